Context: an optimization exercise on an open-source flow, tuned for small area and a short achievable clock period. The choices shown serve that exercise and are no tape-out recipe.
RTL that was checked went through simulation tests only; none was proved equivalent to the original.
Order is by start time. A run may have started before the one above it ended, and the first run may already hold edits.
Not every run is shown, and edits may drop behaviour that the tests do not exercise.
For runs 4, 5, 8, 9, 11, 17, 22 and 28, only the layout was checked, not whether the RTL still works.
Power is estimated from default activity; no workload was simulated.

File: flow/constraint.sdc
create_clock -name core_clock -period 60.0 [get_ports {clk}]
set_input_delay 12.0000 -clock core_clock [delete_from_list [all_inputs] [get_ports {clk}]]
set_output_delay 12.0000 -clock core_clock [all_outputs]
set_load 0.01 [all_outputs]
File: flow/design.v
module wavegen (
    input  wire        clk,
    input  wire        rst,             
    input  wire [7:0]  cmd,
    input  wire        cmd_valid,
    output wire        cmd_ready,
    output reg         pin,
    output wire        running,
    output wire [31:0] freq_out,
    output wire [31:0] inc_out,
    output wire [7:0]  duty_high_out,
    output wire [7:0]  duty_low_out
);
    localparam [20:0] F_MIN   = 21'd125;         
    localparam [20:0] F_MAX   = 21'd1_250_000;   
    localparam [20:0] BY_S    = 21'd125;         
    localparam [20:0] BY_L    = 21'd1_250;       
    localparam [20:0] F_RST   = 21'd2_500;       
    localparam [34:0] NUM     = 35'd1_562_500;   
    localparam [3:0]  J_RST   = 4'd5;
    reg [20:0] freq8;        
    reg        inc_sel;
    reg [3:0]  duty_j;       
    reg        run;
    reg [20:0] rem_r;        
    reg [13:0] quo;          
    reg [3:0]  dcnt;
    reg        ready;
    reg [13:0] clkdiv_m1;    
    reg [3:0]  pattern_j;
    reg [3:0]  fifo [0:3];
    reg [2:0]  fifo_cnt;
    reg [3:0]  cur_j;
    reg [3:0]  osr_rem;
    reg [13:0] tick_cnt;
    wire [3:0] op     = cmd[7:4];
    wire       sel    = cmd[0];
    wire       zero   = (cmd[3:1] == 3'b000);
    wire       accept = cmd_valid && ready;
    wire c_start = accept && zero && op == 4'h1 && !sel;
    wire c_inc   = accept && zero && op == 4'h2;
    wire c_dec   = accept && zero && op == 4'h3;
    wire c_sel   = accept && zero && op == 4'h4;
    wire c_step  = accept && zero && op == 4'h5 && !sel;
    wire c_sync  = accept && zero && op == 4'h6 && !sel;
    wire c_stop  = accept && zero && op == 4'h7 && !sel;
    wire [20:0] inc_s = (freq8 > F_MAX - BY_S) ? F_MAX : freq8 + BY_S;
    wire [20:0] inc_l = (freq8 > F_MAX - BY_L) ? F_MAX : freq8 + BY_L;
    wire [20:0] dec_s = (freq8 >= BY_S + F_MIN) ? freq8 - BY_S : F_MIN;
    wire [20:0] dec_l = (freq8 >= BY_L + F_MIN) ? freq8 - BY_L : F_MIN;
    always @(posedge clk) begin
        if (rst) begin
            freq8   <= F_RST;
            inc_sel <= 1'b1;
            duty_j  <= J_RST;
            run     <= 1'b0;
        end else begin
            if (c_inc)
                freq8 <= sel ? inc_l : inc_s;
            if (c_dec)
                freq8 <= sel ? dec_l : dec_s;
            if (c_sel)
                inc_sel <= sel;
            if (c_step)
                duty_j <= (duty_j == 4'd9) ? 4'd1 : duty_j + 4'd1;
            if (c_start)
                run <= 1'b1;
            if (c_stop)
                run <= 1'b0;
        end
    end
    wire [21:0] rem2 = {rem_r, quo[13]};
    wire [22:0] diff = {1'b0, rem2} - {2'b00, freq8};
    wire        qbit = !diff[22];
    always @(posedge clk) begin
        if (rst || c_inc || c_dec) begin
            rem_r <= NUM[34:14];
            quo   <= NUM[13:0];
            dcnt  <= 4'd13;
            ready <= 1'b0;
        end else if (!ready) begin
            rem_r <= qbit ? diff[20:0] : rem2[20:0];
            quo   <= {quo[12:0], qbit};
            dcnt  <= dcnt - 4'd1;
            if (dcnt == 4'd0)
                ready <= 1'b1;
        end
    end
    wire do_start = c_start && !run;
    wire do_sync  = c_sync && run;
    always @(posedge clk) begin
        if (do_start || do_sync) begin
            clkdiv_m1 <= quo;
            pattern_j <= duty_j;
        end
    end
    wire tz   = (tick_cnt == 14'd0);
    wire rz   = (osr_rem == 4'd0);
    wire fe   = (fifo_cnt == 3'd0);
    wire pull = tz && rz && !fe;
    wire push = !fifo_cnt[2];
    always @(posedge clk) begin
        if (rst) begin
            pin <= 1'b0;
        end else if (do_start) begin
            pin      <= 1'b1;
            osr_rem  <= 4'd0;
            fifo_cnt <= 3'd0;
            tick_cnt <= quo;
        end else if (run && !c_stop) begin
            tick_cnt <= tz ? clkdiv_m1 : tick_cnt - 14'd1;
            if (tz) begin
                if (rz) begin
                    if (!fe) begin
                        pin     <= 1'b0;           
                        cur_j   <= fifo[0];
                        osr_rem <= 4'd9;
                    end
                end else begin
                    pin     <= (osr_rem <= cur_j);
                    osr_rem <= osr_rem - 4'd1;
                end
            end
            if (pull) begin
                fifo[0] <= fifo[1];
                fifo[1] <= fifo[2];
                fifo[2] <= fifo[3];
            end
            if (push)
                fifo[pull ? fifo_cnt[1:0] - 2'd1 : fifo_cnt[1:0]] <= pattern_j;
            fifo_cnt <= fifo_cnt + {2'b00, push} - {2'b00, pull};
        end
    end
    reg [6:0] dh, dl;
    always @(*) begin
        case (duty_j)
            4'd1:    begin dh = 7'd10; dl = 7'd90; end
            4'd2:    begin dh = 7'd20; dl = 7'd80; end
            4'd3:    begin dh = 7'd30; dl = 7'd70; end
            4'd4:    begin dh = 7'd40; dl = 7'd60; end
            4'd5:    begin dh = 7'd50; dl = 7'd50; end
            4'd6:    begin dh = 7'd60; dl = 7'd40; end
            4'd7:    begin dh = 7'd70; dl = 7'd30; end
            4'd8:    begin dh = 7'd80; dl = 7'd20; end
            default: begin dh = 7'd90; dl = 7'd10; end
        endcase
    end
    assign cmd_ready     = ready;
    assign running       = run;
    assign freq_out      = {8'd0, freq8, 3'd0};
    assign inc_out       = inc_sel ? 32'd10_000 : 32'd1_000;
    assign duty_high_out = {1'b0, dh};
    assign duty_low_out  = {1'b0, dl};
endmodule
File: flow/config.mk
export PLATFORM = sky130hd
export DESIGN_NAME = wavegen
export DESIGN_NICKNAME = wavegen
export VERILOG_FILES = /design/flow/design.v
export SDC_FILE = /design/flow/constraint.sdc
export NUM_CORES = 4
export LEC_CHECK = 0
export CAP_MARGIN = 20
export CORE_MARGIN = 2
export CORE_UTILIZATION = 40
export SLEW_MARGIN = 20
File: flow/run.sh
#!/bin/bash
# synth_recipe.tcl (not shown) runs the flow's synth.tcl, then flattens the netlist and writes it again
# the make line also repeats each setting of config.mk as NAME=value (left out here)
make -C /OpenROAD-flow-scripts/flow DESIGN_CONFIG=/design/flow/config.mk WORK_HOME=/design/flow/orfs CLKGATE_MAP_FILE= SYNTH_SCRIPT=/design/flow/synth_recipe.tcl finish
==> results.sh, run 1 <==
export IMPL_status="finished clean"
export IMPL_netlist_area_sq_mm=0.00972
export IMPL_die_y_um=160
export IMPL_end_kind="flip-flop"
export IMPL_final_setup_viol_count=0
export IMPL_final_cell_mix="98 x nor2_1, 94 x nand2_1, 77 x a21oi_1, 77 x dfxtp_1, 72 x o21ai_0"
export IMPL_pwr_density_cell_mw_per_mm2=27.5
export IMPL_placementRows=57
export IMPL_rrSetupSlack_ps=56070
export IMPL_synth_cell_types=99
export IMPL_cpPeakStageDelay_ps=850
export IMPL_post_cts_buffers=0
export IMPL_slowest_stage="nor4_1"
export IMPL_ctsResizeCount=0
export IMPL_cp_cell_sequence="clkdlybuf4s50_1 > or2_2 > nor4_1 > and2_1 > nand2_1 > nor3b_1 > o21ai_0 > a21oi_1 > mux2_2"
export IMPL_min_path_type="flip-flop to flip-flop"
export IMPL_finalWeightedCongestion=0.941
export IMPL_final_layout_size_suffix_gt1_share_pct=9.21
export IMPL_synth_flop_cell="dfxtp_1"
export IMPL_ys_warn_count=1
export IMPL_cap_violations=0
export IMPL_max_slew_margin_pct=30.5
export IMPL_drt_iter0_markers=584
export IMPL_min_path_cells=0
export IMPL_maxSlewViolCount=0
export IMPL_numClockSinks=137
export IMPL_area_growth_pct=11.6
export IMPL_syn_avg_cell_area_sq_um=8.66
export IMPL_dr_pass1_iters=5
export IMPL_dieArea_sq_mm=0.0256
export IMPL_critical_path_top_delay_family="simple AND/OR/NAND/NOR gates"
export IMPL_grt_pass1_wl_um=41000
export IMPL_grt_max_degree=45
export IMPL_crit_cells=9
export IMPL_r2r_start="freq8[7]"
export IMPL_hold_buffers=0
export IMPL_insertion_delay_ps=430
export IMPL_clk_pin_slew_worst_paths_ps=70
export IMPL_ir_drop_mv=0.0348
export IMPL_cts_buffers=17
export IMPL_ios=94
export IMPL_crit_buf_inv=1
export IMPL_r2r_end="rem_r[6]"
export IMPL_setup_slack_ps=44970
export IMPL_cts_buffer_depth=2
export IMPL_root_buffer="clkbuf_16"
export IMPL_initial_core_util_pct=40.3
export IMPL_drc=0
export IMPL_synth_seq_cells=137
export IMPL_tns_ps=0
export IMPL_routedWlPerCell_um=17.3
export IMPL_place_ws_ps=44520
export IMPL_fin_crit_sh_pct=25.0
export IMPL_worstPathRequired_ps=60310
export IMPL_h_tree_depth=4
export IMPL_crit_start="cmd[3]"
export IMPL_p_leak_nw=3.90
export IMPL_dp_hpwl_um=18000
export IMPL_synthCells=1123
export IMPL_ys_seq_area_share_pct=34.3
export IMPL_grt_usage_pct=19.9
export IMPL_coreArea_sq_mm=0.0241
export IMPL_gr_total_overflow=0
export IMPL_path_max_fanout=11
export IMPL_port_buffer_count=53
export IMPL_antenna_found_initial=0
export IMPL_postRouteAntennaNets=0
export IMPL_arrival_ps=15330
export IMPL_synth_edf_count=59
export IMPL_synth_async_reset_ratio_pct=0
export IMPL_startpoint_type="input pin"
export IMPL_nets=1196
export IMPL_finalHoldViolCount=0
export IMPL_tightest_slew_ps=1030
export IMPL_path_class="input pin to flip-flop"
export IMPL_rsz0062_at_grt="no"
export IMPL_fmax_mhz=66.6
export IMPL_n_antenna_cell=0
export IMPL_ff2ff_path_depth=11
export IMPL_p_total_mw=0.298
export IMPL_hold_slack_ps=423
export IMPL_grt_pass1_vias=7809
export IMPL_drt_wl_total_um=25500
export IMPL_fin_skew_ps=14.6
export IMPL_dieWidth_um=160
export IMPL_finalWorstPathRequiredPeriod_ps=15030
export IMPL_mostFrequentLayoutCell="nor2_1"
export IMPL_hp_start="fifo[0][1]"
export IMPL_via_per_inst=5.66
export IMPL_hold_end="cur_j[1]"
export IMPL_cts_tree="built"
export IMPL_vias=8342
## per-layer routing
layer,track usage [%],vias up,wire length [um]
met2,31.8,296,11600
met3,3.12,69,1440
li1,-,4056,-
met1,26.5,3921,11600
met5,0,-,0
met4,9.01,0,923
## kinds of logic (layout without fill, tap and decap cells)
group | count (synthesis) | count (layout) | share of synthesized area (%)
simple gates | 378 | 378 | 19.9
xor+xnor | 52 | 52 | 4.68
fa+ha+maj | 47 | 47 | 6.20
buf+inv | 162 | 152 | 8.71
flops | 137 | 137 | 34.3
compound gates | 303 | 303 | 21.4
other cells | 2 | 40 | 0.0772
mux | 42 | 42 | 4.70
## power by group
group	internal (mW)	total (mW)	switching [mW]
combinational	0.0378	0.0831	0.0453
clock	0.0568	0.105	0.0483
sequential	0.104	0.110	0.00602
total	0.198	0.298	0.0996
## per-stage QoR
step | util, % | instances | cell area [sq um]
finish | 45.0 | 1475 | 10800
global route | 45.0 | 1475 | 10800
CTS | 45.0 | 1475 | 10800
detailed placement | 42.5 | 1443 | 10300
global placement | 42.5 | 1443 | 10300
floorplan | - | 1161 | 9870
## registers in the layout (all words and copies together), names as in the netlist
| signal | cells |
|---|---|
| duty_low_out | 5 |
| duty_j | 4 |
| run | 1 |
| pin | 1 |
| cur_j | 4 |
| fifo_cnt | 3 |
| freq8 | 21 |
| duty_high_out | 5 |
| ready | 1 |
| osr_rem | 4 |
| inc_sel | 1 |
| rem_r | 21 |
| fifo | 16 |
| dcnt | 4 |
| quo | 14 |
| pattern_j | 4 |
| clkdiv_m1 | 14 |
| tick_cnt | 14 |
## how the worst max path moves through the flow
stage	end
after floorplan	duty_high_out[4]
after global placement	duty_low_out[1]
after detailed placement	duty_low_out[1]
after CTS	duty_low_out[1]
after global routing	duty_high_out[3]
final	duty_low_out[1]
## cell type report
type | instances | area (sq um)
clock inverter | 14 | 153
timing repair buffer | 65 | 621
fill | 2388 | 13300
inverter | 55 | 206
sequential | 137 | 3330
tap | 324 | 405
clock buffer | 18 | 439
multi-input combinational | 862 | 5690
## Yosys cell counts (8+ instances only)
cell type   n  area share (%)
nor4_1      9            0.58
nand4_1    13            0.84
and2_1     12            0.77
nor2b_1     9            0.58
mux2_2     12             1.4
o21ai_0    72             3.7
buf_2      14            0.72
a211oi_1   18             1.4
xnor2_1    40             3.6
inv_1      51             2.0
ha_1       45             5.8
or2_2       8            0.51
a21o_1      8            0.62
nand3_1    27             1.4
nor3_1     43             2.2
a221oi_1   11            0.99
mux2i_1    22             2.3
clkbuf_1   33             1.3
nand2b_1   13            0.84
and3_1     11            0.71
xor2_1     12             1.1
o31ai_1     8            0.62
a21oi_1    77             4.0
nand2_1    94             3.6
edfxtp_1   59              18
buf_4      49             3.8
nor2_1     99             3.8
dfxtp_1    78              16
==> inputs of run 2 (changes only) <==
==> flow/design.v (replaced) <==
module wavegen (
    input  wire        clk,
    input  wire        rst,             
    input  wire [7:0]  cmd,
    input  wire        cmd_valid,
    output wire        cmd_ready,
    output reg         pin,
    output wire        running,
    output wire [31:0] freq_out,
    output wire [31:0] inc_out,
    output wire [7:0]  duty_high_out,
    output wire [7:0]  duty_low_out
);
    localparam [20:0] F_MAX = 21'd1_250_000;   
    localparam [34:0] NUM   = 35'd1_562_500;   
    reg [20:0] freq8;        
    reg        inc_sel;
    reg [5:0]  dh;           
    reg [5:0]  dl;           
    reg        run;
    reg        ready;
    reg [20:0] rem_r;        
    reg [13:0] quo;          
    reg [3:0]  dcnt;         
    reg [13:0] clkdiv_m1;    
    reg [13:0] tick_cnt;
    reg [3:0]  pattern_j;
    reg [3:0]  fq0, fq1, fq2, fq3;   
    reg [2:0]  fifo_cnt;
    reg [3:0]  cur_j;
    reg [3:0]  osr_rem;
    wire [11:0] lo_is, lo_il, lo_ds, lo_dl;
    wire [9:0]  hi_p, hi_m;
    wavegen_addk #(.W(11), .K(11'd125),  .SUB(0)) u_is (.a(freq8[10:0]), .s(lo_is));
    wavegen_addk #(.W(11), .K(11'd1250), .SUB(0)) u_il (.a(freq8[10:0]), .s(lo_il));
    wavegen_addk #(.W(11), .K(11'd125),  .SUB(1)) u_ds (.a(freq8[10:0]), .s(lo_ds));
    wavegen_addk #(.W(11), .K(11'd1250), .SUB(1)) u_dl (.a(freq8[10:0]), .s(lo_dl));
    wavegen_addk #(.W(10), .K(10'd1),    .SUB(0)) u_hp (.a(freq8[20:11]), .s({hp_c, hi_p}));
    wavegen_addk #(.W(10), .K(10'd1),    .SUB(1)) u_hm (.a(freq8[20:11]), .s({hm_c, hi_m}));
    wire hp_c, hm_c;
    wire [3:0] sat = {freq8 < 21'd1375, freq8 < 21'd250,
                      freq8 > F_MAX - 21'd1250, freq8 > F_MAX - 21'd125};
    wire [21:0] rem2 = {rem_r, quo[13]};
    wire [21:0] diff;
    wire        qbit;            
    wavegen_sub22 u_div (.a(rem2), .b({1'b0, freq8}), .d(diff), .nb(qbit));
    wire        dload = !ready && dcnt == 4'd15;
    always @(posedge clk) begin
        if (dload) begin
            rem_r <= NUM[34:14];
            quo   <= NUM[13:0];
        end else begin
            rem_r <= qbit ? diff[20:0] : rem2[20:0];
            if (!ready)
                quo <= {quo[12:0], qbit};
        end
    end
    reg [3:0] duty_j;
    always @(*) begin
        case (dh)
            6'd5:    duty_j = 4'd1;
            6'd10:   duty_j = 4'd2;
            6'd15:   duty_j = 4'd3;
            6'd20:   duty_j = 4'd4;
            6'd25:   duty_j = 4'd5;
            6'd30:   duty_j = 4'd6;
            6'd35:   duty_j = 4'd7;
            6'd40:   duty_j = 4'd8;
            default: duty_j = 4'd9;
        endcase
    end
    wire [5:0] dh_step = (dh == 6'd45) ? 6'd5  : dh + 6'd5;
    wire [5:0] dl_step = (dl == 6'd5)  ? 6'd45 : dl - 6'd5;
    wire tz   = (tick_cnt == 14'd0);
    wire rz   = (osr_rem == 4'd0);
    wire pull = tz & rz;
    wire push = !fifo_cnt[2];
    wire [13:0] tick_dec;
    wavegen_addk #(.W(14), .K(14'd1), .SUB(1)) u_tk (.a(tick_cnt), .s({tk_b, tick_dec}));
    wire tk_b;
    reg [3:0] head;
    always @(*) begin
        case (fifo_cnt[1:0])
            2'd3:    head = fq1;
            2'd2:    head = fq2;
            2'd1:    head = fq3;
            default: head = fq0;
        endcase
    end
    wire pin_tick = rz ? 1'b0 : (osr_rem <= cur_j);
    always @(posedge clk) begin
        if (!run) begin
            tick_cnt <= quo;
            osr_rem  <= 4'd0;
            fifo_cnt <= 3'd0;
        end else begin
            tick_cnt <= tz ? clkdiv_m1 : tick_dec;
            if (tz)
                osr_rem <= rz ? 4'd9 : osr_rem - 4'd1;
            if (push && !pull)
                fifo_cnt <= fifo_cnt + 3'd1;
            else if (pull && !push)
                fifo_cnt <= fifo_cnt - 3'd1;
        end
        if (pull)
            cur_j <= head;
        if (push) begin
            fq3 <= pattern_j;
            fq2 <= fq3;
            fq1 <= fq2;
            fq0 <= fq1;
        end
    end
    wire [20:0] freq8_d;
    wire        inc_sel_d, run_d, ready_d, pin_d, div_load;
    wire [5:0]  dh_d, dl_d;
    wire [3:0]  dcnt_d;
    wavegen_late u_late (
        .rst(rst), .cmd(cmd), .cmd_valid(cmd_valid),
        .ready(ready), .run(run), .pin(pin), .inc_sel(inc_sel),
        .freq8(freq8), .lo_is(lo_is), .lo_il(lo_il), .lo_ds(lo_ds), .lo_dl(lo_dl),
        .hi_p(hi_p), .hi_m(hi_m), .sat(sat),
        .dh(dh), .dl(dl), .dh_step(dh_step), .dl_step(dl_step),
        .dcnt(dcnt), .tz(tz), .pin_tick(pin_tick),
        .freq8_d(freq8_d), .inc_sel_d(inc_sel_d), .dh_d(dh_d), .dl_d(dl_d),
        .run_d(run_d), .ready_d(ready_d), .dcnt_d(dcnt_d), .pin_d(pin_d),
        .div_load(div_load)
    );
    always @(posedge clk) begin
        freq8   <= freq8_d;
        inc_sel <= inc_sel_d;
        dh      <= dh_d;
        dl      <= dl_d;
        run     <= run_d;
        ready   <= ready_d;
        dcnt    <= dcnt_d;
        pin     <= pin_d;
        if (div_load) begin
            clkdiv_m1 <= quo;
            pattern_j <= duty_j;
        end
    end
    assign cmd_ready     = ready;
    assign running       = run;
    assign freq_out      = {8'd0, freq8, 3'd0};
    assign inc_out       = inc_sel ? 32'd10_000 : 32'd1_000;
    assign duty_high_out = {1'b0, dh, 1'b0};
    assign duty_low_out  = {1'b0, dl, 1'b0};
endmodule
module wavegen_late (
    input  wire        rst,
    input  wire [7:0]  cmd,
    input  wire        cmd_valid,
    input  wire        ready,
    input  wire        run,
    input  wire        pin,
    input  wire        inc_sel,
    input  wire [20:0] freq8,
    input  wire [11:0] lo_is, lo_il, lo_ds, lo_dl,
    input  wire [9:0]  hi_p, hi_m,
    input  wire [3:0]  sat,
    input  wire [5:0]  dh, dl, dh_step, dl_step,
    input  wire [3:0]  dcnt,
    input  wire        tz,
    input  wire        pin_tick,
    output wire [20:0] freq8_d,
    output wire        inc_sel_d,
    output wire [5:0]  dh_d, dl_d,
    output wire        run_d,
    output wire        ready_d,
    output wire [3:0]  dcnt_d,
    output wire        pin_d,
    output wire        div_load
);
    localparam [20:0] F_MIN = 21'd125;
    localparam [20:0] F_MAX = 21'd1_250_000;
    localparam [20:0] F_RST = 21'd2_500;
    wire acc     = cmd_valid & ready & (cmd[3:1] == 3'b000);
    wire c_fr    = acc & (cmd[7:5] == 3'b001);             
    wire c_sel   = acc & (cmd[7:4] == 4'h4);
    wire acc0    = acc & !cmd[0];
    wire c_start = acc0 & (cmd[7:4] == 4'h1);
    wire c_step  = acc0 & (cmd[7:4] == 4'h5);
    wire c_sync  = acc0 & (cmd[7:4] == 4'h6);
    wire c_stop  = acc0 & (cmd[7:4] == 4'h7);
    wire dec     = cmd[4];
    wire sel     = cmd[0];
    reg [11:0] lo;
    reg        sat_x;
    always @(*) begin
        case ({dec, sel})
            2'b00:   begin lo = lo_is; sat_x = sat[0]; end
            2'b01:   begin lo = lo_il; sat_x = sat[1]; end
            2'b10:   begin lo = lo_ds; sat_x = sat[2]; end
            default: begin lo = lo_dl; sat_x = sat[3]; end
        endcase
    end
    wire [9:0]  hi    = lo[11] ? (dec ? hi_m : hi_p) : freq8[20:11];
    wire [20:0] f_new = sat_x ? (dec ? F_MIN : F_MAX) : {hi, lo[10:0]};
    assign freq8_d   = rst ? F_RST : c_fr ? f_new : freq8;
    assign inc_sel_d = rst ? 1'b1 : c_sel ? sel : inc_sel;
    assign dh_d      = rst ? 6'd25 : c_step ? dh_step : dh;
    assign dl_d      = rst ? 6'd25 : c_step ? dl_step : dl;
    assign run_d     = !rst & (c_start | (run & !c_stop));
    assign ready_d   = !rst & !c_fr & (ready | dcnt == 4'd0);
    assign dcnt_d    = (rst | c_fr) ? 4'd15 : (!ready && dcnt == 4'd15) ? 4'd13 : dcnt - 4'd1;
    assign pin_d     = rst ? 1'b0 :
                       !run ? (c_start | pin) :
                       (tz & !c_stop) ? pin_tick : pin;
    assign div_load  = !run | c_sync;
endmodule
module wavegen_addk #(parameter W = 8, parameter [W-1:0] K = 0, parameter SUB = 0) (
    input  wire [W-1:0] a,
    output wire [W:0]   s
);
    wire [W:0] c;
    assign c[0] = 1'b0;
    genvar i;
    generate
        for (i = 0; i < W; i = i + 1) begin : g
            assign s[i] = a[i] ^ K[i] ^ c[i];
            if (SUB == 0)
                assign c[i+1] = K[i] ? (a[i] | c[i]) : (a[i] & c[i]);
            else
                assign c[i+1] = K[i] ? (!a[i] | c[i]) : (!a[i] & c[i]);
        end
    endgenerate
    assign s[W] = c[W];
endmodule
module wavegen_sub22 (
    input  wire [21:0] a,
    input  wire [21:0] b,
    output wire [21:0] d,
    output wire        nb
);
    wire [22:0] c;               
    assign c[0] = 1'b0;
    genvar i;
    generate
        for (i = 0; i < 22; i = i + 1) begin : g
            wire p = a[i] ^ b[i];
            assign d[i]   = p ^ c[i];
            assign c[i+1] = p ? b[i] : c[i];
        end
    endgenerate
    assign nb = !c[22];
endmodule
==> flow/flow/run.sh (new file) <==
#!/bin/bash
# Layout flow: the standard ORFS flow (standard.sh), with three settings
# added on top of the standard flow's config.mk:
#  - SETUP_SLACK_MARGIN: repair_timing keeps working until every path has this
#    much slack at the design's clock period, so the gates on the paths from
#    the inputs and to the outputs get sized and buffered for speed;
#  - ADDER_MAP_FILE empty: Yosys does not extract half/full adder cells, so
#    ABC maps the (ripple) arithmetic to plain gates, which is smaller here.
# The clock period, constraints and synthesis script are the standard flow's.
set -euo pipefail
W=$(pwd)
MARGIN=$(cat flow/margin.txt)
cat > "$W/flow_config.mk" <<EOM
include $W/config.mk
export SETUP_SLACK_MARGIN = $MARGIN
export ADDER_MAP_FILE =
EOM
sed "s#DESIGN_CONFIG=[^ ]*#DESIGN_CONFIG=$W/flow_config.mk#" standard.sh > flow_standard.sh
bash flow_standard.sh > flow_make.log 2>&1
==> flow/flow/margin.txt (new file) <==
46.5
==> flow/standard.sh (new file) <==
#!/bin/bash
# synth_recipe.tcl (not shown) runs the flow's synth.tcl, then flattens the netlist and writes it again
# the make line also repeats each setting of config.mk as NAME=value (left out here)
make -C /OpenROAD-flow-scripts/flow DESIGN_CONFIG=/design/flow/config.mk WORK_HOME=/design/flow/orfs CLKGATE_MAP_FILE= SYNTH_SCRIPT=/design/flow/synth_recipe.tcl "${@:-finish}"
--- a/flow/config.mk
+++ b/flow/config.mk
@@ -9,3 +9,4 @@
 export CORE_MARGIN = 2
 export CORE_UTILIZATION = 40
+export CTS_BUF_LIST = sky130_fd_sc_hd__clkbuf_8
 export SLEW_MARGIN = 20
removed: flow/run.sh
==> run 2 against run 1 <==
Effect of this change:
- still clean
- sequential cell count fell by 2
- setup slack improved by 1600 ps
- worst hold slack got worse by 2.5 ps
==> results.sh, run 2 <==
export IMPL_gr_total_overflow=0
export IMPL_synth_commonest_cells="97 x dfxtp_1, 92 x nor2_1, 70 x nand2_1, 62 x a21oi_1, 61 x o21ai_0"
export IMPL_startpoint_type="flip-flop"
export IMPL_final_layout_size_suffix_gt1_share_pct=15.5
export IMPL_slowest_stage="clkdlybuf4s50_1"
export IMPL_p_total_mw=0.248
export IMPL_synth_edf_count=38
export IMPL_grt_pass1_vias=6042
export IMPL_arrival_ps=1460
export IMPL_fmax_mhz=74.3
export IMPL_dr_pass1_iters=5
export IMPL_final_setup_viol_count=0
export IMPL_cts_buffers=17
export IMPL_reg_top3="freq8 x21, rem_r x21"
export IMPL_die_y_um=144
export IMPL_placementRows=51
export IMPL_wl_met3_um=813
export IMPL_cap_violations=0
export IMPL_end_kind="output pin"
export IMPL_dp_hpwl_um=12800
export IMPL_ys_warn_count=2
export IMPL_fillers=1927
export IMPL_clk_pin_slew_worst_paths_ps=80
export IMPL_vias=6844
export IMPL_met2_length_um=9160
export IMPL_maxSlewViolCount=0
export IMPL_synth_flop_cell="dfxtp_1"
export IMPL_critical_path_top_delay_family="buffers and inverters"
export IMPL_wl_met1_um=9310
export IMPL_rsz0062_at_grt="yes"
export IMPL_path_class="flip-flop to output pin"
export IMPL_crit_buf_inv=1
export IMPL_status="finished clean"
export IMPL_synth_cell_types=80
export IMPL_min_path_type="flip-flop to flip-flop"
export IMPL_synth_seq_cells=135
export IMPL_maxUsedRoutingLayer="met4"
export IMPL_cpPeakStageDelay_ps=570
export IMPL_drt_wl_total_um=19500
export IMPL_via_per_inst=5.41
export IMPL_nets=999
export IMPL_p_leak_nw=3.52
export IMPL_ir_drop_mv=0.0140
export IMPL_netlist_area_sq_mm=0.00788
export IMPL_postRouteAntennaNets=0
export IMPL_fin_crit_sh_pct=22.4
export IMPL_max_slew_margin_pct=32.7
export IMPL_grt_pass1_wl_um=31500
export IMPL_routedWlPerCell_um=15.4
export IMPL_grt_usage_pct=19.0
export IMPL_cp_cell_sequence="clkdlybuf4s50_1"
export IMPL_dieWidth_um=144
export IMPL_tns_ps=0
export IMPL_synth_async_reset_ratio_pct=0
export IMPL_area_growth_pct=19.6
export IMPL_insertion_delay_ps=450
export IMPL_fin_skew_ps=17.4
export IMPL_grt_max_degree=40
export IMPL_dieArea_sq_mm=0.0208
export IMPL_pwr_density_cell_mw_per_mm2=26.3
export IMPL_synth_top_area_cell="dfxtp_1"
export IMPL_ys_seq_area_share_pct=39.1
export IMPL_drc=0
export IMPL_cts_buffer_depth=2
export IMPL_cts_tree="built"
export IMPL_port_buffer_count=53
export IMPL_multiInputGateArea_sq_mm=0.00438
export IMPL_antenna_found_initial=0
export IMPL_path_max_fanout=10
export IMPL_finalWeightedCongestion=0.863
export IMPL_coreArea_sq_mm=0.0194
export IMPL_finalHoldViolCount=0
export IMPL_ios=94
export IMPL_tightest_slew_ps=1010
export IMPL_synth_most_common_cell="dfxtp_1"
export IMPL_hold_buffers=0
export IMPL_synth_area_leaders="dfxtp_1 25%, edfxtp_1 14%, buf_4 4.5%, nor2_1 4.4%, a21oi_1 3.9%"
export IMPL_initial_core_util_pct=40.6
export IMPL_synth_top_area_share_pct=24.6
export IMPL_h_tree_depth=4
export IMPL_worstPathRequired_ps=48000
export IMPL_numClockSinks=135
export IMPL_mostFrequentLayoutCell="nor2_1"
export IMPL_n_antenna_cell=0
export IMPL_final_cell_mix="89 x nor2_1, 72 x dfxtp_1, 68 x nand2_1, 61 x a21oi_1, 57 x o21ai_0"
export IMPL_finalWorstPathRequiredPeriod_ps=13460
export IMPL_root_buffer="clkbuf_8"
export IMPL_synthCells=935
export IMPL_drt_iter0_markers=586
export IMPL_syn_avg_cell_area_sq_um=8.43
export IMPL_regArea_sq_mm=0.00316
==> run 2: worst reg2reg max path, stage by stage (launching register included) <==
cell,delay [ps]
dfxtp_1,310
buf_4,210
nand2b_1,130
maj3_2,370
a221oi_2,430
a32o_2,250
a221oi_4,110
o41ai_4,300
nand3b_1,210
a222oi_1,750
o22a_2,630
or3_1,200
nand3_1,120
==> run 2: kinds of logic (layout without fill, tap and decap cells) <==
family | after synthesis | in the layout | share of synthesized area, %
buf+inv | 149 | 177 | 9.71
xor+xnor | 45 | 45 | 5.00
fa+ha+maj | 11 | 11 | 1.41
simple gates | 322 | 322 | 20.5
other cells | 2 | 40 | 0.0953
mux | 19 | 19 | 3.08
compound gates | 252 | 252 | 21.1
flops | 135 | 135 | 39.1
==> run 2: routing by layer <==
layer,global-route usage (%),vias up
met5,0,-
met4,7.00,0
met3,3.18,21
met2,29.7,166
met1,26.3,3245
li1,-,3412
==> run 2: final cells by class <==
| class | instances | area share (%) |
|---|---|---|
| well taps | 265 | 3.52 |
| clock buffers | 18 | 2.63 |
| repair buffers | 101 | 10.9 |
| clock inverters | 14 | 1.22 |
| multi-input cells | 689 | 46.5 |
| inverters | 44 | 1.75 |
| flip-flops and latches | 135 | 33.5 |
==> run 2: stage by stage <==
step	area (sq um)	std cells	util, %	hold WS (ps)	setup WS (ps)
after CTS	9200	1245	47.4	430	46500
final	9430	1266	48.6	421	46540
after detailed placement	8430	1194	43.4	405	44980
after floorplan	8120	973	-	400	46490
after global routing	9430	1266	48.6	432	46490
after global placement	8430	1194	43.4	401	45010
==> run 2: power breakdown <==
group | total, mW | switching (mW) | internal [mW]
registers | 0.120 | 0.0126 | 0.107
clock network | 0.0701 | 0.0367 | 0.0334
logic | 0.0579 | 0.0313 | 0.0266
==> run 2: final timing paths <==
path	from	end	slack, ps	cells past startpoint
setup / recovery	freq8[7]	freq_out[10]	46540	1
hold / removal	pattern_j[1]	fq3[1]	420	0
setup reg to reg	freq8[0]	rem_r[6]	55790	12
hold reg to reg	pattern_j[1]	fq3[1]	420	0
==> run 2: repair_timing <==
action                                  4_1_cts  5_1_grt
setup buffers                                15       21
endpoints found under the setup margin       79       34
gates cloned                                  4        0
resized for setup                            84       27
pin swaps                                     9        9
==> inputs of run 3 (changes only) <==
==> flow/flow/margin.txt (replaced) <==
47
--- a/flow/config.mk
+++ b/flow/config.mk
@@ -6,4 +6,5 @@
 export NUM_CORES = 4
 export LEC_CHECK = 0
+export ABC_AREA = 1
 export CAP_MARGIN = 20
 export CORE_MARGIN = 2
==> run 3 against run 2 <==
Effect of this change:
- still clean
- first-iteration DRC count is 7.8% lower
- global-route usage is 1.9 points higher
- clock power is 13% higher
- critical path depth is 14 higher
- largest cell class unchanged
- highest routed layer unchanged
==> results.sh, run 3 <==
export IMPL_status="finished clean"
export IMPL_fin_crit_sh_pct=22.2
export IMPL_vias=7173
export IMPL_dp_hpwl_um=13800
export IMPL_clk_pin_slew_worst_paths_ps=80
export IMPL_worstPathRequired_ps=60360
export IMPL_ir_drop_mv=0.0159
export IMPL_antenna_found_initial=0
export IMPL_synth_flop_cell="dfxtp_1"
export IMPL_synth_edf_count=38
export IMPL_path_class="input pin to flip-flop"
export IMPL_gr_total_overflow=0
export IMPL_numClockSinks=135
export IMPL_routedWlPerCell_um=15.0
export IMPL_port_buffer_count=53
export IMPL_drt_iter0_markers=540
export IMPL_nets=1178
export IMPL_dpl_cell_count=1291
export IMPL_drc=0
export IMPL_cts_buffer_depth=2
export IMPL_insertion_delay_ps=470
export IMPL_ff2ff_path_depth=22
export IMPL_clkPwrFrac_pct=28.0
export IMPL_placementRows=50
export IMPL_finalWorstPathRequiredPeriod_ps=13300
export IMPL_grt_max_degree=34
export IMPL_synth_top_area_cell="dfxtp_1"
export IMPL_grt_usage_pct=20.9
export IMPL_synth_area_leaders="dfxtp_1 25%, edfxtp_1 15%, nand2_1 9.2%, nor2_1 6.7%, inv_1 6.7%"
export IMPL_synth_top_area_share_pct=25.3
export IMPL_pwr_density_cell_mw_per_mm2=28.8
export IMPL_fin_skew_ps=15.4
export IMPL_r2r_start="tick_cnt[0]"
export IMPL_synthCells=1047
export IMPL_final_cells=1415
export IMPL_sequentialPowerShare_pct=41.4
export IMPL_ios=94
export IMPL_startpoint_type="input pin"
export IMPL_end_kind="flip-flop"
export IMPL_p_leak_nw=4.33
export IMPL_area_growth_pct=28.4
export IMPL_postRouteAntennaNets=0
export IMPL_synth_most_common_cell="nand2_1"
export IMPL_syn_avg_cell_area_sq_um=7.32
export IMPL_cp_cell_sequence="buf_12 > clkinvlp_4 > nor2_4 > nand4_1 > a311oi_2 > nor2_1 > inv_2 > nor2_4 > inv_4 > nand2_4 > nand2_4 > o211ai_1 > a21oi_1 > xor2_1 > nor2_1"
export IMPL_ys_seq_area_share_pct=40.2
export IMPL_arrival_ps=13650
export IMPL_rrSetupSlack_ps=56660
export IMPL_crit_start="cmd[4]"
export IMPL_mostFrequentLayoutCell="nand2_1"
export IMPL_maxSlewViolCount=0
export IMPL_cpPeakStageDelay_ps=200
export IMPL_slowest_stage="a311oi_2"
export IMPL_place_ws_ps=44800
export IMPL_grt_pass1_wl_um=33400
export IMPL_h_tree_depth=4
export IMPL_dieWidth_um=142
export IMPL_r2r_end="fifo_cnt[1]"
export IMPL_grt_pass1_vias=6455
export IMPL_final_setup_viol_count=0
export IMPL_via_per_inst=5.07
export IMPL_p_sw_mw=0.106
export IMPL_setup_slack_ps=46700
export IMPL_root_buffer="clkbuf_8"
export IMPL_synth_cell_types=52
export IMPL_netlist_area_sq_mm=0.00767
export IMPL_reg_top3="freq8 x21, rem_r x21"
export IMPL_dieArea_sq_mm=0.0203
export IMPL_max_slew_margin_pct=54.7
export IMPL_cts_tree="built"
export IMPL_final_cell_mix="179 x nand2_1, 121 x inv_1, 120 x nor2_1, 72 x buf_4, 64 x nand3_1"
export IMPL_tightest_slew_ps=679
export IMPL_ys_warn_count=2
export IMPL_coreArea_sq_mm=0.0188
export IMPL_min_path_type="flip-flop to flip-flop"
export IMPL_finalWeightedCongestion=0.941
export IMPL_rsz0062_at_grt="yes"
export IMPL_initial_core_util_pct=40.9
export IMPL_synth_commonest_cells="188 x nand2_1, 137 x nor2_1, 136 x inv_1, 97 x dfxtp_1, 68 x nand3_1"
export IMPL_p_int_mw=0.178
export IMPL_path_max_fanout=5
export IMPL_post_route_util_pct=52.4
export IMPL_tns_ps=0
export IMPL_synth_seq_cells=135
export IMPL_finalHoldViolCount=0
export IMPL_fmax_mhz=75.2
export IMPL_die_y_um=142
export IMPL_fin_area_sq_mm=0.00984
export IMPL_swShare_pct=37.4
export IMPL_final_layout_size_suffix_gt1_share_pct=28.5
export IMPL_synth_async_reset_ratio_pct=0
export IMPL_dpl_cell_area_sq_mm=0.00825
export IMPL_dr_pass1_iters=5
export IMPL_cap_violations=0
export IMPL_p_comb_share_pct=30.6
export IMPL_crit_path_end="freq8[14]"
export IMPL_drt_wl_total_um=21200
export IMPL_cts_buffers=17
run 3: per-layer routing:
layer	routed length [um]	vias up	global-route usage (%)
li1	-	3594	-
met1	9330	3303	27.0
met2	10000	229	34.5
met3	1290	47	4.34
met4	568	0	7.61
met5	0	-	0
run 3: critical path, delay by kind of cell:
| family | cells | cell delay [ps] |
|---|---|---|
| and+or+nand+nor | 7 | 620 |
| AOI/OAI and AO/OA | 3 | 480 |
| buffers and inverters | 4 | 390 |
| xor gates and xnor gates | 1 | 160 |
run 3: layout make-up:
class,instances,area [sq um]
Fill cell,1788,8930
Clock buffer,18,248
Clock inverter,14,156
Antenna cell,1,2.50
Sequential cell,135,3200
Inverter,144,581
Tap cell,234,293
Multi-Input combinational cell,725,4120
Timing Repair Buffer,144,1230
run 3: metrics by stage:
| stage | hold WS, ps | power, mW |
|---|---|---|
| after global placement | 401 | 0.203 |
| final | 422 | 0.283 |
| after global routing | 434 | 0.304 |
| after detailed placement | 407 | 0.204 |
| after floorplan | 389 | 0.197 |
| after CTS | 428 | 0.283 |
run 3: worst min-delay path by stage:
stage | slack (ps) | cells after the start | from | endpoint
finish | 420 | 0 | pattern_j[3] | fq3[3]
detailed placement | 410 | 0 | pattern_j[3] | fq3[3]
floorplan | 390 | 1 | dcnt[0] | dcnt[0]
global route | 430 | 0 | pattern_j[3] | fq3[3]
global placement | 400 | 0 | pattern_j[3] | fq3[3]
CTS | 430 | 0 | pattern_j[1] | fq3[1]
run 3: power by group through the flow:
stage / sequential [mW] / clock, mW / combinational [mW]
after floorplan: 0.118 / 0 / 0.0789
after global placement: 0.120 / 0 / 0.0829
after detailed placement: 0.121 / 0 / 0.0834
after CTS: 0.118 / 0.0807 / 0.0850
after global routing: 0.119 / 0.0847 / 0.0998
final: 0.117 / 0.0793 / 0.0868
run 3: what timing repair did:
| item | CTS | global route |
|---|---|---|
| hold buffers | 0 | 0 |
| pin swaps | 34 | 31 |
| gates cloned | 1 | 0 |
| setup buffers | 64 | 25 |
| resized for setup | 335 | 93 |
| setup endpoints to repair | 102 | 49 |
run 3: logic make-up after synthesis:
kind of cell / count (synthesis) / synth area share, %
buf+inv: 226 / 14.0
compound gates: 182 / 13.8
flops: 135 / 40.2
other cells: 2 / 0.0979
simple gates: 462 / 27.2
xor+xnor: 40 / 4.67
==> inputs of run 4 (changes only) <==
--- a/flow/design.v
+++ b/flow/design.v
@@ -31,12 +31,18 @@
     reg [3:0]  osr_rem;
     wire [11:0] lo_is, lo_il, lo_ds, lo_dl;
-    wire [9:0]  hi_p, hi_m;
     wavegen_addk #(.W(11), .K(11'd125),  .SUB(0)) u_is (.a(freq8[10:0]), .s(lo_is));
     wavegen_addk #(.W(11), .K(11'd1250), .SUB(0)) u_il (.a(freq8[10:0]), .s(lo_il));
     wavegen_addk #(.W(11), .K(11'd125),  .SUB(1)) u_ds (.a(freq8[10:0]), .s(lo_ds));
     wavegen_addk #(.W(11), .K(11'd1250), .SUB(1)) u_dl (.a(freq8[10:0]), .s(lo_dl));
-    wavegen_addk #(.W(10), .K(10'd1),    .SUB(0)) u_hp (.a(freq8[20:11]), .s({hp_c, hi_p}));
-    wavegen_addk #(.W(10), .K(10'd1),    .SUB(1)) u_hm (.a(freq8[20:11]), .s({hm_c, hi_m}));
-    wire hp_c, hm_c;
+    wire [9:0]  hi_p, hi_m;
+    assign hi_p[0] = 1'b1;
+    assign hi_m[0] = 1'b1;
+    genvar gi;
+    generate
+        for (gi = 1; gi < 10; gi = gi + 1) begin : g_hi
+            assign hi_p[gi] = hi_p[gi-1] &  freq8[10+gi];
+            assign hi_m[gi] = hi_m[gi-1] & !freq8[10+gi];
+        end
+    endgenerate
     wire [3:0] sat = {freq8 < 21'd1375, freq8 < 21'd250,
                       freq8 > F_MAX - 21'd1250, freq8 > F_MAX - 21'd125};
@@ -72,11 +78,11 @@
     wire [5:0] dh_step = (dh == 6'd45) ? 6'd5  : dh + 6'd5;
     wire [5:0] dl_step = (dl == 6'd5)  ? 6'd45 : dl - 6'd5;
-    wire tz   = (tick_cnt == 14'd0);
+    wire tz   = tk_b;               
+    wire [13:0] tick_dec;
+    wire        tk_b;
+    wavegen_addk #(.W(14), .K(14'd1), .SUB(1)) u_tk (.a(tick_cnt), .s({tk_b, tick_dec}));
     wire rz   = (osr_rem == 4'd0);
     wire pull = tz & rz;
     wire push = !fifo_cnt[2];
-    wire [13:0] tick_dec;
-    wavegen_addk #(.W(14), .K(14'd1), .SUB(1)) u_tk (.a(tick_cnt), .s({tk_b, tick_dec}));
-    wire tk_b;
     reg [3:0] head;
     always @(*) begin
@@ -196,5 +202,6 @@
         endcase
     end
-    wire [9:0]  hi    = lo[11] ? (dec ? hi_m : hi_p) : freq8[20:11];
+    wire        cy    = lo[11];
+    wire [9:0]  hi    = freq8[20:11] ^ ({10{cy & !dec}} & hi_p | {10{cy & dec}} & hi_m);
     wire [20:0] f_new = sat_x ? (dec ? F_MIN : F_MAX) : {hi, lo[10:0]};
     assign freq8_d   = rst ? F_RST : c_fr ? f_new : freq8;
==> flow/flow/margin.txt (replaced) <==
46.5
--- a/flow/config.mk
+++ b/flow/config.mk
@@ -6,5 +6,4 @@
 export NUM_CORES = 4
 export LEC_CHECK = 0
-export ABC_AREA = 1
 export CAP_MARGIN = 20
 export CORE_MARGIN = 2
==> run 4 against run 3 <==
Effect of this change:
- clock power is 6.9% lower
- critical endpoint is now freq8[6]
- area after synthesis is 1.1% higher
- largest power group unchanged
- via count is 9.6% lower
==> results.sh, run 4 <==
export IMPL_startpoint_type="input pin"
export IMPL_routedWlPerCell_um=15.7
export IMPL_dieWidth_um=143
export IMPL_h_tree_depth=4
export IMPL_antenna_found_initial=0
export IMPL_ios=94
export IMPL_synth_most_common_cell="dfxtp_1"
export IMPL_synth_seq_cells=135
export IMPL_grt_usage_pct=18.8
export IMPL_grt_max_degree=38
export IMPL_via_per_inst=5.35
export IMPL_fin_crit_sh_pct=22.4
export IMPL_status="finished clean"
export IMPL_netlist_area_sq_mm=0.00775
export IMPL_setup_slack_ps=46550
export IMPL_arrival_ps=13760
export IMPL_drt_iter0_markers=525
export IMPL_dieArea_sq_mm=0.0205
export IMPL_min_path_type="flip-flop to flip-flop"
export IMPL_syn_avg_cell_area_sq_um=8.59
export IMPL_postRouteAntennaNets=0
export IMPL_cp_cell_sequence="buf_2 > or2_2 > nor2_1 > a21oi_4 > nand2b_4 > and2_4 > or2_4 > or3b_1"
export IMPL_cts_buffers=17
export IMPL_placementRows=50
export IMPL_worstPathRequired_ps=60320
export IMPL_p_leak_nw=3.45
export IMPL_path_max_fanout=22
export IMPL_reg_top3="freq8 x21, rem_r x21"
export IMPL_synth_async_reset_ratio_pct=0
export IMPL_synth_top_area_share_pct=25.0
export IMPL_numClockSinks=135
export IMPL_insertion_delay_ps=440
export IMPL_drc=0
export IMPL_synth_top_area_cell="dfxtp_1"
export IMPL_fin_skew_ps=13.5
export IMPL_fmax_mhz=74.4
export IMPL_cpPeakStageDelay_ps=340
export IMPL_end_kind="flip-flop"
export IMPL_grt_pass1_vias=5720
export IMPL_hold_buffers=0
export IMPL_tightest_slew_ps=855
export IMPL_cap_violations=0
export IMPL_ys_seq_area_share_pct=39.8
export IMPL_port_buffer_count=53
export IMPL_finalWorstPathRequiredPeriod_ps=13450
export IMPL_rsz0062_at_grt="no"
export IMPL_n_antenna_cell=0
export IMPL_nets=950
export IMPL_ir_drop_mv=0.0132
export IMPL_tns_ps=0
export IMPL_path_class="input pin to flip-flop"
export IMPL_maxSlewViolCount=0
export IMPL_synth_cell_types=83
export IMPL_synth_commonest_cells="97 x dfxtp_1, 76 x nand2_1, 76 x nor2_1, 58 x o21ai_0, 53 x a21oi_1"
export IMPL_ys_warn_count=2
export IMPL_initial_core_util_pct=41.2
export IMPL_gr_total_overflow=0
export IMPL_synth_area_leaders="dfxtp_1 25%, edfxtp_1 15%, buf_4 4.5%, o21ai_0 3.7%, nand2_1 3.7%"
export IMPL_dp_hpwl_um=12900
export IMPL_pwr_density_cell_mw_per_mm2=27.7
export IMPL_drt_wl_total_um=19100
export IMPL_cts_buffer_depth=2
export IMPL_finalWeightedCongestion=0.851
export IMPL_finalHoldViolCount=0
export IMPL_cts_tree="built"
export IMPL_final_setup_viol_count=0
export IMPL_place_ws_ps=45020
export IMPL_area_growth_pct=17.5
export IMPL_final_layout_size_suffix_gt1_share_pct=14.9
export IMPL_vias=6483
export IMPL_dr_pass1_iters=7
export IMPL_final_cell_mix="72 x nand2_1, 71 x nor2_1, 70 x dfxtp_1, 53 x o21ai_0, 50 x a21oi_1"
export IMPL_synth_edf_count=38
export IMPL_root_buffer="clkbuf_8"
export IMPL_coreArea_sq_mm=0.0188
export IMPL_clk_pin_slew_worst_paths_ps=80
export IMPL_grt_pass1_wl_um=30500
export IMPL_mostFrequentLayoutCell="nand2_1"
export IMPL_synth_flop_cell="dfxtp_1"
export IMPL_slowest_stage="buf_2"
export IMPL_synthCells=902
export IMPL_max_slew_margin_pct=41.5
export IMPL_die_y_um=143
-- run 4: cell count changes in the layout (fill, tap and decap cells not counted), sizes merged, moves of 13 or more --
cell           delta
o31ai            +13
buf             -108
nand2b           +19
maj3             +14
nor2             -65
dlymetal6s2s     +15
or4              +13
inv              -94
nand2           -118
or3              +13
nand3            -68
clkdlybuf4s50    +34
-- run 4: critical path: cells and delay by family --
family / cells / cell delay (ps)
compound gates: 1 / 220
buf+inv: 1 / 340
simple gates: 6 / 1190
-- run 4: logic make-up (layout without fill, tap and decap cells) --
family / count (synthesis) / after routing / synth area share [%]
AND/OR/NAND/NOR: 302 / 302 / 20.2
AO/OA/AOI/OAI: 233 / 233 / 19.7
buffers and inverters: 149 / 160 / 9.67
flip-flops: 135 / 135 / 39.8
XOR/XNOR: 50 / 50 / 5.65
multiplexers: 17 / 18 / 3.02
adder cells (fa/ha/maj): 14 / 14 / 1.84
other: 2 / 40 / 0.0969
-- run 4: what timing repair did --
| item | 4_1_cts | 5_1_grt |
|---|---|---|
| endpoints found under the setup margin | 82 | 39 |
| pin swaps | 8 | 11 |
| setup buffers | 9 | 10 |
| hold endpoints to repair | 0 | 0 |
| gates cloned | 2 | 0 |
| resized for setup | 71 | 29 |
-- run 4: report_power, final --
| part | switching, mW | internal, mW | total (mW) | leakage, nW |
|---|---|---|---|---|
| sequential | 0.0121 | 0.107 | 0.119 | 1.19 |
| clock | 0.0367 | 0.0371 | 0.0738 | 0.200 |
| combinational | 0.0319 | 0.0274 | 0.0593 | 2.06 |
| total | 0.0807 | 0.172 | 0.252 | 3.45 |
-- run 4: final cells by class --
class,count,area (sq um)
repair buffers,82,806
clock inverters,15,154
inverters,46,173
well taps,260,325
clock buffers,17,234
fillers,1773,9720
multi-input cells,657,4250
flip-flops and latches,135,3160
-- run 4: layer usage --
metal	GRT usage, %	routed length [um]	vias up
met1	27.1	9180	3056
met2	28.6	8710	169
met5	0	0	-
met3	3.55	902	20
met4	5.88	255	0
li1	-	-	3238
-- run 4: stage by stage --
stage          util, %  total power, mW  hold WS [ps]  instances  cell area (sq um)
2_1_floorplan        -            0.172           400        940               8020
3_3_place_gp      44.2            0.179           402       1159               8330
3_5_place_dp      44.2            0.180           405       1159               8330
4_1_cts           47.7            0.255           419       1202               8980
5_1_grt           48.4            0.270           426       1212               9110
6_report          48.4            0.252           419       1212               9110
-- run 4: final timing paths --
kind	start	to	slack, ps	depth (start not counted)
hold / removal	pattern_j[0]	fq3[0]	420	0
setup reg to reg	freq8[1]	rem_r[18]	56550	12
hold reg to reg	pattern_j[0]	fq3[0]	420	0
setup / recovery	cmd[0]	freq8[6]	46550	8
==> inputs of run 5 (changes only) <==
==> flow/flow/run.sh (replaced) <==
#!/bin/bash
# Layout flow: the standard ORFS flow (standard.sh) with the settings in
# flow/extra.mk added on top of the standard flow's config.mk:
#  - SETUP_SLACK_MARGIN: repair_timing keeps working until every path has this
#    much slack at the design's clock period, so the gates on the paths from
#    the inputs and to the outputs get sized and buffered for speed;
#  - ADDER_MAP_FILE empty: Yosys does not extract half/full adder cells, so
#    ABC maps the (ripple) arithmetic to plain gates, which is smaller here;
#  - BUFFER_PORTS_ARGS: the cell the port buffers start from.
# The clock period, constraints and synthesis script are the standard flow's.
set -euo pipefail
W=$(pwd)
{ echo "include $W/config.mk"; cat flow/extra.mk; } > "$W/flow_config.mk"
sed "s#DESIGN_CONFIG=[^ ]*#DESIGN_CONFIG=$W/flow_config.mk#" standard.sh > flow_standard.sh
bash flow_standard.sh > flow_make.log 2>&1
==> flow/flow/extra.mk (new file) <==
export SETUP_SLACK_MARGIN = 46.5
export ADDER_MAP_FILE =
export BUFFER_PORTS_ARGS = -buffer_cell sky130_fd_sc_hd__buf_2
removed: flow/flow/margin.txt
==> run 5 against run 4 <==
Effect of this change:
- total power shrank 0.36%
- area after synthesis unchanged
- critical path depth grew 2
- critical endpoint unchanged
- sequential cell count unchanged
- highest routed layer unchanged
- global-route usage fell by 0.69 points
- via count shrank 2.1%
- design area shrank 6.1%
- first-iteration DRC count shrank 18%
- clock skew is 2.4 ps higher
- cell count down 1.2%
- clock power down 0.8%
- clock-buffer cell count did not move
==> results.sh, run 5 <==
export IMPL_status="finished clean"
export IMPL_synth_seq_cells=135
export IMPL_ir_drop_mv=0.0126
export IMPL_tightest_slew_ps=884
export IMPL_synthCells=902
export IMPL_regArea_sq_mm=0.00309
export IMPL_fmax_mhz=74.7
export IMPL_end_kind="flip-flop"
export IMPL_hold_buffers=0
export IMPL_cts_buffers=17
export IMPL_rsz0062_at_grt="no"
export IMPL_r2r_end="rem_r[8]"
export IMPL_p_leak_nw=3.21
export IMPL_fillers=1835
export IMPL_insertion_delay_ps=460
export IMPL_drc=0
export IMPL_dieWidth_um=143
export IMPL_synth_top_area_cell="dfxtp_1"
export IMPL_path_class="input pin to flip-flop"
export IMPL_fin_crit_sh_pct=22.3
export IMPL_setup_slack_ps=46610
export IMPL_fin_skew_ps=15.9
export IMPL_post_route_util_pct=45.4
export IMPL_grt_max_degree=38
export IMPL_tns_ps=0
export IMPL_synth_top_area_share_pct=25.0
export IMPL_cap_violations=0
export IMPL_synth_flop_cell="dfxtp_1"
export IMPL_place_ws_ps=45480
export IMPL_grt_pass1_wl_um=29500
export IMPL_rrSetupSlack_ps=56460
export IMPL_mostFrequentLayoutCell="dfxtp_1"
export IMPL_h_tree_depth=4
export IMPL_startpoint_type="input pin"
export IMPL_pwr_density_cell_mw_per_mm2=29.4
export IMPL_synth_most_common_cell="dfxtp_1"
export IMPL_p_total_mw=0.252
export IMPL_multiInputGateArea_sq_mm=0.00420
export IMPL_slowest_stage="or3b_1"
export IMPL_synth_edf_count=38
export IMPL_drt_wl_total_um=18400
export IMPL_area_growth_pct=10.3
export IMPL_initial_core_util_pct=41.2
export IMPL_worstPathRequired_ps=60340
export IMPL_numClockSinks=135
export IMPL_final_layout_size_suffix_gt1_share_pct=15.9
export IMPL_port_buffer_count=53
export IMPL_netlist_area_sq_mm=0.00775
export IMPL_ys_seq_area_share_pct=39.8
export IMPL_cts_buffer_depth=2
export IMPL_dpl_cell_area_sq_mm=0.00806
export IMPL_path_max_fanout=22
export IMPL_synth_cell_types=83
export IMPL_hp_start="pattern_j[0]"
export IMPL_min_path_type="flip-flop to flip-flop"
export IMPL_synth_commonest_cells="97 x dfxtp_1, 76 x nand2_1, 76 x nor2_1, 58 x o21ai_0, 53 x a21oi_1"
export IMPL_ios=94
export IMPL_max_slew_margin_pct=39.6
export IMPL_dieArea_sq_mm=0.0205
export IMPL_final_setup_viol_count=0
export IMPL_cts_tree="built"
export IMPL_via_per_inst=5.30
export IMPL_maxSlewViolCount=0
export IMPL_arrival_ps=13720
export IMPL_dpl_cell_count=1159
export IMPL_reg_top3="freq8 x21, rem_r x21"
export IMPL_hold_end="fq3[0]"
export IMPL_dp_hpwl_um=12800
export IMPL_grt_pass1_vias=5749
export IMPL_ff2ff_path_depth=10
export IMPL_r2r_start="freq8[6]"
export IMPL_finalWeightedCongestion=0.884
export IMPL_die_y_um=143
export IMPL_root_buffer="clkbuf_8"
export IMPL_synth_async_reset_ratio_pct=0
export IMPL_final_cells=1198
export IMPL_syn_avg_cell_area_sq_um=8.59
export IMPL_dr_pass1_iters=5
export IMPL_cp_cell_sequence="buf_4 > nand2_4 > nor2_1 > o21ai_1 > o31a_1 > nor4_4 > nand2b_4 > and2_4 > or2_1 > or3b_1"
export IMPL_grt_usage_pct=18.1
export IMPL_finalHoldViolCount=0
export IMPL_gr_total_overflow=0
export IMPL_drt_iter0_markers=428
export IMPL_postRouteAntennaNets=0
export IMPL_finalWorstPathRequiredPeriod_ps=13390
export IMPL_vias=6348
export IMPL_routedWlPerCell_um=15.4
export IMPL_n_antenna_cell=0
export IMPL_crit_buf_inv=1
export IMPL_placementRows=50
export IMPL_coreArea_sq_mm=0.0188
export IMPL_hold_slack_ps=429
export IMPL_antenna_found_initial=0
export IMPL_ys_warn_count=2
export IMPL_nets=936
export IMPL_min_path_cells=0
export IMPL_fin_area_sq_mm=0.00855
export IMPL_final_cell_mix="94 x dfxtp_1, 74 x nor2_1, 72 x nand2_1, 54 x o21ai_0"
export IMPL_clk_pin_slew_worst_paths_ps=80
export IMPL_synth_area_leaders="dfxtp_1 25%, edfxtp_1 15%, buf_4 4.5%, o21ai_0 3.7%, nand2_1 3.7%"
export IMPL_cpPeakStageDelay_ps=370
export IMPL_critical_path_top_delay_family="simple AND/OR/NAND/NOR gates"
[run 5: cell counts after synthesis]
No cell type changed its count.
[run 5: final cells by class]
type / count / area share (%)
clock inverters: 15 / 1.68
inverters: 46 / 2.02
flip-flops and latches: 135 / 36.1
multi-input cells: 656 / 49.1
clock buffers: 17 / 2.74
repair buffers: 69 / 4.61
well taps: 260 / 3.80
[run 5: how the worst max path moves through the flow]
stage / cells after the start / endpoint / slack, ps / from
CTS: 1 / freq_out[8] / 46510 / freq8[5]
detailed placement: 8 / freq8[10] / 45480 / cmd[4]
global route: 10 / dl[5] / 46490 / cmd[2]
global placement: 8 / freq8[19] / 45580 / cmd[4]
floorplan: 3 / clkdiv_m1[0] / 46270 / cmd[0]
finish: 10 / freq8[6] / 46610 / cmd[0]
[run 5: worst reg2reg max path: stages (launching register included)]
cell and delay (ps):
dfxtp_1 670, xnor2_1 170, a21boi_1 170, a211o_1 330
nor4b_2 390, nor2_1 110, o221ai_2 300, a221oi_4 90
o32a_4 530, or4_1 550, a21oi_1 150
[run 5: logic make-up (layout without fill, tap and decap cells)]
| group | count (synthesis) | count (layout) | synth area share (%) |
|---|---|---|---|
| simple gates | 302 | 302 | 20.2 |
| compound gates | 233 | 233 | 19.7 |
| buf+inv | 149 | 147 | 9.67 |
| flops | 135 | 135 | 39.8 |
| xor+xnor | 50 | 50 | 5.65 |
| mux | 17 | 17 | 3.02 |
| fa+ha+maj | 14 | 14 | 1.84 |
| other cells | 2 | 40 | 0.0969 |
[run 5: power by group]
group	internal, mW	switching [mW]	total (mW)
clock network	0.0336	0.0396	0.0732
logic	0.0267	0.0315	0.0583
registers	0.108	0.0120	0.120
[run 5: layer usage]
metal	vias to the layer above	global-route usage, %	share of wire [%]
met1	2983	25.0	48
met5	-	0	0
met4	0	6.40	2.1
met2	138	28.4	46
met3	27	3.59	3.9
li1	3200	-	-
[run 5: timing repair]
item,in CTS,in global routing
cloned,0,0
pin swaps,2,2
setup buffers,2,5
gates resized for setup,4,13
endpoints found under the setup margin,24,16
==> inputs of run 6 (changes only) <==
--- a/flow/design.v
+++ b/flow/design.v
@@ -48,7 +48,7 @@
                       freq8 > F_MAX - 21'd1250, freq8 > F_MAX - 21'd125};
     wire [21:0] rem2 = {rem_r, quo[13]};
-    wire [21:0] diff;
+    wire [21:0] flip;            
     wire        qbit;            
-    wavegen_sub22 u_div (.a(rem2), .b({1'b0, freq8}), .d(diff), .nb(qbit));
+    wavegen_sub22 u_div (.a(rem2), .b({1'b0, freq8}), .x(flip), .nb(qbit));
     wire        dload = !ready && dcnt == 4'd15;
     always @(posedge clk) begin
@@ -57,5 +57,5 @@
             quo   <= NUM[13:0];
         end else begin
-            rem_r <= qbit ? diff[20:0] : rem2[20:0];
+            rem_r <= rem2[20:0] ^ ({21{qbit}} & flip[20:0]);
             if (!ready)
                 quo <= {quo[12:0], qbit};
@@ -238,5 +238,5 @@
     input  wire [21:0] a,
     input  wire [21:0] b,
-    output wire [21:0] d,
+    output wire [21:0] x,
     output wire        nb
 );
@@ -247,5 +247,5 @@
         for (i = 0; i < 22; i = i + 1) begin : g
             wire p = a[i] ^ b[i];
-            assign d[i]   = p ^ c[i];
+            assign x[i]   = b[i] ^ c[i];
             assign c[i+1] = p ? b[i] : c[i];
         end
==> flow/flow/extra.mk (replaced) <==
export SETUP_SLACK_MARGIN = 46.5
export ADDER_MAP_FILE =
export BUFFER_PORTS_ARGS = -buffer_cell sky130_fd_sc_hd__buf_1
==> run 6 against run 5 <==
Effect of this change:
- still clean
- wire length is 7.0% lower
- core utilization is 0.088 points higher
- highest routed layer unchanged
- largest cell class unchanged
- critical path type unchanged
- via count is 0.27% lower
- worst hold slack worse by 8.6 ps
==> results.sh, run 6 <==
export IMPL_status="finished clean"
export IMPL_finalHoldViolCount=0
export IMPL_cpPeakStageDelay_ps=290
export IMPL_hp_start="pattern_j[2]"
export IMPL_insertion_delay_ps=450
export IMPL_dieArea_sq_mm=0.0201
export IMPL_slowest_stage="o31ai_4"
export IMPL_hold_end="fq3[2]"
export IMPL_final_cell_mix="97 x dfxtp_1, 76 x nor2_1, 62 x o21ai_0, 60 x nand2_1, 51 x buf_1"
export IMPL_drc=0
export IMPL_dp_hpwl_um=11500
export IMPL_numClockSinks=135
export IMPL_grt_pass1_wl_um=27500
export IMPL_initial_core_util_pct=40.7
export IMPL_port_buffer_count=53
export IMPL_synth_commonest_cells="97 x dfxtp_1, 78 x nor2_1, 65 x o21ai_0, 61 x nand2_1, 48 x buf_4"
export IMPL_r2r_end="rem_r[0]"
export IMPL_drt_iter0_markers=390
export IMPL_final_layout_size_suffix_gt1_share_pct=12.3
export IMPL_tightest_slew_ps=1040
export IMPL_antenna_found_initial=0
export IMPL_dieWidth_um=142
export IMPL_syn_avg_cell_area_sq_um=8.59
export IMPL_synth_top_area_share_pct=25.6
export IMPL_synth_seq_cells=135
export IMPL_clk_pin_slew_worst_paths_ps=80
export IMPL_p_leak_nw=3.00
export IMPL_pwr_density_cell_mw_per_mm2=29.2
export IMPL_drt_wl_total_um=17100
export IMPL_worstPathRequired_ps=60350
export IMPL_rsz0062_at_grt="yes"
export IMPL_tns_ps=0
export IMPL_ys_warn_count=2
export IMPL_synth_edf_count=38
export IMPL_reg_top3="freq8 x21, rem_r x21"
export IMPL_startpoint_type="input pin"
export IMPL_synthCells=883
export IMPL_routedWlPerCell_um=14.7
export IMPL_path_class="input pin to flip-flop"
export IMPL_postRouteAntennaNets=0
export IMPL_cp_cell_sequence="buf_8 > buf_12 > buf_4 > buf_4 > or2_4 > o31ai_4 > buf_12 > nor4_1 > a311oi_1 > a31oi_1 > a2111oi_2"
export IMPL_cts_buffer_depth=2
export IMPL_dr_pass1_iters=5
export IMPL_ys_seq_area_share_pct=40.6
export IMPL_finalWorstPathRequiredPeriod_ps=13570
export IMPL_critical_path_top_delay_family="compound AO/OA/AOI/OAI gates"
export IMPL_min_path_cells=0
export IMPL_netlist_area_sq_mm=0.00759
export IMPL_finalWeightedCongestion=0.865
export IMPL_fmax_mhz=73.7
export IMPL_final_cells=1168
export IMPL_vias=6331
export IMPL_place_ws_ps=45740
export IMPL_post_route_util_pct=45.5
export IMPL_grt_pass1_vias=5568
export IMPL_end_kind="flip-flop"
export IMPL_fillers=1865
export IMPL_path_max_fanout=8
export IMPL_r2r_start="freq8[0]"
export IMPL_hold_buffers=0
export IMPL_synth_flop_cell="dfxtp_1"
export IMPL_rrSetupSlack_ps=55880
export IMPL_fin_crit_sh_pct=22.6
export IMPL_synth_top_area_cell="dfxtp_1"
export IMPL_synth_async_reset_ratio_pct=0
export IMPL_grt_max_degree=40
export IMPL_ir_drop_mv=0.0154
export IMPL_root_buffer="clkbuf_8"
export IMPL_crit_buf_inv=5
export IMPL_setup_slack_ps=46430
export IMPL_fin_skew_ps=16.5
export IMPL_maxSlewViolCount=0
export IMPL_arrival_ps=13910
export IMPL_synth_cell_types=76
export IMPL_synth_most_common_cell="dfxtp_1"
export IMPL_final_setup_viol_count=0
export IMPL_cts_tree="built"
export IMPL_min_path_type="flip-flop to flip-flop"
export IMPL_gr_total_overflow=0
export IMPL_cts_buffers=17
export IMPL_cap_violations=0
export IMPL_via_per_inst=5.42
export IMPL_max_slew_margin_pct=30.4
export IMPL_placementRows=50
export IMPL_n_antenna_cell=0
export IMPL_grt_usage_pct=16.9
export IMPL_ff2ff_path_depth=13
export IMPL_die_y_um=142
export IMPL_ios=94
export IMPL_nets=932
export IMPL_area_growth_pct=11.8
export IMPL_dpl_cell_count=1113
export IMPL_h_tree_depth=4
export IMPL_mostFrequentLayoutCell="dfxtp_1"
export IMPL_synth_area_leaders="dfxtp_1 26%, edfxtp_1 15%, buf_4 4.7%, o21ai_0 4.3%, nor2_1 3.9%"
export IMPL_coreArea_sq_mm=0.0186
[run 6: stage by stage]
stage | total power, mW | hold WS, ps | instance area, sq um
after global routing | 0.263 | 430 | 8480
after CTS | 0.249 | 423 | 8220
after global placement | 0.177 | 401 | 7790
after detailed placement | 0.178 | 405 | 7790
after floorplan | 0.169 | 400 | 7850
final | 0.248 | 421 | 8480
[run 6: how the worst max path moves through the flow]
stage | startpoint | end | slack [ps] | cells past startpoint
after floorplan | cmd[7] | dl[4] | 46330 | 9
after global placement | cmd[7] | freq8[12] | 45750 | 8
after detailed placement | cmd[7] | freq8[12] | 45740 | 8
after CTS | cmd[4] | freq8[12] | 46510 | 10
after global routing | cmd[4] | freq8[12] | 46360 | 11
final | cmd[4] | freq8[12] | 46430 | 11
[run 6: final cells by class]
type	instances	area, sq um	share of cell area, %
multi-input cells	640	4070	48.0
clock inverters	14	116	1.37
clock buffers	18	248	2.92
flip-flops and latches	135	3080	36.3
well taps	234	293	3.45
inverters	44	165	1.95
repair buffers	83	507	5.97
[run 6: what timing repair did]
action                                 4_1_cts  5_1_grt
pin swaps                                    2       14
endpoints found under the hold margin        0        0
gates resized for setup                      6       25
setup buffers                                6       15
setup endpoints to repair                   12       17
gates cloned                                 0        2
[run 6: power by group]
group	switching (mW)	internal [mW]	leakage, nW
logic	0.0315	0.0263	1.63
clock network	0.0390	0.0306	0.186
registers	0.0116	0.109	1.18
[run 6: cells by family after synthesis]
kind of cell	count (synthesis)	share of synthesized area, %
flip-flops	135	40.6
buffers and inverters	146	9.76
multiplexers	14	2.54
adder cells (fa/ha/maj)	11	1.48
other	2	0.0990
XOR/XNOR	47	5.42
AO/OA/AOI/OAI	232	19.6
AND/OR/NAND/NOR	296	20.5
[run 6: per-layer routing]
| metal | wire length (um) | vias up | global-route usage (%) |
|---|---|---|---|
| met3 | 780 | 27 | 3.64 |
| met1 | 8090 | 2982 | 22.7 |
| met5 | 0 | - | 0 |
| met2 | 7970 | 178 | 27.0 |
| met4 | 286 | 0 | 5.68 |
| li1 | - | 3144 | - |
==> inputs of run 7 (changes only) <==
==> flow/flow/extra.mk (replaced) <==
export SETUP_SLACK_MARGIN = 47
export ADDER_MAP_FILE =
export BUFFER_PORTS_ARGS = -buffer_cell sky130_fd_sc_hd__buf_2
==> run 7 against run 6 <==
Effect of this change:
- still clean
- sequential cell count did not move
- design area rose by 15%
- total power rose by 0.92%
- cell count rose by 5.7%
- via count rose by 6.7%
- clock power rose by 3.0%
- largest cell class unchanged
- first-iteration DRC count rose by 21%
==> results.sh, run 7 <==
export IMPL_status="finished clean"
export IMPL_slowest_stage="a311o_2"
export IMPL_syn_avg_cell_area_sq_um=8.59
export IMPL_ir_drop_mv=0.0149
export IMPL_r2r_start="freq8[6]"
export IMPL_grt_max_degree=40
export IMPL_ff2ff_path_depth=15
export IMPL_dieWidth_um=142
export IMPL_synthCells=883
export IMPL_n_antenna_cell=0
export IMPL_post_route_util_pct=52.2
export IMPL_rrSetupSlack_ps=56090
export IMPL_pwr_density_cell_mw_per_mm2=25.7
export IMPL_h_tree_depth=4
export IMPL_numClockSinks=135
export IMPL_mostFrequentLayoutCell="buf_4"
export IMPL_rsz0062_at_grt="yes"
export IMPL_critical_path_top_delay_family="compound AO/OA/AOI/OAI gates"
export IMPL_dp_hpwl_um=11500
export IMPL_area_growth_pct=28.2
export IMPL_netlist_area_sq_mm=0.00759
export IMPL_ios=94
export IMPL_synth_top_area_share_pct=25.6
export IMPL_vias=6754
export IMPL_final_cell_mix="67 x buf_4, 64 x nor2_1, 61 x dfxtp_1, 58 x nand2_1, 43 x inv_1"
export IMPL_hold_end="fq3[3]"
export IMPL_final_layout_size_suffix_gt1_share_pct=32.2
export IMPL_startpoint_type="input pin"
export IMPL_cpPeakStageDelay_ps=320
export IMPL_final_setup_viol_count=0
export IMPL_synth_cell_types=76
export IMPL_multiInputGateArea_sq_mm=0.00442
export IMPL_dieArea_sq_mm=0.0201
export IMPL_r2r_end="rem_r[1]"
export IMPL_initial_core_util_pct=40.7
export IMPL_synth_edf_count=38
export IMPL_drc=0
export IMPL_coreArea_sq_mm=0.0186
export IMPL_p_leak_nw=3.65
export IMPL_fmax_mhz=75.0
export IMPL_worstPathRequired_ps=60340
export IMPL_grt_usage_pct=19.0
export IMPL_drt_iter0_markers=473
export IMPL_nets=999
export IMPL_finalWorstPathRequiredPeriod_ps=13340
export IMPL_fillers=1670
export IMPL_cts_tree="built"
export IMPL_fin_crit_sh_pct=22.2
export IMPL_cp_cell_sequence="buf_16 > nor3b_2 > nor3_1 > a311o_2 > buf_4 > nor2_4 > a311oi_1 > a31oi_1 > a2111oi_2"
export IMPL_synth_area_leaders="dfxtp_1 26%, edfxtp_1 15%, buf_4 4.7%, o21ai_0 4.3%, nor2_1 3.9%"
export IMPL_path_class="input pin to flip-flop"
export IMPL_root_buffer="clkbuf_8"
export IMPL_finalWeightedCongestion=0.841
export IMPL_clk_pin_slew_worst_paths_ps=80
export IMPL_synth_async_reset_ratio_pct=0
export IMPL_tightest_slew_ps=1030
export IMPL_grt_pass1_wl_um=30300
export IMPL_port_buffer_count=53
export IMPL_min_path_type="flip-flop to flip-flop"
export IMPL_synth_top_area_cell="dfxtp_1"
export IMPL_cts_buffers=17
export IMPL_regArea_sq_mm=0.00320
export IMPL_end_kind="flip-flop"
export IMPL_hp_start="pattern_j[3]"
export IMPL_antenna_found_initial=0
export IMPL_grt_pass1_vias=5969
export IMPL_maxSlewViolCount=0
export IMPL_ys_seq_area_share_pct=40.6
export IMPL_postRouteAntennaNets=0
export IMPL_synth_flop_cell="dfxtp_1"
export IMPL_synth_seq_cells=135
export IMPL_dr_pass1_iters=5
export IMPL_fin_skew_ps=13.2
export IMPL_reg_top3="freq8 x21, rem_r x21"
export IMPL_cts_buffer_depth=2
export IMPL_tns_ps=0
export IMPL_placementRows=50
export IMPL_max_slew_margin_pct=31.6
export IMPL_cap_violations=0
export IMPL_finalHoldViolCount=0
export IMPL_arrival_ps=13680
export IMPL_crit_buf_inv=2
export IMPL_routedWlPerCell_um=15.8
export IMPL_synth_commonest_cells="97 x dfxtp_1, 78 x nor2_1, 65 x o21ai_0, 61 x nand2_1, 48 x buf_4"
export IMPL_drt_wl_total_um=19500
export IMPL_die_y_um=142
export IMPL_path_max_fanout=13
export IMPL_insertion_delay_ps=450
export IMPL_via_per_inst=5.47
export IMPL_gr_total_overflow=0
export IMPL_synth_most_common_cell="dfxtp_1"
export IMPL_min_path_cells=0
export IMPL_ys_warn_count=2
run 7: changes by cell type in the layout (fill, tap and decap cells not counted), sizes merged:
cell      delta
buf         +65
and3b        +2
bufbuf       +2
clkbuf       -2
clkinvlp     +2
inv          -2
bufinv       +1
clkinv       -1
run 7: cells by family (layout without fill, tap and decap cells):
group | after synthesis | in the layout | synth area share [%]
muxes | 14 | 14 | 2.54
other | 2 | 40 | 0.0990
buffers and inverters | 146 | 224 | 9.76
DFF | 135 | 135 | 40.6
and+or+nand+nor | 296 | 298 | 20.5
AOI/OAI and AO/OA | 232 | 232 | 19.6
adders and majority gates | 11 | 11 | 1.48
xor gates and xnor gates | 47 | 47 | 5.42
run 7: what timing repair did:
item,4_1_cts,5_1_grt
setup buffers,59,30
pin swaps,22,46
resized for setup,120,81
cloned,4,0
endpoints found under the setup margin,97,56
hold buffers,0,0
run 7: area by class of cell:
type / instances / share of cell area [%]
flip-flops and latches: 135 / 32.9
clock buffers: 18 / 2.55
inverters: 44 / 1.75
clock inverters: 14 / 1.29
multi-input cells: 642 / 45.5
repair buffers: 148 / 13.0
well taps: 234 / 3.01
run 7: per-stage QoR:
| stage | cell area (sq um) | cells | hold WS (ps) | total power [mW] | worst slack, ps |
|---|---|---|---|---|---|
| 2_1_floorplan | 7980 | 921 | 400 | 0.170 | 46360 |
| 3_3_place_gp | 7910 | 1110 | 402 | 0.177 | 45730 |
| 3_5_place_dp | 7910 | 1110 | 408 | 0.178 | 45640 |
| 4_1_cts | 9180 | 1205 | 427 | 0.251 | 46690 |
| 5_1_grt | 9730 | 1235 | 434 | 0.266 | 46620 |
| 6_report | 9730 | 1235 | 427 | 0.250 | 46660 |
run 7: layer usage:
layer / track usage, % / wire [um] / vias up
li1: - / - / 3297
met1: 24.9 / 8570 / 3223
met2: 31.3 / 9550 / 203
met3: 3.71 / 1030 / 31
met4: 6.47 / 348 / 0
met5: 0 / 0 / -
run 7: worst register-to-register path, cell delays in order, from the launching register on:
cell      delay [ps]
dfxtp_2          320
buf_6            120
buf_4            190
nor2b_1          240
a211oi_1          90
nor4_1           440
o21ai_4          180
o221a_2          340
nor2_1           210
o211ai_1         160
a31oi_1          300
o31ai_4          110
o21ai_2          200
a311o_1          580
and3_1           250
o21ai_1           50
run 7: where the power goes:
part	leakage (nW)	switching [mW]	internal [mW]	total [mW]
sequential	1.20	0.0115	0.107	0.119
combinational	2.27	0.0319	0.0274	0.0594
clock	0.185	0.0377	0.0340	0.0717
total	3.65	0.0812	0.169	0.250
run 7: worst max-delay path by stage:
stage                           end  slack, ps   start  depth (start not counted)
final                     freq8[12]      46660  cmd[0]                          9
after global routing      freq8[12]      46620  cmd[4]                         11
after CTS                     dl[4]      46690  cmd[7]                          9
after detailed placement  freq8[12]      45640  cmd[7]                          8
after global placement    freq8[12]      45730  cmd[7]                          8
after floorplan               dl[4]      46360  cmd[7]                          9
==> inputs of run 8 (changes only) <==
--- a/flow/design.v
+++ b/flow/design.v
@@ -45,11 +45,14 @@
         end
     endgenerate
-    wire [3:0] sat = {freq8 < 21'd1375, freq8 < 21'd250,
-                      freq8 > F_MAX - 21'd1250, freq8 > F_MAX - 21'd125};
+    wire [3:0] sat = {freq8[20:8] < 13'd5,
+                      freq8[20:7] == 14'd0,
+                      freq8[20:9] >= 12'd2439,
+                      &(freq8 | ~F_MAX)};
     wire [21:0] rem2 = {rem_r, quo[13]};
     wire [21:0] flip;            
     wire        qbit;            
     wavegen_sub22 u_div (.a(rem2), .b({1'b0, freq8}), .x(flip), .nb(qbit));
-    wire        dload = !ready && dcnt == 4'd15;
+    wire        dload = !ready && dcnt == 4'd14;
+    wire        dstep = !ready && dcnt[3:1] != 3'b111;    
     always @(posedge clk) begin
         if (dload) begin
@@ -58,5 +61,5 @@
         end else begin
             rem_r <= rem2[20:0] ^ ({21{qbit}} & flip[20:0]);
-            if (!ready)
+            if (dstep)
                 quo <= {quo[12:0], qbit};
         end
@@ -97,5 +100,5 @@
     always @(posedge clk) begin
         if (!run) begin
-            tick_cnt <= quo;
+            tick_cnt <= clkdiv_m1;
             osr_rem  <= 4'd0;
             fifo_cnt <= 3'd0;
@@ -210,10 +213,10 @@
     assign dl_d      = rst ? 6'd25 : c_step ? dl_step : dl;
     assign run_d     = !rst & (c_start | (run & !c_stop));
-    assign ready_d   = !rst & !c_fr & (ready | dcnt == 4'd0);
-    assign dcnt_d    = (rst | c_fr) ? 4'd15 : (!ready && dcnt == 4'd15) ? 4'd13 : dcnt - 4'd1;
+    assign ready_d   = !rst & !c_fr & (ready | dcnt == 4'd15);
+    assign dcnt_d    = (rst | c_fr) ? 4'd14 : dcnt - 4'd1;
     assign pin_d     = rst ? 1'b0 :
                        !run ? (c_start | pin) :
                        (tz & !c_stop) ? pin_tick : pin;
-    assign div_load  = !run | c_sync;
+    assign div_load  = !run | c_sync | c_stop;    
 endmodule
 module wavegen_addk #(parameter W = 8, parameter [W-1:0] K = 0, parameter SUB = 0) (
==> flow/flow/extra.mk (replaced) <==
export SETUP_SLACK_MARGIN = 46
export ADDER_MAP_FILE =
export BUFFER_PORTS_ARGS = -buffer_cell sky130_fd_sc_hd__buf_2
==> run 8 against run 7 <==
Effect of this change:
- critical endpoint is now freq8[11]
- sequential cell count unchanged
- global-route usage shrank 1.4 points
- via count is 4.5% lower
- critical path type unchanged
- worst hold slack got worse by 2.9 ps
- critical path depth shrank 2
- first-iteration DRC count decreased by 13%
- sequential power rose by 4%
==> results.sh, run 8 <==
export IMPL_status="finished clean"
export IMPL_swShare_pct=35.0
export IMPL_fmax_mhz=72.3
export IMPL_placementRows=51
export IMPL_cap_violations=0
export IMPL_fin_skew_ps=10.6
export IMPL_tightest_slew_ps=1100
export IMPL_grt_pass1_wl_um=28900
export IMPL_synth_async_reset_ratio_pct=0
export IMPL_numClockSinks=135
export IMPL_reg_top3="freq8 x21, rem_r x21"
export IMPL_dieArea_sq_mm=0.0206
export IMPL_pwr_density_cell_mw_per_mm2=32.6
export IMPL_area_growth_pct=8.18
export IMPL_post_cts_buffers=0
export IMPL_wl_met3_um=646
export IMPL_grt_usage_pct=17.5
export IMPL_synth_area_leaders="dfxtp_1 25%, edfxtp_1 15%, nand2_1 4.7%, buf_4 4.4%, o21ai_0 4.0%"
export IMPL_dp_hpwl_um=12500
export IMPL_synth_top_area_cell="dfxtp_1"
export IMPL_final_cell_mix="97 x dfxtp_1, 96 x nand2_1, 71 x nor2_1, 62 x o21ai_0, 52 x buf_2"
export IMPL_startpoint_type="input pin"
export IMPL_gr_total_overflow=0
export IMPL_arrival_ps=14170
export IMPL_p_comb_share_pct=27.6
export IMPL_path_class="input pin to flip-flop"
export IMPL_finalWorstPathRequiredPeriod_ps=13830
export IMPL_synth_flop_cell="dfxtp_1"
export IMPL_worstPathRequired_ps=60340
export IMPL_synth_edf_count=38
export IMPL_fillers=1954
export IMPL_drc=0
export IMPL_dr_pass1_iters=5
export IMPL_p_int_mw=0.179
export IMPL_insertion_delay_ps=450
export IMPL_port_buffer_count=53
export IMPL_clkPwrFrac_pct=27.4
export IMPL_die_y_um=144
export IMPL_drt_iter0_markers=412
export IMPL_r2r_start="freq8[0]"
export IMPL_drt_wl_total_um=17700
export IMPL_h_tree_depth=4
export IMPL_end_kind="flip-flop"
export IMPL_rsz0062_at_grt="no"
export IMPL_n_antenna_cell=0
export IMPL_p_sw_mw=0.0961
export IMPL_cts_buffers=17
export IMPL_netlist_area_sq_mm=0.00780
export IMPL_tns_ps=0
export IMPL_ys_warn_count=2
export IMPL_syn_avg_cell_area_sq_um=8.53
export IMPL_r2r_end="rem_r[1]"
export IMPL_final_layout_size_suffix_gt1_share_pct=11.7
export IMPL_dieWidth_um=144
export IMPL_via_per_inst=5.32
export IMPL_post_route_util_pct=43.8
export IMPL_multiInputGateArea_sq_mm=0.00422
export IMPL_synth_top_area_share_pct=24.9
export IMPL_hp_start="pattern_j[0]"
export IMPL_rrSetupSlack_ps=55630
export IMPL_synth_commonest_cells="97 x dfxtp_1, 97 x nand2_1, 72 x nor2_1, 63 x o21ai_0, 48 x a21oi_1"
export IMPL_grt_pass1_vias=5747
export IMPL_postRouteAntennaNets=0
export IMPL_grt_max_degree=34
export IMPL_ff2ff_path_depth=11
export IMPL_root_buffer="clkbuf_8"
export IMPL_finalWeightedCongestion=0.904
export IMPL_nets=944
export IMPL_regArea_sq_mm=0.00308
export IMPL_hold_buffers=0
export IMPL_coreArea_sq_mm=0.0193
export IMPL_ctsResizeCount=1
export IMPL_finalHoldViolCount=0
export IMPL_min_path_type="flip-flop to flip-flop"
export IMPL_ir_drop_mv=0.0210
export IMPL_maxSlewViolCount=0
export IMPL_synthCells=915
export IMPL_clk_pin_slew_worst_paths_ps=90
export IMPL_final_setup_viol_count=0
export IMPL_wl_met1_um=8310
export IMPL_ys_seq_area_share_pct=39.5
export IMPL_max_slew_margin_pct=26.6
export IMPL_cts_buffer_depth=2
export IMPL_crit_start="cmd[4]"
export IMPL_sequentialPowerShare_pct=45.0
export IMPL_cts_tree="built"
export IMPL_met2_length_um=8590
export IMPL_path_max_fanout=33
export IMPL_antenna_found_initial=0
export IMPL_synth_seq_cells=135
export IMPL_fin_crit_sh_pct=23.0
export IMPL_routedWlPerCell_um=14.6
export IMPL_initial_core_util_pct=40.5
export IMPL_vias=6447
export IMPL_synth_cell_types=76
export IMPL_crit_path_end="freq8[11]"
export IMPL_ios=94
export IMPL_p_leak_nw=3.21
export IMPL_mostFrequentLayoutCell="dfxtp_1"
export IMPL_maxUsedRoutingLayer="met4"
run 8: area by class of cell:
cell class,count,share of cell area [%]
clock buffers,17,2.77
repair buffers,57,3.53
well taps,265,3.93
multi-input cells,692,50.0
clock inverters,15,1.90
inverters,30,1.33
flip-flops and latches,135,36.5
run 8: worst min path at each step:
stage | cells past startpoint | to | slack, ps
3_3_place_gp | 0 | fq3[3] | 400
2_1_floorplan | 0 | fq3[0] | 400
5_1_grt | 0 | fq3[0] | 450
6_report | 0 | fq3[0] | 420
3_5_place_dp | 0 | fq3[0] | 410
4_1_cts | 0 | fq3[0] | 430
run 8: kinds of logic after synthesis:
group | after synthesis | share of synthesized area [%]
AND/OR/NAND/NOR | 345 | 22.6
flip-flops | 135 | 39.5
XOR/XNOR | 52 | 5.84
AO/OA/AOI/OAI | 226 | 19.1
adder cells (fa/ha/maj) | 9 | 1.15
other | 2 | 0.0963
buffers and inverters | 126 | 8.44
multiplexers | 20 | 3.24
run 8: metrics by stage:
step	setup slack (ps)	hold slack, ps	cell area [sq um]	power, mW	instances
finish	46170	425	8440	0.275	1211
global placement	45470	402	8030	0.200	1179
floorplan	46100	400	7940	0.188	953
CTS	46010	428	8420	0.277	1211
global route	46000	446	8440	0.293	1211
detailed placement	45390	411	8030	0.201	1179
run 8: power groups by stage:
stage	sequential, mW	clock (mW)	combinational, mW
3_3_place_gp	0.125	0	0.0748
3_5_place_dp	0.125	0	0.0754
6_report	0.124	0.0755	0.0759
2_1_floorplan	0.121	0	0.0667
4_1_cts	0.123	0.0779	0.0758
5_1_grt	0.126	0.0814	0.0860
run 8: critical path, cell delays in order:
cell,delay [ps]
buf_4,280
nand3_1,160
or3_1,410
or4_1,620
a31oi_1,310
nor2_1,60
a311o_1,310
run 8: per-layer routing:
layer  GRT usage (%)  vias up
met5               0        -
met4            5.99        0
met3            3.03       16
met2            29.8      165
met1            22.5     3031
li1                -     3235
==> inputs of run 9 (changes only) <==
==> flow/flow/extra.mk (replaced) <==
export SETUP_SLACK_MARGIN = 46.5
export ADDER_MAP_FILE =
export BUFFER_PORTS_ARGS = -buffer_cell sky130_fd_sc_hd__buf_2
==> run 9 against run 8 <==
Effect of this change:
- still clean on timing, DRC and antenna
- total power is 0.73% higher
- die area stayed put
- core utilization is 0.81 points higher
- cell count hardly changed
- non-clock buffer count is 1 lower
- sequential power hardly changed
- clock power is 1% higher
- via count is 0.56% lower
- clock skew is 7.2 ps higher
==> results.sh, run 9 <==
export IMPL_ff2ff_path_depth=11
export IMPL_synth_area_leaders="dfxtp_1 25%, edfxtp_1 15%, nand2_1 4.7%, buf_4 4.4%, o21ai_0 4.0%"
export IMPL_dpl_cell_count=1177
export IMPL_via_per_inst=5.30
export IMPL_die_y_um=144
export IMPL_dieWidth_um=144
export IMPL_grt_pass1_vias=5565
export IMPL_cts_buffers=17
export IMPL_initial_core_util_pct=40.5
export IMPL_drt_iter0_markers=364
export IMPL_syn_avg_cell_area_sq_um=8.53
export IMPL_multiInputGateArea_sq_mm=0.00433
export IMPL_crit_path_end="freq8[12]"
export IMPL_drt_wl_total_um=17800
export IMPL_root_buffer="clkbuf_8"
export IMPL_cap_violations=0
export IMPL_synth_async_reset_ratio_pct=0
export IMPL_final_cell_mix="95 x nand2_1, 91 x dfxtp_1, 71 x nor2_1, 59 x o21ai_0, 51 x buf_2"
export IMPL_dr_pass1_iters=5
export IMPL_ys_warn_count=2
export IMPL_finalWeightedCongestion=0.862
export IMPL_final_cells=1210
export IMPL_max_slew_margin_pct=44.5
export IMPL_synth_seq_cells=135
export IMPL_dieArea_sq_mm=0.0206
export IMPL_drc=0
export IMPL_final_setup_viol_count=0
export IMPL_regArea_sq_mm=0.00309
export IMPL_r2r_start="freq8[0]"
export IMPL_grt_usage_pct=17.7
export IMPL_synth_top_area_share_pct=24.9
export IMPL_rsz0062_at_grt="yes"
export IMPL_p_total_mw=0.277
export IMPL_r2r_end="rem_r[10]"
export IMPL_tightest_slew_ps=830
export IMPL_synth_top_area_cell="dfxtp_1"
export IMPL_place_ws_ps=45660
export IMPL_antenna_found_initial=0
export IMPL_numClockSinks=135
export IMPL_reg_top3="freq8 x21, rem_r x21"
export IMPL_cts_tree="built"
export IMPL_fin_skew_ps=17.9
export IMPL_h_tree_depth=4
export IMPL_ys_seq_area_share_pct=39.5
export IMPL_end_kind="flip-flop"
export IMPL_grt_pass1_wl_um=28700
export IMPL_synthCells=915
export IMPL_synth_flop_cell="dfxtp_1"
export IMPL_tns_ps=0
export IMPL_fmax_mhz=74.2
export IMPL_p_leak_nw=3.25
export IMPL_post_route_util_pct=44.6
export IMPL_grt_max_degree=34
export IMPL_vias=6411
export IMPL_clk_pin_slew_worst_paths_ps=90
export IMPL_fillers=1964
export IMPL_placementRows=51
export IMPL_status="finished clean"
export IMPL_ios=94
export IMPL_cts_buffer_depth=2
export IMPL_insertion_delay_ps=460
export IMPL_synth_commonest_cells="97 x dfxtp_1, 97 x nand2_1, 72 x nor2_1, 63 x o21ai_0, 48 x a21oi_1"
export IMPL_startpoint_type="input pin"
export IMPL_finalHoldViolCount=0
export IMPL_mostFrequentLayoutCell="nand2_1"
export IMPL_setup_slack_ps=46530
export IMPL_crit_start="cmd[4]"
export IMPL_netlist_area_sq_mm=0.00780
export IMPL_worstPathRequired_ps=60400
export IMPL_pwr_density_cell_mw_per_mm2=32.2
export IMPL_synth_edf_count=38
export IMPL_postRouteAntennaNets=0
export IMPL_n_antenna_cell=0
export IMPL_gr_total_overflow=0
export IMPL_coreArea_sq_mm=0.0193
export IMPL_final_layout_size_suffix_gt1_share_pct=14.1
export IMPL_arrival_ps=13870
export IMPL_fin_area_sq_mm=0.00860
export IMPL_port_buffer_count=53
export IMPL_min_path_type="flip-flop to flip-flop"
export IMPL_nets=943
export IMPL_finalWorstPathRequiredPeriod_ps=13470
export IMPL_dp_hpwl_um=12500
export IMPL_fin_crit_sh_pct=22.5
export IMPL_synth_cell_types=76
export IMPL_area_growth_pct=10.2
export IMPL_path_class="input pin to flip-flop"
export IMPL_hold_buffers=0
export IMPL_routedWlPerCell_um=14.7
export IMPL_hold_slack_ps=426
export IMPL_dpl_cell_area_sq_mm=0.00810
export IMPL_rrSetupSlack_ps=55960
export IMPL_maxSlewViolCount=0
export IMPL_path_max_fanout=33
export IMPL_ir_drop_mv=0.0219
-- run 9: final cells by class --
class / instances / area share (%)
Sequential cell: 135 / 36.0
Multi-Input combinational cell: 692 / 50.4
Inverter: 30 / 1.31
Clock inverter: 15 / 2.04
Timing Repair Buffer: 56 / 3.70
Tap cell: 265 / 3.86
Clock buffer: 17 / 2.72
-- run 9: critical path: stages --
cell and delay [ps]:
buf_12 160, nand3_2 120, or3_4 380, or4_4 560, nand2_8 150, nor3_1 60
a311oi_1 260, a31oi_1 70, nor2_1 110
-- run 9: metal layers --
layer	GRT usage, %	part of all wire (%)	vias up
met2	28.1	47	146
met3	4.30	4.4	21
met5	0	0	-
li1	-	-	3232
met4	5.88	1.7	0
met1	23.6	47	3012
-- run 9: logic make-up (layout without fill, tap and decap cells) --
logic type	Yosys count	in the layout	share of synthesized area [%]
and+or+nand+nor	345	345	22.6
AOI/OAI and AO/OA	226	226	19.1
DFF	135	135	39.5
buffers and inverters	126	118	8.44
xor gates and xnor gates	52	52	5.84
muxes	20	20	3.24
adders and majority gates	9	9	1.15
other	2	40	0.0963
-- run 9: repair_timing --
action / in CTS / in global routing
setup buffers: 0 / 1
pin swaps: 0 / 1
endpoints found under the setup margin: 25 / 46
endpoints found under the hold margin: 0 / 0
gates resized for setup: 8 / 13
-- run 9: report_power, final --
part / switching, mW / internal, mW / total (mW)
Combinational: 0.0416 / 0.0353 / 0.0769
Sequential: 0.0143 / 0.109 / 0.124
Clock: 0.0443 / 0.0322 / 0.0765
-- run 9: worst min-delay path by stage --
stage	cells past startpoint	start	end	slack, ps
after floorplan	0	pattern_j[0]	fq3[0]	400
after global placement	0	pattern_j[2]	fq3[2]	400
after detailed placement	0	pattern_j[3]	fq3[3]	410
after CTS	0	pattern_j[3]	fq3[3]	430
after global routing	0	pattern_j[0]	fq3[0]	440
final	0	pattern_j[3]	fq3[3]	430
==> inputs of run 10 (changes only) <==
--- a/flow/design.v
+++ b/flow/design.v
@@ -45,14 +45,11 @@
         end
     endgenerate
-    wire [3:0] sat = {freq8[20:8] < 13'd5,
-                      freq8[20:7] == 14'd0,
-                      freq8[20:9] >= 12'd2439,
-                      &(freq8 | ~F_MAX)};
+    wire [3:0] sat = {freq8 < 21'd1375, freq8 < 21'd250,
+                      freq8 > F_MAX - 21'd1250, freq8 > F_MAX - 21'd125};
     wire [21:0] rem2 = {rem_r, quo[13]};
     wire [21:0] flip;            
     wire        qbit;            
     wavegen_sub22 u_div (.a(rem2), .b({1'b0, freq8}), .x(flip), .nb(qbit));
-    wire        dload = !ready && dcnt == 4'd14;
-    wire        dstep = !ready && dcnt[3:1] != 3'b111;    
+    wire        dload = !ready && dcnt == 4'd15;
     always @(posedge clk) begin
         if (dload) begin
@@ -61,5 +58,5 @@
         end else begin
             rem_r <= rem2[20:0] ^ ({21{qbit}} & flip[20:0]);
-            if (dstep)
+            if (!ready)
                 quo <= {quo[12:0], qbit};
         end
@@ -100,5 +97,5 @@
     always @(posedge clk) begin
         if (!run) begin
-            tick_cnt <= clkdiv_m1;
+            tick_cnt <= quo;
             osr_rem  <= 4'd0;
             fifo_cnt <= 3'd0;
@@ -213,10 +210,10 @@
     assign dl_d      = rst ? 6'd25 : c_step ? dl_step : dl;
     assign run_d     = !rst & (c_start | (run & !c_stop));
-    assign ready_d   = !rst & !c_fr & (ready | dcnt == 4'd15);
-    assign dcnt_d    = (rst | c_fr) ? 4'd14 : dcnt - 4'd1;
+    assign ready_d   = !rst & !c_fr & (ready | dcnt == 4'd0);
+    assign dcnt_d    = (rst | c_fr) ? 4'd15 : (!ready && dcnt == 4'd15) ? 4'd13 : dcnt - 4'd1;
     assign pin_d     = rst ? 1'b0 :
                        !run ? (c_start | pin) :
                        (tz & !c_stop) ? pin_tick : pin;
-    assign div_load  = !run | c_sync | c_stop;    
+    assign div_load  = !run | c_sync;
 endmodule
 module wavegen_addk #(parameter W = 8, parameter [W-1:0] K = 0, parameter SUB = 0) (
--- a/flow/config.mk
+++ b/flow/config.mk
@@ -6,4 +6,5 @@
 export NUM_CORES = 4
 export LEC_CHECK = 0
+export ABC_AREA = 1
 export CAP_MARGIN = 20
 export CORE_MARGIN = 2
==> run 10 against run 9 <==
Effect of this change:
- still clean
- total power down 6.6%
- combinational power down 8.7%
- wire length is 1.0% higher
- clock skew decreased by 3.7 ps
- first-iteration DRC count grew 23%
- cell count increased by 10%
- global-route usage up 0.60 points
- clock-buffer cell count rose by 1
- critical path depth up 10
==> results.sh, run 10 <==
export IMPL_ios=94
export IMPL_final_setup_viol_count=0
export IMPL_crit_buf_inv=5
export IMPL_placementRows=50
export IMPL_fin_crit_sh_pct=22.7
export IMPL_synth_cell_types=49
export IMPL_h_tree_depth=4
export IMPL_tns_ps=0
export IMPL_die_y_um=141
export IMPL_status="finished clean"
export IMPL_grt_pass1_vias=6111
export IMPL_ys_warn_count=2
export IMPL_cts_buffers=17
export IMPL_fin_skew_ps=14.2
export IMPL_worstPathRequired_ps=60330
export IMPL_place_ws_ps=45570
export IMPL_finalHoldViolCount=0
export IMPL_path_class="input pin to flip-flop"
export IMPL_max_slew_margin_pct=50.9
export IMPL_p_int_mw=0.165
export IMPL_vias=6625
export IMPL_dieWidth_um=141
export IMPL_fillers=1899
export IMPL_grt_max_degree=42
export IMPL_clk_pin_slew_worst_paths_ps=80
export IMPL_path_max_fanout=6
export IMPL_gr_total_overflow=0
export IMPL_n_antenna_cell=0
export IMPL_reg_top3="freq8 x21, rem_r x21"
export IMPL_synth_most_common_cell="nand2_1"
export IMPL_rsz0062_at_grt="yes"
export IMPL_sequentialPowerShare_pct=46.5
export IMPL_startpoint_type="input pin"
export IMPL_initial_core_util_pct=40.6
export IMPL_antenna_found_initial=0
export IMPL_numClockSinks=135
export IMPL_routedWlPerCell_um=13.5
export IMPL_dp_hpwl_um=12800
export IMPL_cts_tree="built"
export IMPL_synth_edf_count=38
export IMPL_ys_seq_area_share_pct=40.9
export IMPL_grt_pass1_wl_um=29500
export IMPL_mostFrequentLayoutCell="nand2_1"
export IMPL_postRouteAntennaNets=0
export IMPL_synth_area_leaders="dfxtp_1 26%, edfxtp_1 15%, nand2_1 11%, nand3_1 5.4%, nor2_1 4.8%"
export IMPL_end_kind="flip-flop"
export IMPL_syn_avg_cell_area_sq_um=7.39
export IMPL_drt_iter0_markers=448
export IMPL_synth_flop_cell="dfxtp_1"
export IMPL_tightest_slew_ps=736
export IMPL_synthCells=1020
export IMPL_fmax_mhz=73.3
export IMPL_coreArea_sq_mm=0.0186
export IMPL_final_cell_mix="222 x nand2_1, 96 x dfxtp_1, 91 x inv_1, 90 x nor2_1, 79 x nand3_1"
export IMPL_p_leak_nw=3.77
export IMPL_via_per_inst=4.98
export IMPL_ir_drop_mv=0.0219
export IMPL_setup_slack_ps=46370
export IMPL_swShare_pct=36.0
export IMPL_dr_pass1_iters=5
export IMPL_min_path_type="flip-flop to flip-flop"
export IMPL_insertion_delay_ps=450
export IMPL_arrival_ps=13960
export IMPL_synth_seq_cells=135
export IMPL_drc=0
export IMPL_pwr_density_cell_mw_per_mm2=30.3
export IMPL_netlist_area_sq_mm=0.00754
export IMPL_cp_cell_sequence="buf_12 > buf_12 > inv_6 > nor2_4 > inv_4 > a21oi_4 > nand3_2 > o2111ai_2 > nand2_2 > nor2_4 > nand4_1 > nor2_1 > inv_2 > nor2_4 > nand2_2 > o21ai_2 > xor2_1 > nor2_1 > o22ai_2"
export IMPL_finalWorstPathRequiredPeriod_ps=13630
export IMPL_synth_async_reset_ratio_pct=0
export IMPL_cap_violations=0
export IMPL_clkPwrFrac_pct=26.3
export IMPL_port_buffer_count=53
export IMPL_drt_wl_total_um=18000
export IMPL_maxSlewViolCount=0
export IMPL_cpMostUsedCell="nor2_4"
export IMPL_cts_buffer_depth=2
export IMPL_nets=1095
export IMPL_p_comb_share_pct=27.1
export IMPL_p_sw_mw=0.0932
export IMPL_grt_usage_pct=18.3
export IMPL_hold_buffers=0
export IMPL_dieArea_sq_mm=0.0200
export IMPL_finalWeightedCongestion=0.952
export IMPL_hold_slack_ps=424
export IMPL_synth_top_area_cell="dfxtp_1"
export IMPL_synth_top_area_share_pct=25.7
export IMPL_final_layout_size_suffix_gt1_share_pct=20.1
export IMPL_area_growth_pct=13.4
export IMPL_synth_commonest_cells="226 x nand2_1, 97 x dfxtp_1, 97 x nor2_1, 95 x inv_1, 82 x nand3_1"
export IMPL_root_buffer="clkbuf_8"
export IMPL_cpPeakStageDelay_ps=150
export IMPL_critical_path_top_delay_family="simple AND/OR/NAND/NOR gates"
export IMPL_slowest_stage="nor2_4"
## run 10: cell type report
cell class	instances	area (sq um)	share of cell area, %
clock inverter	14	104	1.21
clock buffer	18	248	2.90
sequential	135	3080	36.1
inverter	121	473	5.53
timing repair buffer	82	544	6.37
tap	234	293	3.42
multi-input combinational	727	3800	44.5
## run 10: per-stage QoR
step / std cells / cell area (sq um) / power, mW / utilization (%)
finish: 1331 / 8550 / 0.259 / 46.0
global route: 1331 / 8550 / 0.279 / 46.0
CTS: 1320 / 8370 / 0.261 / 45.1
detailed placement: 1273 / 7830 / 0.192 / 42.1
global placement: 1273 / 7830 / 0.190 / 42.1
floorplan: 1058 / 7760 / 0.184 / -
## run 10: final timing paths
| check | cells after the start | slack (ps) | endpoint | startpoint |
|---|---|---|---|---|
| max reg2reg | 25 | 56630 | rem_r[8] | freq8[0] |
| min reg2reg | 0 | 420 | fq3[3] | pattern_j[3] |
| min | 0 | 420 | fq3[3] | pattern_j[3] |
| max | 19 | 46370 | freq8[20] | cmd[4] |
## run 10: repair_timing
action                                  4_1_cts  5_1_grt
setup buffers                                15       11
gates resized for setup                      19       28
endpoints found under the setup margin       15       14
pin swaps                                    14       19
## run 10: power by group through the flow
stage               Sequential [mW]  Clock, mW  Combinational (mW)
floorplan                     0.120          0              0.0648
global placement              0.122          0              0.0684
detailed placement            0.122          0              0.0694
CTS                           0.120     0.0704              0.0706
global route                  0.123     0.0742              0.0817
finish                        0.120     0.0681              0.0702
## run 10: metal layers
layer / vias to the layer above / track usage [%] / part of all wire (%)
li1: 3402 / - / -
met1: 3009 / 23.4 / 46
met2: 171 / 29.5 / 46
met3: 43 / 3.91 / 4.9
met4: 0 / 8.63 / 3.1
met5: - / 0 / 0
## run 10: kinds of logic (layout without fill, tap and decap cells)
kind of cell / count (synthesis) / count (layout) / share of synthesized area, %
AND/OR/NAND/NOR: 481 / 481 / 29.1
buffers and inverters: 196 / 235 / 12.7
AO/OA/AOI/OAI: 169 / 169 / 13.0
flip-flops: 135 / 135 / 40.9
XOR/XNOR: 37 / 37 / 4.30
other: 2 / 40 / 0.0996
==> inputs of run 11 (changes only) <==
--- a/flow/design.v
+++ b/flow/design.v
@@ -30,9 +30,9 @@
     reg [3:0]  cur_j;
     reg [3:0]  osr_rem;
-    wire [11:0] lo_is, lo_il, lo_ds, lo_dl;
-    wavegen_addk #(.W(11), .K(11'd125),  .SUB(0)) u_is (.a(freq8[10:0]), .s(lo_is));
-    wavegen_addk #(.W(11), .K(11'd1250), .SUB(0)) u_il (.a(freq8[10:0]), .s(lo_il));
-    wavegen_addk #(.W(11), .K(11'd125),  .SUB(1)) u_ds (.a(freq8[10:0]), .s(lo_ds));
-    wavegen_addk #(.W(11), .K(11'd1250), .SUB(1)) u_dl (.a(freq8[10:0]), .s(lo_dl));
+    wire [11:0] sum_is, sum_il, sum_ds, sum_dl;
+    wavegen_addk #(.W(11), .K(11'd125),  .SUB(0)) u_is (.a(freq8[10:0]), .s(sum_is));
+    wavegen_addk #(.W(11), .K(11'd1250), .SUB(0)) u_il (.a(freq8[10:0]), .s(sum_il));
+    wavegen_addk #(.W(11), .K(11'd125),  .SUB(1)) u_ds (.a(freq8[10:0]), .s(sum_ds));
+    wavegen_addk #(.W(11), .K(11'd1250), .SUB(1)) u_dl (.a(freq8[10:0]), .s(sum_dl));
     wire [9:0]  hi_p, hi_m;
     assign hi_p[0] = 1'b1;
@@ -45,11 +45,18 @@
         end
     endgenerate
-    wire [3:0] sat = {freq8 < 21'd1375, freq8 < 21'd250,
-                      freq8 > F_MAX - 21'd1250, freq8 > F_MAX - 21'd125};
+    wire [3:0] sat = {freq8[20:8] < 13'd5,
+                      freq8[20:7] == 14'd0,
+                      freq8[20:9] >= 12'd2439,
+                      &(freq8 | ~F_MAX)};
+    wire [11:0] lo_is = sat[0] ? {1'b0, 11'd720}      : sum_is;
+    wire [11:0] lo_il = sat[1] ? {freq8[11], 11'd720} : sum_il;
+    wire [11:0] lo_ds = sat[2] ? {1'b0, 11'd125}      : sum_ds;
+    wire [11:0] lo_dl = sat[3] ? {1'b0, 11'd125}      : sum_dl;
     wire [21:0] rem2 = {rem_r, quo[13]};
     wire [21:0] flip;            
     wire        qbit;            
     wavegen_sub22 u_div (.a(rem2), .b({1'b0, freq8}), .x(flip), .nb(qbit));
-    wire        dload = !ready && dcnt == 4'd15;
+    wire        dload = !ready && dcnt == 4'd14;
+    wire        dstep = !ready && dcnt[3:1] != 3'b111;    
     always @(posedge clk) begin
         if (dload) begin
@@ -58,5 +65,5 @@
         end else begin
             rem_r <= rem2[20:0] ^ ({21{qbit}} & flip[20:0]);
-            if (!ready)
+            if (dstep)
                 quo <= {quo[12:0], qbit};
         end
@@ -97,5 +104,5 @@
     always @(posedge clk) begin
         if (!run) begin
-            tick_cnt <= quo;
+            tick_cnt <= clkdiv_m1;
             osr_rem  <= 4'd0;
             fifo_cnt <= 3'd0;
@@ -126,5 +133,5 @@
         .ready(ready), .run(run), .pin(pin), .inc_sel(inc_sel),
         .freq8(freq8), .lo_is(lo_is), .lo_il(lo_il), .lo_ds(lo_ds), .lo_dl(lo_dl),
-        .hi_p(hi_p), .hi_m(hi_m), .sat(sat),
+        .hi_p(hi_p), .hi_m(hi_m),
         .dh(dh), .dl(dl), .dh_step(dh_step), .dl_step(dl_step),
         .dcnt(dcnt), .tz(tz), .pin_tick(pin_tick),
@@ -165,5 +172,4 @@
     input  wire [11:0] lo_is, lo_il, lo_ds, lo_dl,
     input  wire [9:0]  hi_p, hi_m,
-    input  wire [3:0]  sat,
     input  wire [5:0]  dh, dl, dh_step, dl_step,
     input  wire [3:0]  dcnt,
@@ -193,16 +199,15 @@
     wire sel     = cmd[0];
     reg [11:0] lo;
-    reg        sat_x;
     always @(*) begin
         case ({dec, sel})
-            2'b00:   begin lo = lo_is; sat_x = sat[0]; end
-            2'b01:   begin lo = lo_il; sat_x = sat[1]; end
-            2'b10:   begin lo = lo_ds; sat_x = sat[2]; end
-            default: begin lo = lo_dl; sat_x = sat[3]; end
+            2'b00:   begin lo = lo_is; end
+            2'b01:   begin lo = lo_il; end
+            2'b10:   begin lo = lo_ds; end
+            default: begin lo = lo_dl; end
         endcase
     end
     wire        cy    = lo[11];
     wire [9:0]  hi    = freq8[20:11] ^ ({10{cy & !dec}} & hi_p | {10{cy & dec}} & hi_m);
-    wire [20:0] f_new = sat_x ? (dec ? F_MIN : F_MAX) : {hi, lo[10:0]};
+    wire [20:0] f_new = {hi, lo[10:0]};
     assign freq8_d   = rst ? F_RST : c_fr ? f_new : freq8;
     assign inc_sel_d = rst ? 1'b1 : c_sel ? sel : inc_sel;
@@ -210,10 +215,10 @@
     assign dl_d      = rst ? 6'd25 : c_step ? dl_step : dl;
     assign run_d     = !rst & (c_start | (run & !c_stop));
-    assign ready_d   = !rst & !c_fr & (ready | dcnt == 4'd0);
-    assign dcnt_d    = (rst | c_fr) ? 4'd15 : (!ready && dcnt == 4'd15) ? 4'd13 : dcnt - 4'd1;
+    assign ready_d   = !rst & !c_fr & (ready | dcnt == 4'd15);
+    assign dcnt_d    = (rst | c_fr) ? 4'd14 : dcnt - 4'd1;
     assign pin_d     = rst ? 1'b0 :
                        !run ? (c_start | pin) :
                        (tz & !c_stop) ? pin_tick : pin;
-    assign div_load  = !run | c_sync;
+    assign div_load  = !run | c_sync | c_stop;    
 endmodule
 module wavegen_addk #(parameter W = 8, parameter [W-1:0] K = 0, parameter SUB = 0) (
--- a/flow/config.mk
+++ b/flow/config.mk
@@ -6,5 +6,4 @@
 export NUM_CORES = 4
 export LEC_CHECK = 0
-export ABC_AREA = 1
 export CAP_MARGIN = 20
 export CORE_MARGIN = 2
==> run 11 against run 10 <==
Effect of this change:
- fmax up 1.6%
- combinational power down 4.6%
- critical path depth down 18
- core utilization down 1.5 points
- sequential power up 3%
- synthesized cell count down 8.1%
- sequential share of layout area down 0.49 points
- total power down 0.41%
- clock-buffer cell count down 1
- non-clock buffer count down 21
- design area up 1.6%
- critical endpoint is now freq_out[13]
- largest cell class unchanged
==> results.sh, run 11 <==
export IMPL_cap_violations=0
export IMPL_numClockSinks=135
export IMPL_finalWorstPathRequiredPeriod_ps=13420
export IMPL_gr_total_overflow=0
export IMPL_swShare_pct=34.2
export IMPL_drt_iter0_markers=521
export IMPL_p_total_mw=0.258
export IMPL_tns_ps=0
export IMPL_drc=0
export IMPL_die_y_um=145
export IMPL_ios=94
export IMPL_rsz0062_at_grt="no"
export IMPL_insertion_delay_ps=450
export IMPL_fin_area_sq_mm=0.00869
export IMPL_min_path_type="flip-flop to flip-flop"
export IMPL_ys_warn_count=2
export IMPL_final_layout_size_suffix_gt1_share_pct=14.3
export IMPL_synth_async_reset_ratio_pct=0
export IMPL_antenna_found_initial=0
export IMPL_initial_core_util_pct=40.9
export IMPL_cpPeakStageDelay_ps=730
export IMPL_placementRows=51
export IMPL_synth_edf_count=38
export IMPL_wl_met3_um=857
export IMPL_dp_hpwl_um=12900
export IMPL_max_slew_margin_pct=44.0
export IMPL_maxUsedRoutingLayer="met4"
export IMPL_reg_top3="freq8 x21, rem_r x21"
export IMPL_dieArea_sq_mm=0.0211
export IMPL_fin_skew_ps=17.2
export IMPL_synth_most_common_cell="dfxtp_1"
export IMPL_finalHoldViolCount=0
export IMPL_final_cell_mix="90 x dfxtp_1, 76 x nand2_1, 71 x nor2_1, 54 x a21oi_1, 51 x buf_2"
export IMPL_synth_cell_types=88
export IMPL_slowest_stage="dfxtp_1"
export IMPL_synthCells=937
export IMPL_path_class="flip-flop to output pin"
export IMPL_startpoint_type="flip-flop"
export IMPL_ir_drop_mv=0.0201
export IMPL_wl_met1_um=8860
export IMPL_synth_top_area_cell="dfxtp_1"
export IMPL_tightest_slew_ps=836
export IMPL_root_buffer="clkbuf_8"
export IMPL_clkPwrFrac_pct=25.8
export IMPL_met2_length_um=8900
export IMPL_postRouteAntennaNets=0
export IMPL_mostFrequentLayoutCell="dfxtp_1"
export IMPL_finalWeightedCongestion=0.862
export IMPL_critical_path_top_delay_family="flip-flops"
export IMPL_dpl_cell_area_sq_mm=0.00825
export IMPL_fin_crit_sh_pct=22.4
export IMPL_hold_slack_ps=431
export IMPL_n_antenna_cell=0
export IMPL_syn_avg_cell_area_sq_um=8.53
export IMPL_h_tree_depth=4
export IMPL_synth_area_leaders="dfxtp_1 24%, edfxtp_1 14%, xnor2_1 4.6%, buf_4 4.4%, nand2_1 3.7%"
export IMPL_p_sw_mw=0.0881
export IMPL_grt_max_degree=31
export IMPL_cts_buffers=17
export IMPL_drt_wl_total_um=18900
export IMPL_port_buffer_count=53
export IMPL_coreArea_sq_mm=0.0195
export IMPL_ys_seq_area_share_pct=38.6
export IMPL_hold_buffers=0
export IMPL_p_leak_nw=3.21
export IMPL_grt_pass1_wl_um=31200
export IMPL_grt_usage_pct=17.9
export IMPL_post_route_util_pct=44.5
export IMPL_p_int_mw=0.169
export IMPL_fmax_mhz=74.5
export IMPL_status="finished clean"
export IMPL_dr_pass1_iters=5
export IMPL_grt_pass1_vias=6023
export IMPL_maxSlewViolCount=0
export IMPL_cts_buffer_depth=2
export IMPL_pwr_density_cell_mw_per_mm2=29.7
export IMPL_netlist_area_sq_mm=0.00799
export IMPL_synth_commonest_cells="97 x dfxtp_1, 78 x nand2_1, 75 x nor2_1, 54 x a21oi_1, 49 x o21ai_0"
export IMPL_crit_buf_inv=1
export IMPL_cp_cell_sequence="buf_2"
export IMPL_end_kind="output pin"
export IMPL_synth_seq_cells=135
export IMPL_area_growth_pct=8.74
export IMPL_clk_pin_slew_worst_paths_ps=80
export IMPL_dieWidth_um=145
export IMPL_p_comb_share_pct=26.0
export IMPL_routedWlPerCell_um=15.4
export IMPL_synth_flop_cell="dfxtp_1"
export IMPL_synth_top_area_share_pct=24.3
export IMPL_arrival_ps=1420
export IMPL_via_per_inst=5.51
export IMPL_sequentialPowerShare_pct=48.2
export IMPL_path_max_fanout=17
export IMPL_nets=963
export IMPL_cts_tree="built"
export IMPL_worstPathRequired_ps=48000
export IMPL_vias=6780
export IMPL_final_setup_viol_count=0
[run 11: changes by cell type in the layout (fill, tap and decap cells not counted), moves of 13 or more]
cell,change
nand2_1,-146
inv_1,-61
nand3_1,-58
xnor2_1,+34
inv_2,-23
nand2b_1,+23
nand3_2,-20
nor2_1,-19
xor2_1,-16
buf_4,-15
nor2b_1,+15
o31ai_1,+15
or4_1,+14
nor3_1,+13
[run 11: final cells by class]
class	count	area, sq um
well taps	265	332
clock inverters	15	106
repair buffers	61	338
fillers	1988	10800
clock buffers	17	234
multi-input cells	704	4450
flip-flops and latches	135	3090
inverters	33	139
[run 11: per-stage QoR]
stage	setup WS, ps	std cells
after floorplan	46350	975
after global placement	45530	1192
after detailed placement	45430	1192
after CTS	46500	1227
after global routing	46490	1230
final	46580	1230
[run 11: logic make-up after synthesis]
logic type	Yosys count	share of synthesized area [%]
AO/OA/AOI/OAI	271	22.7
AND/OR/NAND/NOR	316	20.5
multiplexers	11	2.00
buffers and inverters	137	8.75
XOR/XNOR	55	6.03
flip-flops	135	38.6
other	2	0.0940
adder cells (fa/ha/maj)	10	1.27
[run 11: path summary, 6_finish.rpt]
check | slack, ps | depth (start not counted) | endpoint | start
max | 46580 | 1 | freq_out[13] | freq8[10]
min | 430 | 0 | fq3[2] | pattern_j[2]
max reg2reg | 56510 | 10 | rem_r[12] | freq8[10]
min reg2reg | 430 | 0 | fq3[2] | pattern_j[2]
[run 11: repair_timing]
item | 4_1_cts | 5_1_grt
setup endpoints to repair | 20 | 41
gates resized for setup | 6 | 15
setup buffers | 2 | 3
pin swaps | 3 | 6
cloned | 1 | 0
[run 11: power groups by stage]
stage	registers, mW	logic, mW	clock network [mW]
floorplan	0.122	0.0590	0
global placement	0.126	0.0652	0
detailed placement	0.126	0.0662	0
CTS	0.124	0.0669	0.0691
global route	0.127	0.0757	0.0731
finish	0.124	0.0670	0.0665
[run 11: per-layer routing]
layer,up-vias,track usage [%]
met5,-,0
li1,3376,-
met3,28,3.24
met2,170,29.3
met4,0,5.54
met1,3206,24.2
==> inputs of run 12 (changes only) <==
--- a/flow/design.v
+++ b/flow/design.v
@@ -16,6 +16,5 @@
     reg [20:0] freq8;        
     reg        inc_sel;
-    reg [5:0]  dh;           
-    reg [5:0]  dl;           
+    reg [3:0]  duty_j;       
     reg        run;
     reg        ready;
@@ -30,9 +29,9 @@
     reg [3:0]  cur_j;
     reg [3:0]  osr_rem;
-    wire [11:0] sum_is, sum_il, sum_ds, sum_dl;
-    wavegen_addk #(.W(11), .K(11'd125),  .SUB(0)) u_is (.a(freq8[10:0]), .s(sum_is));
-    wavegen_addk #(.W(11), .K(11'd1250), .SUB(0)) u_il (.a(freq8[10:0]), .s(sum_il));
-    wavegen_addk #(.W(11), .K(11'd125),  .SUB(1)) u_ds (.a(freq8[10:0]), .s(sum_ds));
-    wavegen_addk #(.W(11), .K(11'd1250), .SUB(1)) u_dl (.a(freq8[10:0]), .s(sum_dl));
+    wire [11:0] lo_is, lo_il, lo_ds, lo_dl;
+    wavegen_addk #(.W(11), .K(11'd125),  .SUB(0)) u_is (.a(freq8[10:0]), .s(lo_is));
+    wavegen_addk #(.W(11), .K(11'd1250), .SUB(0)) u_il (.a(freq8[10:0]), .s(lo_il));
+    wavegen_addk #(.W(11), .K(11'd125),  .SUB(1)) u_ds (.a(freq8[10:0]), .s(lo_ds));
+    wavegen_addk #(.W(11), .K(11'd1250), .SUB(1)) u_dl (.a(freq8[10:0]), .s(lo_dl));
     wire [9:0]  hi_p, hi_m;
     assign hi_p[0] = 1'b1;
@@ -49,8 +48,4 @@
                       freq8[20:9] >= 12'd2439,
                       &(freq8 | ~F_MAX)};
-    wire [11:0] lo_is = sat[0] ? {1'b0, 11'd720}      : sum_is;
-    wire [11:0] lo_il = sat[1] ? {freq8[11], 11'd720} : sum_il;
-    wire [11:0] lo_ds = sat[2] ? {1'b0, 11'd125}      : sum_ds;
-    wire [11:0] lo_dl = sat[3] ? {1'b0, 11'd125}      : sum_dl;
     wire [21:0] rem2 = {rem_r, quo[13]};
     wire [21:0] flip;            
@@ -69,20 +64,10 @@
         end
     end
-    reg [3:0] duty_j;
-    always @(*) begin
-        case (dh)
-            6'd5:    duty_j = 4'd1;
-            6'd10:   duty_j = 4'd2;
-            6'd15:   duty_j = 4'd3;
-            6'd20:   duty_j = 4'd4;
-            6'd25:   duty_j = 4'd5;
-            6'd30:   duty_j = 4'd6;
-            6'd35:   duty_j = 4'd7;
-            6'd40:   duty_j = 4'd8;
-            default: duty_j = 4'd9;
-        endcase
-    end
-    wire [5:0] dh_step = (dh == 6'd45) ? 6'd5  : dh + 6'd5;
-    wire [5:0] dl_step = (dl == 6'd5)  ? 6'd45 : dl - 6'd5;
+    wire [3:0] j_step = (duty_j == 4'd9) ? 4'd1 : duty_j + 4'd1;
+    wire [5:0] dh = (duty_j == 4'd1) ? 6'd5  : (duty_j == 4'd2) ? 6'd10 :
+                    (duty_j == 4'd3) ? 6'd15 : (duty_j == 4'd4) ? 6'd20 :
+                    (duty_j == 4'd5) ? 6'd25 : (duty_j == 4'd6) ? 6'd30 :
+                    (duty_j == 4'd7) ? 6'd35 : (duty_j == 4'd8) ? 6'd40 : 6'd45;
+    wire [5:0] dl = 6'd50 - dh;
     wire tz   = tk_b;               
     wire [13:0] tick_dec;
@@ -127,5 +112,5 @@
     wire [20:0] freq8_d;
     wire        inc_sel_d, run_d, ready_d, pin_d, div_load;
-    wire [5:0]  dh_d, dl_d;
+    wire [3:0]  duty_j_d;
     wire [3:0]  dcnt_d;
     wavegen_late u_late (
@@ -133,8 +118,8 @@
         .ready(ready), .run(run), .pin(pin), .inc_sel(inc_sel),
         .freq8(freq8), .lo_is(lo_is), .lo_il(lo_il), .lo_ds(lo_ds), .lo_dl(lo_dl),
-        .hi_p(hi_p), .hi_m(hi_m),
-        .dh(dh), .dl(dl), .dh_step(dh_step), .dl_step(dl_step),
+        .hi_p(hi_p), .hi_m(hi_m), .sat(sat),
+        .duty_j(duty_j), .j_step(j_step),
         .dcnt(dcnt), .tz(tz), .pin_tick(pin_tick),
-        .freq8_d(freq8_d), .inc_sel_d(inc_sel_d), .dh_d(dh_d), .dl_d(dl_d),
+        .freq8_d(freq8_d), .inc_sel_d(inc_sel_d), .duty_j_d(duty_j_d),
         .run_d(run_d), .ready_d(ready_d), .dcnt_d(dcnt_d), .pin_d(pin_d),
         .div_load(div_load)
@@ -143,6 +128,5 @@
         freq8   <= freq8_d;
         inc_sel <= inc_sel_d;
-        dh      <= dh_d;
-        dl      <= dl_d;
+        duty_j  <= duty_j_d;
         run     <= run_d;
         ready   <= ready_d;
@@ -172,5 +156,6 @@
     input  wire [11:0] lo_is, lo_il, lo_ds, lo_dl,
     input  wire [9:0]  hi_p, hi_m,
-    input  wire [5:0]  dh, dl, dh_step, dl_step,
+    input  wire [3:0]  sat,
+    input  wire [3:0]  duty_j, j_step,
     input  wire [3:0]  dcnt,
     input  wire        tz,
@@ -178,5 +163,5 @@
     output wire [20:0] freq8_d,
     output wire        inc_sel_d,
-    output wire [5:0]  dh_d, dl_d,
+    output wire [3:0]  duty_j_d,
     output wire        run_d,
     output wire        ready_d,
@@ -199,19 +184,19 @@
     wire sel     = cmd[0];
     reg [11:0] lo;
+    reg        sat_x;
     always @(*) begin
         case ({dec, sel})
-            2'b00:   begin lo = lo_is; end
-            2'b01:   begin lo = lo_il; end
-            2'b10:   begin lo = lo_ds; end
-            default: begin lo = lo_dl; end
+            2'b00:   begin lo = lo_is; sat_x = sat[0]; end
+            2'b01:   begin lo = lo_il; sat_x = sat[1]; end
+            2'b10:   begin lo = lo_ds; sat_x = sat[2]; end
+            default: begin lo = lo_dl; sat_x = sat[3]; end
         endcase
     end
     wire        cy    = lo[11];
     wire [9:0]  hi    = freq8[20:11] ^ ({10{cy & !dec}} & hi_p | {10{cy & dec}} & hi_m);
-    wire [20:0] f_new = {hi, lo[10:0]};
+    wire [20:0] f_new = sat_x ? (dec ? F_MIN : F_MAX) : {hi, lo[10:0]};
     assign freq8_d   = rst ? F_RST : c_fr ? f_new : freq8;
     assign inc_sel_d = rst ? 1'b1 : c_sel ? sel : inc_sel;
-    assign dh_d      = rst ? 6'd25 : c_step ? dh_step : dh;
-    assign dl_d      = rst ? 6'd25 : c_step ? dl_step : dl;
+    assign duty_j_d  = rst ? 4'd5 : c_step ? j_step : duty_j;
     assign run_d     = !rst & (c_start | (run & !c_stop));
     assign ready_d   = !rst & !c_fr & (ready | dcnt == 4'd15);
==> run 12 against run 11 <==
Effect of this change:
- synthesized cell count shrank 12%
- via count shrank 13%
- core utilization grew 2.6 points
- sequential share of layout area grew 0.37 points
- area after synthesis shrank 11%
- setup slack lost 210 ps
- sequential power shrank 6%
- first-iteration DRC count shrank 16%
- cell count shrank 9.8%
- critical path type is now input pin to flip-flop
- fmax shrank 1.5%
- global-route usage shrank 1.0 points
- still clean
- non-clock buffer count grew 23
==> results.sh, run 12 <==
export IMPL_grt_max_degree=40
export IMPL_cap_violations=0
export IMPL_drt_iter0_markers=439
export IMPL_tns_ps=0
export IMPL_maxSlewViolCount=0
export IMPL_final_cell_mix="84 x dfxtp_1, 67 x o21ai_0, 60 x nor2_1, 57 x a21oi_1, 52 x nand2_1"
export IMPL_netlist_area_sq_mm=0.00711
export IMPL_fin_skew_ps=10.3
export IMPL_gr_total_overflow=0
export IMPL_r2r_start="freq8[0]"
export IMPL_placementRows=48
export IMPL_cts_buffer_depth=2
export IMPL_crit_buf_inv=1
export IMPL_coreArea_sq_mm=0.0174
export IMPL_dpl_cell_count=1048
export IMPL_r2r_end="rem_r[15]"
export IMPL_critical_path_top_delay_family="simple AND/OR/NAND/NOR gates"
export IMPL_routedWlPerCell_um=14.1
export IMPL_cts_tree="built"
export IMPL_synth_edf_count=38
export IMPL_ys_warn_count=2
export IMPL_synth_area_leaders="dfxtp_1 25%, edfxtp_1 16%, o21ai_0 5.0%, buf_4 5.0%, a21oi_1 4.4%"
export IMPL_worstPathRequired_ps=60390
export IMPL_hp_start="pattern_j[3]"
export IMPL_synth_top_area_cell="dfxtp_1"
export IMPL_synth_flop_cell="dfxtp_1"
export IMPL_min_path_type="flip-flop to flip-flop"
export IMPL_grt_pass1_vias=5242
export IMPL_synth_async_reset_ratio_pct=0
export IMPL_postRouteAntennaNets=0
export IMPL_port_buffer_count=53
export IMPL_dr_pass1_iters=5
export IMPL_rrSetupSlack_ps=56200
export IMPL_synth_top_area_share_pct=25.0
export IMPL_hold_slack_ps=423
export IMPL_nets=882
export IMPL_antenna_found_initial=0
export IMPL_reg_top3="freq8 x21, rem_r x21"
export IMPL_dp_hpwl_um=10300
export IMPL_synth_cell_types=72
export IMPL_dpl_cell_area_sq_mm=0.00730
export IMPL_via_per_inst=5.31
export IMPL_mostFrequentLayoutCell="dfxtp_1"
export IMPL_finalWeightedCongestion=0.872
export IMPL_vias=5886
export IMPL_post_route_util_pct=47.1
export IMPL_fmax_mhz=73.4
export IMPL_arrival_ps=14020
export IMPL_ir_drop_mv=0.0145
export IMPL_final_setup_viol_count=0
export IMPL_final_cells=1109
export IMPL_grt_usage_pct=16.9
export IMPL_final_layout_size_suffix_gt1_share_pct=18.8
export IMPL_slowest_stage="or4_1"
export IMPL_h_tree_depth=4
export IMPL_end_kind="flip-flop"
export IMPL_clk_pin_slew_worst_paths_ps=80
export IMPL_hold_end="fq3[3]"
export IMPL_p_total_mw=0.254
export IMPL_path_class="input pin to flip-flop"
export IMPL_drc=0
export IMPL_max_slew_margin_pct=54.5
export IMPL_cpPeakStageDelay_ps=400
export IMPL_numClockSinks=127
export IMPL_die_y_um=137
export IMPL_dieWidth_um=137
export IMPL_n_antenna_cell=0
export IMPL_pwr_density_cell_mw_per_mm2=31.1
export IMPL_synth_most_common_cell="dfxtp_1"
export IMPL_fillers=1660
export IMPL_cts_buffers=17
export IMPL_insertion_delay_ps=450
export IMPL_setup_slack_ps=46370
export IMPL_synthCells=826
export IMPL_initial_core_util_pct=41.0
export IMPL_grt_pass1_wl_um=25300
export IMPL_p_leak_nw=3.06
export IMPL_rsz0062_at_grt="yes"
export IMPL_path_max_fanout=5
export IMPL_place_ws_ps=45360
export IMPL_status="finished clean"
export IMPL_finalHoldViolCount=0
export IMPL_fin_area_sq_mm=0.00817
export IMPL_tightest_slew_ps=680
export IMPL_syn_avg_cell_area_sq_um=8.61
export IMPL_hold_buffers=0
export IMPL_startpoint_type="input pin"
export IMPL_ys_seq_area_share_pct=41.1
export IMPL_fin_crit_sh_pct=22.7
export IMPL_cp_cell_sequence="buf_16 > nand2b_4 > a211oi_4 > nand2_1 > a21oi_2 > a211oi_2 > nand4b_1 > or2_1 > nor3_1 > nor2_1 > or4_1 > a31oi_1"
export IMPL_synth_commonest_cells="89 x dfxtp_1, 71 x o21ai_0, 63 x a21oi_1, 63 x nor2_1, 54 x nand2_1"
export IMPL_min_path_cells=0
export IMPL_synth_seq_cells=127
export IMPL_drt_wl_total_um=15600
export IMPL_ios=94
export IMPL_root_buffer="clkbuf_8"
export IMPL_dieArea_sq_mm=0.0189
export IMPL_finalWorstPathRequiredPeriod_ps=13630
export IMPL_ff2ff_path_depth=11
export IMPL_area_growth_pct=14.8
==> run 12: changes by cell type after synthesis, moves of 11 or more <==
| cell | previous run | this run |
|---|---|---|
| o21ai_0 | 49 | 71 |
| xnor2_1 | 42 | 27 |
| o21ai_1 | 19 | 2 |
| nor2_1 | 75 | 63 |
| or4_1 | 15 | 4 |
| or3_1 | 9 | 31 |
| o31ai_1 | 17 | 3 |
| nand2_1 | 78 | 54 |
==> run 12: power by group <==
part           switching (mW)  leakage [nW]  internal, mW  total [mW]
registers              0.0122          1.12         0.104       0.116
clock network          0.0372         0.183        0.0373      0.0745
logic                  0.0338          1.76        0.0295      0.0633
total                  0.0832          3.06         0.170       0.254
==> run 12: timing repair <==
action                                  in CTS  in global routing
endpoints found under the hold margin        0                  0
cloned                                       0                  3
resized for setup                           33                 23
pin swaps                                    9                 15
endpoints found under the setup margin      25                 25
setup buffers                               10                 16
==> run 12: layout make-up <==
type | instances | area (sq um) | area share [%]
Inverter | 24 | 90.1 | 1.10
Clock buffer | 17 | 234 | 2.87
Clock inverter | 15 | 159 | 1.95
Multi-Input combinational cell | 617 | 3840 | 47.0
Timing Repair Buffer | 84 | 626 | 7.66
Tap cell | 225 | 282 | 3.45
Sequential cell | 127 | 2940 | 36.0
==> run 12: routing by layer <==
| metal | vias to the layer above | global-route usage, % | share of wire, % |
|---|---|---|---|
| met2 | 195 | 26.3 | 44 |
| met3 | 23 | 3.50 | 5.4 |
| met1 | 2711 | 22.9 | 48 |
| li1 | 2957 | - | - |
| met4 | 0 | 6.87 | 1.7 |
| met5 | - | 0 | 0 |
==> run 12: cells by family (layout without fill, tap and decap cells) <==
family / after synthesis / after routing / synth area share (%)
mux: 11 / 11 / 2.48
compound gates: 224 / 224 / 19.5
flops: 127 / 127 / 41.1
xor+xnor: 42 / 42 / 5.17
buf+inv: 120 / 140 / 9.11
other cells: 2 / 40 / 0.106
simple gates: 291 / 291 / 21.3
fa+ha+maj: 9 / 9 / 1.27
==> run 12: how the worst max path moves through the flow <==
stage	cells past startpoint	start	to	slack, ps
finish	12	cmd[0]	freq8[20]	46370
floorplan	12	cmd[0]	freq8[20]	45880
CTS	12	cmd[0]	freq8[20]	46340
global placement	12	cmd[4]	freq8[20]	45390
detailed placement	12	cmd[4]	freq8[20]	45360
global route	12	cmd[0]	freq8[20]	46300
==> inputs of run 13 (changes only) <==
==> flow/design.v: back to that of run 6 <==
==> run 13 against run 12 <==
Effect of this change:
- critical path depth decreased by 3
- non-clock buffer count decreased by 17
- worst hold slack improved by 5.6 ps
- cell count increased by 3.9%
- critical path type unchanged
- highest routed layer unchanged
==> results.sh, run 13 <==
export IMPL_slowest_stage="and4_4"
export IMPL_initial_core_util_pct=40.7
export IMPL_synth_seq_cells=135
export IMPL_cp_cell_sequence="buf_6 > nor2b_4 > o211ai_1 > o21ai_1 > and4_4 > nor2_4 > a21oi_1 > nor2_1 > a2111oi_1"
export IMPL_synth_top_area_cell="dfxtp_1"
export IMPL_drt_iter0_markers=374
export IMPL_finalWeightedCongestion=0.866
export IMPL_ir_drop_mv=0.0170
export IMPL_cts_buffer_depth=2
export IMPL_dp_hpwl_um=11400
export IMPL_synth_flop_cell="dfxtp_1"
export IMPL_pwr_density_cell_mw_per_mm2=30.3
export IMPL_synth_commonest_cells="97 x dfxtp_1, 78 x nor2_1, 65 x o21ai_0, 61 x nand2_1, 48 x buf_4"
export IMPL_antenna_found_initial=0
export IMPL_synth_area_leaders="dfxtp_1 26%, edfxtp_1 15%, buf_4 4.7%, o21ai_0 4.3%, nor2_1 3.9%"
export IMPL_drt_wl_total_um=16700
export IMPL_ys_warn_count=2
export IMPL_netlist_area_sq_mm=0.00759
export IMPL_die_y_um=142
export IMPL_hold_slack_ps=428
export IMPL_via_per_inst=5.37
export IMPL_cpPeakStageDelay_ps=340
export IMPL_root_buffer="clkbuf_8"
export IMPL_grt_max_degree=40
export IMPL_path_max_fanout=29
export IMPL_finalWorstPathRequiredPeriod_ps=13430
export IMPL_synthCells=883
export IMPL_final_cell_mix="97 x dfxtp_1, 76 x nor2_1, 63 x o21ai_0, 60 x nand2_1, 51 x buf_2"
export IMPL_fin_skew_ps=12.6
export IMPL_numClockSinks=135
export IMPL_synth_edf_count=38
export IMPL_worstPathRequired_ps=60330
export IMPL_area_growth_pct=10.6
export IMPL_tns_ps=0
export IMPL_maxSlewViolCount=0
export IMPL_gr_total_overflow=0
export IMPL_h_tree_depth=4
export IMPL_dieArea_sq_mm=0.0201
export IMPL_port_buffer_count=53
export IMPL_final_cells=1152
export IMPL_rsz0062_at_grt="yes"
export IMPL_ys_seq_area_share_pct=40.6
export IMPL_routedWlPerCell_um=14.5
export IMPL_end_kind="flip-flop"
export IMPL_nets=916
export IMPL_syn_avg_cell_area_sq_um=8.59
export IMPL_synth_cell_types=76
export IMPL_p_leak_nw=3.08
export IMPL_n_antenna_cell=0
export IMPL_insertion_delay_ps=440
export IMPL_startpoint_type="input pin"
export IMPL_coreArea_sq_mm=0.0186
export IMPL_grt_pass1_wl_um=27800
export IMPL_synth_async_reset_ratio_pct=0
export IMPL_reg_top3="freq8 x21, rem_r x21"
export IMPL_crit_buf_inv=1
export IMPL_final_layout_size_suffix_gt1_share_pct=15.7
export IMPL_synth_most_common_cell="dfxtp_1"
export IMPL_drc=0
export IMPL_cts_tree="built"
export IMPL_dpl_cell_count=1111
export IMPL_finalHoldViolCount=0
export IMPL_ios=94
export IMPL_path_class="input pin to flip-flop"
export IMPL_cap_violations=0
export IMPL_placementRows=50
export IMPL_dieWidth_um=142
export IMPL_grt_usage_pct=17.0
export IMPL_fin_crit_sh_pct=22.4
export IMPL_grt_pass1_vias=5565
export IMPL_tightest_slew_ps=744
export IMPL_min_path_type="flip-flop to flip-flop"
export IMPL_vias=6182
export IMPL_final_setup_viol_count=0
export IMPL_critical_path_top_delay_family="compound AO/OA/AOI/OAI gates"
export IMPL_status="finished clean"
export IMPL_cts_buffers=17
export IMPL_mostFrequentLayoutCell="dfxtp_1"
export IMPL_dr_pass1_iters=5
export IMPL_synth_top_area_share_pct=25.6
export IMPL_clk_pin_slew_worst_paths_ps=80
export IMPL_postRouteAntennaNets=0
export IMPL_arrival_ps=13760
export IMPL_max_slew_margin_pct=50.3
export IMPL_fmax_mhz=74.5
run 13: cell types whose count changed after synthesis, moves of 8 or more:
cell,change
inv_1,+20
nor2_1,+15
dfxtp_1,+8
nand2b_1,-16
or3_1,-13
o21ai_1,+11
a21oi_1,-17
o211ai_1,+20
nor3_1,-11
run 13: cell families after synthesis:
| kind of cell | Yosys count | share of synthesized area [%] |
|---|---|---|
| compound gates | 232 | 19.6 |
| xor+xnor | 47 | 5.42 |
| simple gates | 296 | 20.5 |
| mux | 14 | 2.54 |
| other cells | 2 | 0.0990 |
| buf+inv | 146 | 9.76 |
| fa+ha+maj | 11 | 1.48 |
| flops | 135 | 40.6 |
run 13: layer usage:
layer,vias up,global-route usage (%),routed length (um)
met5,-,0,0
met4,0,5.16,204
met3,15,3.48,676
met2,147,27.6,7710
met1,2916,23.0,8090
li1,3104,-,-
run 13: timing repair:
item | CTS | global route
resized for setup | 4 | 13
setup endpoints to repair | 20 | 20
setup buffers | 4 | 5
hold buffers | 0 | 0
pin swaps | 1 | 3
run 13: power breakdown:
| part | leakage [nW] | internal (mW) | total (mW) | switching [mW] |
|---|---|---|---|---|
| clock network | 0.205 | 0.0413 | 0.0785 | 0.0371 |
| registers | 1.18 | 0.109 | 0.120 | 0.0114 |
| logic | 1.69 | 0.0256 | 0.0561 | 0.0305 |
| total | 3.08 | 0.176 | 0.255 | 0.0790 |
run 13: cell type report:
type	count	area [sq um]
Timing Repair Buffer	67	383
Sequential cell	135	3080
Tap cell	234	293
Clock buffer	17	234
Inverter	44	165
Multi-Input combinational cell	640	4060
Clock inverter	15	176
Fill cell	1832	10300
run 13: final timing paths:
| path | endpoint | slack, ps | depth (start not counted) | start |
|---|---|---|---|---|
| setup / recovery | freq8[12] | 46570 | 9 | cmd[4] |
| hold / removal | fq3[1] | 430 | 0 | pattern_j[1] |
| setup reg to reg | rem_r[3] | 55940 | 13 | freq8[0] |
| hold reg to reg | fq3[1] | 430 | 0 | pattern_j[1] |
run 13: through the flow:
step / util (%) / instance area (sq um) / power, mW / worst slack (ps)
after global routing: 45.0 / 8390 / 0.273 / 46410
after CTS: 44.5 / 8290 / 0.257 / 46480
final: 45.0 / 8390 / 0.255 / 46570
after floorplan: - / 7850 / 0.169 / 46330
after global placement: 42.1 / 7840 / 0.177 / 45770
after detailed placement: 42.1 / 7840 / 0.178 / 45720
==> inputs of run 14 (changes only) <==
==> flow/design.v: back to that of run 12 <==
--- a/flow/config.mk
+++ b/flow/config.mk
@@ -8,5 +8,5 @@
 export CAP_MARGIN = 20
 export CORE_MARGIN = 2
-export CORE_UTILIZATION = 40
+export CORE_UTILIZATION = 70
 export CTS_BUF_LIST = sky130_fd_sc_hd__clkbuf_8
 export SLEW_MARGIN = 20
==> run 14 against run 13 <==
Effect of this change:
- clock power grew 5.2%
- via count grew 0.84%
- clock-buffer cell count grew 1
- still clean
- largest power group unchanged
- critical path type unchanged
==> results.sh, run 14 <==
export IMPL_pwr_density_cell_mw_per_mm2=33.1
export IMPL_r2r_end="rem_r[10]"
export IMPL_hold_buffers=0
export IMPL_antenna_found_initial=0
export IMPL_crit_start="cmd[0]"
export IMPL_drt_iter0_markers=570
export IMPL_coreArea_sq_mm=0.00982
export IMPL_fin_crit_sh_pct=22.8
export IMPL_via_per_inst=6.18
export IMPL_grt_pass1_vias=5557
export IMPL_dieArea_sq_mm=0.0110
export IMPL_ir_drop_mv=0.0242
export IMPL_final_cell_mix="84 x dfxtp_1, 67 x o21ai_0, 60 x nor2_1, 59 x a21oi_1"
export IMPL_ys_seq_area_share_pct=41.1
export IMPL_finalWeightedCongestion=0.897
export IMPL_ys_warn_count=2
export IMPL_fmax_mhz=72.9
export IMPL_status="finished clean"
export IMPL_cts_buffer_depth=2
export IMPL_tightest_slew_ps=796
export IMPL_synth_area_leaders="dfxtp_1 25%, edfxtp_1 16%, o21ai_0 5.0%, buf_4 5.0%, a21oi_1 4.4%"
export IMPL_maxSlewViolCount=0
export IMPL_vias=6234
export IMPL_root_buffer="clkbuf_8"
export IMPL_drc=0
export IMPL_grt_usage_pct=29.6
export IMPL_synth_cell_types=72
export IMPL_max_slew_margin_pct=46.7
export IMPL_placementRows=36
export IMPL_crit_path_end="freq8[20]"
export IMPL_die_y_um=105
export IMPL_finalWorstPathRequiredPeriod_ps=13710
export IMPL_rrSetupSlack_ps=56200
export IMPL_reg_top3="freq8 x21, rem_r x21"
export IMPL_path_max_fanout=3
export IMPL_dr_pass1_iters=5
export IMPL_initial_core_util_pct=72.5
export IMPL_syn_avg_cell_area_sq_um=8.61
export IMPL_routedWlPerCell_um=16.5
export IMPL_grt_max_degree=40
export IMPL_synth_top_area_share_pct=25.0
export IMPL_rsz0062_at_grt="yes"
export IMPL_startpoint_type="input pin"
export IMPL_gr_total_overflow=0
export IMPL_hold_slack_ps=427
export IMPL_ff2ff_path_depth=11
export IMPL_synth_async_reset_ratio_pct=0
export IMPL_end_kind="flip-flop"
export IMPL_path_class="input pin to flip-flop"
export IMPL_grt_pass1_wl_um=26300
export IMPL_numClockSinks=127
export IMPL_synth_seq_cells=127
export IMPL_dpl_cell_count=955
export IMPL_finalHoldViolCount=0
export IMPL_final_cells=1009
export IMPL_r2r_start="freq8[1]"
export IMPL_worstPathRequired_ps=60370
export IMPL_mostFrequentLayoutCell="dfxtp_1"
export IMPL_h_tree_depth=4
export IMPL_dp_hpwl_um=10800
export IMPL_synth_commonest_cells="89 x dfxtp_1, 71 x o21ai_0, 63 x a21oi_1, 63 x nor2_1, 54 x nand2_1"
export IMPL_synth_flop_cell="dfxtp_1"
export IMPL_insertion_delay_ps=440
export IMPL_synth_edf_count=38
export IMPL_ios=94
export IMPL_drt_wl_total_um=16600
export IMPL_final_setup_viol_count=0
export IMPL_dieWidth_um=105
export IMPL_netlist_area_sq_mm=0.00711
export IMPL_nets=874
export IMPL_fillers=654
export IMPL_fin_skew_ps=12.4
export IMPL_synthCells=826
export IMPL_p_leak_nw=3.05
export IMPL_arrival_ps=14070
export IMPL_min_path_type="flip-flop to flip-flop"
export IMPL_tns_ps=0
export IMPL_area_growth_pct=12.6
export IMPL_final_layout_size_suffix_gt1_share_pct=18.4
export IMPL_n_antenna_cell=0
export IMPL_synth_most_common_cell="dfxtp_1"
export IMPL_synth_top_area_cell="dfxtp_1"
export IMPL_cap_violations=0
export IMPL_port_buffer_count=53
export IMPL_cts_tree="built"
export IMPL_clk_pin_slew_worst_paths_ps=70
export IMPL_postRouteAntennaNets=0
export IMPL_cts_buffers=17
run 14: report_power, final:
part	leakage [nW]	internal (mW)	total, mW	switching (mW)
sequential	1.12	0.104	0.117	0.0130
clock	0.220	0.0464	0.0826	0.0362
combinational	1.71	0.0294	0.0658	0.0364
run 14: through the flow:
| stage | setup slack, ps | util (%) | total power, mW | cell area [sq um] |
|---|---|---|---|---|
| final | 46290 | 81.6 | 0.265 | 8010 |
| after global routing | 46180 | 81.6 | 0.279 | 8010 |
| after CTS | 46290 | 79.6 | 0.264 | 7810 |
| after detailed placement | 45340 | 73.1 | 0.181 | 7180 |
| after global placement | 45470 | 73.1 | 0.176 | 7180 |
| after floorplan | 45880 | - | 0.171 | 7330 |
run 14: per-layer routing:
layer,vias up,track usage (%),part of all wire (%),wire (um)
li1,2958,-,-,-
met3,55,6.18,7.7,1270
met2,323,48.9,48,7940
met5,-,0,0,0
met1,2898,37.7,41,6860
met4,0,12.7,3.2,534
run 14: worst min-delay path by stage:
stage,from,end,cells past startpoint
after global routing,pattern_j[1],fq3[1],0
after detailed placement,pattern_j[2],fq3[2],0
after CTS,pattern_j[2],fq3[2],0
final,pattern_j[2],fq3[2],0
after global placement,pattern_j[1],fq3[1],0
after floorplan,pattern_j[0],fq3[0],0
run 14: kinds of logic (layout without fill, tap and decap cells):
logic type,Yosys count,count (layout),share of synthesized area (%)
simple gates,291,291,21.3
compound gates,224,224,19.5
flops,127,127,41.1
buf+inv,120,132,9.11
xor+xnor,42,42,5.17
mux,11,11,2.48
fa+ha+maj,9,9,1.27
other cells,2,40,0.106
run 14: repair_timing:
action,in CTS,in global routing
gates cloned,1,0
hold endpoints to repair,0,0
endpoints found under the setup margin,25,20
pin swaps,12,10
resized for setup,28,27
setup buffers,10,11
run 14: worst max-delay path, stage by stage:
cell      delay [ps]
buf_16           100
nand2b_4         140
a211oi_4         220
nand2_2          120
a21oi_4          160
a211oi_2          70
nand4b_1         240
or2_4            290
nor3_2           110
nor2_1            70
or4_1            390
a31oi_1          170
run 14: layout make-up:
| type | count | area [sq um] | share of cell area (%) |
|---|---|---|---|
| clock buffer | 18 | 248 | 3.09 |
| clock inverter | 14 | 190 | 2.37 |
| inverter | 24 | 90.1 | 1.12 |
| multi-input combinational | 617 | 3860 | 48.2 |
| sequential | 127 | 2940 | 36.7 |
| tap | 133 | 166 | 2.08 |
| timing repair buffer | 76 | 519 | 6.48 |
==> inputs of run 15 (changes only) <==
==> flow/flow/extra.mk (replaced) <==
export SETUP_SLACK_MARGIN = 46.5
export ADDER_MAP_FILE =
export BUFFER_PORTS_ARGS = -buffer_cell sky130_fd_sc_hd__buf_2
export SKIP_REPAIR_TIE_FANOUT = 1
--- a/flow/config.mk
+++ b/flow/config.mk
@@ -8,5 +8,5 @@
 export CAP_MARGIN = 20
 export CORE_MARGIN = 2
-export CORE_UTILIZATION = 70
+export CORE_UTILIZATION = 40
 export CTS_BUF_LIST = sky130_fd_sc_hd__clkbuf_8
 export SLEW_MARGIN = 20
==> run 15 against run 14 <==
Effect of this change:
- still clean
- first-iteration DRC count decreased by 40%
- non-clock buffer count increased by 6
- die area increased by 72%
- sequential cell count unchanged
- sequential power about the same
- design area decreased by 0.48%
- synthesized cell count unchanged
- setup slack got worse by 10 ps
- register-to-register slack got worse by 40 ps
- clock skew increased by 5.1 ps
- critical endpoint unchanged
- highest routed layer unchanged
==> results.sh, run 15 <==
export IMPL_status="finished clean"
export IMPL_netlist_area_sq_mm=0.00711
export IMPL_numClockSinks=127
export IMPL_insertion_delay_ps=450
export IMPL_ir_drop_mv=0.0129
export IMPL_root_buffer="clkbuf_8"
export IMPL_synth_edf_count=38
export IMPL_via_per_inst=5.40
export IMPL_synth_area_leaders="dfxtp_1 25%, edfxtp_1 16%, o21ai_0 5.0%, buf_4 5.0%, a21oi_1 4.4%"
export IMPL_synth_most_common_cell="dfxtp_1"
export IMPL_grt_pass1_wl_um=25300
export IMPL_syn_avg_cell_area_sq_um=8.61
export IMPL_nets=842
export IMPL_dr_pass1_iters=5
export IMPL_cts_buffer_depth=2
export IMPL_fin_crit_sh_pct=22.9
export IMPL_drt_iter0_markers=344
export IMPL_grt_usage_pct=16.7
export IMPL_n_antenna_cell=0
export IMPL_fin_area_sq_mm=0.00797
export IMPL_dp_hpwl_um=10200
export IMPL_arrival_ps=14100
export IMPL_multiInputGateArea_sq_mm=0.00369
export IMPL_drc=0
export IMPL_grt_pass1_vias=5224
export IMPL_min_path_type="flip-flop to flip-flop"
export IMPL_synth_flop_cell="dfxtp_1"
export IMPL_mostFrequentLayoutCell="dfxtp_1"
export IMPL_dpl_cell_count=1010
export IMPL_synth_xor_area_share_pct=5.17
export IMPL_vias=5776
export IMPL_tightest_slew_ps=715
export IMPL_routedWlPerCell_um=14.2
export IMPL_coreArea_sq_mm=0.0174
export IMPL_worstPathRequired_ps=60380
export IMPL_fin_skew_ps=17.4
export IMPL_dpl_cell_area_sq_mm=0.00716
export IMPL_p_total_mw=0.254
export IMPL_hold_buffers=0
export IMPL_clk_pin_slew_worst_paths_ps=80
export IMPL_ios=94
export IMPL_path_class="input pin to flip-flop"
export IMPL_synth_compound_area_share_pct=19.5
export IMPL_finalWeightedCongestion=0.881
export IMPL_ys_warn_count=2
export IMPL_synth_cell_types=72
export IMPL_postRouteAntennaNets=0
export IMPL_synthCells=826
export IMPL_p_leak_nw=2.92
export IMPL_initial_core_util_pct=41.0
export IMPL_fillers=1623
export IMPL_synth_seq_cells=127
export IMPL_fmax_mhz=72.9
export IMPL_dieWidth_um=137
export IMPL_synth_async_reset_ratio_pct=0
export IMPL_cts_tree="built"
export IMPL_drt_wl_total_um=15200
export IMPL_final_layout_size_suffix_gt1_share_pct=19.4
export IMPL_maxSlewViolCount=0
export IMPL_tns_ps=0
export IMPL_synth_top_area_cell="dfxtp_1"
export IMPL_rsz0062_at_grt="yes"
export IMPL_synth_fa_ha_area_share_pct=1.27
export IMPL_grt_max_degree=40
export IMPL_final_setup_viol_count=0
export IMPL_synth_top_area_share_pct=25.0
export IMPL_reg_top3="freq8 x21, rem_r x21"
export IMPL_placementRows=48
export IMPL_cap_violations=0
export IMPL_area_growth_pct=12.1
export IMPL_synth_comb_area_leader="simple AND/OR/NAND/NOR gates"
export IMPL_dieArea_sq_mm=0.0189
export IMPL_end_kind="flip-flop"
export IMPL_place_ws_ps=45320
export IMPL_setup_slack_ps=46280
export IMPL_final_cell_mix="84 x dfxtp_1, 67 x o21ai_0, 61 x nor2_1, 59 x a21oi_1, 52 x nand2_1"
export IMPL_startpoint_type="input pin"
export IMPL_antenna_found_initial=0
export IMPL_max_slew_margin_pct=52.1
export IMPL_synth_commonest_cells="89 x dfxtp_1, 71 x o21ai_0, 63 x a21oi_1, 63 x nor2_1, 54 x nand2_1"
export IMPL_final_cells=1069
export IMPL_cts_buffers=17
export IMPL_gr_total_overflow=0
export IMPL_regArea_sq_mm=0.00294
export IMPL_h_tree_depth=4
export IMPL_synth_area_mux_share_pct=2.48
export IMPL_pwr_density_cell_mw_per_mm2=31.8
export IMPL_die_y_um=137
export IMPL_ys_seq_area_share_pct=41.1
export IMPL_finalHoldViolCount=0
export IMPL_port_buffer_count=53
export IMPL_finalWorstPathRequiredPeriod_ps=13720
export IMPL_path_max_fanout=7
export IMPL_synth_simple_gate_area_share_pct=21.3
run 15: changes by cell type in the layout (fill, tap and decap cells not counted), moves of 2 or more:
cell and delta:
buf_4 +7, bufinv_16 -2, clkinv_2 -2, clkinv_4 +2
conb_1 -38, inv_6 +4
run 15: area by class of cell:
| type | count | area share, % |
|---|---|---|
| Multi-Input combinational cell | 579 | 46.3 |
| Clock buffer | 18 | 3.11 |
| Inverter | 24 | 1.13 |
| Tap cell | 225 | 3.53 |
| Clock inverter | 14 | 1.98 |
| Timing Repair Buffer | 82 | 7.12 |
| Sequential cell | 127 | 36.8 |
run 15: critical path, stage by stage:
cell and delay, ps:
buf_16 110, nand2b_4 150, a211oi_4 200, nand2_1 130, a21oi_2 180, a211oi_2 80, nand4b_1 220, or2_1 260
nor3_1 130, nor2_1 70, or4_1 390, a31oi_1 160
run 15: final timing paths:
| kind | depth (start not counted) | slack, ps | endpoint | start |
|---|---|---|---|---|
| max | 12 | 46280 | freq8[20] | cmd[0] |
| max reg2reg | 11 | 56160 | rem_r[17] | freq8[0] |
| min | 0 | 420 | fq3[2] | pattern_j[2] |
| min reg2reg | 0 | 420 | fq3[2] | pattern_j[2] |
run 15: stage by stage:
step                      util, %  hold slack (ps)
after detailed placement     41.2              405
after global placement       41.2              402
after CTS                    44.5              424
final                        45.9              422
after floorplan                 -              400
after global routing         45.9              431
run 15: power by group:
group | internal, mW | switching (mW) | leakage (nW)
clock | 0.0387 | 0.0363 | 0.202
combinational | 0.0293 | 0.0339 | 1.60
sequential | 0.104 | 0.0120 | 1.12
run 15: repair_timing:
action,CTS,global route
setup buffers,11,15
pin swaps,9,14
gates resized for setup,23,25
cloned,0,1
endpoints found under the setup margin,25,29
run 15: kinds of logic (layout without fill, tap and decap cells):
family | count (synthesis) | in the layout
DFF | 127 | 127
muxes | 11 | 11
xor gates and xnor gates | 42 | 42
and+or+nand+nor | 291 | 291
adders and majority gates | 9 | 9
AOI/OAI and AO/OA | 224 | 224
other | 2 | 2
buffers and inverters | 120 | 138
run 15: per-layer routing:
metal  track usage (%)  vias up  part of all wire [%]
met1              23.0     2673                    49
li1                  -     2923                     -
met5                 0        -                     0
met3              3.57       20                   5.5
met4              6.30        0                   1.3
met2              25.8      160                    45
==> inputs of run 16 (changes only) <==
==> flow/flow/extra.mk (replaced) <==
export SETUP_SLACK_MARGIN = 46.8
export ADDER_MAP_FILE =
export BUFFER_PORTS_ARGS = -buffer_cell sky130_fd_sc_hd__buf_2
export SKIP_REPAIR_TIE_FANOUT = 1
==> run 16 against run 15 <==
Effect of this change:
- still clean
- area after synthesis did not move
- synthesized cell count did not move
- via count rose by 2.8%
- cell count rose by 1.2%
- setup slack improved by 44 ps
- critical path depth did not move
- largest power group unchanged
==> results.sh, run 16 <==
export IMPL_status="finished clean"
export IMPL_mostFrequentLayoutCell="dfxtp_1"
export IMPL_cts_buffers=17
export IMPL_rsz0062_at_grt="yes"
export IMPL_r2r_start="freq8[0]"
export IMPL_fin_crit_sh_pct=22.8
export IMPL_ios=94
export IMPL_synth_flop_cell="dfxtp_1"
export IMPL_synth_async_reset_ratio_pct=0
export IMPL_postRouteAntennaNets=0
export IMPL_r2r_end="rem_r[14]"
export IMPL_clk_pin_slew_worst_paths_ps=90
export IMPL_nets=855
export IMPL_synth_seq_cells=127
export IMPL_port_buffer_count=53
export IMPL_tns_ps=0
export IMPL_path_class="input pin to flip-flop"
export IMPL_drt_iter0_markers=354
export IMPL_final_layout_size_suffix_gt1_share_pct=25.1
export IMPL_syn_avg_cell_area_sq_um=8.61
export IMPL_grt_pass1_wl_um=25700
export IMPL_cts_buffer_depth=2
export IMPL_initial_core_util_pct=41.0
export IMPL_root_buffer="clkbuf_8"
export IMPL_worstPathRequired_ps=60380
export IMPL_cp_cell_sequence="buf_16 > nand2b_4 > a211oi_4 > nand2_1 > a21oi_2 > a211oi_2 > nand4b_1 > or2_1 > nor3_2 > nor2_1 > or4_1 > a31oi_1"
export IMPL_synth_top_area_cell="dfxtp_1"
export IMPL_min_path_type="flip-flop to flip-flop"
export IMPL_pwr_density_cell_mw_per_mm2=30.8
export IMPL_max_slew_margin_pct=54.6
export IMPL_ff2ff_path_depth=12
export IMPL_synth_area_leaders="dfxtp_1 25%, edfxtp_1 16%, o21ai_0 5.0%, buf_4 5.0%, a21oi_1 4.4%"
export IMPL_ys_seq_area_share_pct=41.1
export IMPL_insertion_delay_ps=450
export IMPL_fmax_mhz=73.1
export IMPL_n_antenna_cell=0
export IMPL_dp_hpwl_um=10200
export IMPL_netlist_area_sq_mm=0.00711
export IMPL_placementRows=48
export IMPL_regArea_sq_mm=0.00297
export IMPL_drc=0
export IMPL_min_path_cells=0
export IMPL_gr_total_overflow=0
export IMPL_finalWeightedCongestion=0.837
export IMPL_p_leak_nw=3.09
export IMPL_grt_max_degree=40
export IMPL_end_kind="flip-flop"
export IMPL_reg_top3="freq8 x21, rem_r x21"
export IMPL_synth_top_area_share_pct=25.0
export IMPL_finalWorstPathRequiredPeriod_ps=13680
export IMPL_synth_most_common_cell="dfxtp_1"
export IMPL_hold_end="fq3[3]"
export IMPL_maxSlewViolCount=0
export IMPL_final_cell_mix="67 x dfxtp_1, 65 x o21ai_0, 58 x nor2_1, 57 x a21oi_1, 50 x buf_2"
export IMPL_synth_edf_count=38
export IMPL_grt_pass1_vias=5213
export IMPL_coreArea_sq_mm=0.0174
export IMPL_synth_commonest_cells="89 x dfxtp_1, 71 x o21ai_0, 63 x a21oi_1, 63 x nor2_1, 54 x nand2_1"
export IMPL_antenna_found_initial=0
export IMPL_dieWidth_um=137
export IMPL_die_y_um=137
export IMPL_hold_buffers=0
export IMPL_synth_cell_types=72
export IMPL_multiInputGateArea_sq_mm=0.00382
export IMPL_hp_start="pattern_j[3]"
export IMPL_cpPeakStageDelay_ps=400
export IMPL_synthCells=826
export IMPL_via_per_inst=5.49
export IMPL_cts_tree="built"
export IMPL_cap_violations=0
export IMPL_finalHoldViolCount=0
export IMPL_arrival_ps=14060
export IMPL_path_max_fanout=3
export IMPL_ir_drop_mv=0.0144
export IMPL_slowest_stage="or4_1"
export IMPL_startpoint_type="input pin"
export IMPL_numClockSinks=127
export IMPL_routedWlPerCell_um=14.7
export IMPL_ys_warn_count=2
export IMPL_fin_skew_ps=12.4
export IMPL_hold_slack_ps=419
export IMPL_tightest_slew_ps=677
export IMPL_dieArea_sq_mm=0.0189
export IMPL_drt_wl_total_um=15900
export IMPL_rrSetupSlack_ps=56280
export IMPL_grt_usage_pct=17.2
export IMPL_vias=5935
export IMPL_final_setup_viol_count=0
export IMPL_h_tree_depth=4
export IMPL_area_growth_pct=16.6
export IMPL_dr_pass1_iters=7
export IMPL_fillers=1641
-- run 16: cell type report --
class	instances	share of cell area (%)
flip-flops and latches	127	35.8
inverters	24	1.09
clock buffers	17	2.82
repair buffers	95	8.78
multi-input cells	579	46.0
well taps	225	3.39
clock inverters	15	2.10
-- run 16: cell families after synthesis --
logic type | after synthesis | synth area share (%)
AO/OA/AOI/OAI | 224 | 19.5
XOR/XNOR | 42 | 5.17
adder cells (fa/ha/maj) | 9 | 1.27
buffers and inverters | 120 | 9.11
flip-flops | 127 | 41.1
multiplexers | 11 | 2.48
other | 2 | 0.106
AND/OR/NAND/NOR | 291 | 21.3
-- run 16: worst max-delay path by stage --
stage | startpoint | end | slack, ps | cells past startpoint
2_1_floorplan | cmd[0] | freq8[20] | 45880 | 12
3_3_place_gp | cmd[4] | freq8[20] | 45400 | 12
3_5_place_dp | cmd[4] | freq8[20] | 45350 | 12
4_1_cts | cmd[0] | freq8[20] | 46390 | 12
5_1_grt | cmd[0] | freq8[20] | 46280 | 12
6_report | cmd[0] | freq8[20] | 46320 | 12
-- run 16: report_power, final --
part | internal, mW | switching [mW]
clock | 0.0382 | 0.0376
sequential | 0.104 | 0.0121
combinational | 0.0297 | 0.0341
-- run 16: per-stage QoR --
step	util [%]	power, mW	worst slack, ps	area [sq um]	instances
2_1_floorplan	-	0.171	45880	7260	826
3_3_place_gp	41.4	0.179	45400	7190	1011
3_5_place_dp	41.4	0.180	45350	7190	1011
4_1_cts	46.3	0.257	46390	8040	1069
5_1_grt	47.8	0.274	46280	8290	1082
6_report	47.8	0.255	46320	8290	1082
-- run 16: repair_timing --
item | CTS | global route
pin swaps | 19 | 13
gates resized for setup | 72 | 32
gates cloned | 1 | 1
setup buffers | 25 | 12
endpoints found under the setup margin | 69 | 36
-- run 16: worst max-delay path, delay by kind of cell --
kind	cells	cell delay [ps]
and+or+nand+nor	7	1360
buffers and inverters	1	100
AOI/OAI and AO/OA	4	600
-- run 16: routing by layer --
metal	track usage [%]	wire, um	share of wire [%]	vias to the layer above
met5	0	0	0	-
met3	3.72	772	4.8	28
li1	-	-	-	2956
met2	27.2	7180	45	151
met4	6.30	313	2.0	0
met1	23.0	7660	48	2800
==> inputs of run 17 (changes only) <==
--- a/flow/design.v
+++ b/flow/design.v
@@ -29,9 +29,9 @@
     reg [3:0]  cur_j;
     reg [3:0]  osr_rem;
-    wire [11:0] lo_is, lo_il, lo_ds, lo_dl;
-    wavegen_addk #(.W(11), .K(11'd125),  .SUB(0)) u_is (.a(freq8[10:0]), .s(lo_is));
-    wavegen_addk #(.W(11), .K(11'd1250), .SUB(0)) u_il (.a(freq8[10:0]), .s(lo_il));
-    wavegen_addk #(.W(11), .K(11'd125),  .SUB(1)) u_ds (.a(freq8[10:0]), .s(lo_ds));
-    wavegen_addk #(.W(11), .K(11'd1250), .SUB(1)) u_dl (.a(freq8[10:0]), .s(lo_dl));
+    wire [11:0] sum_is, sum_il, sum_ds, sum_dl;
+    wavegen_addk #(.W(11), .K(11'd125),  .SUB(0)) u_is (.a(freq8[10:0]), .s(sum_is));
+    wavegen_addk #(.W(11), .K(11'd1250), .SUB(0)) u_il (.a(freq8[10:0]), .s(sum_il));
+    wavegen_addk #(.W(11), .K(11'd125),  .SUB(1)) u_ds (.a(freq8[10:0]), .s(sum_ds));
+    wavegen_addk #(.W(11), .K(11'd1250), .SUB(1)) u_dl (.a(freq8[10:0]), .s(sum_dl));
     wire [9:0]  hi_p, hi_m;
     assign hi_p[0] = 1'b1;
@@ -48,4 +48,8 @@
                       freq8[20:9] >= 12'd2439,
                       &(freq8 | ~F_MAX)};
+    wire [11:0] lo_is = sat[0] ? {1'b0, 11'd720}      : sum_is;
+    wire [11:0] lo_il = sat[1] ? {freq8[11], 11'd720} : sum_il;
+    wire [11:0] lo_ds = sat[2] ? {1'b0, 11'd125}      : sum_ds;
+    wire [11:0] lo_dl = sat[3] ? {1'b0, 11'd125}      : sum_dl;
     wire [21:0] rem2 = {rem_r, quo[13]};
     wire [21:0] flip;            
@@ -118,5 +122,5 @@
         .ready(ready), .run(run), .pin(pin), .inc_sel(inc_sel),
         .freq8(freq8), .lo_is(lo_is), .lo_il(lo_il), .lo_ds(lo_ds), .lo_dl(lo_dl),
-        .hi_p(hi_p), .hi_m(hi_m), .sat(sat),
+        .hi_p(hi_p), .hi_m(hi_m),
         .duty_j(duty_j), .j_step(j_step),
         .dcnt(dcnt), .tz(tz), .pin_tick(pin_tick),
@@ -156,5 +160,4 @@
     input  wire [11:0] lo_is, lo_il, lo_ds, lo_dl,
     input  wire [9:0]  hi_p, hi_m,
-    input  wire [3:0]  sat,
     input  wire [3:0]  duty_j, j_step,
     input  wire [3:0]  dcnt,
@@ -184,17 +187,17 @@
     wire sel     = cmd[0];
     reg [11:0] lo;
-    reg        sat_x;
     always @(*) begin
         case ({dec, sel})
-            2'b00:   begin lo = lo_is; sat_x = sat[0]; end
-            2'b01:   begin lo = lo_il; sat_x = sat[1]; end
-            2'b10:   begin lo = lo_ds; sat_x = sat[2]; end
-            default: begin lo = lo_dl; sat_x = sat[3]; end
+            2'b00:   begin lo = lo_is; end
+            2'b01:   begin lo = lo_il; end
+            2'b10:   begin lo = lo_ds; end
+            default: begin lo = lo_dl; end
         endcase
     end
-    wire        cy    = lo[11];
-    wire [9:0]  hi    = freq8[20:11] ^ ({10{cy & !dec}} & hi_p | {10{cy & dec}} & hi_m);
-    wire [20:0] f_new = sat_x ? (dec ? F_MIN : F_MAX) : {hi, lo[10:0]};
-    assign freq8_d   = rst ? F_RST : c_fr ? f_new : freq8;
+    wire        g_inc = c_fr & !dec & lo[11];
+    wire        g_dec = c_fr &  dec & lo[11];
+    assign freq8_d[10:0]  = rst ? F_RST[10:0] : c_fr ? lo[10:0] : freq8[10:0];
+    assign freq8_d[20:11] = rst ? F_RST[20:11] :
+                            freq8[20:11] ^ ({10{g_inc}} & hi_p | {10{g_dec}} & hi_m);
     assign inc_sel_d = rst ? 1'b1 : c_sel ? sel : inc_sel;
     assign duty_j_d  = rst ? 4'd5 : c_step ? j_step : duty_j;
==> flow/flow/extra.mk (replaced) <==
export SETUP_SLACK_MARGIN = 46.5
export ADDER_MAP_FILE =
export BUFFER_PORTS_ARGS = -buffer_cell sky130_fd_sc_hd__buf_2
export SKIP_REPAIR_TIE_FANOUT = 1
==> run 17 against run 16 <==
Effect of this change:
- register-to-register slack better by 170 ps
- global-route usage down 0.24 points
- sequential cell count is the same
- wire length increased by 3.3%
- largest cell class unchanged
- critical path depth down 6
- total power rose by 4.5%
- synthesized cell count increased by 2.3%
- sequential share of layout area grew 0.33 points
- clock skew decreased by 0.67 ps
- first-iteration DRC count rose by 22%
- critical path type is now flip-flop to output pin
- design area decreased by 1.9%
- critical endpoint is now duty_high_out[3]
- still clean
- combinational power rose by 9.1%
==> results.sh, run 17 <==
export IMPL_grt_pass1_wl_um=27000
export IMPL_final_layout_size_suffix_gt1_share_pct=19.9
export IMPL_finalHoldViolCount=0
export IMPL_min_path_cells=0
export IMPL_path_max_fanout=8
export IMPL_final_cell_mix="84 x dfxtp_1, 76 x nor2_1, 71 x nand2_1, 53 x buf_2, 50 x xnor2_1"
export IMPL_drt_iter0_markers=433
export IMPL_final_setup_viol_count=0
export IMPL_insertion_delay_ps=440
export IMPL_synthCells=845
export IMPL_finalWorstPathRequiredPeriod_ps=13520
export IMPL_ios=94
export IMPL_syn_avg_cell_area_sq_um=8.84
export IMPL_synth_simple_gate_area_share_pct=22.6
export IMPL_fin_crit_sh_pct=22.5
export IMPL_synth_edf_count=38
export IMPL_path_class="flip-flop to output pin"
export IMPL_r2r_start="freq8[5]"
export IMPL_worstPathRequired_ps=48000
export IMPL_synth_cell_types=76
export IMPL_vias=5796
export IMPL_finalWeightedCongestion=0.894
export IMPL_dp_hpwl_um=11400
export IMPL_die_y_um=141
export IMPL_hold_slack_ps=421
export IMPL_placementRows=49
export IMPL_cap_violations=0
export IMPL_nets=851
export IMPL_ff2ff_path_depth=13
export IMPL_cts_buffers=17
export IMPL_ys_warn_count=2
export IMPL_hold_end="fq3[0]"
export IMPL_drc=0
export IMPL_grt_pass1_vias=5285
export IMPL_cts_buffer_depth=2
export IMPL_post_route_util_pct=44.8
export IMPL_max_slew_margin_pct=40.3
export IMPL_postRouteAntennaNets=0
export IMPL_r2r_end="rem_r[6]"
export IMPL_drt_wl_total_um=16500
export IMPL_synth_top_area_share_pct=23.9
export IMPL_synth_seq_cells=127
export IMPL_p_leak_nw=3.08
export IMPL_antenna_found_initial=0
export IMPL_gr_total_overflow=0
export IMPL_ys_seq_area_share_pct=39.1
export IMPL_fillers=1778
export IMPL_port_buffer_count=53
export IMPL_dr_pass1_iters=7
export IMPL_end_kind="output pin"
export IMPL_synth_commonest_cells="89 x dfxtp_1, 78 x nor2_1, 74 x nand2_1, 50 x xnor2_1, 49 x buf_4"
export IMPL_arrival_ps=1520
export IMPL_via_per_inst=5.36
export IMPL_routedWlPerCell_um=15.2
export IMPL_ir_drop_mv=0.0152
export IMPL_grt_max_degree=39
export IMPL_root_buffer="clkbuf_8"
export IMPL_clk_pin_slew_worst_paths_ps=70
export IMPL_tns_ps=0
export IMPL_mostFrequentLayoutCell="dfxtp_1"
export IMPL_coreArea_sq_mm=0.0181
export IMPL_grt_usage_pct=16.9
export IMPL_synth_most_common_cell="dfxtp_1"
export IMPL_status="finished clean"
export IMPL_synth_comb_area_leader="simple AND/OR/NAND/NOR gates"
export IMPL_synth_area_mux_share_pct=1.89
export IMPL_netlist_area_sq_mm=0.00747
export IMPL_synth_flop_cell="dfxtp_1"
export IMPL_synth_fa_ha_area_share_pct=1.24
export IMPL_reg_top3="freq8 x21, rem_r x21"
export IMPL_h_tree_depth=4
export IMPL_hp_start="pattern_j[0]"
export IMPL_area_growth_pct=8.96
export IMPL_synth_xor_area_share_pct=8.32
export IMPL_n_antenna_cell=0
export IMPL_synth_compound_area_share_pct=17.3
export IMPL_dpl_cell_area_sq_mm=0.00748
export IMPL_cts_tree="built"
export IMPL_initial_core_util_pct=41.2
export IMPL_rrSetupSlack_ps=56450
export IMPL_fmax_mhz=74.0
export IMPL_synth_area_leaders="dfxtp_1 24%, edfxtp_1 15%, xnor2_1 5.9%, buf_4 4.9%, nor2_1 3.9%"
export IMPL_pwr_density_cell_mw_per_mm2=32.8
export IMPL_numClockSinks=127
export IMPL_hold_buffers=0
export IMPL_maxSlewViolCount=0
export IMPL_synth_async_reset_ratio_pct=0
export IMPL_rsz0062_at_grt="yes"
export IMPL_tightest_slew_ps=888
export IMPL_startpoint_type="flip-flop"
export IMPL_min_path_type="flip-flop to flip-flop"
export IMPL_fin_skew_ps=11.7
export IMPL_dieWidth_um=141
export IMPL_dieArea_sq_mm=0.0198
export IMPL_fin_area_sq_mm=0.00814
export IMPL_synth_top_area_cell="dfxtp_1"
export IMPL_p_total_mw=0.267
## run 17: critical path: stages, from the launching register on
cell	delay [ps]
dfxtp_4	420
nor2b_4	180
nor2b_4	170
a21oi_2	40
nor2_1	80
nor2_1	50
buf_2	140
## run 17: kinds of logic (layout without fill, tap and decap cells)
kind of cell / Yosys count / in the layout
multiplexers: 9 / 9
other: 2 / 2
adder cells (fa/ha/maj): 9 / 9
AO/OA/AOI/OAI: 190 / 190
buffers and inverters: 120 / 128
AND/OR/NAND/NOR: 317 / 317
XOR/XNOR: 71 / 71
flip-flops: 127 / 127
## run 17: final cells by class
| type | count | area [sq um] | area share (%) |
|---|---|---|---|
| inverter | 24 | 96.3 | 1.18 |
| timing repair buffer | 72 | 412 | 5.06 |
| clock buffer | 18 | 248 | 3.04 |
| multi-input combinational | 598 | 3970 | 48.7 |
| tap | 229 | 287 | 3.52 |
| sequential | 127 | 2940 | 36.1 |
| clock inverter | 14 | 190 | 2.34 |
## run 17: routing by layer
metal / track usage, % / wire length, um
met2: 25.9 / 7470
met4: 4.89 / 102
met3: 3.94 / 869
met1: 23.9 / 8030
met5: 0 / 0
## run 17: stage by stage
stage               cells  worst slack (ps)
floorplan             845             46270
global placement     1036             45750
detailed placement   1036             45740
CTS                  1075             46440
global route         1082             46380
finish               1082             46480
## run 17: how the worst max path moves through the flow
| stage | endpoint | from | depth (start not counted) | slack, ps |
|---|---|---|---|---|
| global route | duty_high_out[3] | duty_j[1] | 6 | 46380 |
| detailed placement | duty_j[3] | cmd[4] | 9 | 45740 |
| finish | duty_high_out[3] | duty_j[1] | 6 | 46480 |
| global placement | duty_j[1] | cmd[4] | 9 | 45750 |
| CTS | duty_high_out[3] | duty_j[1] | 6 | 46440 |
| floorplan | clkdiv_m1[0] | cmd[2] | 3 | 46270 |
## run 17: repair_timing
action	in CTS	in global routing
resized for setup	23	10
pin swaps	3	3
setup endpoints to repair	31	25
setup buffers	7	7
endpoints found under the hold margin	0	0
## run 17: power by group
group          switching, mW  leakage, nW  internal (mW)  total, mW
sequential            0.0123         1.12          0.104      0.116
combinational         0.0355         1.73         0.0341     0.0696
clock                 0.0348        0.232         0.0465     0.0813
total                 0.0826         3.08          0.184      0.267
==> inputs of run 18 (changes only) <==
==> flow/design.v: back to that of run 12 <==
--- a/flow/config.mk
+++ b/flow/config.mk
@@ -8,5 +8,5 @@
 export CAP_MARGIN = 20
 export CORE_MARGIN = 2
-export CORE_UTILIZATION = 40
-export CTS_BUF_LIST = sky130_fd_sc_hd__clkbuf_8
+export CORE_UTILIZATION = 70
+export CTS_BUF_LIST = sky130_fd_sc_hd__clkbuf_4
 export SLEW_MARGIN = 20
==> run 18 against run 17 <==
Effect of this change:
- fmax down 1.3%
- die area shrank 44%
- global-route usage grew 12 points
- core utilization increased by 33 points
- sequential power is essentially flat
==> results.sh, run 18 <==
export IMPL_setup_slack_ps=46290
export IMPL_finalWeightedCongestion=0.912
export IMPL_use_met3_pct=6.67
export IMPL_ys_seq_area_share_pct=41.1
export IMPL_ir_drop_mv=0.0278
export IMPL_status="finished clean"
export IMPL_numClockSinks=127
export IMPL_drt_wl_total_um=15800
export IMPL_end_kind="output pin"
export IMPL_h_tree_depth=4
export IMPL_gr_total_overflow=0
export IMPL_grt_pass1_wl_um=26000
export IMPL_cts_buffers=17
export IMPL_synth_most_common_cell="dfxtp_1"
export IMPL_worstPathRequired_ps=48000
export IMPL_synthCells=826
export IMPL_vias=5952
export IMPL_synth_seq_cells=127
export IMPL_place_ws_ps=45390
export IMPL_grt_usage_pct=29.1
export IMPL_final_layout_size_suffix_gt1_share_pct=18.5
export IMPL_routedWlPerCell_um=16.4
export IMPL_coreArea_sq_mm=0.00982
export IMPL_final_setup_viol_count=0
export IMPL_final_cell_mix="81 x dfxtp_1, 67 x o21ai_0, 61 x nor2_1, 57 x a21oi_1, 51 x nand2_1"
export IMPL_fin_area_sq_mm=0.00769
export IMPL_pwr_density_cell_mw_per_mm2=31.7
export IMPL_fmax_mhz=73.0
export IMPL_grt_use_met2_pct=50.7
export IMPL_use_met1_pct=34.4
export IMPL_path_max_fanout=5
export IMPL_antenna_found_initial=0
export IMPL_insertion_delay_ps=540
export IMPL_area_growth_pct=8.13
export IMPL_finalHoldViolCount=0
export IMPL_synth_top_area_cell="dfxtp_1"
export IMPL_path_class="flip-flop to output pin"
export IMPL_root_buffer="clkbuf_4"
export IMPL_dpl_cell_count=917
export IMPL_synth_async_reset_ratio_pct=0
export IMPL_drc=0
export IMPL_cts_buffer_depth=2
export IMPL_clk_pin_slew_worst_paths_ps=120
export IMPL_synth_commonest_cells="89 x dfxtp_1, 71 x o21ai_0, 63 x a21oi_1, 63 x nor2_1, 54 x nand2_1"
export IMPL_netlist_area_sq_mm=0.00711
export IMPL_rsz0062_at_grt="yes"
export IMPL_dr_pass1_iters=5
export IMPL_mostFrequentLayoutCell="dfxtp_1"
export IMPL_p_leak_nw=2.82
export IMPL_fin_crit_sh_pct=22.8
export IMPL_initial_core_util_pct=72.5
export IMPL_synth_top_area_share_pct=25.0
export IMPL_via_per_inst=6.17
export IMPL_synth_area_leaders="dfxtp_1 25%, edfxtp_1 16%, o21ai_0 5.0%, buf_4 5.0%, a21oi_1 4.4%"
export IMPL_port_buffer_count=53
export IMPL_nets=829
export IMPL_cts_tree="built"
export IMPL_finalWorstPathRequiredPeriod_ps=13710
export IMPL_grt_pass1_vias=5618
export IMPL_dp_hpwl_um=10500
export IMPL_maxSlewViolCount=0
export IMPL_syn_avg_cell_area_sq_um=8.61
export IMPL_startpoint_type="flip-flop"
export IMPL_drt_iter0_markers=603
export IMPL_postRouteAntennaNets=0
export IMPL_synth_flop_cell="dfxtp_1"
export IMPL_placementRows=36
export IMPL_die_y_um=105
export IMPL_grt_max_degree=40
export IMPL_post_route_util_pct=78.3
export IMPL_ys_warn_count=2
export IMPL_tightest_slew_ps=706
export IMPL_final_cells=964
export IMPL_dieArea_sq_mm=0.0110
export IMPL_synth_cell_types=72
export IMPL_busiest_layer="met2"
export IMPL_fin_skew_ps=21.3
export IMPL_cap_violations=0
export IMPL_synth_edf_count=38
export IMPL_hold_buffers=0
export IMPL_ios=94
export IMPL_min_path_type="flip-flop to flip-flop"
export IMPL_reg_top3="freq8 x21, rem_r x21"
export IMPL_dieWidth_um=105
export IMPL_tns_ps=0
export IMPL_n_antenna_cell=0
export IMPL_max_slew_margin_pct=52.7
export IMPL_dpl_cell_area_sq_mm=0.00704
export IMPL_arrival_ps=1710
-- run 18: cell types whose count changed after synthesis, moves of 7 or more --
cell / previous run / this run
nand2_1: 74 / 54
xnor2_1: 50 / 27
a21oi_1: 40 / 63
or3_1: 5 / 31
o31ai_1: 10 / 3
nor3_2: 19 / 2
o21ai_0: 45 / 71
nor2_1: 78 / 63
-- run 18: final timing paths --
check	cells after the start	from	slack, ps	endpoint
max	6	duty_j[1]	46290	duty_high_out[3]
min	0	pattern_j[2]	440	fq3[2]
max reg2reg	11	freq8[1]	56140	rem_r[17]
min reg2reg	0	pattern_j[2]	440	fq3[2]
-- run 18: metal layers --
metal  part of all wire, %  vias up  wire (um)
met5                     0        -          0
met4                   3.0        0        473
met3                   5.0       45        798
met2                    51      215       8010
met1                    41     2793       6560
li1                      -     2899          -
-- run 18: repair_timing --
| action | CTS | global route |
|---|---|---|
| setup buffers | 4 | 10 |
| resized for setup | 29 | 29 |
| gates cloned | 1 | 0 |
| pin swaps | 12 | 7 |
| setup endpoints to repair | 22 | 22 |
-- run 18: layout make-up --
type / count / area, sq um
repair buffers: 69 / 492
clock buffers: 21 / 158
well taps: 133 / 166
multi-input cells: 579 / 3700
inverters: 24 / 90.1
flip-flops and latches: 127 / 2940
clock inverters: 11 / 143
fillers: 691 / 2130
-- run 18: per-stage QoR --
stage | power, mW | hold slack [ps]
final | 0.244 | 437
after global routing | 0.260 | 437
after CTS | 0.244 | 433
after detailed placement | 0.182 | 406
after global placement | 0.179 | 401
after floorplan | 0.171 | 400
-- run 18: critical path, stage by stage (launching register included) --
cell	delay, ps
dfxtp_4	420
nor2b_4	190
nor2b_4	180
a21oi_2	40
nor2_1	120
nor2_1	70
buf_2	140
-- run 18: logic make-up (layout without fill, tap and decap cells) --
group	after synthesis	after routing	share of synthesized area, %
adders and majority gates	9	9	1.27
DFF	127	127	41.1
muxes	11	11	2.48
AOI/OAI and AO/OA	224	224	19.5
and+or+nand+nor	291	291	21.3
other	2	2	0.106
buffers and inverters	120	125	9.11
xor gates and xnor gates	42	42	5.17
-- run 18: power by group --
group | switching (mW) | internal [mW] | total [mW]
Combinational | 0.0368 | 0.0292 | 0.0660
Sequential | 0.0124 | 0.104 | 0.116
Clock | 0.0317 | 0.0305 | 0.0622
==> inputs of run 19 (changes only) <==
--- a/flow/config.mk
+++ b/flow/config.mk
@@ -9,4 +9,4 @@
 export CORE_MARGIN = 2
 export CORE_UTILIZATION = 70
-export CTS_BUF_LIST = sky130_fd_sc_hd__clkbuf_4
+export CTS_BUF_LIST = sky130_fd_sc_hd__clkbuf_8
 export SLEW_MARGIN = 20
==> run 19 against run 18 <==
Effect of this change:
- cell count rose by 0.73%
- critical path depth grew 6
- synthesized cell count stayed put
- register-to-register slack lost 140 ps
- critical path type is now input pin to flip-flop
- wire length increased by 3.9%
- fmax decreased by 0.52%
- non-clock buffer count rose by 7
- total power is 5.1% higher
- core utilization up 1.6 points
- first-iteration DRC count is 23% lower
- die area is the same
==> results.sh, run 19 <==
export IMPL_status="finished clean"
export IMPL_drt_iter0_markers=463
export IMPL_place_ws_ps=45390
export IMPL_nets=836
export IMPL_fin_crit_sh_pct=23.0
export IMPL_synth_commonest_cells="89 x dfxtp_1, 71 x o21ai_0, 63 x a21oi_1, 63 x nor2_1, 54 x nand2_1"
export IMPL_clk_pin_slew_worst_paths_ps=80
export IMPL_min_path_type="flip-flop to flip-flop"
export IMPL_cts_tree="built"
export IMPL_ff2ff_path_depth=11
export IMPL_insertion_delay_ps=450
export IMPL_grt_pass1_vias=5749
export IMPL_finalWorstPathRequiredPeriod_ps=13780
export IMPL_finalHoldViolCount=0
export IMPL_p_sw_mw=0.0834
export IMPL_final_setup_viol_count=0
export IMPL_root_buffer="clkbuf_8"
export IMPL_dpl_cell_area_sq_mm=0.00704
export IMPL_synth_top_area_share_pct=25.0
export IMPL_dpl_cell_count=917
export IMPL_cts_buffer_depth=2
export IMPL_gr_total_overflow=0
export IMPL_placementRows=36
export IMPL_tightest_slew_ps=722
export IMPL_dieWidth_um=105
export IMPL_dr_pass1_iters=8
export IMPL_synth_flop_cell="dfxtp_1"
export IMPL_routedWlPerCell_um=16.9
export IMPL_synth_most_common_cell="dfxtp_1"
export IMPL_final_cell_mix="84 x dfxtp_1, 67 x o21ai_0, 58 x a21oi_1, 58 x nor2_1"
export IMPL_hold_end="fq3[3]"
export IMPL_grt_max_degree=40
export IMPL_path_max_fanout=3
export IMPL_ys_seq_area_share_pct=41.1
export IMPL_ir_drop_mv=0.0282
export IMPL_end_kind="flip-flop"
export IMPL_path_class="input pin to flip-flop"
export IMPL_ios=94
export IMPL_dp_hpwl_um=10500
export IMPL_port_buffer_count=53
export IMPL_cts_buffers=17
export IMPL_fillers=666
export IMPL_postRouteAntennaNets=0
export IMPL_drc=0
export IMPL_mostFrequentLayoutCell="dfxtp_1"
export IMPL_synth_seq_cells=127
export IMPL_multiInputGateArea_sq_mm=0.00372
export IMPL_syn_avg_cell_area_sq_um=8.61
export IMPL_sequentialPowerShare_pct=45.3
export IMPL_via_per_inst=6.25
export IMPL_rrSetupSlack_ps=56000
export IMPL_ys_warn_count=2
export IMPL_dieArea_sq_mm=0.0110
export IMPL_r2r_end="rem_r[11]"
export IMPL_p_leak_nw=2.91
export IMPL_arrival_ps=14160
export IMPL_antenna_found_initial=0
export IMPL_final_cells=971
export IMPL_tns_ps=0
export IMPL_coreArea_sq_mm=0.00982
export IMPL_synth_edf_count=38
export IMPL_final_layout_size_suffix_gt1_share_pct=19.3
export IMPL_cap_violations=0
export IMPL_synth_area_leaders="dfxtp_1 25%, edfxtp_1 16%, o21ai_0 5.0%, buf_4 5.0%, a21oi_1 4.4%"
export IMPL_synth_cell_types=72
export IMPL_regArea_sq_mm=0.00294
export IMPL_hold_buffers=0
export IMPL_p_comb_share_pct=25.9
export IMPL_rsz0062_at_grt="yes"
export IMPL_worstPathRequired_ps=60380
export IMPL_swShare_pct=32.5
export IMPL_r2r_start="freq8[1]"
export IMPL_min_path_cells=0
export IMPL_netlist_area_sq_mm=0.00711
export IMPL_hp_start="pattern_j[3]"
export IMPL_numClockSinks=127
export IMPL_p_total_mw=0.257
export IMPL_startpoint_type="input pin"
export IMPL_synth_top_area_cell="dfxtp_1"
export IMPL_finalWeightedCongestion=0.912
export IMPL_initial_core_util_pct=72.5
export IMPL_reg_top3="freq8 x21, rem_r x21"
export IMPL_fin_area_sq_mm=0.00785
export IMPL_vias=6066
export IMPL_fmax_mhz=72.6
export IMPL_drt_wl_total_um=16500
export IMPL_setup_slack_ps=46220
export IMPL_post_route_util_pct=79.9
export IMPL_h_tree_depth=4
export IMPL_p_int_mw=0.173
export IMPL_fin_skew_ps=17.8
export IMPL_synthCells=826
export IMPL_synth_async_reset_ratio_pct=0
export IMPL_maxSlewViolCount=0
export IMPL_die_y_um=105
export IMPL_grt_usage_pct=30.0
export IMPL_max_slew_margin_pct=51.6
export IMPL_n_antenna_cell=0
export IMPL_grt_pass1_wl_um=26700
export IMPL_pwr_density_cell_mw_per_mm2=32.7
export IMPL_area_growth_pct=10.3
export IMPL_clkPwrFrac_pct=28.7
export IMPL_hold_slack_ps=428
run 19: per-layer routing:
layer	vias up	share of wire, %	track usage, %	wire, um
li1	2905	-	-	-
met1	2904	41	35.2	6730
met2	212	52	51.9	8520
met3	45	4.6	6.74	757
met4	0	2.7	14.2	447
met5	-	0	0	0
run 19: layout make-up:
| cell class | instances | area share [%] |
|---|---|---|
| clock buffers | 17 | 2.98 |
| clock inverters | 15 | 2.01 |
| inverters | 24 | 1.15 |
| multi-input cells | 579 | 47.4 |
| flip-flops and latches | 127 | 37.5 |
| well taps | 133 | 2.12 |
| repair buffers | 76 | 6.86 |
run 19: worst max-delay path by stage:
stage          startpoint   endpoint  depth (start not counted)
3_5_place_dp       cmd[4]  freq8[20]                         12
6_report           cmd[0]  freq8[20]                         12
4_1_cts            cmd[0]  freq8[20]                         12
3_3_place_gp       cmd[4]  freq8[20]                         12
5_1_grt            cmd[0]  freq8[20]                         12
2_1_floorplan      cmd[0]  freq8[20]                         12
run 19: power groups by stage:
stage / sequential [mW] / combinational, mW / clock, mW
3_5_place_dp: 0.118 / 0.0642 / 0
2_1_floorplan: 0.114 / 0.0567 / 0
6_report: 0.116 / 0.0666 / 0.0738
3_3_place_gp: 0.117 / 0.0616 / 0
5_1_grt: 0.118 / 0.0754 / 0.0783
4_1_cts: 0.116 / 0.0656 / 0.0745
run 19: repair_timing:
action | 4_1_cts | 5_1_grt
endpoints found under the setup margin | 25 | 26
hold endpoints to repair | 0 | 0
pin swaps | 13 | 10
setup buffers | 13 | 8
gates resized for setup | 35 | 23
gates cloned | 1 | 0
run 19: cell families (layout without fill, tap and decap cells):
| kind of cell | Yosys count | in the layout | share of synthesized area (%) |
|---|---|---|---|
| compound gates | 224 | 224 | 19.5 |
| xor+xnor | 42 | 42 | 5.17 |
| fa+ha+maj | 9 | 9 | 1.27 |
| buf+inv | 120 | 132 | 9.11 |
| flops | 127 | 127 | 41.1 |
| mux | 11 | 11 | 2.48 |
| other cells | 2 | 2 | 0.106 |
| simple gates | 291 | 291 | 21.3 |
run 19: critical path, cell delays in order:
cell      delay [ps]
buf_16           100
nand2b_4         140
a211oi_4         230
nand2_2          110
a21oi_2          190
a211oi_2          60
nand4b_1         250
or2_1            300
nor3_1           150
nor2_1            70
or4_1            390
a31oi_1          160
==> inputs of run 20 (changes only) <==
--- a/flow/config.mk
+++ b/flow/config.mk
@@ -9,4 +9,5 @@
 export CORE_MARGIN = 2
 export CORE_UTILIZATION = 70
-export CTS_BUF_LIST = sky130_fd_sc_hd__clkbuf_8
+export CTS_BUF_LIST = sky130_fd_sc_hd__clkbuf_4
+export CTS_CLUSTER_SIZE = 12
 export SLEW_MARGIN = 20
==> run 20 against run 19 <==
Effect of this change:
- global-route usage decreased by 0.91 points
- setup slack improved by 72 ps
- sequential cell count unchanged
- sequential power about the same
- wire length decreased by 3.7%
- critical path depth decreased by 6
- cell count decreased by 0.72%
- die area unchanged
- area after synthesis unchanged
- largest cell class unchanged
- largest power group unchanged
==> results.sh, run 20 <==
export IMPL_fmax_mhz=73.0
export IMPL_max_slew_margin_pct=52.7
export IMPL_tns_ps=0
export IMPL_vias=5952
export IMPL_dieArea_sq_mm=0.0110
export IMPL_cts_buffer_depth=2
export IMPL_final_setup_viol_count=0
export IMPL_cts_buffers=17
export IMPL_synthCells=826
export IMPL_reg_top3="freq8 x21, rem_r x21"
export IMPL_netlist_area_sq_mm=0.00711
export IMPL_dp_hpwl_um=10500
export IMPL_synth_edf_count=38
export IMPL_p_total_mw=0.244
export IMPL_placementRows=36
export IMPL_synth_top_area_share_pct=25.0
export IMPL_maxUsedRoutingLayer="met4"
export IMPL_p_leak_nw=2.82
export IMPL_worstPathRequired_ps=48000
export IMPL_ios=94
export IMPL_fin_skew_ps=21.3
export IMPL_synth_top_area_cell="dfxtp_1"
export IMPL_initial_core_util_pct=72.5
export IMPL_syn_avg_cell_area_sq_um=8.61
export IMPL_dpl_cell_count=917
export IMPL_fillers=691
export IMPL_routedWlPerCell_um=16.4
export IMPL_antenna_found_initial=0
export IMPL_pwr_density_cell_mw_per_mm2=31.7
export IMPL_met2_length_um=8010
export IMPL_dieWidth_um=105
export IMPL_tightest_slew_ps=706
export IMPL_mostFrequentLayoutCell="dfxtp_1"
export IMPL_gr_total_overflow=0
export IMPL_wl_met1_um=6560
export IMPL_root_buffer="clkbuf_4"
export IMPL_ys_seq_area_share_pct=41.1
export IMPL_finalWeightedCongestion=0.912
export IMPL_startpoint_type="flip-flop"
export IMPL_min_path_type="flip-flop to flip-flop"
export IMPL_synth_cell_types=72
export IMPL_nets=829
export IMPL_arrival_ps=1710
export IMPL_final_cells=964
export IMPL_status="finished clean"
export IMPL_clk_pin_slew_worst_paths_ps=120
export IMPL_finalHoldViolCount=0
export IMPL_synth_flop_cell="dfxtp_1"
export IMPL_via_per_inst=6.17
export IMPL_coreArea_sq_mm=0.00982
export IMPL_synth_seq_cells=127
export IMPL_regArea_sq_mm=0.00294
export IMPL_finalWorstPathRequiredPeriod_ps=13710
export IMPL_end_kind="output pin"
export IMPL_drt_wl_total_um=15800
export IMPL_grt_usage_pct=29.1
export IMPL_multiInputGateArea_sq_mm=0.00370
export IMPL_rrSetupSlack_ps=56140
export IMPL_ir_drop_mv=0.0278
export IMPL_path_class="flip-flop to output pin"
export IMPL_numClockSinks=127
export IMPL_area_growth_pct=8.13
export IMPL_drc=0
export IMPL_wl_met3_um=798
export IMPL_fin_crit_sh_pct=22.8
export IMPL_postRouteAntennaNets=0
export IMPL_final_cell_mix="81 x dfxtp_1, 67 x o21ai_0, 61 x nor2_1, 57 x a21oi_1, 51 x nand2_1"
export IMPL_synth_commonest_cells="89 x dfxtp_1, 71 x o21ai_0, 63 x a21oi_1, 63 x nor2_1, 54 x nand2_1"
export IMPL_die_y_um=105
export IMPL_insertion_delay_ps=540
export IMPL_synth_most_common_cell="dfxtp_1"
export IMPL_grt_pass1_wl_um=26000
export IMPL_port_buffer_count=53
export IMPL_n_antenna_cell=0
export IMPL_ys_warn_count=2
export IMPL_h_tree_depth=4
export IMPL_drt_iter0_markers=603
export IMPL_rsz0062_at_grt="yes"
export IMPL_synth_async_reset_ratio_pct=0
export IMPL_grt_pass1_vias=5618
export IMPL_cts_tree="built"
export IMPL_synth_area_leaders="dfxtp_1 25%, edfxtp_1 16%, o21ai_0 5.0%, buf_4 5.0%, a21oi_1 4.4%"
export IMPL_maxSlewViolCount=0
export IMPL_grt_max_degree=40
export IMPL_path_max_fanout=5
export IMPL_cap_violations=0
export IMPL_final_layout_size_suffix_gt1_share_pct=18.5
export IMPL_dr_pass1_iters=5
run 20: cell count changes in the layout (fill, tap and decap cells not counted), moves of 3 or more:
cell      delta
dfxtp_1      -3
clkbuf_4    +21
nor2_2       -3
nor2_1       +3
buf_4        -8
clkbuf_8    -17
inv_1        -4
dfxtp_2      +3
run 20: routing by layer:
metal  vias to the layer above  GRT usage [%]
met1                      2793           34.4
met5                         -              0
met2                       215           50.7
li1                       2899              -
met4                         0           12.2
met3                        45           6.67
run 20: cell families (layout without fill, tap and decap cells):
| family | after synthesis | in the layout | share of synthesized area [%] |
|---|---|---|---|
| flip-flops | 127 | 127 | 41.1 |
| other | 2 | 2 | 0.106 |
| AO/OA/AOI/OAI | 224 | 224 | 19.5 |
| multiplexers | 11 | 11 | 2.48 |
| buffers and inverters | 120 | 125 | 9.11 |
| XOR/XNOR | 42 | 42 | 5.17 |
| AND/OR/NAND/NOR | 291 | 291 | 21.3 |
| adder cells (fa/ha/maj) | 9 | 9 | 1.27 |
run 20: worst max-delay path: stages, from the launching register on:
cell and delay, ps:
dfxtp_4 420, nor2b_4 190, nor2b_4 180, a21oi_2 40, nor2_1 120, nor2_1 70
buf_2 140
run 20: metrics by stage:
stage / instance area, sq um / setup slack [ps] / util [%] / hold slack [ps]
3_3_place_gp: 7040 / 45470 / 71.6 / 401
5_1_grt: 7690 / 46170 / 78.3 / 437
4_1_cts: 7510 / 46340 / 76.5 / 433
6_report: 7690 / 46290 / 78.3 / 437
2_1_floorplan: 7190 / 45880 / - / 400
3_5_place_dp: 7040 / 45390 / 71.6 / 406
run 20: path summary, 6_finish.rpt:
path | startpoint | to | depth (start not counted)
setup / recovery | duty_j[1] | duty_high_out[3] | 6
hold / removal | pattern_j[2] | fq3[2] | 0
setup reg to reg | freq8[1] | rem_r[17] | 11
hold reg to reg | pattern_j[2] | fq3[2] | 0
run 20: where the power goes:
part	internal [mW]	switching, mW	total [mW]
combinational	0.0292	0.0368	0.0660
sequential	0.104	0.0124	0.116
clock	0.0305	0.0317	0.0622
run 20: cell type report:
class                           instances  share of cell area, %
Tap cell                              133                   2.16
Clock buffer                           21                   2.05
Timing Repair Buffer                   69                   6.39
Clock inverter                         11                   1.85
Sequential cell                       127                   38.3
Inverter                               24                   1.17
Multi-Input combinational cell        579                   48.1
run 20: repair_timing:
action,4_1_cts,5_1_grt
gates cloned,1,0
setup endpoints to repair,22,22
setup buffers,4,10
hold buffers,0,0
gates resized for setup,29,29
pin swaps,12,7
==> inputs of run 21 (changes only) <==
--- a/flow/config.mk
+++ b/flow/config.mk
@@ -8,6 +8,5 @@
 export CAP_MARGIN = 20
 export CORE_MARGIN = 2
-export CORE_UTILIZATION = 70
+export CORE_UTILIZATION = 85
 export CTS_BUF_LIST = sky130_fd_sc_hd__clkbuf_4
-export CTS_CLUSTER_SIZE = 12
 export SLEW_MARGIN = 20
==> run 21 against run 20 <==
Effect of this change:
- synthesized cell count stayed put
- the run now fails in 5_1_grt
- area after synthesis is the same
==> results.sh, run 21 <==
export IMPL_grt_usage_pct=95.6
export IMPL_syn_avg_cell_area_sq_um=8.61
export IMPL_first_error="[ERROR GRT-0232] Routing congestion too high. Check the congestion heatmap in the GUI."
export IMPL_postGrtWorstEndpoint="duty_high_out[4]"
export IMPL_ys_seq_area_share_pct=41.1
export IMPL_cts_buffers=17
export IMPL_synth_edf_count=38
export IMPL_dieWidth_um=95.5
export IMPL_dp_hpwl_um=12200
export IMPL_root_buffer="clkbuf_4"
export IMPL_synth_top_area_share_pct=25.0
export IMPL_synth_top_area_cell="dfxtp_1"
export IMPL_synth_seq_cells=127
export IMPL_synthCells=826
export IMPL_initial_core_util_pct=87.0
export IMPL_endpoint_type="output port"
export IMPL_cts_buffer_depth=2
export IMPL_h_tree_depth=4
export IMPL_ios=94
export IMPL_hold_buffers=0
export IMPL_finalWeightedCongestion=0.959
export IMPL_synth_area_leaders="dfxtp_1 25%, edfxtp_1 16%, o21ai_0 5.0%, buf_4 5.0%, a21oi_1 4.4%"
export IMPL_synth_flop_cell="dfxtp_1"
export IMPL_port_buffer_count=53
export IMPL_haltStage="5_1_grt"
export IMPL_grt_max_degree=40
export IMPL_status="did not finish"
export IMPL_netlist_area_sq_mm=0.00711
export IMPL_dpl_cell_area_sq_mm=0.00700
export IMPL_dpl_cell_count=889
export IMPL_gr_total_overflow=608
export IMPL_synth_async_reset_ratio_pct=0
export IMPL_die_y_um=95.5
export IMPL_synth_commonest_cells="89 x dfxtp_1, 71 x o21ai_0, 63 x a21oi_1, 63 x nor2_1, 54 x nand2_1"
export IMPL_ys_warn_count=2
export IMPL_numClockSinks=127
export IMPL_synth_cell_types=72
export IMPL_synth_most_common_cell="dfxtp_1"
export IMPL_placementRows=33
run 21: logic make-up after synthesis:
family | synth area share (%)
other | 0.106
flip-flops | 41.1
AO/OA/AOI/OAI | 19.5
buffers and inverters | 9.11
multiplexers | 2.48
XOR/XNOR | 5.17
adder cells (fa/ha/maj) | 1.27
AND/OR/NAND/NOR | 21.3
run 21: through the flow:
step	setup slack (ps)	total power [mW]
2_1_floorplan	45880	0.171
3_3_place_gp	45460	0.178
3_5_place_dp	45360	0.184
4_1_cts	46360	0.244
run 21: what timing repair did:
item,in CTS
pin swaps,12
setup endpoints to repair,28
cloned,1
gates resized for setup,43
setup buffers,22
run 21: worst max path at each step:
stage	start	endpoint	slack [ps]
2_1_floorplan	cmd[0]	freq8[20]	45880
3_3_place_gp	cmd[4]	freq8[20]	45460
3_5_place_dp	cmd[4]	freq8[20]	45360
4_1_cts	duty_j[1]	duty_low_out[4]	46360
run 21: power groups by stage:
stage          Clock [mW]  Combinational (mW)  Sequential (mW)
4_1_cts            0.0597              0.0673            0.117
3_5_place_dp            0              0.0655            0.119
3_3_place_gp            0              0.0609            0.117
2_1_floorplan           0              0.0567            0.114
run 21: layer usage:
metal / track usage, % / overflow
met5: 34.5 / 3
met4: 121 / 238
met3: 72.3 / 5
met2: 118 / 355
met1: 85.1 / 7
==> inputs of run 22 (changes only) <==
==> flow/design.v: back to that of run 17 <==
--- a/flow/config.mk
+++ b/flow/config.mk
@@ -8,5 +8,5 @@
 export CAP_MARGIN = 20
 export CORE_MARGIN = 2
-export CORE_UTILIZATION = 85
-export CTS_BUF_LIST = sky130_fd_sc_hd__clkbuf_4
+export CORE_UTILIZATION = 70
+export CTS_BUF_LIST = sky130_fd_sc_hd__clkbuf_4 sky130_fd_sc_hd__clkbuf_8
 export SLEW_MARGIN = 20
==> run 22 against run 21 <==
Effect of this change:
- now clean on timing, DRC and antenna
- synthesized cell count up 2.3%
- area after synthesis up 5.0%
==> results.sh, run 22 <==
export IMPL_min_path_type="flip-flop to flip-flop"
export IMPL_arrival_ps=1550
export IMPL_worstPathRequired_ps=48000
export IMPL_syn_avg_cell_area_sq_um=8.84
export IMPL_startpoint_type="flip-flop"
export IMPL_fmax_mhz=73.8
export IMPL_dieArea_sq_mm=0.0115
export IMPL_dr_pass1_iters=5
export IMPL_synth_top_area_share_pct=23.9
export IMPL_port_buffer_count=53
export IMPL_synth_comb_area_leader="simple AND/OR/NAND/NOR gates"
export IMPL_ir_drop_mv=0.0260
export IMPL_dp_hpwl_um=11100
export IMPL_tns_ps=0
export IMPL_maxSlewViolCount=0
export IMPL_via_per_inst=6.16
export IMPL_hold_buffers=0
export IMPL_post_route_util_pct=77.3
export IMPL_path_class="flip-flop to output pin"
export IMPL_rrSetupSlack_ps=56300
export IMPL_fin_crit_sh_pct=22.6
export IMPL_tightest_slew_ps=852
export IMPL_dieWidth_um=107
export IMPL_regArea_sq_mm=0.00294
export IMPL_synthCells=845
export IMPL_initial_core_util_pct=72.4
export IMPL_grt_usage_pct=29.1
export IMPL_root_buffer="clkbuf_8"
export IMPL_numClockSinks=127
export IMPL_vias=6054
export IMPL_crit_buf_inv=1
export IMPL_ys_warn_count=2
export IMPL_synth_async_reset_ratio_pct=0
export IMPL_synth_cell_types=76
export IMPL_max_slew_margin_pct=42.7
export IMPL_synth_area_leaders="dfxtp_1 24%, edfxtp_1 15%, xnor2_1 5.9%, buf_4 4.9%, nor2_1 3.9%"
export IMPL_synth_most_common_cell="dfxtp_1"
export IMPL_cpPeakStageDelay_ps=410
export IMPL_postRouteAntennaNets=0
export IMPL_cap_violations=0
export IMPL_final_cell_mix="83 x dfxtp_1, 73 x nor2_1, 71 x nand2_1, 53 x buf_2, 50 x xnor2_1"
export IMPL_ys_seq_area_share_pct=39.1
export IMPL_finalWorstPathRequiredPeriod_ps=13550
export IMPL_p_leak_nw=3.04
export IMPL_status="finished clean"
export IMPL_slowest_stage="dfxtp_4"
export IMPL_placementRows=37
export IMPL_finalWeightedCongestion=1.01
export IMPL_antenna_found_initial=0
export IMPL_synth_simple_gate_area_share_pct=22.6
export IMPL_fillers=703
export IMPL_clk_pin_slew_worst_paths_ps=70
export IMPL_path_max_fanout=8
export IMPL_final_setup_viol_count=0
export IMPL_insertion_delay_ps=440
export IMPL_h_tree_depth=4
export IMPL_ios=94
export IMPL_cts_tree="built"
export IMPL_synth_area_mux_share_pct=1.89
export IMPL_die_y_um=107
export IMPL_critical_path_top_delay_family="simple AND/OR/NAND/NOR gates"
export IMPL_drt_wl_total_um=16300
export IMPL_cp_cell_sequence="nor2b_4 > nor2b_4 > a21oi_1 > nor2_1 > nor2_1 > buf_2"
export IMPL_synth_fa_ha_area_share_pct=1.24
export IMPL_synth_edf_count=38
export IMPL_n_antenna_cell=0
export IMPL_end_kind="output pin"
export IMPL_final_layout_size_suffix_gt1_share_pct=19.5
export IMPL_area_growth_pct=6.90
export IMPL_mostFrequentLayoutCell="dfxtp_1"
export IMPL_pwr_density_cell_mw_per_mm2=34.1
export IMPL_synth_compound_area_share_pct=17.3
export IMPL_cts_buffers=17
export IMPL_routedWlPerCell_um=16.6
export IMPL_cts_buffer_depth=2
export IMPL_nets=844
export IMPL_drt_iter0_markers=493
export IMPL_finalHoldViolCount=0
export IMPL_netlist_area_sq_mm=0.00747
export IMPL_multiInputGateArea_sq_mm=0.00395
export IMPL_synth_top_area_cell="dfxtp_1"
export IMPL_coreArea_sq_mm=0.0103
export IMPL_reg_top3="freq8 x21, rem_r x21"
export IMPL_grt_pass1_wl_um=26500
export IMPL_synth_xor_area_share_pct=8.32
export IMPL_synth_seq_cells=127
export IMPL_drc=0
export IMPL_gr_total_overflow=0
export IMPL_synth_flop_cell="dfxtp_1"
export IMPL_grt_pass1_vias=5655
export IMPL_synth_commonest_cells="89 x dfxtp_1, 78 x nor2_1, 74 x nand2_1, 50 x xnor2_1, 49 x buf_4"
export IMPL_grt_max_degree=39
export IMPL_rsz0062_at_grt="yes"
export IMPL_fin_skew_ps=13.8
-- run 22: cell count changes after synthesis, moves of 15 or more --
cell / before / now
xnor2_1: 27 / 50
nor2_1: 63 / 78
a21oi_1: 63 / 40
nor3_2: 2 / 19
o21ai_0: 71 / 45
nand2_1: 54 / 74
or3_1: 31 / 5
-- run 22: metrics by stage --
step	instance area [sq um]	cells	setup WS [ps]	power, mW	hold slack (ps)
2_1_floorplan	7510	845	46270	0.177	400
3_3_place_gp	7360	942	45860	0.184	401
3_5_place_dp	7360	942	45750	0.188	407
4_1_cts	7930	980	46440	0.273	429
5_1_grt	7990	982	46350	0.286	437
6_report	7990	982	46450	0.272	428
-- run 22: area by class of cell --
type | instances | share of cell area [%]
Tap cell | 136 | 2.13
Sequential cell | 127 | 36.8
Clock inverter | 14 | 2.68
Clock buffer | 18 | 3.02
Multi-Input combinational cell | 598 | 49.5
Inverter | 24 | 1.22
Timing Repair Buffer | 65 | 4.65
-- run 22: worst paths after layout --
check / start / endpoint / cells past startpoint
max: duty_j[1] / duty_high_out[3] / 6
min: pattern_j[0] / fq3[0] / 0
max reg2reg: freq8[4] / rem_r[14] / 13
min reg2reg: pattern_j[0] / fq3[0] / 0
-- run 22: logic make-up after synthesis --
family                     after synthesis
other                                    2
buffers and inverters                  120
AOI/OAI and AO/OA                      190
muxes                                    9
xor gates and xnor gates                71
and+or+nand+nor                        317
DFF                                    127
adders and majority gates                9
-- run 22: what timing repair did --
item / in CTS / in global routing
setup buffers: 6 / 2
pin swaps: 4 / 1
endpoints found under the setup margin: 32 / 21
endpoints found under the hold margin: 0 / 0
resized for setup: 23 / 10
-- run 22: power breakdown --
group | leakage [nW] | switching [mW] | internal [mW] | total [mW]
sequential | 1.12 | 0.0122 | 0.104 | 0.116
clock | 0.224 | 0.0348 | 0.0500 | 0.0847
combinational | 1.70 | 0.0372 | 0.0342 | 0.0713
-- run 22: worst reg2reg max path, stage by stage (launching register included) --
cell	delay, ps
dfxtp_1	740
nor2b_1	130
maj3_2	330
maj3_2	320
a31o_4	250
o22ai_1	300
o31ai_1	140
a2bb2oi_2	210
a221oi_2	100
a2111oi_4	320
buf_4	400
nor3_2	110
xnor2_1	210
nor2_1	60
-- run 22: metal layers --
metal	global-route usage [%]	share of wire (%)	vias to the layer above
met3	7.20	7.1	41
li1	-	-	2911
met5	0	0	-
met2	49.1	50	247
met1	35.9	41	2855
met4	11.4	2.0	0
==> inputs of run 23 (changes only) <==
==> flow/design.v: back to that of run 12 <==
==> run 23 against run 22 <==
Effect of this change:
- sequential share of layout area rose by 0.57 points
- clock power fell by 9.9%
- non-clock buffer count rose by 11
- global-route usage rose by 0.81 points
- sequential cell count did not move
- setup slack got worse by 260 ps
- largest power group unchanged
==> results.sh, run 23 <==
export IMPL_synth_top_area_share_pct=25.0
export IMPL_ff2ff_path_depth=11
export IMPL_final_cell_mix="84 x dfxtp_1, 67 x o21ai_0, 58 x a21oi_1, 58 x nor2_1"
export IMPL_synth_most_common_cell="dfxtp_1"
export IMPL_worstPathRequired_ps=60380
export IMPL_die_y_um=105
export IMPL_initial_core_util_pct=72.5
export IMPL_h_tree_depth=4
export IMPL_n_antenna_cell=0
export IMPL_ios=94
export IMPL_finalHoldViolCount=0
export IMPL_routedWlPerCell_um=17.4
export IMPL_busiest_layer="met2"
export IMPL_numClockSinks=127
export IMPL_rsz0062_at_grt="yes"
export IMPL_netlist_area_sq_mm=0.00711
export IMPL_grt_use_met2_pct=51.8
export IMPL_reg_top3="freq8 x21, rem_r x21"
export IMPL_grt_usage_pct=29.9
export IMPL_synth_area_leaders="dfxtp_1 25%, edfxtp_1 16%, o21ai_0 5.0%, buf_4 5.0%, a21oi_1 4.4%"
export IMPL_dieArea_sq_mm=0.0110
export IMPL_fin_crit_sh_pct=23.0
export IMPL_use_met1_pct=35.2
export IMPL_hold_end="fq3[3]"
export IMPL_r2r_start="freq8[1]"
export IMPL_cts_buffers=17
export IMPL_regArea_sq_mm=0.00294
export IMPL_synth_edf_count=38
export IMPL_grt_pass1_wl_um=26700
export IMPL_synth_commonest_cells="89 x dfxtp_1, 71 x o21ai_0, 63 x a21oi_1, 63 x nor2_1, 54 x nand2_1"
export IMPL_ys_warn_count=2
export IMPL_end_kind="flip-flop"
export IMPL_synth_flop_cell="dfxtp_1"
export IMPL_synth_async_reset_ratio_pct=0
export IMPL_fillers=671
export IMPL_grt_pass1_vias=5759
export IMPL_cap_violations=0
export IMPL_synthCells=826
export IMPL_grt_max_degree=40
export IMPL_ys_seq_area_share_pct=41.1
export IMPL_rrSetupSlack_ps=56000
export IMPL_root_buffer="clkbuf_8"
export IMPL_postRouteAntennaNets=0
export IMPL_max_slew_margin_pct=50.5
export IMPL_coreArea_sq_mm=0.00982
export IMPL_vias=6072
export IMPL_clk_pin_slew_worst_paths_ps=80
export IMPL_p_leak_nw=2.91
export IMPL_drt_iter0_markers=549
export IMPL_cts_tree="built"
export IMPL_path_class="input pin to flip-flop"
export IMPL_synth_seq_cells=127
export IMPL_status="finished clean"
export IMPL_fin_skew_ps=17.0
export IMPL_use_met3_pct=6.67
export IMPL_dieWidth_um=105
export IMPL_cts_buffer_depth=2
export IMPL_antenna_found_initial=0
export IMPL_nets=836
export IMPL_startpoint_type="input pin"
export IMPL_drc=0
export IMPL_insertion_delay_ps=450
export IMPL_min_path_cells=0
export IMPL_hp_start="pattern_j[3]"
export IMPL_ir_drop_mv=0.0284
export IMPL_arrival_ps=14190
export IMPL_finalWorstPathRequiredPeriod_ps=13810
export IMPL_dr_pass1_iters=6
export IMPL_placementRows=36
export IMPL_fmax_mhz=72.4
export IMPL_via_per_inst=6.25
export IMPL_tns_ps=0
export IMPL_maxSlewViolCount=0
export IMPL_final_setup_viol_count=0
export IMPL_mostFrequentLayoutCell="dfxtp_1"
export IMPL_pwr_density_cell_mw_per_mm2=33.0
export IMPL_path_max_fanout=3
export IMPL_multiInputGateArea_sq_mm=0.00372
export IMPL_dp_hpwl_um=10500
export IMPL_area_growth_pct=10.5
export IMPL_drt_wl_total_um=16900
export IMPL_synth_cell_types=72
export IMPL_finalWeightedCongestion=0.912
export IMPL_final_layout_size_suffix_gt1_share_pct=19.8
export IMPL_min_path_type="flip-flop to flip-flop"
export IMPL_gr_total_overflow=0
export IMPL_hold_slack_ps=428
export IMPL_tightest_slew_ps=738
export IMPL_r2r_end="rem_r[11]"
export IMPL_port_buffer_count=53
export IMPL_synth_top_area_cell="dfxtp_1"
export IMPL_syn_avg_cell_area_sq_um=8.61
[run 23: what timing repair did]
item / CTS / global route
endpoints found under the setup margin: 25 / 26
hold buffers: 0 / 0
pin swaps: 13 / 10
gates cloned: 1 / 0
setup buffers: 13 / 8
resized for setup: 35 / 23
endpoints found under the hold margin: 0 / 0
[run 23: layer usage]
layer / wire length [um] / share of wire (%)
met4: 618 / 3.7
met1: 6810 / 40
met2: 8560 / 51
met5: 0 / 0
met3: 866 / 5.1
[run 23: layout make-up]
type / count / share of cell area [%]
Sequential cell: 127 / 37.4
Clock inverter: 11 / 1.81
Inverter: 24 / 1.15
Clock buffer: 21 / 3.36
Timing Repair Buffer: 76 / 6.84
Tap cell: 133 / 2.12
Multi-Input combinational cell: 579 / 47.3
[run 23: worst max path at each step]
stage | startpoint | end | slack, ps | cells past startpoint
floorplan | cmd[0] | freq8[20] | 45880 | 12
global placement | cmd[4] | freq8[20] | 45470 | 12
detailed placement | cmd[4] | freq8[20] | 45390 | 12
CTS | cmd[0] | freq8[20] | 46280 | 12
global route | cmd[0] | freq8[20] | 46120 | 12
finish | cmd[0] | freq8[20] | 46190 | 12
[run 23: critical path, cell delays in order]
cell	delay, ps
buf_16	100
nand2b_4	150
a211oi_4	230
nand2_2	110
a21oi_2	200
a211oi_2	60
nand4b_1	250
or2_1	310
nor3_1	150
nor2_1	70
or4_1	400
a31oi_1	160
[run 23: cell families after synthesis]
group                    Yosys count  share of synthesized area [%]
AND/OR/NAND/NOR                  291                           21.3
AO/OA/AOI/OAI                    224                           19.5
flip-flops                       127                           41.1
buffers and inverters            120                           9.11
XOR/XNOR                          42                           5.17
multiplexers                      11                           2.48
adder cells (fa/ha/maj)            9                           1.27
other                              2                          0.106
[run 23: power breakdown]
group	switching (mW)	total (mW)	internal (mW)	leakage, nW
Sequential	0.0127	0.116	0.104	1.12
Clock	0.0337	0.0763	0.0427	0.198
Combinational	0.0372	0.0666	0.0294	1.59
[run 23: stage by stage]
step / utilization [%] / power, mW / cells / setup slack, ps / area, sq um
floorplan: - / 0.171 / 826 / 45880 / 7190
CTS: 78.5 / 0.258 / 963 / 46280 / 7710
global placement: 71.6 / 0.179 / 917 / 45470 / 7040
detailed placement: 71.6 / 0.182 / 917 / 45390 / 7040
global route: 80.0 / 0.275 / 971 / 46120 / 7860
finish: 80.0 / 0.259 / 971 / 46190 / 7860
==> inputs of run 24 (changes only) <==
==> flow/flow/extra.mk (replaced) <==
export SETUP_SLACK_MARGIN = 46.3
export ADDER_MAP_FILE =
export BUFFER_PORTS_ARGS = -buffer_cell sky130_fd_sc_hd__buf_2
export SKIP_REPAIR_TIE_FANOUT = 1
--- a/flow/config.mk
+++ b/flow/config.mk
@@ -9,4 +9,4 @@
 export CORE_MARGIN = 2
 export CORE_UTILIZATION = 70
-export CTS_BUF_LIST = sky130_fd_sc_hd__clkbuf_4 sky130_fd_sc_hd__clkbuf_8
+export CTS_BUF_LIST = sky130_fd_sc_hd__clkbuf_4
 export SLEW_MARGIN = 20
==> run 24 against run 23 <==
Effect of this change:
- still clean
- clock power down 21%
- sequential power about the same
- non-clock buffer count down 7
- global-route usage down 0.72 points
==> results.sh, run 24 <==
export IMPL_die_y_um=105
export IMPL_n_antenna_cell=0
export IMPL_clkPwrFrac_pct=24.9
export IMPL_h_tree_depth=4
export IMPL_rsz0062_at_grt="yes"
export IMPL_synth_top_area_cell="dfxtp_1"
export IMPL_final_cell_mix="85 x dfxtp_1, 69 x o21ai_0, 62 x a21oi_1, 61 x nor2_1, 53 x nand2_1"
export IMPL_cap_violations=0
export IMPL_maxSlewViolCount=0
export IMPL_startpoint_type="input pin"
export IMPL_status="finished clean"
export IMPL_use_met1_pct=36.2
export IMPL_critical_path_top_delay_family="simple AND/OR/NAND/NOR gates"
export IMPL_nets=829
export IMPL_dr_pass1_iters=6
export IMPL_synth_top_area_share_pct=25.0
export IMPL_vias=5969
export IMPL_numClockSinks=127
export IMPL_worstPathRequired_ps=60460
export IMPL_post_route_util_pct=77.3
export IMPL_cts_buffer_depth=2
export IMPL_grt_max_degree=40
export IMPL_syn_avg_cell_area_sq_um=8.61
export IMPL_rrSetupSlack_ps=56060
export IMPL_p_int_mw=0.158
export IMPL_mostFrequentLayoutCell="dfxtp_1"
export IMPL_dp_hpwl_um=10900
export IMPL_synth_cell_types=72
export IMPL_use_met3_pct=5.93
export IMPL_finalWeightedCongestion=0.885
export IMPL_drc=0
export IMPL_cp_cell_sequence="buf_16 > nand2b_4 > a211oi_4 > nand2_2 > a21oi_2 > a211oi_2 > nand4b_1 > or2_1 > nor3_2 > nor2_1 > or4_1 > a31oi_1"
export IMPL_arrival_ps=14140
export IMPL_synth_most_common_cell="dfxtp_1"
export IMPL_finalHoldViolCount=0
export IMPL_grt_use_met2_pct=50.2
export IMPL_via_per_inst=6.19
export IMPL_multiInputGateArea_sq_mm=0.00366
export IMPL_netlist_area_sq_mm=0.00711
export IMPL_synth_area_leaders="dfxtp_1 25%, edfxtp_1 16%, o21ai_0 5.0%, buf_4 5.0%, a21oi_1 4.4%"
export IMPL_pwr_density_cell_mw_per_mm2=31.9
export IMPL_fin_skew_ps=16.4
export IMPL_crit_buf_inv=1
export IMPL_synth_seq_cells=127
export IMPL_fillers=706
export IMPL_synth_async_reset_ratio_pct=0
export IMPL_path_max_fanout=4
export IMPL_grt_pass1_wl_um=26100
export IMPL_placementRows=36
export IMPL_antenna_found_initial=0
export IMPL_gr_total_overflow=0
export IMPL_postRouteAntennaNets=0
export IMPL_busiest_layer="met2"
export IMPL_cts_buffers=17
export IMPL_insertion_delay_ps=530
export IMPL_clk_pin_slew_worst_paths_ps=120
export IMPL_p_comb_share_pct=27.0
export IMPL_slowest_stage="or4_1"
export IMPL_drt_wl_total_um=16100
export IMPL_grt_usage_pct=29.2
export IMPL_fmax_mhz=73.1
export IMPL_synth_commonest_cells="89 x dfxtp_1, 71 x o21ai_0, 63 x a21oi_1, 63 x nor2_1, 54 x nand2_1"
export IMPL_regArea_sq_mm=0.00294
export IMPL_area_growth_pct=6.63
export IMPL_max_slew_margin_pct=51.8
export IMPL_synth_edf_count=38
export IMPL_routedWlPerCell_um=16.7
export IMPL_p_sw_mw=0.0843
export IMPL_ir_drop_mv=0.0227
export IMPL_tns_ps=0
export IMPL_grt_pass1_vias=5632
export IMPL_final_setup_viol_count=0
export IMPL_reg_top3="freq8 x21, rem_r x21"
export IMPL_cpPeakStageDelay_ps=390
export IMPL_tightest_slew_ps=720
export IMPL_ys_warn_count=2
export IMPL_synthCells=826
export IMPL_finalWorstPathRequiredPeriod_ps=13670
export IMPL_coreArea_sq_mm=0.00982
export IMPL_swShare_pct=34.8
export IMPL_root_buffer="clkbuf_4"
export IMPL_fin_crit_sh_pct=22.8
export IMPL_end_kind="flip-flop"
export IMPL_sequentialPowerShare_pct=48.0
export IMPL_path_class="input pin to flip-flop"
export IMPL_dieArea_sq_mm=0.0110
export IMPL_min_path_type="flip-flop to flip-flop"
export IMPL_p_leak_nw=2.80
export IMPL_cts_tree="built"
export IMPL_synth_flop_cell="dfxtp_1"
export IMPL_dieWidth_um=105
export IMPL_final_layout_size_suffix_gt1_share_pct=17.1
export IMPL_port_buffer_count=53
export IMPL_ys_seq_area_share_pct=41.1
export IMPL_ios=94
export IMPL_fin_area_sq_mm=0.00759
export IMPL_dpl_cell_area_sq_mm=0.00702
export IMPL_drt_iter0_markers=465
export IMPL_initial_core_util_pct=72.5
-- run 24: cell counts after synthesis --
No cell type changed its count.
-- run 24: worst reg2reg max path, stage by stage, from the launching register on --
cell and delay (ps):
dfxtp_1 520, nand2b_1 260, a221o_1 360, a31oi_2 310
o21bai_1 190, a31oi_1 280, a221oi_1 170, nor3_2 360
a2111oi_1 100, o41a_2 740, or3_1 430, a21oi_1 170
-- run 24: per-stage QoR --
step | power, mW | cells | setup slack, ps | hold slack [ps]
after floorplan | 0.171 | 826 | 45880 | 400
after global placement | 0.179 | 916 | 45470 | 402
after detailed placement | 0.182 | 916 | 45410 | 405
after CTS | 0.242 | 953 | 46240 | 416
after global routing | 0.257 | 964 | 46220 | 440
final | 0.242 | 964 | 46330 | 414
-- run 24: cell type report --
| cell class | count | area share (%) |
|---|---|---|
| inverters | 24 | 1.19 |
| well taps | 133 | 2.19 |
| repair buffers | 69 | 5.95 |
| flip-flops and latches | 127 | 38.7 |
| clock buffers | 17 | 1.68 |
| clock inverters | 15 | 2.09 |
| multi-input cells | 579 | 48.2 |
-- run 24: routing by layer --
| layer | part of all wire [%] | vias to the layer above |
|---|---|---|
| li1 | - | 2899 |
| met1 | 42 | 2821 |
| met2 | 50 | 208 |
| met3 | 4.9 | 41 |
| met4 | 2.8 | 0 |
| met5 | 0 | - |
-- run 24: cells by family after synthesis --
family / Yosys count / share of synthesized area (%)
xor+xnor: 42 / 5.17
buf+inv: 120 / 9.11
fa+ha+maj: 9 / 1.27
flops: 127 / 41.1
simple gates: 291 / 21.3
other cells: 2 / 0.106
mux: 11 / 2.48
compound gates: 224 / 19.5
-- run 24: repair_timing --
action	CTS	global route
setup buffers	5	10
setup endpoints to repair	15	23
pin swaps	3	14
hold buffers	0	0
gates cloned	0	1
resized for setup	10	27
-- run 24: power by group through the flow --
stage,Sequential [mW],Combinational [mW],Clock [mW]
global placement,0.117,0.0616,0
detailed placement,0.118,0.0639,0
CTS,0.116,0.0647,0.0612
finish,0.116,0.0655,0.0604
floorplan,0.114,0.0566,0
global route,0.119,0.0736,0.0653
-- run 24: worst paths after layout --
kind                                    from         to  cells past startpoint
worst max register to register      freq8[1]  rem_r[17]                     11
worst min-delay path            pattern_j[0]     fq3[0]                      0
worst max-delay path                  cmd[0]  freq8[20]                     12
worst min register to register  pattern_j[0]     fq3[0]                      0
==> inputs of run 25 (changes only) <==
--- a/flow/config.mk
+++ b/flow/config.mk
@@ -10,3 +10,4 @@
 export CORE_UTILIZATION = 70
 export CTS_BUF_LIST = sky130_fd_sc_hd__clkbuf_4
+export CTS_CLUSTER_DIAMETER = 25
 export SLEW_MARGIN = 20
==> run 25 against run 24 <==
Effect of this change:
- setup slack stayed put
- clock power hardly changed
- global-route usage stayed put
- sequential cell count stayed put
- fmax stayed put
- cell count stayed put
- die area stayed put
- synthesized cell count stayed put
- critical path type unchanged
- largest power group unchanged
- highest routed layer unchanged
==> results.sh, run 25 <==
export IMPL_drc=0
export IMPL_worstPathRequired_ps=60460
export IMPL_crit_buf_inv=1
export IMPL_ir_drop_mv=0.0227
export IMPL_path_class="input pin to flip-flop"
export IMPL_h_tree_depth=4
export IMPL_fin_area_sq_mm=0.00759
export IMPL_synth_fa_ha_area_share_pct=1.27
export IMPL_postRouteAntennaNets=0
export IMPL_tns_ps=0
export IMPL_drt_iter0_markers=465
export IMPL_gr_total_overflow=0
export IMPL_grt_usage_pct=29.2
export IMPL_status="finished clean"
export IMPL_maxSlewViolCount=0
export IMPL_path_max_fanout=4
export IMPL_dr_pass1_iters=6
export IMPL_cpPeakStageDelay_ps=390
export IMPL_cts_buffers=17
export IMPL_drt_wl_total_um=16100
export IMPL_coreArea_sq_mm=0.00982
export IMPL_grt_pass1_vias=5632
export IMPL_dieWidth_um=105
export IMPL_mostFrequentLayoutCell="dfxtp_1"
export IMPL_placementRows=36
export IMPL_synth_simple_gate_area_share_pct=21.3
export IMPL_via_per_inst=6.19
export IMPL_fin_skew_ps=16.4
export IMPL_finalWorstPathRequiredPeriod_ps=13670
export IMPL_syn_avg_cell_area_sq_um=8.61
export IMPL_dieArea_sq_mm=0.0110
export IMPL_nets=829
export IMPL_cts_buffer_depth=2
export IMPL_synth_xor_area_share_pct=5.17
export IMPL_synth_area_leaders="dfxtp_1 25%, edfxtp_1 16%, o21ai_0 5.0%, buf_4 5.0%, a21oi_1 4.4%"
export IMPL_end_kind="flip-flop"
export IMPL_port_buffer_count=53
export IMPL_final_layout_size_suffix_gt1_share_pct=17.1
export IMPL_insertion_delay_ps=530
export IMPL_initial_core_util_pct=72.5
export IMPL_grt_max_degree=40
export IMPL_synthCells=826
export IMPL_synth_top_area_cell="dfxtp_1"
export IMPL_grt_pass1_wl_um=26100
export IMPL_synth_cell_types=72
export IMPL_root_buffer="clkbuf_4"
export IMPL_fmax_mhz=73.1
export IMPL_clk_pin_slew_worst_paths_ps=120
export IMPL_die_y_um=105
export IMPL_cap_violations=0
export IMPL_p_leak_nw=2.80
export IMPL_final_cells=964
export IMPL_area_growth_pct=6.63
export IMPL_final_cell_mix="85 x dfxtp_1, 69 x o21ai_0, 62 x a21oi_1, 61 x nor2_1, 53 x nand2_1"
export IMPL_synth_area_mux_share_pct=2.48
export IMPL_final_setup_viol_count=0
export IMPL_ys_seq_area_share_pct=41.1
export IMPL_antenna_found_initial=0
export IMPL_n_antenna_cell=0
export IMPL_ys_warn_count=2
export IMPL_critical_path_top_delay_family="simple AND/OR/NAND/NOR gates"
export IMPL_synth_compound_area_share_pct=19.5
export IMPL_reg_top3="freq8 x21, rem_r x21"
export IMPL_post_route_util_pct=77.3
export IMPL_cp_cell_sequence="buf_16 > nand2b_4 > a211oi_4 > nand2_2 > a21oi_2 > a211oi_2 > nand4b_1 > or2_1 > nor3_2 > nor2_1 > or4_1 > a31oi_1"
export IMPL_finalHoldViolCount=0
export IMPL_slowest_stage="or4_1"
export IMPL_synth_commonest_cells="89 x dfxtp_1, 71 x o21ai_0, 63 x a21oi_1, 63 x nor2_1, 54 x nand2_1"
export IMPL_dp_hpwl_um=10900
export IMPL_synth_top_area_share_pct=25.0
export IMPL_min_path_type="flip-flop to flip-flop"
export IMPL_arrival_ps=14140
export IMPL_startpoint_type="input pin"
export IMPL_routedWlPerCell_um=16.7
export IMPL_tightest_slew_ps=720
export IMPL_max_slew_margin_pct=51.8
export IMPL_numClockSinks=127
export IMPL_cts_tree="built"
export IMPL_dpl_cell_area_sq_mm=0.00702
export IMPL_synth_most_common_cell="dfxtp_1"
export IMPL_vias=5969
export IMPL_synth_async_reset_ratio_pct=0
export IMPL_ios=94
export IMPL_dpl_cell_count=916
export IMPL_synth_flop_cell="dfxtp_1"
export IMPL_netlist_area_sq_mm=0.00711
export IMPL_rsz0062_at_grt="yes"
export IMPL_pwr_density_cell_mw_per_mm2=31.9
export IMPL_fin_crit_sh_pct=22.8
export IMPL_finalWeightedCongestion=0.885
export IMPL_synth_seq_cells=127
export IMPL_synth_comb_area_leader="simple AND/OR/NAND/NOR gates"
export IMPL_synth_edf_count=38
-- run 25: routing by layer --
layer	GRT usage, %	wire [um]	vias to the layer above
met1	36.2	6750	2821
met2	50.2	8130	208
met3	5.93	786	41
li1	-	-	2899
met4	11.0	445	0
met5	0	0	-
-- run 25: kinds of logic after synthesis --
| group | count (synthesis) |
|---|---|
| flip-flops | 127 |
| multiplexers | 11 |
| adder cells (fa/ha/maj) | 9 |
| AO/OA/AOI/OAI | 224 |
| other | 2 |
| XOR/XNOR | 42 |
| buffers and inverters | 120 |
| AND/OR/NAND/NOR | 291 |
-- run 25: worst reg2reg max path, cell delays in order, from the launching register on --
cell       delay, ps
dfxtp_1          520
nand2b_1         260
a221o_1          360
a31oi_2          310
o21bai_1         190
a31oi_1          280
a221oi_1         170
nor3_2           360
a2111oi_1        100
o41a_2           740
or3_1            430
a21oi_1          170
-- run 25: layout make-up --
cell class              count  area, sq um
flip-flops and latches    127         2940
repair buffers             69          452
inverters                  24         90.1
multi-input cells         579         3660
fillers                   706         2230
well taps                 133          166
clock inverters            15          159
clock buffers              17          128
-- run 25: power by group --
part | switching, mW | total, mW | internal [mW]
combinational | 0.0364 | 0.0655 | 0.0291
clock | 0.0351 | 0.0604 | 0.0253
sequential | 0.0127 | 0.116 | 0.104
total | 0.0843 | 0.242 | 0.158
-- run 25: repair_timing --
action                     in CTS  in global routing
gates resized for setup        10                 27
cloned                          0                  1
hold buffers                    0                  0
setup buffers                   5                 10
setup endpoints to repair      15                 23
pin swaps                       3                 14
-- run 25: worst paths after layout --
check               start         to  slack, ps  depth (start not counted)
max                cmd[0]  freq8[20]      46330                         12
min          pattern_j[0]     fq3[0]        410                          0
max reg2reg      freq8[1]  rem_r[17]      56060                         11
min reg2reg  pattern_j[0]     fq3[0]        410                          0
-- run 25: stage by stage --
step | total power [mW] | setup slack (ps) | hold slack (ps)
detailed placement | 0.182 | 45410 | 405
global placement | 0.179 | 45470 | 402
CTS | 0.242 | 46240 | 416
floorplan | 0.171 | 45880 | 400
global route | 0.257 | 46220 | 440
finish | 0.242 | 46330 | 414
==> inputs of run 26 (changes only) <==
--- a/flow/design.v
+++ b/flow/design.v
@@ -69,5 +69,8 @@
                     (duty_j == 4'd5) ? 6'd25 : (duty_j == 4'd6) ? 6'd30 :
                     (duty_j == 4'd7) ? 6'd35 : (duty_j == 4'd8) ? 6'd40 : 6'd45;
-    wire [5:0] dl = 6'd50 - dh;
+    wire [5:0] dl = (duty_j == 4'd1) ? 6'd45 : (duty_j == 4'd2) ? 6'd40 :
+                    (duty_j == 4'd3) ? 6'd35 : (duty_j == 4'd4) ? 6'd30 :
+                    (duty_j == 4'd5) ? 6'd25 : (duty_j == 4'd6) ? 6'd20 :
+                    (duty_j == 4'd7) ? 6'd15 : (duty_j == 4'd8) ? 6'd10 : 6'd5;
     wire tz   = tk_b;               
     wire [13:0] tick_dec;
==> flow/flow/extra.mk (replaced) <==
export SETUP_SLACK_MARGIN = 46.5
export ADDER_MAP_FILE =
export BUFFER_PORTS_ARGS = -buffer_cell sky130_fd_sc_hd__buf_2
export SKIP_REPAIR_TIE_FANOUT = 1
--- a/flow/config.mk
+++ b/flow/config.mk
@@ -10,4 +10,3 @@
 export CORE_UTILIZATION = 70
 export CTS_BUF_LIST = sky130_fd_sc_hd__clkbuf_4
-export CTS_CLUSTER_DIAMETER = 25
 export SLEW_MARGIN = 20
==> run 26 against run 25 <==
Effect of this change:
- fmax increased by 1.0%
- first-iteration DRC count increased by 29%
- design area decreased by 0.58%
- combinational power increased by 3%
- clock-buffer cell count increased by 3
- clock skew increased by 3.6 ps
- worst hold slack improved by 20 ps
- wire length decreased by 1.8%
- core utilization decreased by 0.45 points
- register-to-register slack improved by 50 ps
- setup slack improved by 140 ps
- area after synthesis about the same
- critical path type is now flip-flop to output pin
- largest power group unchanged
- highest routed layer unchanged
==> results.sh, run 26 <==
export IMPL_status="finished clean"
export IMPL_dieWidth_um=105
export IMPL_p_total_mw=0.238
export IMPL_synth_most_common_cell="dfxtp_1"
export IMPL_path_max_fanout=5
export IMPL_synth_flop_cell="dfxtp_1"
export IMPL_synth_top_area_share_pct=25.1
export IMPL_nets=834
export IMPL_tightest_slew_ps=754
export IMPL_cap_violations=0
export IMPL_swShare_pct=34.1
export IMPL_netlist_area_sq_mm=0.00711
export IMPL_clk_pin_slew_worst_paths_ps=120
export IMPL_fillers=720
export IMPL_p_int_mw=0.157
export IMPL_sequentialPowerShare_pct=49.4
export IMPL_regArea_sq_mm=0.00294
export IMPL_fin_area_sq_mm=0.00754
export IMPL_synth_xor_area_share_pct=5.54
export IMPL_tns_ps=0
export IMPL_final_cells=968
export IMPL_antenna_found_initial=0
export IMPL_cts_buffers=17
export IMPL_via_per_inst=6.26
export IMPL_vias=6056
export IMPL_grt_usage_pct=29.1
export IMPL_grt_max_degree=39
export IMPL_synth_fa_ha_area_share_pct=1.41
export IMPL_finalWorstPathRequiredPeriod_ps=13530
export IMPL_synth_commonest_cells="89 x dfxtp_1, 81 x nand2_1, 73 x o21ai_0, 64 x nor2_1, 50 x a21oi_1"
export IMPL_slowest_stage="dfxtp_4"
export IMPL_ys_seq_area_share_pct=41.1
export IMPL_maxSlewViolCount=0
export IMPL_dpl_cell_count=925
export IMPL_final_layout_size_suffix_gt1_share_pct=18.9
export IMPL_placementRows=36
export IMPL_drc=0
export IMPL_arrival_ps=1530
export IMPL_gr_total_overflow=0
export IMPL_synth_area_mux_share_pct=1.57
export IMPL_reg_top3="freq8 x21, rem_r x21"
export IMPL_p_leak_nw=2.81
export IMPL_max_slew_margin_pct=49.5
export IMPL_clkPwrFrac_pct=22.3
export IMPL_synth_comb_area_leader="compound AO/OA/AOI/OAI gates"
export IMPL_dp_hpwl_um=10900
export IMPL_drt_iter0_markers=598
export IMPL_grt_pass1_wl_um=26100
export IMPL_synth_top_area_cell="dfxtp_1"
export IMPL_synth_simple_gate_area_share_pct=20.2
export IMPL_min_path_type="flip-flop to flip-flop"
export IMPL_p_sw_mw=0.0812
export IMPL_synth_compound_area_share_pct=20.7
export IMPL_insertion_delay_ps=530
export IMPL_worstPathRequired_ps=48000
export IMPL_crit_buf_inv=2
export IMPL_coreArea_sq_mm=0.00982
export IMPL_syn_avg_cell_area_sq_um=8.55
export IMPL_cp_cell_sequence="inv_4 > nand2_4 > o21ai_2 > a21oi_1 > o22ai_1 > buf_2"
export IMPL_ys_warn_count=2
export IMPL_finalWeightedCongestion=0.915
export IMPL_dieArea_sq_mm=0.0110
export IMPL_fin_crit_sh_pct=22.6
export IMPL_ios=94
export IMPL_hold_slack_ps=434
export IMPL_final_cell_mix="80 x dfxtp_1, 78 x nand2_1, 71 x o21ai_0, 59 x nor2_1, 51 x buf_2"
export IMPL_hold_buffers=0
export IMPL_fin_skew_ps=19.9
export IMPL_fmax_mhz=73.9
export IMPL_postRouteAntennaNets=0
export IMPL_synth_async_reset_ratio_pct=0
export IMPL_area_growth_pct=6.05
export IMPL_dr_pass1_iters=5
export IMPL_synthCells=832
export IMPL_synth_cell_types=73
export IMPL_rsz0062_at_grt="yes"
export IMPL_end_kind="output pin"
export IMPL_mostFrequentLayoutCell="dfxtp_1"
export IMPL_path_class="flip-flop to output pin"
export IMPL_cts_buffer_depth=2
export IMPL_routedWlPerCell_um=16.3
export IMPL_finalHoldViolCount=0
export IMPL_root_buffer="clkbuf_4"
export IMPL_cpPeakStageDelay_ps=400
export IMPL_drt_wl_total_um=15800
export IMPL_synth_area_leaders="dfxtp_1 25%, edfxtp_1 16%, o21ai_0 5.1%, buf_4 5.1%, xnor2_1 4.3%"
export IMPL_critical_path_top_delay_family="flip-flops"
export IMPL_grt_pass1_vias=5667
export IMPL_synth_seq_cells=127
export IMPL_synth_edf_count=38
export IMPL_numClockSinks=127
export IMPL_port_buffer_count=53
export IMPL_h_tree_depth=4
export IMPL_final_setup_viol_count=0
export IMPL_dpl_cell_area_sq_mm=0.00707
export IMPL_p_comb_share_pct=28.3
export IMPL_ir_drop_mv=0.0161
export IMPL_initial_core_util_pct=72.4
export IMPL_n_antenna_cell=0
export IMPL_die_y_um=105
export IMPL_cts_tree="built"
export IMPL_startpoint_type="flip-flop"
export IMPL_pwr_density_cell_mw_per_mm2=31.5
export IMPL_multiInputGateArea_sq_mm=0.00368
run 26: changes by cell type in the layout (fill, tap and decap cells not counted), moves of 6 or more:
| cell | delta |
|---|---|
| xnor2_1 | +8 |
| nand2_1 | +25 |
| or3_1 | -14 |
| nor2b_1 | -7 |
| nor3_1 | -6 |
| nand2b_1 | -9 |
| inv_1 | +6 |
| a21oi_1 | -15 |
| o211ai_1 | +9 |
run 26: final timing paths:
kind	start	endpoint	slack, ps	cells after the start
worst min-delay path	pattern_j[2]	fq3[2]	430	0
worst max register to register	freq8[9]	rem_r[6]	56110	11
worst max-delay path	duty_j[2]	duty_low_out[4]	46470	6
worst min register to register	pattern_j[2]	fq3[2]	430	0
run 26: through the flow:
stage / setup slack (ps) / utilization, %
after floorplan: 46320 / -
final: 46470 / 76.8
after global routing: 46360 / 76.8
after global placement: 45760 / 72.0
after detailed placement: 45680 / 72.0
after CTS: 46410 / 75.4
run 26: power groups by stage:
stage / registers, mW / logic, mW / clock network [mW]
after floorplan: 0.115 / 0.0585 / 0
after global placement: 0.118 / 0.0629 / 0
after detailed placement: 0.119 / 0.0659 / 0
after CTS: 0.117 / 0.0662 / 0.0539
after global routing: 0.120 / 0.0759 / 0.0574
final: 0.118 / 0.0672 / 0.0531
run 26: final cells by class:
type	instances	area share, %
multi-input combinational	579	48.8
sequential	127	39.0
timing repair buffer	67	5.13
tap	133	2.21
clock buffer	20	1.99
inverter	31	1.58
clock inverter	11	1.26
run 26: cell families (layout without fill, tap and decap cells):
logic type	after synthesis	after routing
other	2	2
multiplexers	6	6
adder cells (fa/ha/maj)	10	10
AND/OR/NAND/NOR	288	288
XOR/XNOR	45	45
AO/OA/AOI/OAI	228	228
flip-flops	127	127
buffers and inverters	126	129
run 26: worst register-to-register path, cell delays in order (launching register included):
cell and delay, ps:
dfxtp_1 650, nand2b_1 220, a21boi_0 390, o2111ai_1 170
o211ai_1 330, o21ai_0 200, maj3_1 400, a222oi_1 480
o31a_1 230, o31a_2 430, or3_1 190, nand3_1 70
run 26: per-layer routing:
| layer | up-vias | part of all wire, % | track usage (%) |
|---|---|---|---|
| met5 | - | 0 | 0 |
| met4 | 0 | 1.5 | 11.0 |
| met3 | 29 | 6.1 | 6.30 |
| met2 | 244 | 48 | 47.9 |
| met1 | 2883 | 44 | 37.7 |
| li1 | 2900 | - | - |
run 26: repair_timing:
action	4_1_cts	5_1_grt
endpoints found under the setup margin	25	30
resized for setup	23	25
pin swaps	1	8
setup buffers	5	7
==> inputs of run 27 (changes only) <==
==> flow/flow/extra.mk (replaced) <==
export SETUP_SLACK_MARGIN = 46.3
export ADDER_MAP_FILE =
export BUFFER_PORTS_ARGS = -buffer_cell sky130_fd_sc_hd__buf_2
export SKIP_REPAIR_TIE_FANOUT = 1
==> run 27 against run 26 <==
Effect of this change:
- worst hold slack improved by 2.6 ps
- clock-buffer cell count stayed put
- sequential power is essentially flat
- via count shrank 0.28%
- die area stayed put
- non-clock buffer count down 9
- global-route usage rose by 0.95 points
- area after synthesis unchanged
- design area is 1.6% lower
- fmax fell by 0.94%
- sequential share of layout area increased by 0.51 points
- critical endpoint is now freq8[12]
==> results.sh, run 27 <==
export IMPL_status="finished clean"
export IMPL_p_int_mw=0.169
export IMPL_grt_pass1_wl_um=26600
export IMPL_synth_area_leaders="dfxtp_1 25%, edfxtp_1 16%, o21ai_0 5.1%, buf_4 5.1%, xnor2_1 4.3%"
export IMPL_synth_comb_area_leader="compound AO/OA/AOI/OAI gates"
export IMPL_cap_violations=0
export IMPL_ys_seq_area_share_pct=41.1
export IMPL_synth_compound_area_share_pct=20.7
export IMPL_fillers=692
export IMPL_pwr_density_cell_mw_per_mm2=33.9
export IMPL_hold_buffers=0
export IMPL_min_path_type="flip-flop to flip-flop"
export IMPL_synth_simple_gate_area_share_pct=20.2
export IMPL_fin_crit_sh_pct=22.8
export IMPL_h_tree_depth=4
export IMPL_final_layout_size_suffix_gt1_share_pct=15.5
export IMPL_synth_fa_ha_area_share_pct=1.41
export IMPL_startpoint_type="input pin"
export IMPL_slowest_stage="or4_4"
export IMPL_p_sw_mw=0.0826
export IMPL_ys_warn_count=2
export IMPL_path_max_fanout=29
export IMPL_worstPathRequired_ps=60410
export IMPL_clk_pin_slew_worst_paths_ps=110
export IMPL_synth_area_mux_share_pct=1.57
export IMPL_hold_slack_ps=437
export IMPL_insertion_delay_ps=520
export IMPL_dp_hpwl_um=11400
export IMPL_synth_cell_types=73
export IMPL_drt_wl_total_um=16300
export IMPL_fmax_mhz=73.2
export IMPL_final_cell_mix="85 x dfxtp_1, 79 x nand2_1, 71 x o21ai_0, 61 x nor2_1, 51 x buf_2"
export IMPL_synth_xor_area_share_pct=5.54
export IMPL_netlist_area_sq_mm=0.00711
export IMPL_via_per_inst=6.29
export IMPL_cts_tree="built"
export IMPL_end_kind="flip-flop"
export IMPL_cts_buffer_depth=2
export IMPL_grt_pass1_vias=5648
export IMPL_postRouteAntennaNets=0
export IMPL_nets=825
export IMPL_synth_edf_count=38
export IMPL_cp_cell_sequence="buf_4 > o21bai_1 > a22oi_1 > or4_4 > nor2_4 > inv_2 > nand2_2 > nor3_1 > a311oi_1 > a31oi_1 > a2111oi_1"
export IMPL_reg_top3="freq8 x21, rem_r x21"
export IMPL_synth_top_area_share_pct=25.1
export IMPL_root_buffer="clkbuf_4"
export IMPL_crit_buf_inv=2
export IMPL_routedWlPerCell_um=17.0
export IMPL_finalHoldViolCount=0
export IMPL_cts_buffers=17
export IMPL_syn_avg_cell_area_sq_um=8.55
export IMPL_tns_ps=0
export IMPL_area_growth_pct=4.38
export IMPL_tightest_slew_ps=1000
export IMPL_critical_path_top_delay_family="simple AND/OR/NAND/NOR gates"
export IMPL_cpPeakStageDelay_ps=440
export IMPL_path_class="input pin to flip-flop"
export IMPL_place_ws_ps=45640
export IMPL_sequentialPowerShare_pct=46.8
export IMPL_finalWorstPathRequiredPeriod_ps=13660
export IMPL_synth_most_common_cell="dfxtp_1"
export IMPL_synth_seq_cells=127
export IMPL_numClockSinks=127
export IMPL_final_setup_viol_count=0
export IMPL_port_buffer_count=53
export IMPL_finalWeightedCongestion=0.908
export IMPL_drt_iter0_markers=533
export IMPL_die_y_um=105
export IMPL_ios=94
export IMPL_initial_core_util_pct=72.4
export IMPL_drc=0
export IMPL_vias=6039
export IMPL_dieWidth_um=105
export IMPL_synth_commonest_cells="89 x dfxtp_1, 81 x nand2_1, 73 x o21ai_0, 64 x nor2_1, 50 x a21oi_1"
export IMPL_max_slew_margin_pct=33.2
export IMPL_placementRows=36
export IMPL_setup_slack_ps=46340
export IMPL_p_total_mw=0.252
export IMPL_mostFrequentLayoutCell="dfxtp_1"
export IMPL_dr_pass1_iters=5
export IMPL_dieArea_sq_mm=0.0110
export IMPL_antenna_found_initial=0
export IMPL_synth_flop_cell="dfxtp_1"
export IMPL_synth_async_reset_ratio_pct=0
export IMPL_fin_skew_ps=16.7
export IMPL_grt_usage_pct=30.1
export IMPL_ir_drop_mv=0.0178
export IMPL_clkPwrFrac_pct=26.0
export IMPL_synthCells=832
export IMPL_grt_max_degree=39
export IMPL_p_comb_share_pct=27.1
export IMPL_gr_total_overflow=0
export IMPL_p_leak_nw=2.76
export IMPL_n_antenna_cell=0
export IMPL_maxSlewViolCount=0
export IMPL_rsz0062_at_grt="yes"
export IMPL_synth_top_area_cell="dfxtp_1"
export IMPL_arrival_ps=14080
export IMPL_swShare_pct=32.8
export IMPL_coreArea_sq_mm=0.00982
## run 27: worst paths after layout
path	from	endpoint	slack, ps	cells past startpoint
worst min register to register	pattern_j[1]	fq3[1]	440	0
worst max-delay path	cmd[0]	freq8[12]	46340	11
worst max register to register	freq8[0]	rem_r[2]	55930	11
worst min-delay path	pattern_j[1]	fq3[1]	440	0
## run 27: area by class of cell
type                            instances  area [sq um]  area share (%)
Tap cell                              133           166            2.24
Clock buffer                           20           150            2.02
Clock inverter                         12           168            2.26
Sequential cell                       127          2940            39.5
Multi-Input combinational cell        579          3580            48.2
Inverter                               31           116            1.57
Timing Repair Buffer                   58           308            4.15
## run 27: kinds of logic after synthesis
group / count (synthesis)
xor gates and xnor gates: 45
adders and majority gates: 10
DFF: 127
muxes: 6
buffers and inverters: 126
other: 2
AOI/OAI and AO/OA: 228
and+or+nand+nor: 288
## run 27: per-stage QoR
step	cell area, sq um	utilization, %	std cells
global placement	7040	71.7	925
CTS	7370	75.1	957
finish	7420	75.6	960
detailed placement	7040	71.7	925
floorplan	7150	-	832
global route	7420	75.6	960
## run 27: power groups by stage
stage | combinational (mW) | clock [mW] | sequential [mW]
after global placement | 0.0631 | 0 | 0.118
final | 0.0684 | 0.0656 | 0.118
after detailed placement | 0.0667 | 0 | 0.119
after global routing | 0.0764 | 0.0696 | 0.120
after CTS | 0.0675 | 0.0659 | 0.118
after floorplan | 0.0583 | 0 | 0.115
## run 27: metal layers
layer	routed length (um)	vias up	track usage, %
li1	-	2892	-
met1	6860	2854	38.4
met2	8030	256	50.5
met3	1070	37	5.55
met4	336	0	11.8
met5	0	-	0
## run 27: repair_timing
item / 4_1_cts / 5_1_grt
endpoints found under the setup margin: 10 / 21
gates resized for setup: 5 / 14
pin swaps: 1 / 1
endpoints found under the hold margin: 0 / 0
setup buffers: 0 / 3
==> inputs of run 28 (changes only) <==
--- a/flow/design.v
+++ b/flow/design.v
@@ -64,5 +64,8 @@
         end
     end
-    wire [3:0] j_step = (duty_j == 4'd9) ? 4'd1 : duty_j + 4'd1;
+    wire [3:0] j_step = (duty_j == 4'd1) ? 4'd2 : (duty_j == 4'd2) ? 4'd3 :
+                        (duty_j == 4'd3) ? 4'd4 : (duty_j == 4'd4) ? 4'd5 :
+                        (duty_j == 4'd5) ? 4'd6 : (duty_j == 4'd6) ? 4'd7 :
+                        (duty_j == 4'd7) ? 4'd8 : (duty_j == 4'd8) ? 4'd9 : 4'd1;
     wire [5:0] dh = (duty_j == 4'd1) ? 6'd5  : (duty_j == 4'd2) ? 6'd10 :
                     (duty_j == 4'd3) ? 6'd15 : (duty_j == 4'd4) ? 6'd20 :
@@ -73,8 +76,8 @@
                     (duty_j == 4'd5) ? 6'd25 : (duty_j == 4'd6) ? 6'd20 :
                     (duty_j == 4'd7) ? 6'd15 : (duty_j == 4'd8) ? 6'd10 : 6'd5;
-    wire tz   = tk_b;               
     wire [13:0] tick_dec;
     wire        tk_b;
     wavegen_addk #(.W(14), .K(14'd1), .SUB(1)) u_tk (.a(tick_cnt), .s({tk_b, tick_dec}));
+    wire tz   = tk_b;               
     wire rz   = (osr_rem == 4'd0);
     wire pull = tz & rz;
==> run 28 against run 27 <==
Effect of this change:
- via count is 0.15% lower
- sequential share of layout area down 1.7 points
- register-to-register slack improved by 270 ps
- clock skew down 1.7 ps
- cell count up 0.83%
- area after synthesis grew 2.2%
- design area up 4.6%
- total power shrank 0.47%
- global-route usage fell by 0.31 points
- largest power group unchanged
- critical path depth fell by 7
==> results.sh, run 28 <==
export IMPL_status="finished clean"
export IMPL_cpPeakStageDelay_ps=400
export IMPL_root_buffer="clkbuf_4"
export IMPL_dpl_cell_count=920
export IMPL_dp_hpwl_um=10900
export IMPL_synth_most_common_cell="dfxtp_1"
export IMPL_maxSlewViolCount=0
export IMPL_worstPathRequired_ps=48000
export IMPL_fmax_mhz=73.3
export IMPL_arrival_ps=1650
export IMPL_ff2ff_path_depth=10
export IMPL_cts_buffers=17
export IMPL_drt_wl_total_um=16300
export IMPL_ys_warn_count=2
export IMPL_final_cells=968
export IMPL_synth_cell_types=76
export IMPL_synth_top_area_share_pct=24.5
export IMPL_cap_violations=0
export IMPL_routedWlPerCell_um=16.9
export IMPL_drc=0
export IMPL_p_leak_nw=2.99
export IMPL_drt_iter0_markers=584
export IMPL_via_per_inst=6.23
export IMPL_cp_cell_sequence="buf_6 > nor3_1 > or3b_4 > buf_2"
export IMPL_fillers=775
export IMPL_synth_top_area_cell="dfxtp_1"
export IMPL_gr_total_overflow=0
export IMPL_rsz0062_at_grt="yes"
export IMPL_path_max_fanout=6
export IMPL_synth_seq_cells=127
export IMPL_h_tree_depth=4
export IMPL_p_total_mw=0.251
export IMPL_synth_async_reset_ratio_pct=0
export IMPL_slowest_stage="dfxtp_4"
export IMPL_r2r_end="rem_r[5]"
export IMPL_grt_pass1_wl_um=26500
export IMPL_final_layout_size_suffix_gt1_share_pct=18.4
export IMPL_ys_seq_area_share_pct=40.2
export IMPL_initial_core_util_pct=71.4
export IMPL_fin_skew_ps=15.0
export IMPL_vias=6030
export IMPL_ios=94
export IMPL_crit_path_end="duty_low_out[1]"
export IMPL_cts_tree="built"
export IMPL_final_cell_mix="85 x dfxtp_1, 64 x nor2_1, 54 x o21ai_0, 53 x nand2_1, 49 x buf_2"
export IMPL_setup_slack_ps=46350
export IMPL_fin_crit_sh_pct=22.7
export IMPL_synth_edf_count=38
export IMPL_ir_drop_mv=0.0257
export IMPL_area_growth_pct=6.87
export IMPL_mostFrequentLayoutCell="dfxtp_1"
export IMPL_place_ws_ps=45550
export IMPL_crit_buf_inv=2
export IMPL_r2r_start="freq8[1]"
export IMPL_path_class="flip-flop to output pin"
export IMPL_numClockSinks=127
export IMPL_antenna_found_initial=0
export IMPL_netlist_area_sq_mm=0.00727
export IMPL_end_kind="output pin"
export IMPL_startpoint_type="flip-flop"
export IMPL_finalWorstPathRequiredPeriod_ps=13650
export IMPL_grt_pass1_vias=5625
export IMPL_crit_cells=4
export IMPL_n_antenna_cell=0
export IMPL_cts_buffer_depth=2
export IMPL_synth_area_leaders="dfxtp_1 25%, edfxtp_1 16%, buf_4 5.1%, o21ai_0 4.0%, nor2_1 3.4%"
export IMPL_tns_ps=0
export IMPL_synthCells=825
export IMPL_crit_start="duty_j[1]"
export IMPL_dieArea_sq_mm=0.0112
export IMPL_min_path_type="flip-flop to flip-flop"
export IMPL_critical_path_top_delay_family="simple AND/OR/NAND/NOR gates"
export IMPL_reg_top3="freq8 x21, rem_r x21"
export IMPL_placementRows=37
export IMPL_insertion_delay_ps=540
export IMPL_grt_usage_pct=29.8
export IMPL_dieWidth_um=106
export IMPL_clk_pin_slew_worst_paths_ps=120
export IMPL_final_setup_viol_count=0
export IMPL_port_buffer_count=53
export IMPL_dpl_cell_area_sq_mm=0.00722
export IMPL_finalWeightedCongestion=0.864
export IMPL_synth_flop_cell="dfxtp_1"
export IMPL_finalHoldViolCount=0
export IMPL_post_route_util_pct=76.3
export IMPL_hold_slack_ps=426
export IMPL_dr_pass1_iters=6
export IMPL_fin_area_sq_mm=0.00777
export IMPL_coreArea_sq_mm=0.0102
export IMPL_die_y_um=106
export IMPL_hold_buffers=0
export IMPL_synth_commonest_cells="89 x dfxtp_1, 65 x nor2_1, 58 x o21ai_0, 55 x nand2_1, 49 x buf_4"
export IMPL_postRouteAntennaNets=0
export IMPL_tightest_slew_ps=876
export IMPL_syn_avg_cell_area_sq_um=8.81
export IMPL_rrSetupSlack_ps=56200
export IMPL_nets=830
export IMPL_max_slew_margin_pct=41.6
export IMPL_grt_max_degree=39
export IMPL_pwr_density_cell_mw_per_mm2=32.3
-- run 28: final cells by class --
class / instances / area (sq um) / area share [%]
inverter: 25 / 100 / 1.29
clock buffer: 18 / 135 / 1.74
multi-input combinational: 577 / 3830 / 49.3
clock inverter: 14 / 168 / 2.16
tap: 136 / 170 / 2.19
timing repair buffer: 71 / 429 / 5.53
sequential: 127 / 2940 / 37.8
-- run 28: how the worst min path moves through the flow --
stage | from | to | slack (ps) | cells after the start
floorplan | pattern_j[0] | fq3[0] | 400 | 0
global placement | pattern_j[2] | fq3[2] | 410 | 0
detailed placement | pattern_j[2] | fq3[2] | 410 | 0
CTS | pattern_j[2] | fq3[2] | 430 | 0
global route | pattern_j[2] | fq3[2] | 430 | 0
finish | pattern_j[2] | fq3[2] | 430 | 0
-- run 28: where the power goes --
part | internal (mW) | switching, mW
sequential | 0.103 | 0.0113
clock | 0.0293 | 0.0327
combinational | 0.0329 | 0.0410
-- run 28: what timing repair did --
item                                   in CTS  in global routing
setup endpoints to repair                  26                 26
pin swaps                                   0                  2
gates resized for setup                    11                 25
endpoints found under the hold margin       0                  0
setup buffers                               5                 11
-- run 28: kinds of logic (layout without fill, tap and decap cells) --
| family | after synthesis | after routing | share of synthesized area (%) |
|---|---|---|---|
| XOR/XNOR | 54 | 54 | 6.51 |
| AO/OA/AOI/OAI | 196 | 196 | 17.9 |
| adder cells (fa/ha/maj) | 14 | 14 | 1.98 |
| multiplexers | 14 | 14 | 2.62 |
| buffers and inverters | 121 | 128 | 9.04 |
| other | 2 | 2 | 0.103 |
| flip-flops | 127 | 127 | 40.2 |
| AND/OR/NAND/NOR | 297 | 297 | 21.7 |
-- run 28: per-layer routing --
layer | part of all wire, % | GRT usage, % | vias to the layer above | wire, um
met5 | 0 | 0 | - | 0
met4 | 3.1 | 14.7 | 0 | 505
met3 | 5.4 | 5.33 | 42 | 880
met2 | 48 | 48.8 | 214 | 7820
met1 | 44 | 38.2 | 2863 | 7110
li1 | - | - | 2911 | -

## separate check: timing with driven ports
How much do the figures lean on ideal ports? The routed layouts below were timed once more, with nothing changed but the port constraints. Step 1 sets driving cells, clkbuf_16 on the clock port and buf_2 on the other inputs (assumed; they add their load-dependent delay and slew). Step 2 moves the port delays by t, midway between the first and last clock arrival at a register: inputs arrive t later, outputs are due t later. That takes back most of the time a late clock gives input paths. a / b / c = ideal / step 1 / step 2; a / b = the first two.
run	shift t [ns]	slack for setup (ns)	latest minus earliest clock arrival (ns)	worst register clock-pin slew, ns
run 1	0.461	44.974 / 44.990 / 44.529	0.015 / 0.016	0.07 / 0.07
run 2	0.486	46.543 / 46.501 / 46.077	0.018 / 0.017	0.09 / 0.09
run 3	0.499	46.704 / 46.659 / 46.160	0.016 / 0.016	0.10 / 0.10
run 4	0.472	46.553 / 46.519 / 46.100	0.014 / 0.014	0.08 / 0.08
run 5	0.491	46.613 / 46.580 / 46.139	0.016 / 0.016	0.09 / 0.09
run 6	0.480	46.432 / 46.434 / 45.954	0.016 / 0.017	0.09 / 0.09
run 7	0.489	46.664 / 46.632 / 46.143	0.014 / 0.014	0.08 / 0.08
run 8	0.480	46.172 / 46.189 / 45.709	0.010 / 0.011	0.09 / 0.09
run 9	0.497	46.529 / 46.505 / 46.008	0.019 / 0.018	0.10 / 0.10
run 10	0.480	46.365 / 46.332 / 45.852	0.015 / 0.015	0.09 / 0.09
run 11	0.490	46.576 / 46.530 / 46.145	0.017 / 0.017	0.09 / 0.09
run 12	0.485	46.367 / 46.292 / 45.806	0.010 / 0.011	0.08 / 0.08
run 13	0.474	46.570 / 46.573 / 46.100	0.013 / 0.013	0.08 / 0.08
run 14	0.472	46.290 / 46.238 / 45.766	0.012 / 0.012	0.08 / 0.08
run 15	0.483	46.280 / 46.231 / 45.748	0.018 / 0.018	0.09 / 0.09
run 16	0.479	46.325 / 46.251 / 45.772	0.015 / 0.015	0.09 / 0.09
run 17	0.472	46.478 / 46.440 / 46.050	0.013 / 0.014	0.08 / 0.08
run 18	0.565	46.295 / 46.261 / 45.702	0.021 / 0.021	0.12 / 0.12
run 19	0.468	46.222 / 46.159 / 45.691	0.018 / 0.018	0.08 / 0.08
run 20	0.565	46.295 / 46.261 / 45.702	0.021 / 0.021	0.12 / 0.12
run 22	0.471	46.448 / 46.415 / 46.113	0.014 / 0.013	0.08 / 0.08
run 23	0.475	46.185 / 46.129 / 45.654	0.017 / 0.018	0.08 / 0.08
run 24	0.557	46.329 / 46.254 / 45.697	0.016 / 0.017	0.13 / 0.13
run 25	0.557	46.329 / 46.254 / 45.697	0.016 / 0.017	0.13 / 0.13
run 26	0.553	46.466 / 46.432 / 45.954	0.021 / 0.021	0.12 / 0.12
run 27	0.550	46.337 / 46.347 / 45.798	0.019 / 0.019	0.11 / 0.11
run 28	0.564	46.351 / 46.319 / 45.865	0.015 / 0.016	0.12 / 0.12
After both steps every run listed still meets setup and hold.
